This is an optimization exercise on Yosys and OpenROAD, whose aim is small area, a short achievable clock period and few clock cycles, not a production implementation. Where RTL was checked, it was by simulation tests only, not by an equivalence proof against the original. Runs are listed by start time; runs that overlapped did not see each other's results, and the first one shown may already differ from the original design. Some runs may be left out. An edit can pass the tests and still lose a function that they never use. For runs 3, 4, 12, 13, 19 to 23, 25 to 28, 32 and 33, only the layout was checked, not whether the RTL still works. Power figures rest on the tool's default switching activity, not on a simulated workload.

<file path="constraint.sdc">
create_clock -name core_clock -period 6.5 [get_ports {clk}]
set_input_delay 1.3000 -clock core_clock [delete_from_list [all_inputs] [get_ports {clk}]]
set_output_delay 1.3000 -clock core_clock [all_outputs]
set_load 0.01 [all_outputs]
</file>
<file path="design.v">
module pov_core (
    input  wire        clk,
    input  wire        rst,           
    input  wire        cmd_valid,
    input  wire [39:0] cmd_word,
    output wire        cmd_ready,
    output reg         resp_valid,
    output reg  [7:0]  resp_code,
    input  wire        tick_valid,
    output wire        tick_ready,
    output reg         led_data,
    output reg         led_clk,
    output reg         led_latch,
    output wire        led_oe,
    output reg  [3:0]  coil,
    output reg  [31:0] step_delay_ms,
    output reg         timer_armed
);
    localparam CAP       = 16;
    localparam CW        = 4;
    localparam SPP       = 26;
    localparam L         = 3;
    localparam BACK_LAG  = (L + SPP - 1) / SPP;
    localparam [7:0] BACK_STEP0 = (SPP - (L % SPP)) % SPP;
    localparam integer READ_BACK0_I = (CAP - (BACK_LAG % CAP)) % CAP;
    localparam [CW-1:0] READ_BACK0 = READ_BACK0_I[CW-1:0];
    localparam [7:0] FRONT_MASK = 8'h55;
    localparam [7:0] BACK_MASK  = 8'hAA;
    localparam [7:0] R_OK      = 8'h00;
    localparam [7:0] R_FULL    = 8'h01;
    localparam [7:0] R_ILLEGAL = 8'h80;
    localparam [7:0] R_BADARG  = 8'h81;
    localparam [7:0] R_HALTED  = 8'h82;
    localparam [7:0] OP_PUSH     = 8'h01;
    localparam [7:0] OP_SETDIR   = 8'h02;
    localparam [7:0] OP_SETHL    = 8'h03;
    localparam [7:0] OP_SETSPEED = 8'h04;
    localparam [7:0] OP_SHUTDOWN = 8'h05;
    localparam [1:0] S_IDLE  = 2'd0;
    localparam [1:0] S_SHIFT = 2'd1;
    localparam [1:0] S_DIV   = 2'd2;
    localparam [1:0] S_DONE  = 2'd3;
    reg [1:0]    state;
    reg [7:0]    slots [0:CAP-1];
    reg [CW-1:0] write_end;
    reg [CW-1:0] read_front;
    reg [CW-1:0] read_back;
    reg [7:0]    pixel_step;
    reg [7:0]    back_step;
    reg [7:0]    highlighted;
    reg          underrun;
    reg [2:0]    phase_index;
    reg          dneg;
    reg          halted;
    reg [7:0]    frame;
    reg [4:0]    shift_cnt;      
    reg          coil_write;
    reg [3:0]    coil_next;
    reg [55:0]   div_dq;         
    reg [23:0]   div_rem;
    reg [23:0]   div_den;
    reg [3:0]    div_rshift;
    reg [5:0]    div_cnt;
    assign led_oe     = 1'b0;
    assign cmd_ready  = (state == S_IDLE);
    assign tick_ready = (state == S_IDLE) && !cmd_valid;
    wire cmd_fire  = cmd_valid && cmd_ready;
    wire tick_fire = tick_valid && tick_ready;
    wire [7:0]  op  = cmd_word[39:32];
    wire [31:0] arg = cmd_word[31:0];
    wire buf_full = (write_end == read_front - 4'd2);
    wire        sp_sign = arg[31];
    wire [7:0]  sp_exp  = arg[30:23];
    wire [22:0] sp_frac = arg[22:0];
    wire        sp_ok   = !sp_sign && (sp_exp != 8'hFF) && (arg[30:0] != 31'd0);
    wire [23:0] sp_mant = (sp_exp == 8'd0) ? {1'b0, sp_frac} : {1'b1, sp_frac};
    wire signed [9:0] sp_k = (sp_exp == 8'd0) ? 10'sd137
                                              : 10'sd138 - $signed({2'b00, sp_exp});
    wire        sp_sat  = (sp_k >= 10'sd41);
    wire        sp_zero = (sp_k <= -10'sd16);
    wire [5:0]  sp_lshift = (sp_k > 10'sd0) ? sp_k[5:0] : 6'd0;
    wire [3:0]  sp_rshift = (sp_k < 10'sd0) ? 4'd0 - sp_k[3:0] : 4'd0;
    wire [7:0] front_bits = (pixel_step <= highlighted) ? (slots[read_front] & FRONT_MASK) : 8'h00;
    wire [7:0] back_bits  = (back_step  <= highlighted) ? (slots[read_back]  & BACK_MASK)  : 8'h00;
    wire [7:0] tick_out   = front_bits | back_bits;
    wire [2:0] phase_nxt  = dneg ? phase_index - 3'd1 : phase_index + 3'd1;
    wire [7:0] pixel_nxt  = (pixel_step == SPP - 1) ? 8'd0 : pixel_step + 8'd1;
    wire [7:0] back_nxt   = (back_step  == SPP - 1) ? 8'd0 : back_step  + 8'd1;
    wire       front_wrap = (pixel_nxt == 8'd0);
    wire       front_adv  = front_wrap && (read_front != write_end);
    wire       under_nxt  = underrun || (front_wrap && (read_front == write_end));
    wire       back_adv   = (back_nxt == 8'd0) && !under_nxt;
    reg [3:0] phase_pattern;
    always @(*) begin
        case (phase_nxt)
            3'd0: phase_pattern = 4'b0001;
            3'd1: phase_pattern = 4'b0011;
            3'd2: phase_pattern = 4'b0010;
            3'd3: phase_pattern = 4'b0110;
            3'd4: phase_pattern = 4'b0100;
            3'd5: phase_pattern = 4'b1100;
            3'd6: phase_pattern = 4'b1000;
            default: phase_pattern = 4'b1001;
        endcase
    end
    wire [24:0] div_shl  = {div_rem[23:0], div_dq[55]};
    wire [24:0] div_sub  = div_shl - {1'b0, div_den};
    wire        div_geq  = !div_sub[24];
    wire [55:0] div_q    = div_dq >> div_rshift;
    integer i;
    always @(posedge clk) begin
        if (rst) begin
            state         <= S_IDLE;
            write_end     <= {CW{1'b0}};
            read_front    <= {CW{1'b0}};
            read_back     <= READ_BACK0;
            pixel_step    <= 8'd0;
            back_step     <= BACK_STEP0;
            highlighted   <= 8'd0;
            underrun      <= 1'b0;
            phase_index   <= 3'd0;
            dneg          <= 1'b0;
            halted        <= 1'b0;
            timer_armed   <= 1'b1;
            step_delay_ms <= 32'd0;
            for (i = 0; i < CAP; i = i + 1)
                slots[i] <= 8'h00;
            frame         <= 8'h00;
            shift_cnt     <= 5'd0;
            coil_write    <= 1'b0;
            coil_next     <= 4'd0;
            coil          <= 4'd0;
            led_data      <= 1'b0;
            led_clk       <= 1'b0;
            led_latch     <= 1'b0;
            resp_valid    <= 1'b0;
            resp_code     <= 8'h00;
            div_dq        <= 56'd0;
            div_rem       <= 24'd0;
            div_den       <= 24'd0;
            div_rshift    <= 4'd0;
            div_cnt       <= 6'd0;
        end else begin
            resp_valid <= 1'b0;
            case (state)
            S_IDLE: begin
                if (cmd_fire) begin
                    resp_valid <= 1'b1;
                    if (halted) begin
                        resp_code <= R_HALTED;
                    end else begin
                        case (op)
                        OP_PUSH: begin
                            if (arg[31:8] != 24'd0) begin
                                resp_code <= R_BADARG;
                            end else if (buf_full) begin
                                resp_code <= R_FULL;
                            end else begin
                                slots[write_end] <= arg[7:0];
                                write_end        <= write_end + 1'b1;
                                underrun         <= 1'b0;
                                resp_code        <= R_OK;
                            end
                        end
                        OP_SETDIR: begin
                            if (arg[31:1] != 31'd0) begin
                                resp_code <= R_BADARG;
                            end else begin
                                dneg      <= arg[0];
                                resp_code <= R_OK;
                            end
                        end
                        OP_SETHL: begin
                            highlighted <= (arg > SPP) ? SPP[7:0] : arg[7:0];
                            resp_code   <= R_OK;
                        end
                        OP_SETSPEED: begin
                            if (!sp_ok) begin
                                resp_code <= R_BADARG;
                            end else if (sp_sat) begin
                                step_delay_ms <= 32'hFFFF_FFFF;
                                resp_code     <= R_OK;
                            end else if (sp_zero) begin
                                step_delay_ms <= 32'd0;
                                resp_code     <= R_OK;
                            end else begin
                                resp_valid <= 1'b0;
                                div_dq     <= {40'd0, 16'd60000} << sp_lshift;
                                div_rem    <= 24'd0;
                                div_den    <= sp_mant;
                                div_rshift <= sp_rshift;
                                div_cnt    <= 6'd56;
                                state      <= S_DIV;
                            end
                        end
                        OP_SHUTDOWN: begin
                            if (arg != 32'd0) begin
                                resp_code <= R_BADARG;
                            end else begin
                                halted      <= 1'b1;
                                timer_armed <= 1'b0;
                                resp_code   <= R_OK;
                            end
                        end
                        default: resp_code <= R_ILLEGAL;
                        endcase
                    end
                end else if (tick_fire && !halted) begin
                    frame       <= tick_out;
                    phase_index <= phase_nxt;
                    pixel_step  <= pixel_nxt;
                    back_step   <= back_nxt;
                    if (front_adv)
                        read_front <= read_front + 1'b1;
                    underrun    <= under_nxt;
                    if (back_adv)
                        read_back <= read_back + 1'b1;
                    coil_write  <= !under_nxt;
                    coil_next   <= phase_pattern;
                    shift_cnt   <= 5'd0;
                    state       <= S_SHIFT;
                end
            end
            S_SHIFT: begin
                shift_cnt <= shift_cnt + 5'd1;
                if (shift_cnt < 5'd24) begin
                    case (shift_cnt % 3)
                    0: begin
                        led_data <= frame[7];
                        frame    <= {frame[6:0], 1'b0};
                    end
                    1: led_clk <= 1'b1;
                    default: led_clk <= 1'b0;
                    endcase
                end else if (shift_cnt == 5'd24) begin
                    led_latch <= 1'b1;
                end else if (shift_cnt == 5'd25) begin
                    led_latch <= 1'b0;
                end else begin
                    if (coil_write)
                        coil <= coil_next;
                    state <= S_IDLE;
                end
            end
            S_DIV: begin
                div_rem <= div_geq ? div_sub[23:0] : div_shl[23:0];
                div_dq  <= {div_dq[54:0], div_geq};
                div_cnt <= div_cnt - 6'd1;
                if (div_cnt == 6'd1)
                    state <= S_DONE;
            end
            default: begin  
                step_delay_ms <= (div_q[55:32] != 24'd0) ? 32'hFFFF_FFFF : div_q[31:0];
                resp_valid    <= 1'b1;
                resp_code     <= R_OK;
                state         <= S_IDLE;
            end
            endcase
        end
    end
endmodule
</file>
<file path="run.sh">
#!/bin/bash
# synth_recipe.tcl (not shown) runs the flow's synth.tcl, then flattens the netlist and writes it again
# the make line also repeats each setting of config.mk as NAME=value (left out here)
make -C /OpenROAD-flow-scripts/flow DESIGN_CONFIG=/design/flow/config.mk WORK_HOME=/design/flow/orfs CLKGATE_MAP_FILE= SYNTH_SCRIPT=/design/flow/synth_recipe.tcl finish
</file>
<file path="config.mk">
export PLATFORM = sky130hd
export DESIGN_NAME = pov_core
export DESIGN_NICKNAME = pov_core
export VERILOG_FILES = /design/flow/design.v
export SDC_FILE = /design/flow/constraint.sdc
export NUM_CORES = 4
export LEC_CHECK = 0
export CAP_MARGIN = 20
export CORE_MARGIN = 2
export CORE_UTILIZATION = 40
export PLACE_DENSITY = 0.6
export SLEW_MARGIN = 20
</file>
==> flow_summary.toml, run 1 <==
[run_status]
outcome = "complete, no violations"

[worst_setup_path]
crit_type = "reg2reg"
required_ps = 7030
path_common_cell = "ha_1"
crit_fanout = 17
cp_data_arrival_time_ps = 5790
crit_chain = "ha_1, o311ai_0, nand2_1, inv_1, ha_1, nor2_1, a22oi_1, a31oi_1, xnor2_1, ha_1, nor4_2, mux2i_1, a31oi_2, or4_1, nand2_1"
cp.buffers_inverters = 1
r2r_start = "shift_cnt[3]$_SDFFE_PP0P_"
slowest_delay_ps = 810
crit_family = "compound AO/OA/AOI/OAI gates"
start_kind = "register"
endpoint_kind = "register"
startpoint = "shift_cnt[3]$_SDFFE_PP0P_"
cp_slowest_cell = "o311ai_0"

[layout]
drive_gt1_share_pct = 9.73
fin_nets = 2437
fillers = 4884
final_cell_mix = "289 x nand2_1, 226 x dfxtp_1, 188 x nor2_1, 174 x a21oi_1, 137 x and2_1"
area_growth_pct = 13.9
ff_latch_area_um2 = 8410
multi_input_area_um2 = 11600
mostFrequentLayoutCell = "nand2_1"

[global_route]
grt_remaining_overflow = 0
antenna_found_initial = 7
grt_max_degree = 106
grt_pass1_wl_um = 90500
first_global_vias = 16400
grt_use_total_pct = 20.9

[yosys]
ys_ff_latch = 356
yosys.area_share.simple_pct = 19.9
syn-instance-count = 2285
syn_area_um2 = 20900
yosysSeqAreaShare_pct = 40.2
async_flop_share_pct = 0
avgSynthCellArea_um2 = 9.16
synth_flop_cell = "dfxtp_1"
synth_warnings = 1
synth_comb_area_leader = "simple AND/OR/NAND/NOR gates"
synth_edf_count = 128
ys_types = 82
synthAdderAreaFrac_pct = 4.85
synthMuxAreaShare_pct = 10.8
synth-compound-area-share_pct = 17.1
synth_xor_area_share_pct = 2.59

[routing]
vias_per_cell = 5.78
drt_iter0_drc = 1749
wl_um = 56900
antenna_left = 0
vias = 17500
firstDrtPassIters = 6
drc = 0
avgRoutedWirePerCell_um = 18.8

[die]
coreArea_um2 = 51500
start_util_pct = 40.6
io-pin-count = 96
dieHeight_um = 233
die_w_um = 233
die_area_um2 = 54200
rows = 83

[timing]
fin_skew_ps = 19.6
setup_viol = 0
tns_ps = 0
hold_viol_final = 0
period_minus_slack_ps = 5260
slew_headroom_pct = 34.9
slew_violations = 0
rsz0062_at_grt = "false"
hold_ws_ps = 452
max_slew.worst_pin.slew_ps = 973
max_freq_ghz = 0.190
period_share_pct = 81.0

[clock_network]
cts_buffer_depth = 3
path_clk_slew_ps = 60
cts_resized = 0
post-cts-setup-buffer-count = 0
clk_latency_ps = 580
cts_tree = "built"
htreeDepth = 2
clock_sinks = 356
cts-buffers-inserted = 41
root_buffer = "clkbuf_16"
cts_hold_buffers = 0

[worst_hold_path]
min_path_type = "reg2reg"
min_from = "div_den[10]$_SDFFE_PP0P_"

[power_and_ir_drop]
leakage_nw = 8.72
cellPowerDensity_nw_per_um2 = 270
seq_power_share_pct = 40.1
sw_frac_of_total_pct = 31.6
power_frac_clock_pct = 36.3
netSwitchingPower_w = 0.00204
combPwrFrac_pct = 23.6
p_int_w = 0.00440
ir_worst_vdd_uv = 190

[placed_design]
io_buffers = 89
gp_congestion = 0.881
post-dp-hpwl_um = 40000

[job]
maxCapViolCount = 0
-- layer usage --
layer,GRT usage (%),share of wire [%],vias up
met4,4.98,2.0,10
li1,-,-,8396
met3,4.47,7.3,96
met5,0,0.10,-
met1,29.5,46,8394
met2,32.8,44,578
-- worst paths after layout --
kind | end | slack (ps) | cells after the start
setup / recovery | frame[1]$_SDFFE_PP0P_ | 1240 | 15
hold / removal | div_den[10]$_SDFFE_PP0P_ | 450 | 2
setup reg to reg | frame[1]$_SDFFE_PP0P_ | 1240 | 15
hold reg to reg | div_den[10]$_SDFFE_PP0P_ | 450 | 2
-- registers in the layout, summed over array words and instances, names as in the netlist, 2 cells and up, named ones only --
register,flops
write_end,4
back_step,8
step_delay_ms,32
div_dq,56
div_den,24
div_rem,24
div_cnt,6
coil_next,4
coil,4
resp_code,3
highlighted,8
read_back,4
read_front,4
shift_cnt,5
phase_index,3
slots,128
frame,8
pixel_step,8
state,2
div_rshift,4
-- synth_stat cells (19+ instances only) --
master	number	share of area, %
ha_1	78	4.7
a21oi_1	176	4.2
and2_1	137	4.1
dfxtp_1	228	22
nand3_1	63	1.5
o41ai_1	19	0.79
mux2i_1	47	2.2
a211oi_1	55	2.0
o21ai_0	101	2.4
mux4_2	76	8.2
edfxtp_1	128	18
nor2_1	188	3.4
nand2_1	289	5.2
xor2_1	22	0.92
and3_1	45	1.3
inv_1	77	1.4
nor3_1	53	1.3
xnor2_1	40	1.7
clkbuf_1	125	2.2
a31oi_1	34	1.0
-- worst reg2reg max path: stages, from the launching register on --
cell and delay [ps]:
dfxtp_1 460, ha_1 490, o311ai_0 810, nand2_1 210, inv_1 130, ha_1 260, nor2_1 80, a22oi_1 360
a31oi_1 150, xnor2_1 200, ha_1 260, nor4_2 490, mux2i_1 360, a31oi_2 330, or4_1 550, nand2_1 70
-- logic make-up (layout without fill, tap and decap cells) --
kind of cell             count (synthesis)  count (layout)
AO/OA/AOI/OAI                          547             547
XOR/XNOR                                62              62
other                                    1               8
buffers and inverters                  240             293
AND/OR/NAND/NOR                        869             869
flip-flops                             356             356
multiplexers                           130             130
adder cells (fa/ha/maj)                 80              80
-- power groups by stage --
stage	combinational, W	clock, W	sequential, W
3_5_place_dp	0.00151	0	0.00263
3_3_place_gp	0.00148	0	0.00263
6_report	0.00152	0.00234	0.00259
2_1_floorplan	0.000983	0	0.00262
5_1_grt	0.00168	0.00247	0.00260
4_1_cts	0.00152	0.00238	0.00258
-- final cells by class --
cell class / count / area share, %
antenna: 2 / 0.0210
clock buffer: 53 / 4.62
clock inverter: 20 / 1.01
inverter: 79 / 1.24
multi-input combinational: 1694 / 48.8
sequential: 356 / 35.3
tap: 680 / 3.57
timing repair buffer: 141 / 5.46
-- per-stage QoR --
step | std cells | worst slack [ps] | util, % | total power, W | instance area [um2]
2_1_floorplan | 2290 | 2130 | - | 0.00360 | 21000
3_3_place_gp | 2948 | 1000 | 43.6 | 0.00411 | 22400
3_5_place_dp | 2949 | 968 | 43.6 | 0.00414 | 22500
4_1_cts | 3022 | 1130 | 46.2 | 0.00648 | 23800
5_1_grt | 3024 | 746 | 46.3 | 0.00675 | 23800
6_report | 3025 | 1240 | 46.3 | 0.00644 | 23800
Testbench counts, summed over its fixed seeds: cycles 138,238.
==> run 2: changes to the inputs <==
==> design.v (replaced) <==
module pov_core (
    input  wire        clk,
    input  wire        rst,           
    input  wire        cmd_valid,
    input  wire [39:0] cmd_word,
    output reg         cmd_ready,
    output reg         resp_valid,
    output wire [7:0]  resp_code,
    input  wire        tick_valid,
    output reg         tick_ready,
    output reg         led_data,
    output reg         led_clk,
    output reg         led_latch,
    output wire        led_oe,
    output reg  [3:0]  coil,
    output reg  [31:0] step_delay_ms,
    output reg         timer_armed
);
    assign led_oe = 1'b0;
    reg [127:0] ring;           
    reg [3:0]   rot;
    reg         clr;            
    reg [3:0]   write_end, read_front, read_back;
    reg [4:0]   pixel_step;     
    reg [4:0]   highlighted;
    reg         underrun, dneg;
    reg [2:0]   phase_index;
    reg [3:0]   fsh;            
    reg [3:0]   bsh;            
    wire        halted = ~timer_armed;
    reg         busy;
    reg [3:0]   cyc;
    reg [6:0]   sh;
    reg         cw;             
    reg [3:0]   cnext;          
    reg         d_push, d_dir, d_hl, d_hlsat, d_sat, d_zero, d_div, d_shut;
    reg         d_c7, d_c0;
    reg         rc7, rc1, rc0;
    assign resp_code = {rc7, 5'b00000, rc1, rc0};
    reg [22:0]  dm;             
    reg [23:0]  dr;             
    reg [5:0]   dcnt;
    reg         drun;
    wire cmd_acc  = cmd_valid & cmd_ready;
    wire tick_acc = tick_valid & tick_ready;
    wire tick_go  = tick_acc & ~halted;
    wire c14 = busy & (cyc == 4'd14);
    wire c15 = busy & (cyc == 4'd15);
    wire       front_on = (pixel_step <= highlighted);
    wire [4:0] back_step = (pixel_step >= 5'd3) ? pixel_step - 5'd3 : pixel_step + 5'd23;
    wire       back_on  = (back_step <= highlighted);
    wire [3:0] fb = front_on ? fsh : 4'd0;
    wire [3:0] bb = back_on  ? bsh : 4'd0;
    wire [7:0] frame = {bb[3], fb[3], bb[2], fb[2], bb[1], fb[1], bb[0], fb[0]};
    wire       pwrap  = (pixel_step == 5'd25);
    wire       f_eq_w = (read_front == write_end);
    wire       fadv   = pwrap & ~f_eq_w;
    wire       ur_n   = underrun | (pwrap & f_eq_w);
    wire       badv   = (pixel_step == 5'd2) & ~ur_n;
    reg [3:0] phase_pattern;
    always @(*) begin
        case (phase_index)
            3'd0: phase_pattern = 4'b0001;
            3'd1: phase_pattern = 4'b0011;
            3'd2: phase_pattern = 4'b0010;
            3'd3: phase_pattern = 4'b0110;
            3'd4: phase_pattern = 4'b0100;
            3'd5: phase_pattern = 4'b1100;
            3'd6: phase_pattern = 4'b1000;
            default: phase_pattern = 4'b1001;
        endcase
    end
    wire [7:0]  op  = cmd_word[39:32];
    wire [31:0] arg = cmd_word[31:0];
    wire [7:0]  sp_e = arg[30:23];
    wire        op1 = (op == 8'h01);
    wire        sp_ok = ~arg[31] & (sp_e != 8'hFF) & (arg[30:0] != 31'd0);
    wire        sp_sat = (sp_e < 8'd98) | ((sp_e == 8'd98) & (arg[22:0] <= 23'h6A6000));
    wire        sp_zero = (sp_e > 8'd130);
    wire        bad = (op1 & (arg[31:8] != 24'd0)) |
                      ((op == 8'h02) & (arg[31:1] != 31'd0)) |
                      ((op == 8'h04) & ~sp_ok) |
                      ((op == 8'h05) & (arg != 32'd0));
    wire        illegal = (op == 8'h00) | (op > 8'h05);
    wire full    = (write_end == read_front + 4'd14);
    wire live    = cmd_acc & ~halted;
    wire push_ok = live & d_push & ~full;
    wire div_go  = live & d_div;
    wire dlast   = drun & (dcnt == 6'd2);
    wire [24:0] dt   = {dr, 1'b0};
    wire [24:0] dsub = dt - {2'b01, dm};
    wire        dgeq = ~dsub[24];
    wire [7:0] p15d = push_ok ? arg[7:0] : (clr ? 8'd0 : ring[7:0]);
    wire       fcap = (tick_go & fadv) ? (rot == read_front + 4'd1) : (rot == read_front);
    wire       bcap = (tick_go & badv) ? (rot == read_back + 4'd1)  : (rot == read_back);
    wire div_busy_n = div_go | (drun & ~dlast);
    wire idle_n     = (~busy | c15) & ~tick_go;
    wire cmd_rdy_n  = cmd_valid & ~cmd_acc & ~div_busy_n &
                      (op1 ? (rot + 4'd1 == write_end) : ~c14);
    wire tick_rdy_n = (c14 | idle_n) & ~cmd_rdy_n;
    always @(posedge clk) begin
        ring <= {p15d, ring[127:8]};
        dr   <= div_go ? 24'h753000 : (dgeq ? dsub[23:0] : dt[23:0]);
        dcnt <= div_go ? arg[28:23] : dcnt + 6'd1;
        if (div_go)
            dm <= arg[22:0];
        {d_push, d_dir, d_hl, d_hlsat, d_sat, d_zero, d_div, d_shut} <=
            {op1 & ~bad, (op == 8'h02) & ~bad, (op == 8'h03), (arg > 32'd26),
             (op == 8'h04) & sp_ok & sp_sat, (op == 8'h04) & sp_ok & sp_zero,
             (op == 8'h04) & sp_ok & ~sp_sat & ~sp_zero, (op == 8'h05) & ~bad};
        {d_c7, d_c0} <= {bad | illegal, bad};
        if (tick_go)
            cw <= ~ur_n;
        if (c15)
            cnext <= cw ? phase_pattern : coil;
        if (tick_go)
            sh <= frame[6:0];
        else if (busy & cyc[0])
            sh <= {sh[5:0], 1'b0};
        if (rst) begin
            rot           <= 4'd0;
            clr           <= 1'b1;
            write_end     <= 4'd0;
            read_front    <= 4'd0;
            read_back     <= 4'd15;
            pixel_step    <= 5'd0;
            highlighted   <= 5'd0;
            underrun      <= 1'b0;
            dneg          <= 1'b0;
            phase_index   <= 3'd0;
            fsh           <= 4'd0;
            bsh           <= 4'd0;
            timer_armed   <= 1'b1;
            step_delay_ms <= 32'd0;
            busy          <= 1'b0;
            cyc           <= 4'd0;
            led_data      <= 1'b0;
            led_clk       <= 1'b0;
            led_latch     <= 1'b0;
            coil          <= 4'd0;
            cmd_ready     <= 1'b0;
            tick_ready    <= 1'b0;
            resp_valid    <= 1'b0;
            {rc7, rc1, rc0} <= 3'b000;
            drun          <= 1'b0;
        end else begin
            rot <= rot + 4'd1;
            if (rot == 4'd15)
                clr <= 1'b0;
            cmd_ready  <= cmd_rdy_n;
            tick_ready <= tick_rdy_n;
            if (fcap) fsh <= {p15d[6], p15d[4], p15d[2], p15d[0]};
            if (bcap) bsh <= {p15d[7], p15d[5], p15d[3], p15d[1]};
            resp_valid <= (cmd_acc & ~div_go) | dlast;
            if (cmd_acc) begin
                if (halted)
                    {rc7, rc1, rc0} <= 3'b110;
                else if (d_push & full)
                    {rc7, rc1, rc0} <= 3'b001;
                else
                    {rc7, rc1, rc0} <= {d_c7, 1'b0, d_c0};
            end
            if (push_ok) begin
                write_end <= write_end + 4'd1;
                underrun  <= 1'b0;
            end
            if (live & d_dir)
                dneg <= arg[0];
            if (live & d_hl)
                highlighted <= d_hlsat ? 5'd26 : arg[4:0];
            if (live & d_shut)
                timer_armed <= 1'b0;
            if (live & d_sat)
                step_delay_ms <= 32'hFFFF_FFFF;
            else if (live & (d_zero | d_div))
                step_delay_ms <= 32'd0;
            else if (drun)
                step_delay_ms <= {step_delay_ms[30:0], dgeq};
            if (div_go)
                drun <= 1'b1;
            else if (dlast)
                drun <= 1'b0;
            if (tick_go) begin
                phase_index <= dneg ? phase_index - 3'd1 : phase_index + 3'd1;
                pixel_step  <= pwrap ? 5'd0 : pixel_step + 5'd1;
                if (fadv)
                    read_front <= read_front + 4'd1;
                underrun <= ur_n;
                if (badv)
                    read_back <= read_back + 4'd1;
            end
            led_latch <= c15;
            if (tick_go) begin
                busy     <= 1'b1;
                cyc      <= 4'd0;
                led_clk  <= 1'b0;
                led_data <= frame[7];
            end else if (busy) begin
                cyc <= cyc + 4'd1;
                if (c15)
                    busy <= 1'b0;
                if (!cyc[0]) begin
                    led_clk <= 1'b1;
                end else begin
                    led_clk <= 1'b0;
                    if (!c15)
                        led_data <= sh[6];
                end
            end
            if (led_latch)
                coil <= cnext;
        end
    end
endmodule
==> flow_summary.toml, run 2 <==
[run_status]
outcome = "complete, no violations"

[global_route]
grt_max_degree = 90
grt_pass1_wl_um = 35700
grt_use_total_pct = 15.0
grt_use_met2_pct = 24.9
top_usage_layer = "met2"
met3_usage_pct = 2.68
first_global_vias = 7072
antenna_found_initial = 0
met1_usage_pct = 20.1
grt_remaining_overflow = 0

[clock_network]
cts_tree = "built"
htreeDepth = 1
cts_buffer_depth = 3
path_clk_slew_ps = 60
cts_hold_buffers = 0
clk_latency_ps = 560
post-cts-setup-buffer-count = 0
cts_resized = 0
cts-buffers-inserted = 31
root_buffer = "clkbuf_16"
clock_sinks = 294

[placed_design]
post-dp-hpwl_um = 15500
postPlaceCellArea_um2 = 12300
gp_congestion = 0.835
io_buffers = 89

[routing]
firstDrtPassIters = 5
drc = 0
avgRoutedWirePerCell_um = 14.3
drt_iter0_drc = 432
wl_um = 22300
vias = 7700
antenna_left = 0
vias_per_cell = 4.95

[worst_setup_path]
crit_chain = "clkdlybuf4s50_1, nand3_1, inv_1, and4_1, nand4_1, xor2_1, xor2_1, nand4b_2, mux2i_1, nor2_1"
r2r_start = "timer_armed$_SDFFE_PP1P_"
reg2reg_to = "bsh[3]$_SDFFE_PP0N_"
slowest_delay_ps = 600
r2r_setup_slack_ps = 3400
start_kind = "primary input"
path_common_cell = "xor2_1"
cp.buffers_inverters = 2
cp_data_arrival_time_ps = 4270
cp_slowest_cell = "inv_1"
crit_fanout = 17
crit_type = "in2reg"
crit_family = "simple AND/OR/NAND/NOR gates"
endpoint_kind = "register"
required_ps = 6920
reg2reg_depth = 9

[die]
die_area_um2 = 29200
coreArea_um2 = 27600
die_w_um = 171
rows = 61
dieHeight_um = 171
start_util_pct = 40.3
io-pin-count = 96

[timing]
rsz0062_at_grt = "false"
hold_viol_final = 0
setup_viol = 0
fin_skew_ps = 9.44
max_freq_ghz = 0.260
period_minus_slack_ps = 3850
period_share_pct = 59.2
tns_ps = 0
slew_violations = 0
max_slew.worst_pin.slew_ps = 894
slew_headroom_pct = 40.4
hold_ws_ps = 321

[yosys]
avgSynthCellArea_um2 = 10.4
synth_warnings = 1
ys_ff_latch = 294
synth_flop_cell = "dfxtp_1"
ys_types = 69
yosysTopAreaCellShare_pct = 46.6
syn-instance-count = 1075
syn_area_um2 = 11100
synth_area_leaders = "dfxtp_1 47%, edfxtp_1 9.4%, ha_1 5.8%"
synth_top_area_cell = "dfxtp_1"
synth_edf_count = 35
yosysSeqAreaShare_pct = 56.0
async_flop_share_pct = 0
synth_most_common_cell = "dfxtp_1"
synth_common_cells = "259 x dfxtp_1, 98 x nor2_1, 89 x a21oi_1"

[power_and_ir_drop]
ir_worst_vdd_uv = 276
leakage_nw = 5.21
cellPowerDensity_nw_per_um2 = 361

[layout]
fillers = 2564
final_area_um2 = 13300
mostFrequentLayoutCell = "dfxtp_1"
largest_reg_flops = 128
reg_top3 = "ring x128, step_delay_ms x32, dr x24"
regMostFlops = "ring"
drive_gt1_share_pct = 5.78
ff_latch_area_um2 = 6240
area_growth_pct = 19.6
fin_nets = 1250
final_cell_mix = "259 x dfxtp_1, 98 x nor2_1, 88 x clkdlybuf4s50_1, 87 x a21oi_1, 64 x nand2_1"
multi_input_area_um2 = 4500

[job]
maxCapViolCount = 0

[worst_hold_path]
hold_end = "ring[76]$_DFF_P_"
min_path_type = "reg2reg"
min_path_cells = 0
min_from = "ring[84]$_DFF_P_"
## run 2: cell types whose count changed in the layout (fill, tap and decap cells not counted), moves of 28 or more
cell	before	now
a21oi_1	174	87
a211oi_1	55	10
and2_1	137	3
nor3_1	53	19
o21ai_0	101	37
and3_1	45	8
nand2_1	289	64
dfxtp_1	226	259
mux4_2	76	0
nor2_1	188	98
buf_4	51	5
inv_1	77	49
nand3_1	63	23
edfxtp_1	128	35
## run 2: how the worst max path moves through the flow
stage	depth (start not counted)	startpoint	slack, ps	end
4_1_cts	10	tick_valid	2640	bsh[3]$_SDFFE_PP0N_
2_1_floorplan	6	cmd_valid	3080	dm[0]$_DFFE_PP_
5_1_grt	10	tick_valid	2340	bsh[1]$_SDFFE_PP0N_
3_3_place_gp	10	tick_valid	2110	bsh[3]$_SDFFE_PP0N_
3_5_place_dp	10	tick_valid	2050	bsh[3]$_SDFFE_PP0N_
6_report	10	tick_valid	2650	bsh[3]$_SDFFE_PP0N_
## run 2: metal layers
layer	vias up	wire length, um
met3	39	1060
met2	140	10100
met4	0	537
li1	3920	-
met1	3601	10600
met5	-	0
## run 2: cell type report
type | count | area share (%)
antenna | 1 | 0.0188
multi-input combinational | 682 | 33.8
tap | 378 | 3.55
inverter | 50 | 1.41
timing repair buffer | 94 | 6.93
sequential | 294 | 46.8
clock buffer | 46 | 6.70
clock inverter | 11 | 0.789
## run 2: metrics by stage
stage               setup WS, ps  std cells  util, %  power [W]
finish                      2650       1556     48.2    0.00480
global route                2340       1555     48.2    0.00508
CTS                         2640       1555     48.2    0.00485
detailed placement          2050       1498     44.6    0.00314
global placement            2110       1498     44.6    0.00312
floorplan                   3080       1080        -    0.00291
## run 2: where the power goes
part	total (W)	switching [W]	internal, W
combinational	0.00108	0.000604	0.000480
sequential	0.00202	0.0000685	0.00195
clock	0.00170	0.000707	0.000992
## run 2: worst reg2reg max path: stages (launching register included)
cell and delay, ps:
dfxtp_1 420, nand3_1 470, inv_1 610, and4_1 430
nand4_1 150, xor2_1 220, xor2_1 210, nand4b_2 210
mux2i_1 210, nor2_1 50
## run 2: logic make-up after synthesis
family	share of synthesized area, %
compound gates	14.2
xor+xnor	4.64
fa+ha+maj	6.02
buf+inv	3.84
flops	56.0
mux	2.44
other cells	0.0337
simple gates	12.9
Testbench counts for the RTL of run 2, summed over its fixed seeds: cycles 61,630.
==> run 3: changes to the inputs <==
--- a/design.v
+++ b/design.v
@@ -37,9 +37,13 @@
     reg         d_c7, d_c0;
     reg         rc7, rc1, rc0;
     assign resp_code = {rc7, 5'b00000, rc1, rc0};
-    reg [22:0]  dm;             
-    reg [23:0]  dr;             
-    reg [5:0]   dcnt;
+    reg [24:0]  dm;
+    reg [24:0]  dr;
+    reg [2:0]   dj;             
+    reg         dneg_r;         
+    reg         dcy;            
+    reg         dtop;           
+    reg [5:0]   dcnt;           
     reg         drun;
     wire cmd_acc  = cmd_valid & cmd_ready;
     wire tick_acc = tick_valid & tick_ready;
@@ -86,10 +90,12 @@
     wire live    = cmd_acc & ~halted;
     wire push_ok = live & d_push & ~full;
     wire div_go  = live & d_div;
-    wire dlast   = drun & (dcnt == 6'd2);
-    wire [24:0] dt   = {dr, 1'b0};
-    wire [24:0] dsub = dt - {2'b01, dm};
-    wire        dgeq = ~dsub[24];
+    wire d0      = (dj == 3'd0);
+    wire d4      = (dj == 3'd4);
+    wire dlast   = drun & d4 & (dcnt == 6'd2);
+    wire [4:0]  da   = {dr[3:0], dtop & ~d0};
+    wire [4:0]  db   = dneg_r ? dm[4:0] : ~dm[4:0];
+    wire [5:0]  dsum = {1'b0, da} + {1'b0, db} + {5'd0, d0 ? ~dneg_r : dcy};
     wire [7:0] p15d = push_ok ? arg[7:0] : (clr ? 8'd0 : ring[7:0]);
     wire       fcap = (tick_go & fadv) ? (rot == read_front + 4'd1) : (rot == read_front);
     wire       bcap = (tick_go & badv) ? (rot == read_back + 4'd1)  : (rot == read_back);
@@ -100,10 +106,19 @@
     wire tick_rdy_n = (c14 | idle_n) & ~cmd_rdy_n;
     always @(posedge clk) begin
         ring <= {p15d, ring[127:8]};
-        dr   <= div_go ? 24'h753000 : (dgeq ? dsub[23:0] : dt[23:0]);
-        dcnt <= div_go ? arg[28:23] : dcnt + 6'd1;
+        dr   <= div_go ? 25'h0753000 : {dsum[4:0], dr[24:5]};
+        dm   <= div_go ? {2'b01, arg[22:0]} : {dm[4:0], dm[24:5]};
+        dj   <= (div_go | d4) ? 3'd0 : dj + 3'd1;
+        dcy  <= dsum[5];
+        dtop <= dr[4];
         if (div_go)
-            dm <= arg[22:0];
+            dneg_r <= 1'b0;
+        else if (d4)
+            dneg_r <= dsum[4];
+        if (div_go)
+            dcnt <= arg[28:23];
+        else if (d4)
+            dcnt <= dcnt + 6'd1;
         {d_push, d_dir, d_hl, d_hlsat, d_sat, d_zero, d_div, d_shut} <=
             {op1 & ~bad, (op == 8'h02) & ~bad, (op == 8'h03), (arg > 32'd26),
              (op == 8'h04) & sp_ok & sp_sat, (op == 8'h04) & sp_ok & sp_zero,
@@ -174,8 +189,8 @@
                 step_delay_ms <= 32'hFFFF_FFFF;
             else if (live & (d_zero | d_div))
                 step_delay_ms <= 32'd0;
-            else if (drun)
-                step_delay_ms <= {step_delay_ms[30:0], dgeq};
+            else if (drun & d4)
+                step_delay_ms <= {step_delay_ms[30:0], ~dsum[4]};
             if (div_go)
                 drun <= 1'b1;
             else if (dlast)
--- a/config.mk
+++ b/config.mk
@@ -5,8 +5,10 @@
 export SDC_FILE = /design/flow/constraint.sdc
 export NUM_CORES = 4
 export LEC_CHECK = 0
+export ABC_CLOCK_PERIOD_IN_PS = 2500
 export CAP_MARGIN = 20
 export CORE_MARGIN = 2
 export CORE_UTILIZATION = 40
 export PLACE_DENSITY = 0.6
+export SETUP_SLACK_MARGIN = 4
 export SLEW_MARGIN = 20
==> flow_summary.toml, run 3 <==
[layout]
final_area_um2 = 12900
mostFrequentLayoutCell = "dfxtp_1"
instances_no_fill = 1452
area_growth_pct = 22.7
drive_gt1_share_pct = 16.8
largest_reg_flops = 128
fin_nets = 1174
regMostFlops = "ring"
reg_top3 = "ring x128, step_delay_ms x32"
final_cell_mix = "270 x dfxtp_1, 139 x nand2_1, 58 x a21oi_1, 55 x nor2_1, 34 x ha_1"
fillers = 2381

[worst_setup_path]
required_ps = 5200
crit_end = "step_delay_ms[21]"
cp_slowest_cell = "dfxtp_1"
crit_fanout = 3
cp_data_arrival_time_ps = 1190
reg2reg_to = "fsh[0]$_SDFFE_PP0N_"
slowest_delay_ps = 380
crit_type = "reg2out"
r2r_setup_slack_ps = 4130
startpoint = "step_delay_ms[21]$_SDFFE_PP0P_"
crit_chain = "clkdlybuf4s15_1"
endpoint_kind = "output pin"
start_kind = "register"
cp.buffers_inverters = 1
r2r_start = "read_front[1]$_SDFFE_PP0P_"
reg2reg_depth = 6
crit_cells = 1
crit_family = "flip-flops"

[die]
start_util_pct = 40.5
rows = 59
coreArea_um2 = 25900
die_w_um = 166
dieHeight_um = 166
die_area_um2 = 27600
io-pin-count = 96

[routing]
wl_met2_um = 9870
routed.top_layer = "met5"
drc = 0
antenna_left = 0
drt_iter0_drc = 386
firstDrtPassIters = 4
met1_length_um = 10700
wl_um = 22000
vias_per_cell = 4.89
wl_met3_um = 911
avgRoutedWirePerCell_um = 15.2
vias = 7107

[yosys]
synth_flop_cell = "dfxtp_1"
avgSynthCellArea_um2 = 10.5
ys_types = 74
synth_area_leaders = "dfxtp_1 54%, edfxtp_1 5.1%, nand2_1 5.0%"
synth_edf_count = 18
synth_top_area_cell = "dfxtp_1"
syn_area_um2 = 10500
yosysTopAreaCellShare_pct = 54.3
yosysSeqAreaShare_pct = 59.5
synth_common_cells = "285 x dfxtp_1, 141 x nand2_1, 59 x a21oi_1"
syn-instance-count = 999
ys_ff_latch = 303
synth_most_common_cell = "dfxtp_1"
async_flop_share_pct = 0
synth_warnings = 1

[job]
maxCapViolCount = 0

[clock_network]
cts_hold_buffers = 0
cts-buffers-inserted = 30
clock_sinks = 303
htreeDepth = 1
cts_buffer_depth = 3
root_buffer = "clkbuf_16"
clk_latency_ps = 560
cts_tree = "built"
path_clk_slew_ps = 70

[placed_design]
postPlaceCellArea_um2 = 11600
dp_cells = 1378
io_buffers = 89
gp_congestion = 0.846
post-dp-hpwl_um = 14400

[timing]
tns_ps = 0
rsz0062_at_grt = "true"
setup_viol = 0
max_freq_ghz = 0.402
fin_skew_ps = 12.7
period_minus_slack_ps = 2490
hold_viol_final = 0
period_share_pct = 38.2
slew_headroom_pct = 55.3
max_slew.worst_pin.slew_ps = 668
slew_violations = 0

[run_status]
outcome = "complete, no violations"

[global_route]
first_global_vias = 6827
grt_use_total_pct = 15.7
grt_max_degree = 81
grt_remaining_overflow = 0
grt_pass1_wl_um = 35700
antenna_found_initial = 2

[power_and_ir_drop]
cellPowerDensity_nw_per_um2 = 334
ir_worst_vdd_uv = 283
leakage_nw = 5.15

[worst_hold_path]
min_path_type = "reg2reg"
[run 3: changes by cell type in the layout (fill, tap and decap cells not counted), moves of 18 or more]
cell             before  now
clkdlybuf4s50_1      88    9
nand2_1              64  139
nor2_1               98   55
a21oi_1              87   58
inv_1                49   22
clkbuf_2              0   24
clkdlybuf4s15_1       0   19
ha_1                 52   34
[run 3: timing repair]
| item | 4_1_cts | 5_1_grt |
|---|---|---|
| pin swaps | 11 | 20 |
| setup buffers | 14 | 1 |
| gates cloned | 2 | 0 |
| resized for setup | 178 | 83 |
| setup endpoints to repair | 190 | 70 |
[run 3: layout make-up]
cell class	instances	area [um2]	share of cell area, %
Antenna cell	1	2.50	0.0194
Timing Repair Buffer	109	910	7.06
Multi-Input combinational cell	622	4180	32.4
Clock buffer	39	835	6.47
Clock inverter	17	171	1.33
Timing Repair inverter	1	5.00	0.0388
Tap cell	335	419	3.25
Sequential cell	303	6280	48.7
Inverter	25	97.6	0.757
[run 3: cell families (layout without fill, tap and decap cells)]
family / after synthesis / count (layout) / synth area share, %
buf+inv: 80 / 191 / 3.51
compound gates: 170 / 171 / 10.4
flops: 303 / 303 / 59.5
simple gates: 342 / 342 / 16.0
fa+ha+maj: 38 / 38 / 4.67
mux: 13 / 13 / 1.26
xor+xnor: 52 / 52 / 4.74
other cells: 1 / 7 / 0.0357
[run 3: how the worst min path moves through the flow]
| stage | to | start | slack, ps | depth (start not counted) |
|---|---|---|---|---|
| finish | ring[60]$_DFF_P_ | ring[68]$_DFF_P_ | 320 | 0 |
| global route | ring[82]$_DFF_P_ | ring[90]$_DFF_P_ | 330 | 0 |
| CTS | ring[5]$_DFF_P_ | ring[13]$_DFF_P_ | 320 | 0 |
| detailed placement | ring[35]$_DFF_P_ | ring[43]$_DFF_P_ | 310 | 0 |
| global placement | ring[78]$_DFF_P_ | ring[86]$_DFF_P_ | 310 | 0 |
| floorplan | dtop$_DFF_P_ | dr[4]$_SDFF_PP0_ | 310 | 0 |
[run 3: where the power goes]
| group | internal, W | total [W] | switching [W] |
|---|---|---|---|
| clock network | 0.000993 | 0.00171 | 0.000722 |
| registers | 0.00201 | 0.00207 | 0.0000613 |
| logic | 0.000272 | 0.000525 | 0.000253 |
[run 3: metrics by stage]
| stage | utilization, % | hold slack (ps) | power [W] | worst slack, ps |
|---|---|---|---|---|
| CTS | 49.6 | 321 | 0.00431 | 4000 |
| global placement | 44.9 | 310 | 0.00255 | 2530 |
| global route | 49.7 | 328 | 0.00450 | 3950 |
| finish | 49.8 | 321 | 0.00431 | 4010 |
| detailed placement | 44.9 | 312 | 0.00255 | 2500 |
| floorplan | - | 310 | 0.00241 | 3770 |
[run 3: layer usage]
metal  vias to the layer above  track usage [%]
li1                       3590                -
met1                      3354             22.3
met2                       121             24.5
met3                        40             2.67
met4                         2             5.03
met5                         -                0
==> run 4: changes to the inputs <==
--- a/config.mk
+++ b/config.mk
@@ -5,7 +5,6 @@
 export SDC_FILE = /design/flow/constraint.sdc
 export NUM_CORES = 4
 export LEC_CHECK = 0
-export ABC_CLOCK_PERIOD_IN_PS = 2500
 export CAP_MARGIN = 20
 export CORE_MARGIN = 2
 export CORE_UTILIZATION = 40
==> flow_summary.toml, run 4 <==
[placed_design]
post-dp-hpwl_um = 14400
gp_congestion = 0.846
io_buffers = 89
postPlaceCellArea_um2 = 11600

[global_route]
antenna_found_initial = 2
first_global_vias = 6827
grt_max_degree = 81
grt_remaining_overflow = 0
grt_use_total_pct = 15.7
grt_pass1_wl_um = 35700

[worst_setup_path]
crit_chain = "clkdlybuf4s15_1"
cp_slowest_cell = "dfxtp_1"
r2r_start = "read_front[1]$_SDFFE_PP0P_"
crit_fanout = 3
required_ps = 5200
crit_type = "reg2out"
r2r_setup_slack_ps = 4130
crit_family = "flip-flops"
reg2reg_to = "fsh[0]$_SDFFE_PP0N_"
start_kind = "register"
slowest_delay_ps = 380
reg2reg_depth = 6
cp.buffers_inverters = 1
cp_data_arrival_time_ps = 1190
endpoint_kind = "output pin"

[timing]
period_share_pct = 38.2
hold_ws_ps = 321
rsz0062_at_grt = "true"
slew_violations = 0
period_minus_slack_ps = 2490
tns_ps = 0
hold_viol_final = 0
max_freq_ghz = 0.402
setup_viol = 0
max_slew.worst_pin.slew_ps = 668
slew_headroom_pct = 55.3
fin_skew_ps = 12.7

[yosys]
yosysSeqAreaShare_pct = 59.5
avgSynthCellArea_um2 = 10.5
ys_types = 74
synth_warnings = 1
synth_edf_count = 18
synth_top_area_cell = "dfxtp_1"
yosysTopAreaCellShare_pct = 54.3
ys_ff_latch = 303
syn_area_um2 = 10500
synth_flop_cell = "dfxtp_1"
synth_area_leaders = "dfxtp_1 54%, edfxtp_1 5.1%, nand2_1 5.0%"
synth_most_common_cell = "dfxtp_1"
synth_common_cells = "285 x dfxtp_1, 141 x nand2_1, 59 x a21oi_1"
syn-instance-count = 999
async_flop_share_pct = 0

[run_status]
outcome = "complete, no violations"

[layout]
regMostFlops = "ring"
final_cell_mix = "270 x dfxtp_1, 139 x nand2_1, 58 x a21oi_1, 55 x nor2_1, 34 x ha_1"
drive_gt1_share_pct = 16.8
fin_nets = 1174
area_growth_pct = 22.7
mostFrequentLayoutCell = "dfxtp_1"
fin_util_pct = 49.8
largest_reg_flops = 128
reg_top3 = "ring x128, step_delay_ms x32"
final_area_um2 = 12900

[routing]
antenna_left = 0
firstDrtPassIters = 4
wl_um = 22000
vias_per_cell = 4.89
drc = 0
avgRoutedWirePerCell_um = 15.2
drt_iter0_drc = 386
vias = 7107

[die]
die_w_um = 166
dieHeight_um = 166
die_area_um2 = 27600
coreArea_um2 = 25900
rows = 59
io-pin-count = 96
start_util_pct = 40.5

[clock_network]
cts-buffers-inserted = 30
root_buffer = "clkbuf_16"
clk_latency_ps = 560
htreeDepth = 1
path_clk_slew_ps = 70
cts_buffer_depth = 3
cts_tree = "built"
clock_sinks = 303

[power_and_ir_drop]
fin_total_pwr_w = 0.00431
ir_worst_vdd_uv = 283
cellPowerDensity_nw_per_um2 = 334
leakage_nw = 5.15

[worst_hold_path]
min_path_type = "reg2reg"
hold_end = "ring[60]$_DFF_P_"
min_from = "ring[68]$_DFF_P_"
min_path_cells = 0

[job]
maxCapViolCount = 0
run 4: cell counts after synthesis:
No cell type changed its count.
run 4: repair_timing:
item	in CTS	in global routing
hold buffers	0	0
pin swaps	11	20
gates resized for setup	178	83
setup buffers	14	1
endpoints found under the setup margin	190	70
cloned	2	0
run 4: worst max path at each step:
stage | from | to | cells after the start
floorplan | cmd_word[3] | d_shut$_DFF_P_ | 5
global placement | tick_valid | bsh[1]$_SDFFE_PP0N_ | 8
detailed placement | tick_valid | bsh[3]$_SDFFE_PP0N_ | 8
CTS | step_delay_ms[23]$_SDFFE_PP0P_ | step_delay_ms[23] | 1
global route | pixel_step[0]$_SDFFE_PP0P_ | sh[5]$_DFFE_PP_ | 11
finish | step_delay_ms[21]$_SDFFE_PP0P_ | step_delay_ms[21] | 1
run 4: kinds of logic (layout without fill, tap and decap cells):
| logic type | Yosys count | after routing | synth area share, % |
|---|---|---|---|
| compound gates | 170 | 171 | 10.4 |
| xor+xnor | 52 | 52 | 4.74 |
| fa+ha+maj | 38 | 38 | 4.67 |
| buf+inv | 80 | 191 | 3.51 |
| flops | 303 | 303 | 59.5 |
| mux | 13 | 13 | 1.26 |
| other cells | 1 | 7 | 0.0357 |
| simple gates | 342 | 342 | 16.0 |
run 4: where the power goes:
part	switching [W]	total [W]	internal, W
combinational	0.000253	0.000525	0.000272
sequential	0.0000613	0.00207	0.00201
clock	0.000722	0.00171	0.000993
total	0.00104	0.00431	0.00327
run 4: worst register-to-register path: stages (launching register included):
cell and delay (ps):
dfxtp_1 460, xor2_1 580, nand4bb_2 340, and3_4 230, xnor2_2 120, xnor2_1 150
o311a_1 370
run 4: per-stage QoR:
step	std cells	setup slack, ps
after detailed placement	1378	2500
after floorplan	1004	3770
after global routing	1451	3950
after global placement	1378	2530
final	1452	4010
after CTS	1450	4000
run 4: layout make-up:
| class | count | area [um2] |
|---|---|---|
| Timing Repair Buffer | 109 | 910 |
| Clock buffer | 39 | 835 |
| Tap cell | 335 | 419 |
| Antenna cell | 1 | 2.50 |
| Inverter | 25 | 97.6 |
| Clock inverter | 17 | 171 |
| Multi-Input combinational cell | 622 | 4180 |
| Fill cell | 2381 | 13000 |
| Timing Repair inverter | 1 | 5.00 |
| Sequential cell | 303 | 6280 |
run 4: per-layer routing:
metal,vias to the layer above,share of wire [%],global-route usage (%)
li1,3590,-,-
met1,3354,48,22.3
met2,121,45,24.5
met3,40,4.1,2.67
met4,2,2.5,5.03
met5,-,0.059,0
==> run 5: changes to the inputs <==
==> design.v (replaced) <==
module pov_core (
    input  wire        clk,
    input  wire        rst,           
    input  wire        cmd_valid,
    input  wire [39:0] cmd_word,
    output reg         cmd_ready,
    output reg         resp_valid,
    output wire [7:0]  resp_code,
    input  wire        tick_valid,
    output reg         tick_ready,
    output reg         led_data,
    output reg         led_clk,
    output reg         led_latch,
    output wire        led_oe,
    output reg  [3:0]  coil,
    output reg  [31:0] step_delay_ms,
    output reg         timer_armed
);
    assign led_oe = 1'b0;
    reg [127:0] ring;           
    reg [3:0]   rot;
    reg         clr;            
    reg [3:0]   write_end, read_front, read_back;
    reg [4:0]   pixel_step;     
    reg         pwrap;          
    reg         pb2;            
    reg [4:0]   highlighted;
    reg         underrun, dneg;
    reg [2:0]   phase_index;
    reg [3:0]   fsh;            
    reg [3:0]   bsh;            
    wire        halted = ~timer_armed;
    reg         busy;
    reg [3:0]   cyc;
    reg         tgo;            
    reg [6:0]   sh;
    reg         cw;             
    reg [3:0]   cnext;          
    reg         p_ophz;         
    reg [2:0]   p_op;           
    reg         p_zx;           
    reg         p_zf;           
    reg         p_zb1;          
    reg         p_z0h;          
    reg         p_a0;           
    reg         p_neg;          
    reg         p_e0;           
    reg         p_eff;          
    reg         p_elt;          
    reg         p_egt;          
    reg         p_lgt;          
    reg         rc7, rc1, rc0;
    assign resp_code = {rc7, 5'b00000, rc1, rc0};
    reg [24:0]  dm;
    reg [24:0]  dr;
    reg [2:0]   dj;             
    reg         dneg_r;         
    reg         dcy;            
    reg         dtop;           
    reg [5:0]   dcnt;           
    reg         drun;
    reg         dovf;           
    wire cmd_acc  = cmd_valid & cmd_ready;
    wire tick_acc = tick_valid & tick_ready;
    wire c15 = busy & (cyc == 4'd15);
    wire busy_n = tgo | (busy & ~c15);
    wire [3:0] cyc_n = tgo ? 4'd0 : cyc + 4'd1;
    wire       front_on = (pixel_step <= highlighted);
    wire [4:0] back_step = (pixel_step >= 5'd3) ? pixel_step - 5'd3 : pixel_step + 5'd23;
    wire       back_on  = (back_step <= highlighted);
    wire [3:0] fb = front_on ? fsh : 4'd0;
    wire [3:0] bb = back_on  ? bsh : 4'd0;
    wire [7:0] frame = {bb[3], fb[3], bb[2], fb[2], bb[1], fb[1], bb[0], fb[0]};
    wire       f_eq_w = (read_front == write_end);
    wire       fadv   = pwrap & ~f_eq_w;
    wire       ur_n   = underrun | (pwrap & f_eq_w);
    wire       badv   = pb2 & ~underrun;    
    reg [3:0] phase_pattern;
    always @(*) begin
        case (phase_index)
            3'd0: phase_pattern = 4'b0001;
            3'd1: phase_pattern = 4'b0011;
            3'd2: phase_pattern = 4'b0010;
            3'd3: phase_pattern = 4'b0110;
            3'd4: phase_pattern = 4'b0100;
            3'd5: phase_pattern = 4'b1100;
            3'd6: phase_pattern = 4'b1000;
            default: phase_pattern = 4'b1001;
        endcase
    end
    wire [7:0]  op  = cmd_word[39:32];
    wire [31:0] arg = cmd_word[31:0];
    wire [7:0]  sp_e = arg[30:23];
    wire        op1 = (op == 8'h01);
    wire        is1 = p_ophz & (p_op == 3'd1);
    wire        is2 = p_ophz & (p_op == 3'd2);
    wire        is3 = p_ophz & (p_op == 3'd3);
    wire        is4 = p_ophz & (p_op == 3'd4);
    wire        is5 = p_ophz & (p_op == 3'd5);
    wire        zhi   = p_zx & p_zf & p_zb1;             
    wire        z31_1 = zhi & p_z0h;                     
    wire        fz    = p_zf & p_zb1 & p_z0h & ~p_a0;    
    wire        sp_ok = ~p_neg & ~p_eff & ~(p_e0 & fz);
    wire        bad = (is1 & ~zhi) |
                      (is2 & ~z31_1) |
                      (is4 & ~sp_ok) |
                      (is5 & ~(z31_1 & ~p_a0));
    wire        illegal = ~(is1 | is2 | is3 | is4 | is5);
    wire        d_push = is1 & zhi;
    wire        d_dir  = is2 & z31_1;
    wire        d_hl   = is3;
    wire        d_hlsat = ~zhi | p_lgt;
    wire        d_sat  = is4 & sp_ok & p_elt;
    wire        d_zero = is4 & sp_ok & p_egt;
    wire        d_div  = is4 & sp_ok & ~p_elt & ~p_egt;
    wire        d_shut = is5 & z31_1 & ~p_a0;
    wire full    = (tgo & fadv) ? (read_front == write_end + 4'd1)
                                : (read_front == write_end + 4'd2);
    wire live    = cmd_acc & ~halted;
    wire push_ok = live & d_push & ~full;
    wire div_go  = live & d_div;
    wire d4      = (dj == 3'd4);
    wire dsat    = drun & d4 & (dcnt == 6'd34) & ~dsum[4];
    wire dlast   = drun & d4 & (dcnt == 6'd2);
    wire [4:0]  da   = {dr[3:0], dtop};
    wire [4:0]  db   = dneg_r ? dm[4:0] : ~dm[4:0];
    wire [5:0]  dsum = {1'b0, da} + {1'b0, db} + {5'd0, dcy};
    wire [7:0] p15d = push_ok ? arg[7:0] : (clr ? 8'd0 : ring[7:0]);
    wire       fcap = (tgo & fadv) ? (rot == read_front + 4'd1) : (rot == read_front);
    wire       bcap = (tgo & badv) ? (rot == read_back + 4'd1)  : (rot == read_back);
    wire div_busy_n = div_go | (drun & ~dlast);    
    wire tslot_n    = ~busy_n | (cyc_n[3:1] == 3'b111);
    wire cmd_rdy_n  = cmd_valid & ~cmd_acc & ~div_busy_n &
                      (~op1 | (rot + 4'd1 == write_end));
    wire tick_rdy_n = tslot_n & ~tick_acc;
    always @(posedge clk) begin
        ring <= {p15d, ring[127:8]};
        dr   <= cmd_ready ? 25'h0753000 : {dsum[4:0], dr[24:5]};
        dm   <= cmd_ready ? {2'b01, arg[22:0]} : {dm[4:0], dm[24:5]};
        dj   <= (cmd_ready | d4) ? 3'd0 : dj + 3'd1;
        dcy  <= cmd_ready | (d4 ? ~dsum[4] : dsum[5]);
        dtop <= ~cmd_ready & ~d4 & dr[4];
        if (cmd_ready)
            dneg_r <= 1'b0;
        else if (d4)
            dneg_r <= dsum[4];
        if (cmd_ready)
            dcnt <= arg[28:23];
        else if (d4)
            dcnt <= dcnt + 6'd1;
        p_ophz <= (op[7:3] == 5'd0);
        p_op   <= op[2:0];
        p_zx   <= (arg[31:23] == 9'd0);
        p_zf   <= (arg[22:16] == 7'd0);
        p_zb1  <= (arg[15:8] == 8'd0);
        p_z0h  <= (arg[7:1] == 7'd0);
        p_a0   <= arg[0];
        p_neg  <= arg[31];
        p_e0   <= (sp_e == 8'd0);
        p_eff  <= (sp_e == 8'hFF);
        p_elt  <= (sp_e < 8'd98);
        p_egt  <= (sp_e > 8'd130);
        p_lgt  <= (arg[7:0] > 8'd26);
        cyc <= cyc_n;
        if (cmd_acc & ~rst) begin
            if (halted)
                {rc7, rc1, rc0} <= 3'b110;
            else if (d_push & full)
                {rc7, rc1, rc0} <= 3'b001;
            else
                {rc7, rc1, rc0} <= {bad | illegal, 1'b0, bad};
        end
        if (tgo)
            cw <= ~ur_n;
        if (c15)
            cnext <= cw ? phase_pattern : coil;
        if (tgo)
            sh <= frame[6:0];
        else if (busy & cyc[0])
            sh <= {sh[5:0], 1'b0};
        if (rst) begin
            rot           <= 4'd0;
            clr           <= 1'b1;
            write_end     <= 4'd0;
            read_front    <= 4'd0;
            read_back     <= 4'd15;
            pixel_step    <= 5'd0;
            pwrap         <= 1'b0;
            pb2           <= 1'b0;
            highlighted   <= 5'd0;
            underrun      <= 1'b0;
            dneg          <= 1'b0;
            phase_index   <= 3'd0;
            fsh           <= 4'd0;
            bsh           <= 4'd0;
            timer_armed   <= 1'b1;
            step_delay_ms <= 32'd0;
            busy          <= 1'b0;
            tgo           <= 1'b0;
            led_data      <= 1'b0;
            led_clk       <= 1'b0;
            led_latch     <= 1'b0;
            coil          <= 4'd0;
            cmd_ready     <= 1'b0;
            tick_ready    <= 1'b0;
            resp_valid    <= 1'b0;
            drun          <= 1'b0;
            dovf          <= 1'b0;
        end else begin
            rot <= rot + 4'd1;
            if (rot == 4'd15)
                clr <= 1'b0;
            cmd_ready  <= cmd_rdy_n;
            tick_ready <= tick_rdy_n;
            if (fcap) fsh <= {p15d[6], p15d[4], p15d[2], p15d[0]};
            if (bcap) bsh <= {p15d[7], p15d[5], p15d[3], p15d[1]};
            resp_valid <= (cmd_acc & ~div_go) | dlast | dovf;
            dovf       <= dsat;
            if (push_ok)
                write_end <= write_end + 4'd1;
            if (live & d_dir)
                dneg <= arg[0];
            if (live & d_hl)
                highlighted <= d_hlsat ? 5'd26 : arg[4:0];
            if (live & d_shut)
                timer_armed <= 1'b0;
            if (live & d_sat)
                step_delay_ms <= 32'hFFFF_FFFF;
            else if (live & (d_zero | d_div))
                step_delay_ms <= 32'd0;
            else if (drun & d4)
                step_delay_ms <= {step_delay_ms[30:0], ~dsum[4]};
            if (dovf)
                step_delay_ms <= 32'hFFFF_FFFF;
            if (div_go)
                drun <= 1'b1;
            else if (dlast | dsat)
                drun <= 1'b0;
            tgo <= tick_acc & ~halted & ~(live & d_shut);
            if (tgo) begin
                phase_index <= dneg ? phase_index - 3'd1 : phase_index + 3'd1;
                pixel_step  <= pwrap ? 5'd0 : pixel_step + 5'd1;
                pwrap       <= (pixel_step == 5'd24);
                pb2         <= (pixel_step == 5'd1);
                if (fadv)
                    read_front <= read_front + 4'd1;
                underrun <= ur_n;    
                if (badv)
                    read_back <= read_back + 4'd1;
            end
            if (push_ok)
                underrun <= 1'b0;
            led_latch <= c15;
            busy <= busy_n;
            if (tgo) begin
                led_clk  <= 1'b0;
                led_data <= frame[7];
            end else if (busy) begin
                if (!cyc[0]) begin
                    led_clk <= 1'b1;
                end else begin
                    led_clk <= 1'b0;
                    if (!c15)
                        led_data <= sh[6];
                end
            end
            if (led_latch)
                coil <= cnext;
        end
    end
endmodule
==> flow/run.sh (new file) <==
#!/bin/bash
# The standard layout (standard.sh), with every input and output
# port buffered by a plain buffer cell instead of the default choice.
set -e
export BUFFER_PORTS_ARGS="-buffer_cell sky130_fd_sc_hd__buf_2"
bash standard.sh > standard.log 2>&1
==> standard.sh (new file) <==
#!/bin/bash
# synth_recipe.tcl (not shown) runs the flow's synth.tcl, then flattens the netlist and writes it again
# the make line also repeats each setting of config.mk as NAME=value (left out here)
make -C /OpenROAD-flow-scripts/flow DESIGN_CONFIG=/design/flow/config.mk WORK_HOME=/design/flow/orfs CLKGATE_MAP_FILE= SYNTH_SCRIPT=/design/flow/synth_recipe.tcl "${@:-finish}"
--- a/config.mk
+++ b/config.mk
@@ -9,5 +9,5 @@
 export CORE_MARGIN = 2
 export CORE_UTILIZATION = 40
 export PLACE_DENSITY = 0.6
-export SETUP_SLACK_MARGIN = 4
+export SETUP_SLACK_MARGIN = 4.15
 export SLEW_MARGIN = 20
removed: run.sh
==> flow_summary.toml, run 5 <==
[global_route]
grt_remaining_overflow = 0
first_global_vias = 6397
grt_pass1_wl_um = 33100
antenna_found_initial = 0
grt_use_total_pct = 14.4
grt_max_degree = 64

[layout]
area_growth_pct = 25.8
instances_no_fill = 1417
fin_nets = 1137
reg_top3 = "ring x128, step_delay_ms x32"
largest_reg_flops = 128
drive_gt1_share_pct = 29.6
final_cell_mix = "234 x dfxtp_1, 66 x nor2_1, 63 x a21oi_1, 52 x buf_2, 45 x buf_4"
mostFrequentLayoutCell = "dfxtp_1"
antenna_cells = 0
regMostFlops = "ring"

[die]
dieHeight_um = 167
start_util_pct = 40.7
rows = 59
die_w_um = 167
die_area_um2 = 27700
io-pin-count = 96
coreArea_um2 = 26000

[routing]
firstDrtPassIters = 5
wl_um = 20900
vias = 6904
drc = 0
antenna_left = 0
vias_per_cell = 4.87
avgRoutedWirePerCell_um = 14.8
drt_iter0_drc = 358

[yosys]
yosysTopAreaCellShare_pct = 55.3
synth_flop_cell = "dfxtp_1"
synth_warnings = 1
avgSynthCellArea_um2 = 11.3
syn_area_um2 = 10600
synth_most_common_cell = "dfxtp_1"
synth_area_leaders = "dfxtp_1 55%, edfxtp_1 6.0%, ha_1 3.9%"
synth_common_cells = "292 x dfxtp_1, 67 x nor2_1, 65 x a21oi_1"
ys_ff_latch = 313
yosysSeqAreaShare_pct = 61.3
async_flop_share_pct = 0
synth_edf_count = 21
ys_types = 60
synth_top_area_cell = "dfxtp_1"
syn-instance-count = 935

[placed_design]
dp_cells = 1315
post-dp-hpwl_um = 13200
gp_congestion = 0.772
io_buffers = 89

[worst_hold_path]
min_path_type = "reg2reg"
min_path_cells = 0

[timing]
max_slew.worst_pin.slew_ps = 805
period_minus_slack_ps = 2430
slew_headroom_pct = 45.7
period_share_pct = 37.4
hold_viol_final = 0
slew_violations = 0
tns_ps = 0
max_freq_ghz = 0.411
fin_skew_ps = 13.9
hold_ws_ps = 319
setup_viol = 0
rsz0062_at_grt = "true"

[worst_setup_path]
cp_slowest_cell = "dfxtp_4"
crit_fanout = 2
crit_chain = "buf_12, buf_6"
crit_type = "reg2out"
endpoint_kind = "output pin"
start_kind = "register"
reg2reg_depth = 11
required_ps = 5200
cp_data_arrival_time_ps = 1130
slowest_delay_ps = 350

[clock_network]
cts-buffers-inserted = 31
clk_latency_ps = 560
clock_sinks = 313
cts_tree = "built"
htreeDepth = 1
cts_hold_buffers = 0
cts_buffer_depth = 3
path_clk_slew_ps = 60
root_buffer = "clkbuf_16"

[power_and_ir_drop]
leakage_nw = 5.24
fin_total_pwr_w = 0.00450
ir_worst_vdd_uv = 275
cellPowerDensity_nw_per_um2 = 339

[job]
maxCapViolCount = 0

[run_status]
outcome = "complete, no violations"
==> run 5: cell count changes in the layout (fill, tap and decap cells not counted), moves of 19 or more <==
| cell | delta |
|---|---|
| buf_2 | +44 |
| dfxtp_2 | +34 |
| dfxtp_1 | -36 |
| buf_6 | +36 |
| clkbuf_2 | -24 |
| clkdlybuf4s15_1 | -19 |
| nor2b_1 | +30 |
| buf_4 | +27 |
| mux2_2 | +22 |
| nand2_1 | -103 |
==> run 5: logic make-up after synthesis <==
group,count (synthesis),share of synthesized area (%)
buf+inv,80,3.32
other cells,1,0.0355
compound gates,167,10.4
xor+xnor,51,4.37
flops,313,61.3
mux,40,4.17
simple gates,248,12.1
fa+ha+maj,35,4.29
==> run 5: layout make-up <==
class                   instances  area [um2]
clock buffers                  44         896
clock inverters                13         138
fillers                      2301       12700
inverters                      25        93.8
multi-input cells             547        4020
flip-flops and latches        313        6580
well taps                     335         419
repair buffers                140        1140
==> run 5: timing repair <==
item                                    CTS  global route
setup buffers                            24            19
cloned                                    2             0
gates resized for setup                  92            58
endpoints found under the setup margin   73            62
endpoints found under the hold margin     0             0
pin swaps                                 4            14
==> run 5: critical path, delay by kind of cell, from the launching register on <==
family,cells,cell delay [ps]
DFF,1,350
buffers and inverters,2,230
==> run 5: path summary, 6_finish.rpt <==
kind	slack, ps	from	to
setup / recovery	4070	cmd_ready$_SDFF_PP0_	cmd_ready
hold / removal	320	ring[83]$_DFF_P_	ring[75]$_DFF_P_
setup reg to reg	4120	pixel_step[0]$_SDFFE_PP0P_	sh[5]$_DFFE_PP_
hold reg to reg	320	ring[83]$_DFF_P_	ring[75]$_DFF_P_
==> run 5: through the flow <==
step / util (%) / instance area, um2 / setup WS (ps)
detailed placement: 43.5 / 11300 / 3400
CTS: 49.4 / 12800 / 4040
floorplan: - / 10700 / 4020
global placement: 43.5 / 11300 / 3440
global route: 51.2 / 13300 / 4000
finish: 51.2 / 13300 / 4070
==> run 5: per-layer routing <==
layer	GRT usage, %	part of all wire, %
met3	2.50	3.9
met4	3.97	1.9
met1	21.2	50
met2	21.9	44
met5	0	0
==> run 5: where the power goes <==
part,internal (W),switching [W],leakage (nW)
Combinational,0.000291,0.000264,2.12
Sequential,0.00209,0.0000781,2.60
Clock,0.00104,0.000731,0.518
Total,0.00343,0.00107,5.24
Testbench counts for the RTL of run 5, summed over its fixed seeds: cycles 61,472.
==> run 6: changes to the inputs <==
==> run.sh (new file) <==
#!/bin/bash
# synth_recipe.tcl (not shown) runs the flow's synth.tcl, then flattens the netlist and writes it again
# the make line also repeats each setting of config.mk as NAME=value (left out here)
make -C /OpenROAD-flow-scripts/flow DESIGN_CONFIG=/design/flow/config.mk WORK_HOME=/design/flow/orfs CLKGATE_MAP_FILE= SYNTH_SCRIPT=/design/flow/synth_recipe.tcl finish
removed: flow/run.sh
removed: standard.sh
==> flow_summary.toml, run 6 <==
[global_route]
grt_remaining_overflow = 0
antenna_found_initial = 0
grt_use_total_pct = 14.6
grt_max_degree = 82
grt_pass1_wl_um = 33600
first_global_vias = 6512

[clock_network]
cts_tree = "built"
path_clk_slew_ps = 60
clock_sinks = 313
htreeDepth = 1
cts_hold_buffers = 0
cts_buffer_depth = 3
root_buffer = "clkbuf_16"
cts-buffers-inserted = 30
clk_latency_ps = 570

[die]
die_area_um2 = 27700
coreArea_um2 = 26000
die_w_um = 167
start_util_pct = 40.7
io-pin-count = 96
dieHeight_um = 167
rows = 59

[timing]
slew_violations = 0
period_share_pct = 36.3
slew_headroom_pct = 44.4
max_freq_ghz = 0.423
tns_ps = 0
setup_viol = 0
hold_viol_final = 0
rsz0062_at_grt = "true"
max_slew.worst_pin.slew_ps = 834
fin_skew_ps = 36.8
period_minus_slack_ps = 2360

[yosys]
yosysSeqAreaShare_pct = 61.3
synth_edf_count = 21
synth_area_leaders = "dfxtp_1 55%, edfxtp_1 6.0%, ha_1 3.9%"
synth_flop_cell = "dfxtp_1"
synth_common_cells = "292 x dfxtp_1, 67 x nor2_1, 65 x a21oi_1"
synth_top_area_cell = "dfxtp_1"
synth_warnings = 1
ys_types = 60
ys_ff_latch = 313
yosysTopAreaCellShare_pct = 55.3
async_flop_share_pct = 0
syn_area_um2 = 10600
avgSynthCellArea_um2 = 11.3
syn-instance-count = 935
synth_most_common_cell = "dfxtp_1"

[layout]
fin_nets = 1120
regMostFlops = "ring"
drive_gt1_share_pct = 24.3
area_growth_pct = 24.4
ff_latch_area_um2 = 6590
fillers = 2305
mostFrequentLayoutCell = "dfxtp_1"
multi_input_area_um2 = 4010
antenna_cells = 0
reg_top3 = "ring x128, step_delay_ms x32"
final_cell_mix = "233 x dfxtp_1, 67 x nor2_1, 63 x a21oi_1, 44 x dfxtp_2, 41 x clkdlybuf4s50_1"
final_area_um2 = 13100
largest_reg_flops = 128

[worst_hold_path]
min_path_type = "reg2reg"
min_path_cells = 0

[power_and_ir_drop]
combPwrFrac_pct = 12.2
p_int_w = 0.00342
netSwitchingPower_w = 0.00104
leakage_nw = 5.09
power_frac_clock_pct = 39.1
cellPowerDensity_nw_per_um2 = 339
fin_total_pwr_w = 0.00446
sw_frac_of_total_pct = 23.3
seq_power_share_pct = 48.7
ir_worst_vdd_uv = 268

[placed_design]
gp_congestion = 0.759
postPlaceCellArea_um2 = 11700
post-dp-hpwl_um = 13400
io_buffers = 89

[worst_setup_path]
crit_fanout = 1
cp_data_arrival_time_ps = 1060
reg2reg_depth = 12
start_kind = "register"
endpoint_kind = "output pin"
crit_type = "reg2out"
crit_chain = "buf_2"
cp_slowest_cell = "edfxtp_1"
cp.buffers_inverters = 1
required_ps = 5200
crit_cells = 1
slowest_delay_ps = 370
crit_family = "flip-flops"

[run_status]
outcome = "complete, no violations"

[routing]
drc = 0
vias_per_cell = 4.81
drt_iter0_drc = 375
vias = 6731
antenna_left = 0
avgRoutedWirePerCell_um = 14.8
wl_um = 20700
firstDrtPassIters = 5

[job]
maxCapViolCount = 0
-- run 6: cell counts after synthesis --
Identical to the previous run, type by type.
-- run 6: worst register-to-register path: stages (launching register included) --
cell and delay, ps:
dfxtp_4 350, nor3_4 180, o21ai_1 100, nor2_1 120, xor2_1 180, ha_1 270
nor2b_4 130, o21a_1 170, o21a_1 160, o21a_1 170, o22ai_2 100, and2_4 180
a22o_1 110
-- run 6: final timing paths --
kind / slack [ps] / start / endpoint
hold / removal: 320 / ring[108]$_DFF_P_ / ring[100]$_DFF_P_
hold reg to reg: 320 / ring[108]$_DFF_P_ / ring[100]$_DFF_P_
setup reg to reg: 4160 / pixel_step[4]$_SDFFE_PP0P_ / sh[1]$_DFFE_PP_
setup / recovery: 4140 / rc7$_SDFFCE_PN1P_ / resp_code[7]
-- run 6: area by class of cell --
type,instances,area share (%)
multi-input combinational,547,30.5
clock inverter,9,0.933
tap,335,3.19
timing repair buffer,124,7.66
clock buffer,46,6.87
inverter,25,0.714
sequential,313,50.1
-- run 6: routing by layer --
layer / vias to the layer above / track usage [%] / share of wire (%)
met1: 3154 / 20.9 / 49
met2: 130 / 22.8 / 45
met4: 0 / 3.79 / 2.1
li1: 3415 / - / -
met5: - / 0 / 0
met3: 32 / 2.57 / 3.8
-- run 6: what timing repair did --
action / in CTS / in global routing
setup buffers: 21 / 8
pin swaps: 5 / 11
endpoints found under the setup margin: 113 / 74
resized for setup: 256 / 53
hold endpoints to repair: 0 / 0
-- run 6: stage by stage --
stage	instances	hold slack (ps)	util, %	setup WS [ps]
floorplan	940	310	-	4020
CTS	1391	318	49.4	4110
global placement	1315	310	45.2	3210
finish	1399	319	50.6	4140
global route	1399	330	50.6	4000
detailed placement	1315	312	45.2	3140
-- run 6: kinds of logic (layout without fill, tap and decap cells) --
| group | after synthesis | after routing | synth area share [%] |
|---|---|---|---|
| AOI/OAI and AO/OA | 167 | 167 | 10.4 |
| xor gates and xnor gates | 51 | 51 | 4.37 |
| adders and majority gates | 35 | 35 | 4.29 |
| buffers and inverters | 80 | 204 | 3.32 |
| DFF | 313 | 313 | 61.3 |
| muxes | 40 | 40 | 4.17 |
| other | 1 | 6 | 0.0355 |
| and+or+nand+nor | 248 | 248 | 12.1 |
-- run 6: power groups by stage --
stage | logic, W | clock network [W] | registers (W)
CTS | 0.000497 | 0.00179 | 0.00217
global route | 0.000616 | 0.00188 | 0.00219
floorplan | 0.000371 | 0 | 0.00218
global placement | 0.000470 | 0 | 0.00221
finish | 0.000544 | 0.00174 | 0.00217
detailed placement | 0.000475 | 0 | 0.00221
==> run 7: changes to the inputs <==
==> flow/run.sh (new file) <==
#!/bin/bash
# The standard layout (standard.sh), with every input and output
# port buffered by a plain buffer cell instead of the default choice.
set -e
export BUFFER_PORTS_ARGS="-buffer_cell sky130_fd_sc_hd__buf_2"
bash standard.sh > standard.log 2>&1
==> standard.sh (new file) <==
#!/bin/bash
# synth_recipe.tcl (not shown) runs the flow's synth.tcl, then flattens the netlist and writes it again
# the make line also repeats each setting of config.mk as NAME=value (left out here)
make -C /OpenROAD-flow-scripts/flow DESIGN_CONFIG=/design/flow/config.mk WORK_HOME=/design/flow/orfs CLKGATE_MAP_FILE= SYNTH_SCRIPT=/design/flow/synth_recipe.tcl "${@:-finish}"
--- a/config.mk
+++ b/config.mk
@@ -8,6 +8,8 @@
 export CAP_MARGIN = 20
 export CORE_MARGIN = 2
 export CORE_UTILIZATION = 40
+export CTS_CLUSTER_DIAMETER = 60
+export CTS_CLUSTER_SIZE = 30
 export PLACE_DENSITY = 0.6
 export SETUP_SLACK_MARGIN = 4.15
 export SLEW_MARGIN = 20
removed: run.sh
==> flow_summary.toml, run 7 <==
[global_route]
grt_remaining_overflow = 0
first_global_vias = 6199
grt_pass1_wl_um = 32300
grt_use_total_pct = 14.1
antenna_found_initial = 0
grt_max_degree = 64

[layout]
drive_gt1_share_pct = 26.9
reg_top3 = "ring x128, step_delay_ms x32"
regMostFlops = "ring"
largest_reg_flops = 128
area_growth_pct = 19.6
fin_nets = 1111
fillers = 2392
final_cell_mix = "240 x dfxtp_1, 88 x buf_2, 66 x nor2_1, 63 x a21oi_1, 39 x nor2b_1"
fin_util_pct = 48.6
mostFrequentLayoutCell = "dfxtp_1"
antenna_cells = 0

[routing]
firstDrtPassIters = 5
drc = 0
vias = 6779
antenna_left = 0
wl_um = 20200
vias_per_cell = 4.91
avgRoutedWirePerCell_um = 14.6
drt_iter0_drc = 363

[yosys]
syn_area_um2 = 10600
synth_most_common_cell = "dfxtp_1"
synth_warnings = 1
async_flop_share_pct = 0
ys_types = 60
synth_edf_count = 21
synth_area_leaders = "dfxtp_1 55%, edfxtp_1 6.0%, ha_1 3.9%"
ys_ff_latch = 313
avgSynthCellArea_um2 = 11.3
synth_flop_cell = "dfxtp_1"
yosysTopAreaCellShare_pct = 55.3
yosysSeqAreaShare_pct = 61.3
synth_top_area_cell = "dfxtp_1"
syn-instance-count = 935
synth_common_cells = "292 x dfxtp_1, 67 x nor2_1, 65 x a21oi_1"

[worst_setup_path]
slowest_delay_ps = 360
r2r_start = "pixel_step[0]$_SDFFE_PP0P_"
crit_fanout = 2
crit_type = "reg2out"
crit_chain = "buf_12, buf_6"
reg2reg_to = "sh[5]$_DFFE_PP_"
r2r_setup_slack_ps = 4120
cp_data_arrival_time_ps = 1090
cp.buffers_inverters = 2
start_kind = "register"
required_ps = 5200
cp_slowest_cell = "dfxtp_4"
endpoint_kind = "output pin"
crit_family = "flip-flops"
reg2reg_depth = 11

[worst_hold_path]
min_path_type = "reg2reg"
min_path_cells = 0
hold_end = "ring[4]$_DFF_P_"
min_from = "ring[12]$_DFF_P_"

[timing]
fin_ws_ps = 4110
rsz0062_at_grt = "true"
max_freq_ghz = 0.419
fin_skew_ps = 28.7
slew_violations = 0
tns_ps = 0
max_slew.worst_pin.slew_ps = 841
slew_headroom_pct = 43.2
setup_viol = 0
period_share_pct = 36.7
period_minus_slack_ps = 2390
hold_viol_final = 0

[clock_network]
cts_buffer_depth = 3
htreeDepth = 1
cts_hold_buffers = 0
root_buffer = "clkbuf_16"
clock_sinks = 313
path_clk_slew_ps = 100
clk_latency_ps = 530
cts_tree = "built"
cts-buffers-inserted = 21

[placed_design]
io_buffers = 89
gp_congestion = 0.772
post-dp-hpwl_um = 13200
dp_slack_ps = 3400

[die]
die_area_um2 = 27700
start_util_pct = 40.7
dieHeight_um = 167
coreArea_um2 = 26000
io-pin-count = 96
die_w_um = 167
rows = 59

[job]
maxCapViolCount = 0

[run_status]
outcome = "complete, no violations"

[power_and_ir_drop]
fin_total_pwr_w = 0.00414
cellPowerDensity_nw_per_um2 = 327
ir_worst_vdd_uv = 203
leakage_nw = 4.97
[run 7: cells by family (layout without fill, tap and decap cells)]
group                    count (synthesis)  after routing  share of synthesized area [%]
multiplexers                            40             40                           4.17
AO/OA/AOI/OAI                          167            167                           10.4
buffers and inverters                   80            187                           3.32
flip-flops                             313            313                           61.3
other                                    1              6                         0.0355
XOR/XNOR                                51             51                           4.37
adder cells (fa/ha/maj)                 35             35                           4.29
AND/OR/NAND/NOR                        248            248                           12.1
[run 7: worst max path at each step]
stage / depth (start not counted) / end / startpoint
2_1_floorplan: 4 / fsh[1]$_SDFFE_PP0N_ / cmd_valid
3_3_place_gp: 8 / fsh[1]$_SDFFE_PP0N_ / tgo$_SDFF_PP0_
3_5_place_dp: 8 / fsh[2]$_SDFFE_PP0N_ / tgo$_SDFF_PP0_
4_1_cts: 2 / cmd_ready / cmd_ready$_SDFF_PP0_
5_1_grt: 12 / sh[5]$_DFFE_PP_ / pixel_step[4]$_SDFFE_PP0P_
6_report: 2 / cmd_ready / cmd_ready$_SDFF_PP0_
[run 7: worst reg2reg max path, stage by stage (launching register included)]
cell	delay, ps
dfxtp_4	360
inv_1	170
ha_4	240
xor2_1	140
ha_1	300
nor2b_1	130
o21a_1	160
o21a_1	160
o21a_1	170
o22ai_2	100
and2_4	180
a22o_1	130
[run 7: final cells by class]
cell class / instances / area [um2] / area share (%)
inverter: 25 / 93.8 / 0.742
clock buffer: 25 / 562 / 4.45
tap: 335 / 419 / 3.32
sequential: 313 / 6580 / 52.1
multi-input combinational: 547 / 3990 / 31.6
clock inverter: 13 / 196 / 1.55
timing repair buffer: 124 / 796 / 6.30
[run 7: power breakdown]
group          leakage [nW]  internal, W  switching [W]
logic                  2.01     0.000275       0.000258
clock network         0.363     0.000712       0.000729
registers              2.59      0.00209      0.0000752
[run 7: routing by layer]
| layer | wire length, um | up-vias | global-route usage [%] |
|---|---|---|---|
| met5 | 0 | - | 0 |
| met4 | 405 | 0 | 3.71 |
| met3 | 863 | 25 | 2.35 |
| met2 | 8740 | 111 | 21.1 |
| met1 | 10200 | 3236 | 20.9 |
| li1 | - | 3407 | - |
[run 7: what timing repair did]
action	in CTS	in global routing
gates resized for setup	46	59
setup endpoints to repair	45	49
pin swaps	5	11
setup buffers	17	10
gates cloned	2	0
[run 7: stage by stage]
stage	std cells	hold WS [ps]	cell area (um2)
6_report	1382	307	12600
3_3_place_gp	1315	311	11300
3_5_place_dp	1315	312	11300
5_1_grt	1382	321	12600
4_1_cts	1372	312	12400
2_1_floorplan	940	310	10700
==> run 8: changes to the inputs <==
==> flow/run.sh (replaced) <==
#!/bin/bash
# The standard layout (standard.sh), with every input and output
# port buffered by a plain buffer cell instead of the default choice.
set -e
export BUFFER_PORTS_ARGS="-buffer_cell sky130_fd_sc_hd__buf_1"
bash standard.sh > standard.log 2>&1
--- a/config.mk
+++ b/config.mk
@@ -8,8 +8,6 @@
 export CAP_MARGIN = 20
 export CORE_MARGIN = 2
 export CORE_UTILIZATION = 40
-export CTS_CLUSTER_DIAMETER = 60
-export CTS_CLUSTER_SIZE = 30
 export PLACE_DENSITY = 0.6
 export SETUP_SLACK_MARGIN = 4.15
 export SLEW_MARGIN = 20
==> flow_summary.toml, run 8 <==
[layout]
reg_top3 = "ring x128, step_delay_ms x32"
regMostFlops = "ring"
largest_reg_flops = 128
instances_no_fill = 1400
area_growth_pct = 22.4
drive_gt1_share_pct = 24.5
mostFrequentLayoutCell = "dfxtp_1"
fin_nets = 1121
final_cell_mix = "235 x dfxtp_1, 67 x nor2_1, 63 x a21oi_1, 42 x dfxtp_2, 42 x buf_1"
fin_util_pct = 49.8

[yosys]
synth_area_leaders = "dfxtp_1 55%, edfxtp_1 6.0%, ha_1 3.9%"
synth_common_cells = "292 x dfxtp_1, 67 x nor2_1, 65 x a21oi_1"
synth_flop_cell = "dfxtp_1"
synth_edf_count = 21
yosysTopAreaCellShare_pct = 55.3
yosysSeqAreaShare_pct = 61.3
async_flop_share_pct = 0
ys_types = 60
ys_ff_latch = 313
avgSynthCellArea_um2 = 11.3
synth_xor_area_share_pct = 4.37
syn-instance-count = 935
synth_most_common_cell = "dfxtp_1"
synth-compound-area-share_pct = 10.4
yosys.area_share.simple_pct = 12.1
synthMuxAreaShare_pct = 4.17
syn_area_um2 = 10600
synthAdderAreaFrac_pct = 4.29
synth_comb_area_leader = "simple AND/OR/NAND/NOR gates"
synth_top_area_cell = "dfxtp_1"
synth_warnings = 1

[die]
start_util_pct = 40.7
die_w_um = 167
die_area_um2 = 27700
dieHeight_um = 167
coreArea_um2 = 26000
rows = 59
io-pin-count = 96

[worst_setup_path]
crit_fanout = 3
r2r_start = "pixel_step[4]$_SDFFE_PP0P_"
crit_type = "reg2reg"
reg2reg_depth = 12
startpoint = "pixel_step[4]$_SDFFE_PP0P_"
r2r_setup_slack_ps = 4120
start_kind = "register"
reg2reg_to = "sh[3]$_DFFE_PP_"
required_ps = 6910
crit_end = "sh[3]$_DFFE_PP_"
endpoint_kind = "register"
cp_data_arrival_time_ps = 2800

[power_and_ir_drop]
fin_total_pwr_w = 0.00438
ir_worst_vdd_uv = 224
cellPowerDensity_nw_per_um2 = 339
leakage_nw = 4.99

[global_route]
met3_usage_pct = 2.52
grt_use_met2_pct = 22.0
antenna_found_initial = 0
grt_pass1_wl_um = 33100
grt_remaining_overflow = 0
grt_use_total_pct = 14.3
met1_usage_pct = 20.9
grt_max_degree = 66
first_global_vias = 6379
top_usage_layer = "met2"

[placed_design]
gp_congestion = 0.787
post-dp-hpwl_um = 13100
dp_cells = 1315
io_buffers = 89

[routing]
avgRoutedWirePerCell_um = 14.6
firstDrtPassIters = 5
drc = 0
wl_um = 20500
antenna_left = 0
vias = 6787
drt_iter0_drc = 493
vias_per_cell = 4.85

[clock_network]
cts_tree = "built"
cts_buffer_depth = 3
cts-buffers-inserted = 30
clk_latency_ps = 550
htreeDepth = 1
clock_sinks = 313
cts_hold_buffers = 0
path_clk_slew_ps = 60
root_buffer = "clkbuf_16"

[timing]
max_freq_ghz = 0.420
hold_viol_final = 0
slew_violations = 0
rsz0062_at_grt = "true"
period_minus_slack_ps = 2380
setup_viol = 0
slew_headroom_pct = 37.2
max_slew.worst_pin.slew_ps = 930
fin_skew_ps = 12.4
period_share_pct = 36.6
hold_ws_ps = 320
tns_ps = 0

[job]
maxCapViolCount = 0

[worst_hold_path]
min_from = "ring[31]$_DFF_P_"
min_path_type = "reg2reg"

[run_status]
outcome = "complete, no violations"
==> run 8: cell counts after synthesis <==
No cell type changed its count.
==> run 8: kinds of logic after synthesis <==
group,Yosys count
mux,40
simple gates,248
buf+inv,80
fa+ha+maj,35
compound gates,167
flops,313
other cells,1
xor+xnor,51
==> run 8: layer usage <==
metal	up-vias	part of all wire, %
li1	3426	-
met1	3225	50
met2	105	44
met3	31	3.9
met4	0	2.1
met5	-	0
==> run 8: metrics by stage <==
step	area (um2)	setup slack, ps
6_report	12900	4120
5_1_grt	12900	3970
4_1_cts	12500	4080
3_5_place_dp	11200	3380
3_3_place_gp	11200	3480
2_1_floorplan	10700	4020
==> run 8: power by group <==
part           switching, W  total (W)  internal, W
clock network      0.000719    0.00169     0.000973
logic              0.000262   0.000520     0.000258
registers         0.0000740    0.00217      0.00209
total               0.00105    0.00438      0.00332
==> run 8: how the worst min path moves through the flow <==
stage | cells after the start | end
floorplan | 0 | ring[0]$_DFF_P_
global placement | 0 | ring[79]$_DFF_P_
detailed placement | 0 | ring[72]$_DFF_P_
CTS | 0 | ring[30]$_DFF_P_
global route | 0 | ring[30]$_DFF_P_
finish | 0 | ring[23]$_DFF_P_
==> run 8: critical path: stages, from the launching register on <==
cell,delay [ps]
dfxtp_4,350
nor3_4,200
o21ai_2,80
nor2_1,130
xor2_1,180
ha_1,260
nor2b_1,130
o21a_1,160
o21a_1,160
o21a_1,170
o22ai_2,110
and2_4,180
a22o_1,130
==> run 8: final cells by class <==
cell class	count	area, um2
well taps	335	419
multi-input cells	547	4050
inverters	25	93.8
diodes	1	2.50
fillers	2341	13100
flip-flops and latches	313	6590
clock buffers	42	867
clock inverters	12	108
repair buffers	125	806
==> run 8: what timing repair did <==
action	CTS	global route
setup buffers	17	13
endpoints found under the setup margin	78	71
pin swaps	11	18
resized for setup	123	59
==> run 9: changes to the inputs <==
==> run.sh (new file) <==
#!/bin/bash
# synth_recipe.tcl (not shown) runs the flow's synth.tcl, then flattens the netlist and writes it again
# the make line also repeats each setting of config.mk as NAME=value (left out here)
make -C /OpenROAD-flow-scripts/flow DESIGN_CONFIG=/design/flow/config.mk WORK_HOME=/design/flow/orfs CLKGATE_MAP_FILE= SYNTH_SCRIPT=/design/flow/synth_recipe.tcl finish
--- a/config.mk
+++ b/config.mk
@@ -8,6 +8,8 @@
 export CAP_MARGIN = 20
 export CORE_MARGIN = 2
 export CORE_UTILIZATION = 40
+export CTS_CLUSTER_DIAMETER = 100
+export CTS_CLUSTER_SIZE = 25
 export PLACE_DENSITY = 0.6
 export SETUP_SLACK_MARGIN = 4.15
 export SLEW_MARGIN = 20
removed: flow/run.sh
removed: standard.sh
==> flow_summary.toml, run 9 <==
[layout]
fillers = 2370
largest_reg_flops = 128
mostFrequentLayoutCell = "dfxtp_1"
final_cell_mix = "233 x dfxtp_1, 67 x nor2_1, 63 x a21oi_1, 56 x buf_4, 48 x buf_2"
fin_nets = 1130
regMostFlops = "ring"
area_growth_pct = 20.0
reg_top3 = "ring x128, step_delay_ms x32"
antenna_cells = 0
drive_gt1_share_pct = 24.2

[worst_setup_path]
crit_family = "compound AO/OA/AOI/OAI gates"
path_common_cell = "o21a_1"
crit_cells = 12
crit_type = "reg2reg"
endpoint_kind = "register"
slowest_delay_ps = 370
crit_fanout = 3
reg2reg_depth = 12
cp_slowest_cell = "dfxtp_4"
cp.buffers_inverters = 0
required_ps = 6870
crit_chain = "nor3_4, o21ai_1, nor2_1, xor2_1, ha_1, nor2b_4, o21a_1, o21a_1, o21a_1, o22ai_2, and2_4, a22o_1"
cp_data_arrival_time_ps = 2720
start_kind = "register"

[yosys]
synth_most_common_cell = "dfxtp_1"
yosys.area_share.simple_pct = 12.1
syn-instance-count = 935
avgSynthCellArea_um2 = 11.3
synth-compound-area-share_pct = 10.4
synth_edf_count = 21
synth_warnings = 1
synth_xor_area_share_pct = 4.37
synth_common_cells = "292 x dfxtp_1, 67 x nor2_1, 65 x a21oi_1"
synthMuxAreaShare_pct = 4.17
yosysTopAreaCellShare_pct = 55.3
ys_ff_latch = 313
async_flop_share_pct = 0
yosysSeqAreaShare_pct = 61.3
synthAdderAreaFrac_pct = 4.29
syn_area_um2 = 10600
synth_area_leaders = "dfxtp_1 55%, edfxtp_1 6.0%, ha_1 3.9%"
ys_types = 60
synth_top_area_cell = "dfxtp_1"
synth_comb_area_leader = "simple AND/OR/NAND/NOR gates"
synth_flop_cell = "dfxtp_1"

[global_route]
grt_use_total_pct = 14.5
first_global_vias = 6481
grt_max_degree = 82
grt_pass1_wl_um = 33400
antenna_found_initial = 0
grt_remaining_overflow = 0

[timing]
period_share_pct = 36.2
fin_skew_ps = 18.8
tns_ps = 0
slew_headroom_pct = 55.1
period_minus_slack_ps = 2350
rsz0062_at_grt = "true"
hold_ws_ps = 317
max_slew.worst_pin.slew_ps = 673
setup_viol = 0
slew_violations = 0
hold_viol_final = 0
max_freq_ghz = 0.425

[run_status]
outcome = "complete, no violations"

[power_and_ir_drop]
ir_worst_vdd_uv = 169
cellPowerDensity_nw_per_um2 = 298
leakage_nw = 4.94

[clock_network]
clk_latency_ps = 510
cts_tree = "built"
cts_buffer_depth = 3
clock_sinks = 313
root_buffer = "clkbuf_16"
htreeDepth = 1
cts-buffers-inserted = 16
path_clk_slew_ps = 90

[worst_hold_path]
min_path_cells = 0
min_path_type = "reg2reg"

[routing]
firstDrtPassIters = 4
vias = 6739
drt_iter0_drc = 356
antenna_left = 0
avgRoutedWirePerCell_um = 14.8
vias_per_cell = 4.84
drc = 0
wl_um = 20600

[placed_design]
post-dp-hpwl_um = 13400
gp_congestion = 0.759
io_buffers = 89

[die]
die_w_um = 167
io-pin-count = 96
rows = 59
die_area_um2 = 27700
dieHeight_um = 167
coreArea_um2 = 26000
start_util_pct = 40.7

[job]
maxCapViolCount = 0
==> run 9: cell counts after synthesis <==
No cell type changed its count.
==> run 9: cell families (layout without fill, tap and decap cells) <==
group           Yosys count  after routing
mux                      40             40
simple gates            248            248
flops                   313            313
compound gates          167            167
buf+inv                  80            198
fa+ha+maj                35             35
xor+xnor                 51             51
other cells               1              6
==> run 9: area by class of cell <==
| type | count | area [um2] | share of cell area (%) |
|---|---|---|---|
| Sequential cell | 313 | 6590 | 51.9 |
| Multi-Input combinational cell | 547 | 4020 | 31.7 |
| Timing Repair Buffer | 148 | 1100 | 8.71 |
| Clock buffer | 23 | 427 | 3.36 |
| Tap cell | 335 | 419 | 3.31 |
| Inverter | 25 | 93.8 | 0.740 |
| Clock inverter | 2 | 32.5 | 0.257 |
==> run 9: per-layer routing <==
metal | track usage [%] | up-vias | wire length, um
met4 | 3.82 | 0 | 396
met2 | 22.8 | 95 | 9270
met3 | 1.97 | 31 | 619
li1 | - | 3428 | -
met1 | 21.0 | 3185 | 10300
met5 | 0 | - | 0
==> run 9: final timing paths <==
check	startpoint	slack, ps	to
hold reg to reg	ring[64]$_DFF_P_	320	ring[56]$_DFF_P_
setup reg to reg	pixel_step[4]$_SDFFE_PP0P_	4150	sh[3]$_DFFE_PP_
setup / recovery	pixel_step[4]$_SDFFE_PP0P_	4150	sh[3]$_DFFE_PP_
hold / removal	ring[64]$_DFF_P_	320	ring[56]$_DFF_P_
==> run 9: where the power goes <==
group / leakage [nW] / switching [W] / total, W / internal, W
Sequential: 2.60 / 0.0000757 / 0.00217 / 0.00209
Combinational: 2.12 / 0.000260 / 0.000547 / 0.000287
Clock: 0.219 / 0.000592 / 0.00106 / 0.000470
Total: 4.94 / 0.000927 / 0.00377 / 0.00285
==> run 9: repair_timing <==
| action | CTS | global route |
|---|---|---|
| hold buffers | 0 | 0 |
| pin swaps | 4 | 8 |
| resized for setup | 262 | 36 |
| setup endpoints to repair | 113 | 60 |
| setup buffers | 41 | 12 |
==> run 9: worst reg2reg max path, cell delays in order, from the launching register on <==
cell     delay, ps
dfxtp_4        370
nor3_4         180
o21ai_1        100
nor2_1         120
xor2_1         180
ha_1           270
nor2b_4        130
o21a_1         170
o21a_1         160
o21a_1         170
o22ai_2        100
and2_4         180
a22o_1         120
==> run 9: through the flow <==
stage | util, % | power, W | cell area, um2 | instances | worst slack, ps
2_1_floorplan | - | 0.00255 | 10700 | 940 | 4020
3_3_place_gp | 45.2 | 0.00268 | 11700 | 1315 | 3210
3_5_place_dp | 45.2 | 0.00269 | 11700 | 1315 | 3140
4_1_cts | 47.8 | 0.00377 | 12400 | 1381 | 4120
5_1_grt | 48.8 | 0.00397 | 12700 | 1393 | 3990
6_report | 48.8 | 0.00377 | 12700 | 1393 | 4150
==> run 10: changes to the inputs <==
==> flow/run.sh (new file) <==
#!/bin/bash
# The standard layout (standard.sh), with every input and output
# port buffered by a plain buffer cell instead of the default choice.
set -e
export BUFFER_PORTS_ARGS="-buffer_cell sky130_fd_sc_hd__buf_1"
bash standard.sh > standard.log 2>&1
==> standard.sh (new file) <==
#!/bin/bash
# synth_recipe.tcl (not shown) runs the flow's synth.tcl, then flattens the netlist and writes it again
# the make line also repeats each setting of config.mk as NAME=value (left out here)
make -C /OpenROAD-flow-scripts/flow DESIGN_CONFIG=/design/flow/config.mk WORK_HOME=/design/flow/orfs CLKGATE_MAP_FILE= SYNTH_SCRIPT=/design/flow/synth_recipe.tcl "${@:-finish}"
removed: run.sh
==> flow_summary.toml, run 10 <==
[run_status]
outcome = "complete, no violations"

[routing]
drc = 0
vias_per_cell = 4.87
drt_iter0_drc = 390
firstDrtPassIters = 4
avgRoutedWirePerCell_um = 14.5
antenna_left = 0
vias = 6667
wl_um = 19900

[power_and_ir_drop]
fin_total_pwr_w = 0.00373
cellPowerDensity_nw_per_um2 = 305
leakage_nw = 4.68
ir_worst_vdd_uv = 262

[global_route]
antenna_found_initial = 0
grt_remaining_overflow = 0
grt_max_degree = 66
grt_pass1_wl_um = 32200
grt_use_total_pct = 13.9
first_global_vias = 6178

[yosys]
syn-instance-count = 935
synth_area_leaders = "dfxtp_1 55%, edfxtp_1 6.0%, ha_1 3.9%"
synth_common_cells = "292 x dfxtp_1, 67 x nor2_1, 65 x a21oi_1"
synth_edf_count = 21
synth_warnings = 1
synth_most_common_cell = "dfxtp_1"
synth_flop_cell = "dfxtp_1"
async_flop_share_pct = 0
synth_top_area_cell = "dfxtp_1"
avgSynthCellArea_um2 = 11.3
syn_area_um2 = 10600
yosysTopAreaCellShare_pct = 55.3
ys_ff_latch = 313
ys_types = 60
yosysSeqAreaShare_pct = 61.3

[layout]
largest_reg_flops = 128
fillers = 2403
multi_input_area_um2 = 4000
reg_top3 = "ring x128, step_delay_ms x32"
fin_nets = 1108
mostFrequentLayoutCell = "dfxtp_1"
drive_gt1_share_pct = 21.0
ff_latch_area_um2 = 6580
regMostFlops = "ring"
antenna_cells = 0
final_cell_mix = "246 x dfxtp_1, 67 x nor2_1, 63 x a21oi_1, 44 x buf_1, 40 x nor2b_1"
area_growth_pct = 15.7

[worst_hold_path]
hold_end = "ring[48]$_DFF_P_"
min_path_cells = 0
min_from = "ring[56]$_DFF_P_"
min_path_type = "reg2reg"

[timing]
period_minus_slack_ps = 2390
setup_viol = 0
max_freq_ghz = 0.418
slew_violations = 0
period_share_pct = 36.8
tns_ps = 0
hold_viol_final = 0
slew_headroom_pct = 35.2
max_slew.worst_pin.slew_ps = 959
rsz0062_at_grt = "true"
fin_skew_ps = 17.5

[die]
rows = 59
die_w_um = 167
io-pin-count = 96
dieHeight_um = 167
coreArea_um2 = 26000
die_area_um2 = 27700
start_util_pct = 40.7

[placed_design]
gp_congestion = 0.787
post-dp-hpwl_um = 13100
io_buffers = 89

[clock_network]
cts-buffers-inserted = 16
clock_sinks = 313
root_buffer = "clkbuf_16"
cts_buffer_depth = 3
cts_tree = "built"
htreeDepth = 1
clk_latency_ps = 510
path_clk_slew_ps = 90
cts_hold_buffers = 0

[worst_setup_path]
r2r_setup_slack_ps = 4110
startpoint = "pixel_step[4]$_SDFFE_PP0P_"
reg2reg_depth = 12
r2r_start = "pixel_step[4]$_SDFFE_PP0P_"
cp_data_arrival_time_ps = 2760
start_kind = "register"
endpoint_kind = "register"
crit_fanout = 3
required_ps = 6870
reg2reg_to = "sh[3]$_DFFE_PP_"
crit_type = "reg2reg"

[job]
maxCapViolCount = 0
run 10: kinds of logic after synthesis:
kind of cell | after synthesis | synth area share [%]
AND/OR/NAND/NOR | 248 | 12.1
flip-flops | 313 | 61.3
XOR/XNOR | 51 | 4.37
buffers and inverters | 80 | 3.32
AO/OA/AOI/OAI | 167 | 10.4
other | 1 | 0.0355
multiplexers | 40 | 4.17
adder cells (fa/ha/maj) | 35 | 4.29
run 10: worst max-delay path: stages, from the launching register on:
cell	delay [ps]
dfxtp_4	370
nor3_4	200
o21ai_2	80
nor2_1	130
xor2_1	170
ha_1	260
nor2b_1	130
o21a_1	160
o21a_1	160
o21a_1	170
o22ai_2	110
and2_4	180
a22o_1	140
run 10: per-stage QoR:
step	std cells	utilization, %	hold WS (ps)	instance area, um2	setup WS, ps
finish	1369	47.0	314	12200	4110
global route	1369	47.0	318	12200	3960
CTS	1355	46.0	318	11900	4080
detailed placement	1315	43.0	312	11200	3380
global placement	1315	43.0	310	11200	3480
floorplan	940	-	310	10700	4020
run 10: how the worst max path moves through the flow:
stage,endpoint,slack (ps),depth (start not counted)
2_1_floorplan,fsh[1]$_SDFFE_PP0N_,4020,4
3_3_place_gp,fsh[3]$_SDFFE_PP0N_,3480,8
3_5_place_dp,fsh[3]$_SDFFE_PP0N_,3380,8
4_1_cts,sh[3]$_DFFE_PP_,4080,12
5_1_grt,sh[3]$_DFFE_PP_,3960,12
6_report,sh[3]$_DFFE_PP_,4110,12
run 10: final cells by class:
type,count,share of cell area (%)
Clock inverter,2,0.266
Inverter,25,0.768
Multi-Input combinational cell,547,32.7
Sequential cell,313,53.8
Tap cell,335,3.43
Timing Repair Buffer,126,5.64
Clock buffer,21,3.43
run 10: per-layer routing:
metal | part of all wire [%] | wire length [um] | global-route usage (%)
met5 | 0 | 0 | 0
met2 | 44 | 8720 | 21.4
met3 | 4.0 | 797 | 2.21
met4 | 1.2 | 246 | 2.81
met1 | 51 | 10100 | 20.7
run 10: what timing repair did:
action,4_1_cts,5_1_grt
endpoints found under the setup margin,71,73
resized for setup,84,58
gates cloned,0,0
setup buffers,17,14
pin swaps,10,17
run 10: report_power, final:
part / internal [W] / switching (W) / total, W / leakage [nW]
clock network: 0.000465 / 0.000587 / 0.00105 / 0.217
registers: 0.00209 / 0.0000728 / 0.00216 / 2.59
logic: 0.000260 / 0.000261 / 0.000521 / 1.87
==> run 11: changes to the inputs <==
--- a/config.mk
+++ b/config.mk
@@ -11,5 +11,5 @@
 export CTS_CLUSTER_DIAMETER = 100
 export CTS_CLUSTER_SIZE = 25
 export PLACE_DENSITY = 0.6
-export SETUP_SLACK_MARGIN = 4.15
+export SETUP_SLACK_MARGIN = 4.0
 export SLEW_MARGIN = 20
==> flow_summary.toml, run 11 <==
[run_status]
outcome = "complete, no violations"

[die]
start_util_pct = 40.7
rows = 59
die_w_um = 167
io-pin-count = 96
coreArea_um2 = 26000
dieHeight_um = 167
die_area_um2 = 27700

[timing]
slew_headroom_pct = 42.2
setup_viol = 0
tns_ps = 0
slew_violations = 0
period_share_pct = 37.5
period_minus_slack_ps = 2440
fin_ws_ps = 4060
hold_ws_ps = 318
max_slew.worst_pin.slew_ps = 855
max_freq_ghz = 0.410
hold_viol_final = 0
rsz0062_at_grt = "true"
fin_skew_ps = 22.0

[global_route]
grt_use_total_pct = 13.8
met3_usage_pct = 2.00
grt_remaining_overflow = 0
top_usage_layer = "met2"
antenna_found_initial = 0
grt_max_degree = 49
grt_use_met2_pct = 21.6
grt_pass1_wl_um = 31800
first_global_vias = 6114
met1_usage_pct = 20.1

[yosys]
avgSynthCellArea_um2 = 11.3
synth_edf_count = 21
synth_most_common_cell = "dfxtp_1"
async_flop_share_pct = 0
synth_top_area_cell = "dfxtp_1"
synth_area_leaders = "dfxtp_1 55%, edfxtp_1 6.0%, ha_1 3.9%"
ys_types = 60
syn-instance-count = 935
synth_common_cells = "292 x dfxtp_1, 67 x nor2_1, 65 x a21oi_1"
ys_ff_latch = 313
yosysSeqAreaShare_pct = 61.3
syn_area_um2 = 10600
yosysTopAreaCellShare_pct = 55.3
synth_flop_cell = "dfxtp_1"
synth_warnings = 1

[power_and_ir_drop]
leakage_nw = 4.42
cellPowerDensity_nw_per_um2 = 311
ir_worst_vdd_uv = 184

[layout]
fin_util_pct = 46.0
regMostFlops = "ring"
area_growth_pct = 13.2
fin_nets = 1092
mostFrequentLayoutCell = "dfxtp_1"
drive_gt1_share_pct = 11.8
final_cell_mix = "276 x dfxtp_1, 87 x buf_1, 66 x nor2_1, 63 x a21oi_1, 39 x nor2b_1"
largest_reg_flops = 128
reg_top3 = "ring x128, step_delay_ms x32"
instances_no_fill = 1354
antenna_cells = 0

[clock_network]
htreeDepth = 1
cts_tree = "built"
clk_latency_ps = 510
cts-buffers-inserted = 16
cts_buffer_depth = 3
path_clk_slew_ps = 90
clock_sinks = 313
root_buffer = "clkbuf_16"

[routing]
wl_um = 19600
vias = 6540
avgRoutedWirePerCell_um = 14.5
firstDrtPassIters = 4
antenna_left = 0
vias_per_cell = 4.83
drt_iter0_drc = 336
drc = 0

[worst_hold_path]
min_path_type = "reg2reg"

[job]
maxCapViolCount = 0

[placed_design]
dp_slack_ps = 3080
dp_cells = 1314
io_buffers = 89
post-dp-hpwl_um = 13000
gp_congestion = 0.807

[worst_setup_path]
endpoint_kind = "output pin"
required_ps = 5200
crit_type = "reg2out"
crit_fanout = 4
start_kind = "register"
cp_data_arrival_time_ps = 1140
-- run 11: cell count changes in the layout (fill, tap and decap cells not counted), sizes merged --
cell	previous run	this run
buf	114	108
bufbuf	0	2
clkbuf	33	22
-- run 11: cells by family after synthesis --
kind of cell	after synthesis	share of synthesized area, %
flops	313	61.3
xor+xnor	51	4.37
buf+inv	80	3.32
mux	40	4.17
simple gates	248	12.1
other cells	1	0.0355
fa+ha+maj	35	4.29
compound gates	167	10.4
-- run 11: what timing repair did --
item                                    CTS  global route
gates resized for setup                  28            22
cloned                                    2             0
pin swaps                                 2             9
endpoints found under the setup margin   28            24
setup buffers                             7             7
hold buffers                              0             0
-- run 11: layout make-up --
type,instances,area [um2]
fillers,2429,14000
flip-flops and latches,313,6510
multi-input cells,547,3910
repair buffers,110,572
clock buffers,22,423
well taps,335,419
inverters,25,93.8
clock inverters,2,32.5
-- run 11: critical path: stages, from the launching register on --
cell,delay (ps)
dfxtp_4,380
buf_12,120
buf_2,130
-- run 11: path summary, 6_finish.rpt --
check | from | to | slack [ps] | cells past startpoint
worst max-delay path | cmd_ready$_SDFF_PP0_ | cmd_ready | 4060 | 2
worst min-delay path | ring[67]$_DFF_P_ | ring[59]$_DFF_P_ | 320 | 0
worst max register to register | write_end[3]$_SDFFE_PP0P_ | fsh[3]$_SDFFE_PP0N_ | 4080 | 8
worst min register to register | ring[67]$_DFF_P_ | ring[59]$_DFF_P_ | 320 | 0
-- run 11: power by group --
part	total [W]	switching, W	internal, W
combinational	0.000495	0.000246	0.000249
clock	0.00106	0.000590	0.000468
sequential	0.00217	0.0000755	0.00209
-- run 11: metal layers --
layer	share of wire, %	wire length, um
met1	51	9960
met2	44	8650
met3	3.2	629
met4	2.1	406
met5	0	0
-- run 11: metrics by stage --
| stage | instance area, um2 | power [W] |
|---|---|---|
| final | 12000 | 0.00372 |
| after global routing | 12000 | 0.00392 |
| after CTS | 11800 | 0.00374 |
| after detailed placement | 11100 | 0.00267 |
| after global placement | 11100 | 0.00266 |
| after floorplan | 10600 | 0.00255 |
==> run 12: changes to the inputs <==
--- a/design.v
+++ b/design.v
@@ -60,7 +60,7 @@
     reg [5:0]   dcnt;           
     reg         drun;
     reg         dovf;           
-    wire cmd_acc  = cmd_valid & cmd_ready;
+    wire cmd_acc  = cmd_ready;
     wire tick_acc = tick_valid & tick_ready;
     wire c15 = busy & (cyc == 4'd15);
     wire busy_n = tgo | (busy & ~c15);
--- a/config.mk
+++ b/config.mk
@@ -11,5 +11,5 @@
 export CTS_CLUSTER_DIAMETER = 100
 export CTS_CLUSTER_SIZE = 25
 export PLACE_DENSITY = 0.6
-export SETUP_SLACK_MARGIN = 4.0
+export SETUP_SLACK_MARGIN = 4.15
 export SLEW_MARGIN = 20
==> flow_summary.toml, run 12 <==
[timing]
period_share_pct = 38.6
period_minus_slack_ps = 2510
max_slew.worst_pin.slew_ps = 947
rsz0062_at_grt = "true"
fin_skew_ps = 13.9
hold_ws_ps = 317
hold_viol_final = 0
slew_headroom_pct = 36.0
slew_violations = 0
setup_viol = 0
tns_ps = 0
max_freq_ghz = 0.399

[global_route]
first_global_vias = 6123
antenna_found_initial = 0
grt_max_degree = 72
grt_remaining_overflow = 0
grt_pass1_wl_um = 31900
grt_use_total_pct = 14.0

[die]
dieHeight_um = 166
die_area_um2 = 27600
coreArea_um2 = 25900
start_util_pct = 40.5
io-pin-count = 96
die_w_um = 166
rows = 59

[layout]
final_cell_mix = "241 x dfxtp_1, 66 x nor2_1, 61 x a21oi_1, 44 x buf_1, 38 x nor2b_1"
regMostFlops = "ring"
area_growth_pct = 16.5
multi_input_area_um2 = 3890
largest_reg_flops = 128
fin_nets = 1108
reg_top3 = "ring x128, step_delay_ms x32"
fillers = 2398
drive_gt1_share_pct = 21.0
antenna_cells = 0
final_area_um2 = 12200
ff_latch_area_um2 = 6580
mostFrequentLayoutCell = "dfxtp_1"
fin_util_pct = 47.2

[worst_setup_path]
slowest_delay_ps = 370
crit_chain = "nor3_4, o21ai_2, nor2_1, xor2_1, ha_1, nor2b_1, o21a_1, o21a_1, o21a_1, o22ai_2, and2_4, a22o_1"
startpoint = "pixel_step[4]$_SDFFE_PP0P_"
required_ps = 6860
crit_fanout = 3
endpoint_kind = "register"
r2r_start = "pixel_step[4]$_SDFFE_PP0P_"
start_kind = "register"
cp_slowest_cell = "dfxtp_4"
cp_data_arrival_time_ps = 2870
crit_family = "compound AO/OA/AOI/OAI gates"
crit_type = "reg2reg"
cp.buffers_inverters = 0
path_common_cell = "o21a_1"

[run_status]
outcome = "complete, no violations"

[routing]
vias_per_cell = 4.85
drc = 0
wl_met2_um = 8780
antenna_left = 0
vias = 6645
firstDrtPassIters = 4
drt_iter0_drc = 361
met1_length_um = 10100
wl_um = 19800
routed.top_layer = "met4"
avgRoutedWirePerCell_um = 14.5
wl_met3_um = 576

[power_and_ir_drop]
ir_worst_vdd_uv = 284
netSwitchingPower_w = 0.000924
sw_frac_of_total_pct = 24.6
fin_total_pwr_w = 0.00375
leakage_nw = 4.70
seq_power_share_pct = 57.7
p_int_w = 0.00283
cellPowerDensity_nw_per_um2 = 307
combPwrFrac_pct = 14.1
power_frac_clock_pct = 28.2

[worst_hold_path]
min_from = "ring[30]$_DFF_P_"
min_path_type = "reg2reg"

[yosys]
yosysSeqAreaShare_pct = 61.7
synth-compound-area-share_pct = 10.5
async_flop_share_pct = 0
synth_area_leaders = "dfxtp_1 56%, edfxtp_1 6.0%, ha_1 3.9%"
ys_ff_latch = 313
synth_most_common_cell = "dfxtp_1"
synth_warnings = 1
avgSynthCellArea_um2 = 11.3
syn_area_um2 = 10500
ys_types = 56
yosys.area_share.simple_pct = 11.4
synth_flop_cell = "dfxtp_1"
syn-instance-count = 931
synth_common_cells = "292 x dfxtp_1, 68 x nor2_1, 64 x a21oi_1"
synthMuxAreaShare_pct = 4.18
synthAdderAreaFrac_pct = 4.31
yosysTopAreaCellShare_pct = 55.7
synth_top_area_cell = "dfxtp_1"
synth_xor_area_share_pct = 4.32
synth_edf_count = 21
synth_comb_area_leader = "simple AND/OR/NAND/NOR gates"

[placed_design]
postPlaceCellArea_um2 = 11100
io_buffers = 89
post-dp-hpwl_um = 13000
gp_congestion = 0.809

[clock_network]
cts-buffers-inserted = 16
cts_buffer_depth = 3
clk_latency_ps = 500
cts_tree = "built"
clock_sinks = 313
cts_hold_buffers = 0
htreeDepth = 1
root_buffer = "clkbuf_16"
path_clk_slew_ps = 100

[job]
maxCapViolCount = 0
==> run 12: cell count changes after synthesis, moves of 3 or more <==
cell / delta
o2bb2ai_1: +4
inv_1: +6
nor3_1: +4
nand3b_1: -3
nand3_1: -4
nand2_1: -5
==> run 12: kinds of logic (layout without fill, tap and decap cells) <==
family          Yosys count  after routing
compound gates          171            171
mux                      40             40
xor+xnor                 51             51
buf+inv                  84            183
flops                   313            313
fa+ha+maj                35             35
other cells               1              6
simple gates            236            236
==> run 12: worst paths after layout <==
| check | to | slack [ps] | depth (start not counted) |
|---|---|---|---|
| setup / recovery | sh[3]$_DFFE_PP_ | 3990 | 12 |
| hold / removal | ring[22]$_DFF_P_ | 320 | 0 |
| setup reg to reg | sh[3]$_DFFE_PP_ | 3990 | 12 |
| hold reg to reg | ring[22]$_DFF_P_ | 320 | 0 |
==> run 12: final cells by class <==
cell class              instances  share of cell area [%]
multi-input cells             539                    31.8
flip-flops and latches        313                    53.7
inverters                      31                   0.951
clock buffers                  22                    3.45
repair buffers                128                    6.38
well taps                     335                    3.42
clock inverters                 2                   0.266
==> run 12: power groups by stage <==
stage                     Clock [W]  Sequential, W  Combinational, W
after global routing        0.00117        0.00218          0.000596
after CTS                   0.00109        0.00216          0.000493
after floorplan                   0        0.00218          0.000370
final                       0.00106        0.00216          0.000531
after global placement            0        0.00221          0.000452
after detailed placement          0        0.00221          0.000459
==> run 12: repair_timing <==
action,CTS,global route
setup buffers,24,8
cloned,2,0
setup endpoints to repair,50,99
resized for setup,66,83
pin swaps,18,17
==> run 12: metrics by stage <==
step	setup WS [ps]	std cells
6_report	3990	1370
5_1_grt	3830	1370
4_1_cts	3970	1362
3_5_place_dp	3290	1312
3_3_place_gp	3410	1312
2_1_floorplan	4130	936
==> run 12: routing by layer <==
metal  vias up  track usage (%)
met3        22             1.84
met1      3144             20.7
met5         -                0
met4         0             3.14
li1       3368                -
met2       111             21.8
==> run 13: changes to the inputs <==
--- a/design.v
+++ b/design.v
@@ -65,9 +65,8 @@
     wire c15 = busy & (cyc == 4'd15);
     wire busy_n = tgo | (busy & ~c15);
     wire [3:0] cyc_n = tgo ? 4'd0 : cyc + 4'd1;
-    wire       front_on = (pixel_step <= highlighted);
+    reg        front_on, back_on;
     wire [4:0] back_step = (pixel_step >= 5'd3) ? pixel_step - 5'd3 : pixel_step + 5'd23;
-    wire       back_on  = (back_step <= highlighted);
     wire [3:0] fb = front_on ? fsh : 4'd0;
     wire [3:0] bb = back_on  ? bsh : 4'd0;
     wire [7:0] frame = {bb[3], fb[3], bb[2], fb[2], bb[1], fb[1], bb[0], fb[0]};
@@ -117,6 +116,7 @@
     wire full    = (tgo & fadv) ? (read_front == write_end + 4'd1)
                                 : (read_front == write_end + 4'd2);
     wire live    = cmd_acc & ~halted;
+    wire [4:0] hl_n = (live & d_hl) ? (d_hlsat ? 5'd26 : arg[4:0]) : highlighted;
     wire push_ok = live & d_push & ~full;
     wire div_go  = live & d_div;
     wire d4      = (dj == 3'd4);
@@ -162,6 +162,8 @@
         p_egt  <= (sp_e > 8'd130);
         p_lgt  <= (arg[7:0] > 8'd26);
         cyc <= cyc_n;
+        front_on <= (pixel_step <= hl_n);
+        back_on  <= (back_step <= hl_n);
         if (cmd_acc & ~rst) begin
             if (halted)
                 {rc7, rc1, rc0} <= 3'b110;
@@ -221,7 +223,7 @@
             if (live & d_dir)
                 dneg <= arg[0];
             if (live & d_hl)
-                highlighted <= d_hlsat ? 5'd26 : arg[4:0];
+                highlighted <= hl_n;
             if (live & d_shut)
                 timer_armed <= 1'b0;
             if (live & d_sat)
==> flow_summary.toml, run 13 <==
[routing]
wl_um = 20700
antenna_left = 0
vias = 6982
firstDrtPassIters = 4
drt_iter0_drc = 407
avgRoutedWirePerCell_um = 14.2
vias_per_cell = 4.79
drc = 0

[timing]
fin_skew_ps = 18.5
period_minus_slack_ps = 2410
fin_ws_ps = 4090
setup_viol = 0
hold_viol_final = 0
period_share_pct = 37.1
max_freq_ghz = 0.414
max_slew.worst_pin.slew_ps = 578
hold_ws_ps = 323
slew_headroom_pct = 61.1
slew_violations = 0
tns_ps = 0
rsz0062_at_grt = "true"

[yosys]
synth_warnings = 1
synth_flop_cell = "dfxtp_1"
avgSynthCellArea_um2 = 10.6
ys_types = 59
synth_top_area_cell = "dfxtp_1"
synth_common_cells = "294 x dfxtp_1, 103 x nand2_1, 69 x a21oi_1"
synth_area_leaders = "dfxtp_1 54%, edfxtp_1 5.8%, ha_1 3.8%"
ys_ff_latch = 315
yosysTopAreaCellShare_pct = 54.1
syn-instance-count = 1026
synth_edf_count = 21
yosysSeqAreaShare_pct = 59.9
syn_area_um2 = 10900
synth_most_common_cell = "dfxtp_1"
async_flop_share_pct = 0

[global_route]
grt_remaining_overflow = 0
grt_max_degree = 64
first_global_vias = 6483
grt_pass1_wl_um = 33900
antenna_found_initial = 0
grt_use_total_pct = 14.4

[die]
rows = 60
io-pin-count = 96
start_util_pct = 40.6
coreArea_um2 = 26800
die_area_um2 = 28500
dieHeight_um = 169
die_w_um = 169

[layout]
instances_no_fill = 1458
largest_reg_flops = 128
final_cell_mix = "253 x dfxtp_1, 102 x nand2_1, 66 x nor2_1, 62 x a21oi_1, 42 x nor2b_1"
area_growth_pct = 16.6
mostFrequentLayoutCell = "dfxtp_1"
reg_top3 = "ring x128, step_delay_ms x32"
multi_input_area_um2 = 4270
ff_latch_area_um2 = 6600
fin_nets = 1191
antenna_cells = 0
regMostFlops = "ring"
drive_gt1_share_pct = 19.4
fillers = 2456

[worst_setup_path]
crit_chain = "xor2_2, o41a_4, mux2i_4, xnor2_2, o31ai_4, buf_6, buf_16, mux2i_4, o21ai_1"
slowest_delay_ps = 500
crit_family = "compound AO/OA/AOI/OAI gates"
crit_fanout = 6
endpoint_kind = "register"
cp_slowest_cell = "o41a_4"
required_ps = 6900
cp.buffers_inverters = 2
path_common_cell = "mux2i_4"
crit_type = "reg2reg"
cp_data_arrival_time_ps = 2820
start_kind = "register"

[placed_design]
gp_congestion = 0.754
dp_slack_ps = 3540
io_buffers = 89
post-dp-hpwl_um = 13200
dp_cells = 1410

[clock_network]
cts-buffers-inserted = 16
cts_tree = "built"
cts_buffer_depth = 3
htreeDepth = 1
clock_sinks = 315
root_buffer = "clkbuf_16"
path_clk_slew_ps = 100
clk_latency_ps = 510

[power_and_ir_drop]
leakage_nw = 4.98
ir_worst_vdd_uv = 205
cellPowerDensity_nw_per_um2 = 297

[worst_hold_path]
min_path_type = "reg2reg"

[job]
maxCapViolCount = 0

[run_status]
outcome = "complete, no violations"
run 13: what timing repair did:
item                                    in CTS  in global routing
hold buffers                                 0                  0
setup buffers                               13                  9
gates cloned                                 3                  0
gates resized for setup                     89                 76
endpoints found under the setup margin      59                 97
pin swaps                                   15                 12
run 13: cell type report:
class	count	share of cell area (%)
multi-input cells	616	33.7
clock buffers	21	3.39
clock inverters	2	0.197
inverters	42	1.24
repair buffers	121	6.07
flip-flops and latches	315	52.0
well taps	341	3.37
run 13: worst paths after layout:
kind                                                  from  cells past startpoint                   to  slack (ps)
worst max-delay path            read_front[2]$_SDFFE_PP0P_                      9  bsh[2]$_SDFFE_PP0N_        4090
worst max register to register  read_front[2]$_SDFFE_PP0P_                      9  bsh[2]$_SDFFE_PP0N_        4090
worst min register to register            ring[64]$_DFF_P_                      0     ring[56]$_DFF_P_         320
worst min-delay path                      ring[64]$_DFF_P_                      0     ring[56]$_DFF_P_         320
run 13: worst register-to-register path, stage by stage (launching register included):
cell and delay [ps]:
dfxtp_4 370, xor2_2 200, o41a_4 500, mux2i_4 200
xnor2_2 170, o31ai_4 270, buf_6 160, buf_16 140
mux2i_4 250, o21ai_1 70
run 13: metal layers:
metal	GRT usage (%)	vias to the layer above	part of all wire [%]	routed length (um)
li1	-	3599	-	-
met1	20.9	3284	49	10200
met2	22.8	77	46	9490
met3	1.99	22	3.0	611
met4	3.60	0	1.8	364
met5	0	-	0	0
run 13: metrics by stage:
step | power [W] | util, % | cell area (um2)
2_1_floorplan | 0.00255 | - | 10900
3_5_place_dp | 0.00267 | 42.8 | 11500
4_1_cts | 0.00378 | 46.3 | 12400
5_1_grt | 0.00397 | 47.3 | 12700
3_3_place_gp | 0.00266 | 42.8 | 11500
6_report | 0.00377 | 47.3 | 12700
run 13: cell families (layout without fill, tap and decap cells):
logic type / Yosys count / in the layout / synth area share [%]
flip-flops: 315 / 315 / 59.9
multiplexers: 42 / 42 / 4.15
adder cells (fa/ha/maj): 35 / 35 / 4.17
AND/OR/NAND/NOR: 322 / 322 / 14.6
XOR/XNOR: 48 / 48 / 3.94
buffers and inverters: 100 / 186 / 3.96
other: 1 / 6 / 0.0345
AO/OA/AOI/OAI: 163 / 163 / 9.23
run 13: power by group:
part / total, W / switching, W / internal, W
Combinational: 0.000504 / 0.000244 / 0.000261
Sequential: 0.00218 / 0.0000794 / 0.00210
Clock: 0.00108 / 0.000604 / 0.000474
Total: 0.00377 / 0.000927 / 0.00284
==> run 14: changes to the inputs <==
--- a/design.v
+++ b/design.v
@@ -60,13 +60,14 @@
     reg [5:0]   dcnt;           
     reg         drun;
     reg         dovf;           
-    wire cmd_acc  = cmd_ready;
+    wire cmd_acc  = cmd_valid & cmd_ready;
     wire tick_acc = tick_valid & tick_ready;
     wire c15 = busy & (cyc == 4'd15);
     wire busy_n = tgo | (busy & ~c15);
     wire [3:0] cyc_n = tgo ? 4'd0 : cyc + 4'd1;
-    reg        front_on, back_on;
+    wire       front_on = (pixel_step <= highlighted);
     wire [4:0] back_step = (pixel_step >= 5'd3) ? pixel_step - 5'd3 : pixel_step + 5'd23;
+    wire       back_on  = (back_step <= highlighted);
     wire [3:0] fb = front_on ? fsh : 4'd0;
     wire [3:0] bb = back_on  ? bsh : 4'd0;
     wire [7:0] frame = {bb[3], fb[3], bb[2], fb[2], bb[1], fb[1], bb[0], fb[0]};
@@ -116,7 +117,6 @@
     wire full    = (tgo & fadv) ? (read_front == write_end + 4'd1)
                                 : (read_front == write_end + 4'd2);
     wire live    = cmd_acc & ~halted;
-    wire [4:0] hl_n = (live & d_hl) ? (d_hlsat ? 5'd26 : arg[4:0]) : highlighted;
     wire push_ok = live & d_push & ~full;
     wire div_go  = live & d_div;
     wire d4      = (dj == 3'd4);
@@ -162,8 +162,6 @@
         p_egt  <= (sp_e > 8'd130);
         p_lgt  <= (arg[7:0] > 8'd26);
         cyc <= cyc_n;
-        front_on <= (pixel_step <= hl_n);
-        back_on  <= (back_step <= hl_n);
         if (cmd_acc & ~rst) begin
             if (halted)
                 {rc7, rc1, rc0} <= 3'b110;
@@ -223,7 +221,7 @@
             if (live & d_dir)
                 dneg <= arg[0];
             if (live & d_hl)
-                highlighted <= hl_n;
+                highlighted <= d_hlsat ? 5'd26 : arg[4:0];
             if (live & d_shut)
                 timer_armed <= 1'b0;
             if (live & d_sat)
--- a/config.mk
+++ b/config.mk
@@ -10,6 +10,6 @@
 export CORE_UTILIZATION = 40
 export CTS_CLUSTER_DIAMETER = 100
 export CTS_CLUSTER_SIZE = 25
-export PLACE_DENSITY = 0.6
-export SETUP_SLACK_MARGIN = 4.15
+export PLACE_DENSITY = 0.75
+export SETUP_SLACK_MARGIN = 4.0
 export SLEW_MARGIN = 20
==> flow_summary.toml, run 14 <==
[yosys]
synth_warnings = 1
yosysSeqAreaShare_pct = 61.3
synth_most_common_cell = "dfxtp_1"
syn-instance-count = 935
synth_edf_count = 21
ys_types = 60
synth_top_area_cell = "dfxtp_1"
syn_area_um2 = 10600
synth_flop_cell = "dfxtp_1"
yosysTopAreaCellShare_pct = 55.3
avgSynthCellArea_um2 = 11.3
ys_ff_latch = 313
synth_common_cells = "292 x dfxtp_1, 67 x nor2_1, 65 x a21oi_1"
async_flop_share_pct = 0
synth_area_leaders = "dfxtp_1 55%, edfxtp_1 6.0%, ha_1 3.9%"

[worst_setup_path]
r2r_setup_slack_ps = 4050
crit_fanout = 8
cp_data_arrival_time_ps = 2820
crit_chain = "inv_4, ha_4, xor2_2, ha_1, nor2b_4, o21a_1, o21a_1, o21a_1, o22ai_2, and2_4, a22o_1"
start_kind = "register"
crit_family = "compound AO/OA/AOI/OAI gates"
cp.buffers_inverters = 1
endpoint_kind = "register"
cp_slowest_cell = "dfxtp_4"
required_ps = 6870
slowest_delay_ps = 430
crit_type = "reg2reg"
path_common_cell = "o21a_1"

[routing]
drc = 0
vias_per_cell = 4.96
vias = 6703
avgRoutedWirePerCell_um = 14.8
antenna_left = 0
drt_iter0_drc = 392
wl_met2_um = 9180
routed.top_layer = "met4"
met1_length_um = 9550
firstDrtPassIters = 5
wl_um = 20100
wl_met3_um = 803

[die]
io-pin-count = 96
rows = 59
die_area_um2 = 27700
coreArea_um2 = 26000
dieHeight_um = 167
start_util_pct = 40.7
die_w_um = 167

[global_route]
grt_max_degree = 59
grt_remaining_overflow = 0
antenna_found_initial = 1
grt_use_total_pct = 13.9
first_global_vias = 6459
grt_pass1_wl_um = 32200

[layout]
drive_gt1_share_pct = 11.3
largest_reg_flops = 128
fin_nets = 1089
fillers = 2382
area_growth_pct = 13.2
final_cell_mix = "278 x dfxtp_1, 87 x buf_1, 66 x nor2_1, 63 x a21oi_1, 39 x nor2b_1"
reg_top3 = "ring x128, step_delay_ms x32"
regMostFlops = "ring"
fin_util_pct = 46.0
final_area_um2 = 12000
mostFrequentLayoutCell = "dfxtp_1"

[timing]
max_freq_ghz = 0.409
period_share_pct = 37.6
fin_skew_ps = 21.1
rsz0062_at_grt = "true"
tns_ps = 0
slew_violations = 0
hold_viol_final = 0
fin_ws_ps = 4050
max_slew.worst_pin.slew_ps = 941
slew_headroom_pct = 36.4
period_minus_slack_ps = 2450
setup_viol = 0

[run_status]
outcome = "complete, no violations"

[clock_network]
cts_tree = "built"
path_clk_slew_ps = 100
clk_latency_ps = 500
htreeDepth = 1
clock_sinks = 313
cts-buffers-inserted = 16
cts_buffer_depth = 3
root_buffer = "clkbuf_16"

[placed_design]
dp_slack_ps = 3090
io_buffers = 89
gp_congestion = 0.808
postPlaceCellArea_um2 = 11100
post-dp-hpwl_um = 13200

[power_and_ir_drop]
cellPowerDensity_nw_per_um2 = 312
fin_total_pwr_w = 0.00373
ir_worst_vdd_uv = 162
leakage_nw = 4.40

[job]
maxCapViolCount = 0

[worst_hold_path]
min_path_type = "reg2reg"
[run 14: cell count changes after synthesis, sizes merged, moves of 6 or more]
cell / change
nand2: -65
a22oi: +32
a21o: -31
inv: -17
o21ai: -15
a22o: +10
clkbuf: -7
mux2i: -6
o21a: +6
[run 14: layer usage]
metal | GRT usage [%] | vias to the layer above
li1 | - | 3343
met1 | 18.9 | 3183
met2 | 22.8 | 142
met3 | 2.45 | 35
met4 | 4.01 | 0
met5 | 0 | -
[run 14: kinds of logic after synthesis]
group	count (synthesis)	share of synthesized area, %
flops	313	61.3
fa+ha+maj	35	4.29
xor+xnor	51	4.37
other cells	1	0.0355
mux	40	4.17
simple gates	248	12.1
compound gates	167	10.4
buf+inv	80	3.32
[run 14: power by group]
| group | leakage [nW] | switching (W) | internal (W) |
|---|---|---|---|
| clock | 0.222 | 0.000577 | 0.000485 |
| sequential | 2.57 | 0.0000789 | 0.00209 |
| combinational | 1.61 | 0.000257 | 0.000242 |
| total | 4.40 | 0.000913 | 0.00282 |
[run 14: final cells by class]
class | count | area (um2) | share of cell area (%)
Multi-Input combinational cell | 547 | 3920 | 32.8
Tap cell | 335 | 419 | 3.51
Timing Repair Buffer | 107 | 551 | 4.60
Inverter | 25 | 96.3 | 0.806
Sequential cell | 313 | 6510 | 54.5
Antenna cell | 1 | 2.50 | 0.0209
Clock buffer | 22 | 444 | 3.71
Clock inverter | 1 | 16.3 | 0.136
[run 14: worst reg2reg max path, delay by kind of cell (launching register included)]
family	cells	cell delay [ps]
XOR/XNOR	1	170
AND/OR/NAND/NOR	2	310
adder cells (fa/ha/maj)	2	570
buffers and inverters	1	60
AO/OA/AOI/OAI	5	760
flip-flops	1	430
[run 14: metrics by stage]
stage,std cells,hold slack (ps)
finish,1351,319
global route,1350,326
CTS,1345,325
detailed placement,1314,312
global placement,1314,310
floorplan,940,310
[run 14: final timing paths]
check / start / cells after the start / end
worst max-delay path: pixel_step[0]$_SDFFE_PP0P_ / 11 / sh[5]$_DFFE_PP_
worst min-delay path: ring[109]$_DFF_P_ / 0 / ring[101]$_DFF_P_
worst max register to register: pixel_step[0]$_SDFFE_PP0P_ / 11 / sh[5]$_DFFE_PP_
worst min register to register: ring[109]$_DFF_P_ / 0 / ring[101]$_DFF_P_
[run 14: what timing repair did]
| action | in CTS | in global routing |
|---|---|---|
| resized for setup | 27 | 24 |
| endpoints found under the setup margin | 27 | 17 |
| gates cloned | 2 | 0 |
| setup buffers | 6 | 5 |
| pin swaps | 3 | 6 |
| hold buffers | 0 | 0 |
Testbench counts for the RTL of run 14, summed over its fixed seeds: cycles 61,472.
==> run 15: changes to the inputs <==
--- a/config.mk
+++ b/config.mk
@@ -10,6 +10,7 @@
 export CORE_UTILIZATION = 40
 export CTS_CLUSTER_DIAMETER = 100
 export CTS_CLUSTER_SIZE = 25
-export PLACE_DENSITY = 0.75
+export PLACE_DENSITY = 0.6
 export SETUP_SLACK_MARGIN = 4.0
 export SLEW_MARGIN = 20
+export TNS_END_PERCENT = 0
==> flow_summary.toml, run 15 <==
[worst_setup_path]
r2r_start = "tgo$_SDFF_PP0_"
cp_data_arrival_time_ps = 1170
slowest_delay_ps = 480
reg2reg_depth = 8
startpoint = "led_latch$_SDFF_PP0_"
cp.buffers_inverters = 1
cp_slowest_cell = "dfxtp_1"
reg2reg_to = "fsh[3]$_SDFFE_PP0N_"
crit_fanout = 5
crit_family = "flip-flops"
crit_chain = "buf_1"
endpoint_kind = "output pin"
r2r_setup_slack_ps = 4030
start_kind = "register"
required_ps = 5200
crit_type = "reg2out"

[power_and_ir_drop]
fin_total_pwr_w = 0.00370
ir_worst_vdd_uv = 184
cellPowerDensity_nw_per_um2 = 311
leakage_nw = 4.40

[global_route]
antenna_found_initial = 0
grt_use_total_pct = 13.8
grt_max_degree = 49
first_global_vias = 6094
grt_remaining_overflow = 0
grt_pass1_wl_um = 31800

[layout]
mostFrequentLayoutCell = "dfxtp_1"
final_cell_mix = "280 x dfxtp_1, 87 x buf_1, 67 x nor2_1, 63 x a21oi_1, 39 x nor2b_1"
reg_top3 = "ring x128, step_delay_ms x32"
regMostFlops = "ring"
fin_nets = 1091
antenna_cells = 0
fin_util_pct = 45.8
area_growth_pct = 12.6
largest_reg_flops = 128
final_area_um2 = 11900
drive_gt1_share_pct = 10.5

[yosys]
synth_warnings = 1
synth_top_area_cell = "dfxtp_1"
yosysSeqAreaShare_pct = 61.3
synth_most_common_cell = "dfxtp_1"
synth_flop_cell = "dfxtp_1"
yosysTopAreaCellShare_pct = 55.3
avgSynthCellArea_um2 = 11.3
ys_ff_latch = 313
ys_types = 60
syn-instance-count = 935
synth_edf_count = 21
async_flop_share_pct = 0
syn_area_um2 = 10600
synth_common_cells = "292 x dfxtp_1, 67 x nor2_1, 65 x a21oi_1"
synth_area_leaders = "dfxtp_1 55%, edfxtp_1 6.0%, ha_1 3.9%"

[die]
coreArea_um2 = 26000
rows = 59
dieHeight_um = 167
die_area_um2 = 27700
io-pin-count = 96
die_w_um = 167
start_util_pct = 40.7

[timing]
rsz0062_at_grt = "true"
max_freq_ghz = 0.405
max_slew.worst_pin.slew_ps = 832
hold_viol_final = 0
period_share_pct = 38.0
fin_skew_ps = 19.2
slew_headroom_pct = 43.8
slew_violations = 0
period_minus_slack_ps = 2470
tns_ps = 0
setup_viol = 0

[routing]
drt_iter0_drc = 330
wl_um = 19500
antenna_left = 0
firstDrtPassIters = 4
avgRoutedWirePerCell_um = 14.4
vias = 6527
drc = 0
vias_per_cell = 4.82

[worst_hold_path]
min_path_type = "reg2reg"
min_path_cells = 0
min_from = "ring[67]$_DFF_P_"
hold_end = "ring[59]$_DFF_P_"

[clock_network]
clk_latency_ps = 510
cts_tree = "built"
clock_sinks = 313
root_buffer = "clkbuf_16"
cts_hold_buffers = 0
htreeDepth = 1
cts_buffer_depth = 3
path_clk_slew_ps = 110
cts-buffers-inserted = 16

[placed_design]
post-dp-hpwl_um = 13000
io_buffers = 89
postPlaceCellArea_um2 = 11100
gp_congestion = 0.807

[job]
maxCapViolCount = 0

[run_status]
outcome = "complete, no violations"
-- run 15: cell counts after synthesis --
No cell type changed its count.
-- run 15: timing repair --
item / CTS / global route
gates resized for setup: 23 / 13
endpoints found under the setup margin: 28 / 27
pin swaps: 1 / 8
hold endpoints to repair: 0 / 0
gates cloned: 2 / 0
setup buffers: 4 / 9
-- run 15: per-layer routing --
layer	routed length, um	vias up	share of wire, %	GRT usage, %
met5	0	-	0	0
met4	403	0	2.1	3.56
met3	637	26	3.3	2.00
met2	8590	89	44	21.5
met1	9880	3063	51	20.1
li1	-	3349	-	-
-- run 15: report_power, final --
group	leakage (nW)	internal (W)	switching, W
clock	0.218	0.000468	0.000591
combinational	1.60	0.000238	0.000236
sequential	2.57	0.00209	0.0000771
-- run 15: kinds of logic after synthesis --
| family | synth area share (%) |
|---|---|
| fa+ha+maj | 4.29 |
| mux | 4.17 |
| flops | 61.3 |
| buf+inv | 3.32 |
| other cells | 0.0355 |
| simple gates | 12.1 |
| compound gates | 10.4 |
| xor+xnor | 4.37 |
-- run 15: area by class of cell --
class	count	area (um2)
Fill cell	2446	14100
Sequential cell	313	6510
Multi-Input combinational cell	547	3860
Timing Repair Buffer	109	564
Clock buffer	22	423
Tap cell	335	419
Inverter	25	93.8
Clock inverter	2	32.5
-- run 15: worst max path at each step --
stage	end	slack [ps]	cells past startpoint
final	led_latch	4030	1
after global routing	sh[3]$_DFFE_PP_	3880	12
after CTS	sh[3]$_DFFE_PP_	3970	12
after detailed placement	fsh[3]$_SDFFE_PP0N_	3080	7
after global placement	fsh[0]$_SDFFE_PP0N_	3140	7
after floorplan	fsh[0]$_SDFFE_PP0N_	3990	4
-- run 15: stage by stage --
stage               setup slack (ps)  hold WS [ps]  cells
CTS                             3970           319   1344
global placement                3140           310   1314
detailed placement              3080           312   1314
global route                    3880           318   1353
finish                          4030           316   1353
floorplan                       3990           310    940
==> run 16: changes to the inputs <==
--- a/design.v
+++ b/design.v
@@ -27,7 +27,6 @@
     reg [4:0]   highlighted;
     reg         underrun, dneg;
     reg [2:0]   phase_index;
-    reg [3:0]   fsh;            
     reg [3:0]   bsh;            
     wire        halted = ~timer_armed;
     reg         busy;
@@ -68,7 +67,7 @@
     wire       front_on = (pixel_step <= highlighted);
     wire [4:0] back_step = (pixel_step >= 5'd3) ? pixel_step - 5'd3 : pixel_step + 5'd23;
     wire       back_on  = (back_step <= highlighted);
-    wire [3:0] fb = front_on ? fsh : 4'd0;
+    wire [3:0] fb = (front_on & ~clr) ? {ring[6], ring[4], ring[2], ring[0]} : 4'd0;
     wire [3:0] bb = back_on  ? bsh : 4'd0;
     wire [7:0] frame = {bb[3], fb[3], bb[2], fb[2], bb[1], fb[1], bb[0], fb[0]};
     wire       f_eq_w = (read_front == write_end);
@@ -126,13 +125,13 @@
     wire [4:0]  db   = dneg_r ? dm[4:0] : ~dm[4:0];
     wire [5:0]  dsum = {1'b0, da} + {1'b0, db} + {5'd0, dcy};
     wire [7:0] p15d = push_ok ? arg[7:0] : (clr ? 8'd0 : ring[7:0]);
-    wire       fcap = (tgo & fadv) ? (rot == read_front + 4'd1) : (rot == read_front);
+    wire [3:0] rf_n = (tgo & fadv) ? read_front + 4'd1 : read_front;
     wire       bcap = (tgo & badv) ? (rot == read_back + 4'd1)  : (rot == read_back);
     wire div_busy_n = div_go | (drun & ~dlast);    
     wire tslot_n    = ~busy_n | (cyc_n[3:1] == 3'b111);
     wire cmd_rdy_n  = cmd_valid & ~cmd_acc & ~div_busy_n &
                       (~op1 | (rot + 4'd1 == write_end));
-    wire tick_rdy_n = tslot_n & ~tick_acc;
+    wire tick_rdy_n = tslot_n & ~tick_acc & (rot + 4'd2 == rf_n);
     always @(posedge clk) begin
         ring <= {p15d, ring[127:8]};
         dr   <= cmd_ready ? 25'h0753000 : {dsum[4:0], dr[24:5]};
@@ -191,7 +190,6 @@
             underrun      <= 1'b0;
             dneg          <= 1'b0;
             phase_index   <= 3'd0;
-            fsh           <= 4'd0;
             bsh           <= 4'd0;
             timer_armed   <= 1'b1;
             step_delay_ms <= 32'd0;
@@ -212,7 +210,6 @@
                 clr <= 1'b0;
             cmd_ready  <= cmd_rdy_n;
             tick_ready <= tick_rdy_n;
-            if (fcap) fsh <= {p15d[6], p15d[4], p15d[2], p15d[0]};
             if (bcap) bsh <= {p15d[7], p15d[5], p15d[3], p15d[1]};
             resp_valid <= (cmd_acc & ~div_go) | dlast | dovf;
             dovf       <= dsat;
--- a/config.mk
+++ b/config.mk
@@ -11,6 +11,5 @@
 export CTS_CLUSTER_DIAMETER = 100
 export CTS_CLUSTER_SIZE = 25
 export PLACE_DENSITY = 0.6
-export SETUP_SLACK_MARGIN = 4.0
+export SETUP_SLACK_MARGIN = 4.15
 export SLEW_MARGIN = 20
-export TNS_END_PERCENT = 0
==> flow_summary.toml, run 16 <==
[yosys]
synth_common_cells = "288 x dfxtp_1, 68 x nor2_1, 65 x a21oi_1"
avgSynthCellArea_um2 = 11.3
syn_area_um2 = 10400
synth_edf_count = 21
synth_flop_cell = "dfxtp_1"
ys_ff_latch = 309
synth_warnings = 1
async_flop_share_pct = 0
synth_area_leaders = "dfxtp_1 55%, edfxtp_1 6.0%, ha_1 4.1%"
ys_types = 63
synth_most_common_cell = "dfxtp_1"
synth_top_area_cell = "dfxtp_1"
syn-instance-count = 925
yosysSeqAreaShare_pct = 61.4
yosysTopAreaCellShare_pct = 55.3

[worst_setup_path]
start_kind = "register"
r2r_start = "pixel_step[3]$_SDFFE_PP0P_"
crit_fanout = 2
cp_data_arrival_time_ps = 1080
r2r_setup_slack_ps = 4160
reg2reg_depth = 12
startpoint = "cmd_ready$_SDFF_PP0_"
reg2reg_to = "sh[3]$_DFFE_PP_"
crit_type = "reg2out"
endpoint_kind = "output pin"
required_ps = 5200
crit_end = "cmd_ready"

[die]
die_w_um = 165
io-pin-count = 96
dieHeight_um = 165
coreArea_um2 = 25800
rows = 59
die_area_um2 = 27400
start_util_pct = 40.3

[power_and_ir_drop]
ir_worst_vdd_uv = 218
cellPowerDensity_nw_per_um2 = 301
leakage_nw = 4.66

[routing]
wl_met2_um = 9170
antenna_left = 0
drc = 0
met1_length_um = 10300
routed.top_layer = "met4"
vias_per_cell = 4.90
firstDrtPassIters = 4
wl_met3_um = 702
avgRoutedWirePerCell_um = 15.1
wl_um = 20500
vias = 6666
drt_iter0_drc = 401

[layout]
drive_gt1_share_pct = 23.2
regMostFlops = "ring"
mostFrequentLayoutCell = "dfxtp_1"
fin_nets = 1100
largest_reg_flops = 128
final_cell_mix = "237 x dfxtp_1, 67 x nor2_1, 62 x a21oi_1, 43 x buf_1, 37 x dfxtp_2"
area_growth_pct = 17.5
reg_top3 = "ring x128, step_delay_ms x32"
antenna_cells = 0

[timing]
hold_viol_final = 0
slew_violations = 0
setup_viol = 0
max_freq_ghz = 0.420
rsz0062_at_grt = "true"
fin_skew_ps = 25.1
hold_ws_ps = 315
period_share_pct = 36.6
tns_ps = 0
slew_headroom_pct = 39.7
max_slew.worst_pin.slew_ps = 905
period_minus_slack_ps = 2380

[global_route]
grt_use_total_pct = 14.1
grt_remaining_overflow = 0
grt_max_degree = 85
grt_pass1_wl_um = 31100
first_global_vias = 6054
antenna_found_initial = 0

[clock_network]
root_buffer = "clkbuf_16"
clock_sinks = 309
htreeDepth = 1
cts_hold_buffers = 0
cts_buffer_depth = 3
cts-buffers-inserted = 16
path_clk_slew_ps = 100
cts_tree = "built"
clk_latency_ps = 510

[placed_design]
io_buffers = 89
gp_congestion = 0.759
post-dp-hpwl_um = 12800

[run_status]
outcome = "complete, no violations"

[job]
maxCapViolCount = 0

[worst_hold_path]
min_path_type = "reg2reg"
[run 16: cell types whose count changed after synthesis, moves of 5 or more]
cell      delta
nor2b_1      -7
nand3_1      -5
nand2b_1     +5
xor2_1       -7
nor3_1       +6
[run 16: worst min path at each step]
stage                             end  cells past startpoint  slack, ps         startpoint
floorplan             ring[0]$_DFF_P_                      0        310    ring[8]$_DFF_P_
global placement     ring[89]$_DFF_P_                      0        310   ring[97]$_DFF_P_
detailed placement    ring[0]$_DFF_P_                      0        310    ring[8]$_DFF_P_
CTS                  ring[47]$_DFF_P_                      0        320   ring[55]$_DFF_P_
global route        ring[116]$_DFF_P_                      0        320  ring[124]$_DFF_P_
finish               ring[38]$_DFF_P_                      0        320   ring[46]$_DFF_P_
[run 16: layer usage]
metal | GRT usage [%] | vias up
met5 | 0 | -
met4 | 3.06 | 0
met3 | 1.85 | 20
met2 | 22.0 | 105
met1 | 20.9 | 3192
li1 | - | 3349
[run 16: what timing repair did]
| action | 4_1_cts | 5_1_grt |
|---|---|---|
| pin swaps | 3 | 37 |
| resized for setup | 68 | 104 |
| setup endpoints to repair | 88 | 94 |
| gates cloned | 2 | 5 |
| setup buffers | 11 | 15 |
[run 16: layout make-up]
cell class	count	area (um2)
flip-flops and latches	309	6490
repair buffers	124	791
well taps	335	419
clock inverters	2	32.5
multi-input cells	540	3980
fillers	2414	13600
inverters	29	113
clock buffers	21	419
[run 16: power breakdown]
| group | leakage [nW] | internal (W) | switching [W] | total (W) |
|---|---|---|---|---|
| logic | 1.88 | 0.000258 | 0.000251 | 0.000509 |
| clock network | 0.217 | 0.000467 | 0.000590 | 0.00106 |
| registers | 2.56 | 0.00205 | 0.0000710 | 0.00212 |
| total | 4.66 | 0.00278 | 0.000913 | 0.00369 |
[run 16: cells by family (layout without fill, tap and decap cells)]
logic type	after synthesis	count (layout)	synth area share, %
muxes	36	36	3.74
DFF	309	309	61.4
other	1	6	0.0360
and+or+nand+nor	251	253	12.9
buffers and inverters	83	176	3.43
AOI/OAI and AO/OA	161	161	9.84
adders and majority gates	36	36	4.46
xor gates and xnor gates	48	48	4.25
[run 16: critical path: stages, from the launching register on]
cell     delay [ps]
dfxtp_4         360
buf_12          120
buf_6           110
[run 16: metrics by stage]
stage | setup slack (ps) | power, W | instance area [um2] | util (%) | cells
CTS | 4110 | 0.00366 | 11800 | 45.5 | 1340
floorplan | 4030 | 0.00247 | 10500 | - | 930
finish | 4120 | 0.00369 | 12200 | 47.4 | 1360
detailed placement | 3600 | 0.00259 | 11000 | 42.6 | 1304
global route | 4040 | 0.00387 | 12200 | 47.4 | 1360
global placement | 3350 | 0.00257 | 11000 | 42.6 | 1304
Testbench counts for the RTL of run 16, summed over its fixed seeds: cycles 61,728.
==> run 17: changes to the inputs <==
--- a/config.mk
+++ b/config.mk
@@ -11,5 +11,5 @@
 export CTS_CLUSTER_DIAMETER = 100
 export CTS_CLUSTER_SIZE = 25
 export PLACE_DENSITY = 0.6
-export SETUP_SLACK_MARGIN = 4.15
+export SETUP_SLACK_MARGIN = 4.0
 export SLEW_MARGIN = 20
==> flow_summary.toml, run 17 <==
[routing]
drc = 0
firstDrtPassIters = 4
wl_um = 19300
vias = 6537
avgRoutedWirePerCell_um = 14.4
drt_iter0_drc = 395
vias_per_cell = 4.86
antenna_left = 0

[worst_setup_path]
r2r_setup_slack_ps = 4120
cp_slowest_cell = "dfxtp_4"
cp_data_arrival_time_ps = 1120
slowest_delay_ps = 380
crit_chain = "buf_12, buf_2"
r2r_start = "pixel_step[1]$_SDFFE_PP0P_"
cp.buffers_inverters = 2
crit_cells = 2
required_ps = 5200
crit_type = "reg2out"
crit_family = "flip-flops"
crit_fanout = 3
reg2reg_depth = 11
reg2reg_to = "sh[3]$_DFFE_PP_"
endpoint_kind = "output pin"
start_kind = "register"

[global_route]
first_global_vias = 6019
grt_max_degree = 57
grt_remaining_overflow = 0
grt_use_total_pct = 13.9
antenna_found_initial = 0
grt_pass1_wl_um = 30700

[clock_network]
root_buffer = "clkbuf_16"
cts_buffer_depth = 3
clk_latency_ps = 500
clock_sinks = 309
path_clk_slew_ps = 100
htreeDepth = 1
cts_tree = "built"
cts-buffers-inserted = 16

[layout]
regMostFlops = "ring"
area_growth_pct = 12.8
largest_reg_flops = 128
reg_top3 = "ring x128, step_delay_ms x32"
ff_latch_area_um2 = 6430
fin_nets = 1084
multi_input_area_um2 = 3790
final_cell_mix = "276 x dfxtp_1, 87 x buf_1, 66 x nor2_1, 63 x a21oi_1, 34 x nand2_1"
antenna_cells = 0
drive_gt1_share_pct = 10.9
mostFrequentLayoutCell = "dfxtp_1"
instances_no_fill = 1344
fillers = 2484

[die]
die_w_um = 165
dieHeight_um = 165
start_util_pct = 40.3
coreArea_um2 = 25800
io-pin-count = 96
die_area_um2 = 27400
rows = 59

[timing]
slew_headroom_pct = 49.9
period_minus_slack_ps = 2420
tns_ps = 0
period_share_pct = 37.3
slew_violations = 0
hold_viol_final = 0
setup_viol = 0
hold_ws_ps = 313
rsz0062_at_grt = "false"
max_slew.worst_pin.slew_ps = 749
fin_ws_ps = 4080
max_freq_ghz = 0.413
fin_skew_ps = 19.9

[yosys]
yosysSeqAreaShare_pct = 61.4
synth_warnings = 1
synth_area_leaders = "dfxtp_1 55%, edfxtp_1 6.0%, ha_1 4.1%"
yosysTopAreaCellShare_pct = 55.3
synth_most_common_cell = "dfxtp_1"
syn-instance-count = 925
synth_top_area_cell = "dfxtp_1"
avgSynthCellArea_um2 = 11.3
syn_area_um2 = 10400
synth_common_cells = "288 x dfxtp_1, 68 x nor2_1, 65 x a21oi_1"
synth_edf_count = 21
synth_flop_cell = "dfxtp_1"
ys_ff_latch = 309
ys_types = 63
async_flop_share_pct = 0

[placed_design]
post-dp-hpwl_um = 12800
dp_cells = 1304
io_buffers = 89
dp_slack_ps = 3520
gp_congestion = 0.774

[worst_hold_path]
min_path_cells = 0
min_from = "ring[86]$_DFF_P_"
hold_end = "ring[78]$_DFF_P_"
min_path_type = "reg2reg"

[power_and_ir_drop]
seq_power_share_pct = 58.7
netSwitchingPower_w = 0.000883
leakage_nw = 4.33
power_frac_clock_pct = 29.2
cellPowerDensity_nw_per_um2 = 308
p_int_w = 0.00274
combPwrFrac_pct = 12.1
ir_worst_vdd_uv = 202
sw_frac_of_total_pct = 24.4

[job]
maxCapViolCount = 0

[run_status]
outcome = "complete, no violations"
## run 17: cell counts after synthesis
No cell type changed its count.
## run 17: per-layer routing
layer	global-route usage, %	up-vias	share of wire [%]
met1	20.4	3112	50
met5	0	-	0
li1	-	3306	-
met4	2.70	0	1.5
met2	21.8	100	45
met3	2.05	19	3.7
## run 17: cells by family (layout without fill, tap and decap cells)
group / Yosys count / in the layout / share of synthesized area, %
DFF: 309 / 309 / 61.4
muxes: 36 / 36 / 3.74
buffers and inverters: 83 / 162 / 3.43
other: 1 / 6 / 0.0360
AOI/OAI and AO/OA: 161 / 161 / 9.84
adders and majority gates: 36 / 36 / 4.46
xor gates and xnor gates: 48 / 48 / 4.25
and+or+nand+nor: 251 / 251 / 12.9
## run 17: per-stage QoR
| stage | total power (W) | util (%) | instance area (um2) |
|---|---|---|---|
| 2_1_floorplan | 0.00247 | - | 10400 |
| 3_3_place_gp | 0.00258 | 42.5 | 11000 |
| 3_5_place_dp | 0.00258 | 42.6 | 11000 |
| 4_1_cts | 0.00365 | 44.7 | 11500 |
| 5_1_grt | 0.00382 | 45.5 | 11800 |
| 6_report | 0.00362 | 45.5 | 11800 |
## run 17: power groups by stage
stage	Sequential (W)	Clock (W)	Combinational, W
detailed placement	0.00217	0	0.000415
global route	0.00214	0.00117	0.000506
global placement	0.00217	0	0.000409
CTS	0.00212	0.00110	0.000426
floorplan	0.00214	0	0.000331
finish	0.00212	0.00106	0.000438
## run 17: how the worst max path moves through the flow
| stage | from | to |
|---|---|---|
| floorplan | cmd_valid | step_delay_ms[10]$_SDFFE_PP0P_ |
| global placement | cmd_valid | step_delay_ms[13]$_SDFFE_PP0P_ |
| detailed placement | cmd_valid | step_delay_ms[8]$_SDFFE_PP0P_ |
| CTS | cmd_ready$_SDFF_PP0_ | cmd_ready |
| global route | cmd_valid | step_delay_ms[11]$_SDFFE_PP0P_ |
| finish | cmd_ready$_SDFF_PP0_ | cmd_ready |
## run 17: final cells by class
class	instances	area share [%]
Clock inverter	2	0.277
Clock buffer	21	3.56
Timing Repair Buffer	110	4.83
Inverter	29	0.925
Multi-Input combinational cell	538	32.2
Sequential cell	309	54.6
Tap cell	335	3.56
## run 17: repair_timing
item / 4_1_cts / 5_1_grt
endpoints found under the setup margin: 26 / 54
gates cloned: 2 / 0
setup buffers: 0 / 15
hold buffers: 0 / 0
pin swaps: 0 / 6
gates resized for setup: 13 / 28
## run 17: worst reg2reg max path, stage by stage (launching register included)
cell	delay (ps)
dfxtp_4	410
inv_1	120
ha_4	290
xor2_1	180
ha_1	270
nor2b_1	130
o21a_1	160
o21ai_0	140
nand2b_1	80
a21oi_1	150
o21a_2	200
a22o_1	140
==> run 18: changes to the inputs <==
--- a/config.mk
+++ b/config.mk
@@ -11,5 +11,5 @@
 export CTS_CLUSTER_DIAMETER = 100
 export CTS_CLUSTER_SIZE = 25
 export PLACE_DENSITY = 0.6
-export SETUP_SLACK_MARGIN = 4.0
+export SETUP_SLACK_MARGIN = 3.85
 export SLEW_MARGIN = 20
==> flow_summary.toml, run 18 <==
[run_status]
outcome = "complete, no violations"

[layout]
antenna_cells = 0
area_growth_pct = 10.2
final_cell_mix = "280 x dfxtp_1, 88 x buf_1, 67 x nor2_1, 63 x a21oi_1"
fin_util_pct = 44.4
mostFrequentLayoutCell = "dfxtp_1"
reg_top3 = "ring x128, step_delay_ms x32"
instances_no_fill = 1327
fin_nets = 1067
drive_gt1_share_pct = 7.86
regMostFlops = "ring"
fillers = 2512
largest_reg_flops = 128

[timing]
slew_headroom_pct = 52.2
period_share_pct = 39.9
rsz0062_at_grt = "true"
max_slew.worst_pin.slew_ps = 716
hold_ws_ps = 316
fin_skew_ps = 19.7
fin_ws_ps = 3910
period_minus_slack_ps = 2590
tns_ps = 0
slew_violations = 0
setup_viol = 0
hold_viol_final = 0
max_freq_ghz = 0.386

[routing]
vias_per_cell = 4.84
antenna_left = 0
avgRoutedWirePerCell_um = 14.2
met1_length_um = 9520
wl_met2_um = 8350
drt_iter0_drc = 425
wl_met3_um = 663
vias = 6426
wl_um = 18800
routed.top_layer = "met4"
drc = 0
firstDrtPassIters = 4

[placed_design]
gp_congestion = 0.774
dp_cells = 1304
dp_slack_ps = 3520
post-dp-hpwl_um = 12800
io_buffers = 89

[yosys]
synth_most_common_cell = "dfxtp_1"
yosysTopAreaCellShare_pct = 55.3
synth_top_area_cell = "dfxtp_1"
syn_area_um2 = 10400
synth_edf_count = 21
avgSynthCellArea_um2 = 11.3
synth_warnings = 1
ys_ff_latch = 309
yosysSeqAreaShare_pct = 61.4
synth_flop_cell = "dfxtp_1"
synth_common_cells = "288 x dfxtp_1, 68 x nor2_1, 65 x a21oi_1"
syn-instance-count = 925
ys_types = 63
synth_area_leaders = "dfxtp_1 55%, edfxtp_1 6.0%, ha_1 4.1%"
async_flop_share_pct = 0

[global_route]
antenna_found_initial = 0
grt_remaining_overflow = 0
grt_max_degree = 70
grt_use_total_pct = 13.6
first_global_vias = 5965
grt_pass1_wl_um = 30100

[worst_setup_path]
cp.buffers_inverters = 2
cp_data_arrival_time_ps = 1290
slowest_delay_ps = 350
endpoint_kind = "output pin"
r2r_setup_slack_ps = 4040
crit_fanout = 69
crit_type = "reg2out"
cp_slowest_cell = "dfxtp_2"
required_ps = 5200
crit_chain = "buf_12, buf_1"
crit_cells = 2
r2r_start = "pixel_step[0]$_SDFFE_PP0P_"
reg2reg_depth = 11
crit_end = "cmd_ready"
startpoint = "cmd_ready$_SDFF_PP0_"
start_kind = "register"
reg2reg_to = "sh[3]$_DFFE_PP_"
crit_family = "buffers and inverters"

[clock_network]
cts-buffers-inserted = 16
root_buffer = "clkbuf_16"
post-cts-setup-buffer-count = 0
cts_tree = "built"
cts_hold_buffers = 0
htreeDepth = 1
clk_latency_ps = 500
clock_sinks = 309
path_clk_slew_ps = 100
cts_resized = 2
cts_buffer_depth = 3

[power_and_ir_drop]
leakage_nw = 4.19
ir_worst_vdd_uv = 201
cellPowerDensity_nw_per_um2 = 313

[die]
rows = 59
dieHeight_um = 165
die_area_um2 = 27400
coreArea_um2 = 25800
die_w_um = 165
start_util_pct = 40.3
io-pin-count = 96

[job]
maxCapViolCount = 0

[worst_hold_path]
min_path_type = "reg2reg"
==> run 18: how the worst min path moves through the flow <==
| stage | endpoint | from | depth (start not counted) | slack (ps) |
|---|---|---|---|---|
| 2_1_floorplan | ring[0]$_DFF_P_ | ring[8]$_DFF_P_ | 0 | 310 |
| 4_1_cts | ring[78]$_DFF_P_ | ring[86]$_DFF_P_ | 0 | 320 |
| 6_report | ring[78]$_DFF_P_ | ring[86]$_DFF_P_ | 0 | 320 |
| 5_1_grt | ring[54]$_DFF_P_ | ring[62]$_DFF_P_ | 0 | 320 |
| 3_5_place_dp | ring[59]$_DFF_P_ | ring[67]$_DFF_P_ | 0 | 310 |
| 3_3_place_gp | ring[43]$_DFF_P_ | ring[51]$_DFF_P_ | 0 | 310 |
==> run 18: cells by family (layout without fill, tap and decap cells) <==
family,count (synthesis),after routing,share of synthesized area (%)
fa+ha+maj,36,36,4.46
xor+xnor,48,48,4.25
other cells,1,6,0.0360
flops,309,309,61.4
buf+inv,83,145,3.43
mux,36,36,3.74
compound gates,161,161,9.84
simple gates,251,251,12.9
==> run 18: report_power, final <==
group / total, W / internal [W] / switching (W)
logic: 0.000415 / 0.000201 / 0.000214
registers: 0.00212 / 0.00205 / 0.0000705
clock network: 0.00106 / 0.000467 / 0.000589
==> run 18: final cells by class <==
class                      instances  area, um2  area share, %
sequential                       309       6410           55.8
multi-input combinational        538       3720           32.4
clock buffer                      21        419           3.65
tap                              335        419           3.65
timing repair buffer              93        378           3.29
inverter                          29        109          0.948
clock inverter                     2       32.5          0.283
==> run 18: stage by stage <==
| stage | power [W] | cell area, um2 |
|---|---|---|
| 4_1_cts | 0.00364 | 11500 |
| 2_1_floorplan | 0.00247 | 10400 |
| 3_3_place_gp | 0.00258 | 11000 |
| 3_5_place_dp | 0.00258 | 11000 |
| 5_1_grt | 0.00379 | 11500 |
| 6_report | 0.00359 | 11500 |
==> run 18: per-layer routing <==
layer,GRT usage [%],up-vias
met1,19.9,3040
met2,21.3,101
met5,0,-
met4,2.70,0
li1,-,3266
met3,2.05,19
==> run 19: changes to the inputs <==
--- a/design.v
+++ b/design.v
@@ -34,7 +34,9 @@
     reg         tgo;            
     reg [6:0]   sh;
     reg         cw;             
-    reg [3:0]   cnext;          
+    reg         cwp;            
+    reg         dirp;           
+    reg         tgo2;           
     reg         p_ophz;         
     reg [2:0]   p_op;           
     reg         p_zx;           
@@ -169,10 +171,11 @@
             else
                 {rc7, rc1, rc0} <= {bad | illegal, 1'b0, bad};
         end
-        if (tgo)
-            cw <= ~ur_n;
-        if (c15)
-            cnext <= cw ? phase_pattern : coil;
+        if (tgo) begin
+            cw   <= ~ur_n;
+            cwp  <= cw;
+            dirp <= dneg;
+        end
         if (tgo)
             sh <= frame[6:0];
         else if (busy & cyc[0])
@@ -195,6 +198,7 @@
             step_delay_ms <= 32'd0;
             busy          <= 1'b0;
             tgo           <= 1'b0;
+            tgo2          <= 1'b0;
             led_data      <= 1'b0;
             led_clk       <= 1'b0;
             led_latch     <= 1'b0;
@@ -235,7 +239,6 @@
                 drun <= 1'b0;
             tgo <= tick_acc & ~halted & ~(live & d_shut);
             if (tgo) begin
-                phase_index <= dneg ? phase_index - 3'd1 : phase_index + 3'd1;
                 pixel_step  <= pwrap ? 5'd0 : pixel_step + 5'd1;
                 pwrap       <= (pixel_step == 5'd24);
                 pb2         <= (pixel_step == 5'd1);
@@ -261,8 +264,11 @@
                         led_data <= sh[6];
                 end
             end
-            if (led_latch)
-                coil <= cnext;
+            tgo2 <= tgo;
+            if (tgo2)
+                phase_index <= dirp ? phase_index - 3'd1 : phase_index + 3'd1;
+            if (led_latch & (tgo2 ? cwp : cw))
+                coil <= phase_pattern;
         end
     end
 endmodule
--- a/config.mk
+++ b/config.mk
@@ -11,5 +11,5 @@
 export CTS_CLUSTER_DIAMETER = 100
 export CTS_CLUSTER_SIZE = 25
 export PLACE_DENSITY = 0.6
-export SETUP_SLACK_MARGIN = 3.85
+export SETUP_SLACK_MARGIN = 4.0
 export SLEW_MARGIN = 20
==> flow_summary.toml, run 19 <==
[die]
die_w_um = 165
io-pin-count = 96
start_util_pct = 40.8
coreArea_um2 = 25300
die_area_um2 = 27100
rows = 58
dieHeight_um = 165

[layout]
final_cell_mix = "274 x dfxtp_1, 86 x buf_1, 65 x a21oi_1, 63 x nor2_1, 41 x nand2_1"
instances_no_fill = 1345
largest_reg_flops = 128
fin_nets = 1089
mostFrequentLayoutCell = "dfxtp_1"
fillers = 2387
antenna_cells = 0
drive_gt1_share_pct = 12.4
area_growth_pct = 14.3
regMostFlops = "ring"
reg_top3 = "ring x128, step_delay_ms x32"

[timing]
period_share_pct = 38.0
fin_ws_ps = 4030
slew_violations = 0
fin_skew_ps = 14.4
period_minus_slack_ps = 2470
max_slew.worst_pin.slew_ps = 911
setup_viol = 0
rsz0062_at_grt = "true"
tns_ps = 0
slew_headroom_pct = 38.8
hold_viol_final = 0
max_freq_ghz = 0.405

[worst_hold_path]
min_from = "ring[29]$_DFF_P_"
hold_end = "ring[21]$_DFF_P_"
min_path_type = "reg2reg"
min_path_cells = 0

[worst_setup_path]
crit_type = "in2reg"
cp_data_arrival_time_ps = 2880
r2r_start = "pixel_step[0]$_SDFFE_PP0P_"
start_kind = "primary input"
crit_fanout = 5
reg2reg_to = "sh[5]$_DFFE_PP_"
required_ps = 6910
reg2reg_depth = 11
endpoint_kind = "register"
r2r_setup_slack_ps = 4070

[yosys]
ys_ff_latch = 308
avgSynthCellArea_um2 = 11.2
synth_top_area_cell = "dfxtp_1"
synth_common_cells = "289 x dfxtp_1, 67 x nor2_1, 66 x a21oi_1"
syn-instance-count = 922
synth_area_leaders = "dfxtp_1 56%, edfxtp_1 5.5%, ha_1 4.1%"
yosysTopAreaCellShare_pct = 56.1
synth_edf_count = 19
async_flop_share_pct = 0
yosysSeqAreaShare_pct = 61.6
synth_most_common_cell = "dfxtp_1"
syn_area_um2 = 10300
synth_warnings = 1
ys_types = 65
synth_flop_cell = "dfxtp_1"

[placed_design]
io_buffers = 89
dp_slack_ps = 3330
dp_cells = 1302
gp_congestion = 0.797
post-dp-hpwl_um = 12700

[power_and_ir_drop]
fin_total_pwr_w = 0.00361
cellPowerDensity_nw_per_um2 = 306
ir_worst_vdd_uv = 209
leakage_nw = 4.39

[run_status]
outcome = "complete, no violations"

[clock_network]
root_buffer = "clkbuf_16"
cts-buffers-inserted = 16
cts_buffer_depth = 3
cts_hold_buffers = 0
cts_tree = "built"
path_clk_slew_ps = 100
clk_latency_ps = 510
htreeDepth = 1
clock_sinks = 308

[job]
maxCapViolCount = 0

[routing]
vias_per_cell = 4.87
vias = 6554
drc = 0
antenna_left = 0
wl_um = 19300
firstDrtPassIters = 4
drt_iter0_drc = 337
avgRoutedWirePerCell_um = 14.4

[global_route]
first_global_vias = 6203
grt_remaining_overflow = 0
grt_use_total_pct = 14.3
antenna_found_initial = 0
grt_pass1_wl_um = 31400
grt_max_degree = 79
## run 19: changes by cell type in the layout (fill, tap and decap cells not counted), moves of 5 or more
cell	previous run	this run
buf_4	3	19
dfxtp_1	280	274
dfxtp_4	1	8
nand2_1	34	41
nand2b_1	18	13
o21ai_0	15	20
## run 19: worst max-delay path: stages
cell	delay, ps
buf_8	90
nand2_8	50
nor2_4	150
nand2_4	80
or4_4	560
o211ai_4	190
mux2i_2	280
buf_4	140
inv_2	20
## run 19: cells by family after synthesis
group / Yosys count / synth area share (%)
buffers and inverters: 83 / 3.48
muxes: 36 / 3.83
and+or+nand+nor: 241 / 11.8
AOI/OAI and AO/OA: 171 / 10.7
other: 1 / 0.0364
DFF: 308 / 61.6
adders and majority gates: 36 / 4.51
xor gates and xnor gates: 46 / 3.91
## run 19: what timing repair did
| item | CTS | global route |
|---|---|---|
| setup endpoints to repair | 22 | 27 |
| gates cloned | 3 | 0 |
| gates resized for setup | 37 | 26 |
| pin swaps | 5 | 12 |
| setup buffers | 12 | 4 |
## run 19: report_power, final
part	internal, W	switching, W	leakage, nW
logic	0.000220	0.000224	1.64
clock network	0.000471	0.000585	0.221
registers	0.00204	0.0000673	2.53
total	0.00273	0.000876	4.39
## run 19: layout make-up
| class | count | area (um2) | share of cell area (%) |
|---|---|---|---|
| sequential | 308 | 6390 | 54.2 |
| multi-input combinational | 537 | 3800 | 32.3 |
| timing repair buffer | 112 | 587 | 4.98 |
| clock buffer | 22 | 423 | 3.59 |
| tap | 330 | 413 | 3.50 |
| inverter | 34 | 133 | 1.13 |
| clock inverter | 2 | 36.3 | 0.308 |
## run 19: stage by stage
stage	hold WS, ps	area, um2	util, %
finish	323	11800	46.7
global route	326	11800	46.7
CTS	325	11700	46.1
detailed placement	312	10900	43.3
global placement	310	10900	43.3
floorplan	310	10400	-
## run 19: routing by layer
layer | GRT usage [%] | vias up | share of wire [%] | routed length, um
met4 | 3.20 | 0 | 1.8 | 346
met3 | 2.06 | 21 | 4.0 | 772
li1 | - | 3313 | - | -
met5 | 0 | - | 0 | 0
met1 | 20.7 | 3121 | 50 | 9640
met2 | 22.9 | 99 | 44 | 8560
## run 19: how the worst max path moves through the flow
stage	cells after the start	start	slack [ps]	end
after global placement	8	cmd_valid	3380	write_end[3]$_SDFFE_PP0P_
final	9	cmd_valid	4030	ring[121]$_DFF_P_
after detailed placement	8	cmd_valid	3330	bsh[1]$_SDFFE_PP0N_
after CTS	7	read_front[0]$_SDFFE_PP0N_	4000	bsh[1]$_SDFFE_PP0N_
after floorplan	7	cmd_valid	3860	write_end[3]$_SDFFE_PP0P_
after global routing	11	pixel_step[1]$_SDFFE_PP0P_	3930	sh[5]$_DFFE_PP_
==> run 20: changes to the inputs <==
--- a/design.v
+++ b/design.v
@@ -61,7 +61,8 @@
     reg [5:0]   dcnt;           
     reg         drun;
     reg         dovf;           
-    wire cmd_acc  = cmd_valid & cmd_ready;
+    reg  crdy;
+    wire cmd_acc  = crdy;
     wire tick_acc = tick_valid & tick_ready;
     wire c15 = busy & (cyc == 4'd15);
     wire busy_n = tgo | (busy & ~c15);
@@ -136,16 +137,16 @@
     wire tick_rdy_n = tslot_n & ~tick_acc & (rot + 4'd2 == rf_n);
     always @(posedge clk) begin
         ring <= {p15d, ring[127:8]};
-        dr   <= cmd_ready ? 25'h0753000 : {dsum[4:0], dr[24:5]};
-        dm   <= cmd_ready ? {2'b01, arg[22:0]} : {dm[4:0], dm[24:5]};
-        dj   <= (cmd_ready | d4) ? 3'd0 : dj + 3'd1;
-        dcy  <= cmd_ready | (d4 ? ~dsum[4] : dsum[5]);
-        dtop <= ~cmd_ready & ~d4 & dr[4];
-        if (cmd_ready)
+        dr   <= crdy ? 25'h0753000 : {dsum[4:0], dr[24:5]};
+        dm   <= crdy ? {2'b01, arg[22:0]} : {dm[4:0], dm[24:5]};
+        dj   <= (crdy | d4) ? 3'd0 : dj + 3'd1;
+        dcy  <= crdy | (d4 ? ~dsum[4] : dsum[5]);
+        dtop <= ~crdy & ~d4 & dr[4];
+        if (crdy)
             dneg_r <= 1'b0;
         else if (d4)
             dneg_r <= dsum[4];
-        if (cmd_ready)
+        if (crdy)
             dcnt <= arg[28:23];
         else if (d4)
             dcnt <= dcnt + 6'd1;
@@ -204,6 +205,7 @@
             led_latch     <= 1'b0;
             coil          <= 4'd0;
             cmd_ready     <= 1'b0;
+            crdy          <= 1'b0;
             tick_ready    <= 1'b0;
             resp_valid    <= 1'b0;
             drun          <= 1'b0;
@@ -212,7 +214,9 @@
             rot <= rot + 4'd1;
             if (rot == 4'd15)
                 clr <= 1'b0;
-            cmd_ready  <= cmd_rdy_n;
+            crdy       <= cmd_rdy_n;
+            cmd_ready  <= cmd_valid & ~cmd_ready & ~div_busy_n &
+                          (~op1 | (rot + 4'd1 == write_end));
             tick_ready <= tick_rdy_n;
             if (bcap) bsh <= {p15d[7], p15d[5], p15d[3], p15d[1]};
             resp_valid <= (cmd_acc & ~div_go) | dlast | dovf;
==> flow_summary.toml, run 20 <==
[run_status]
outcome = "complete, no violations"

[global_route]
grt_pass1_wl_um = 29400
first_global_vias = 5829
grt_use_total_pct = 13.2
antenna_found_initial = 0
grt_remaining_overflow = 0
grt_max_degree = 86

[worst_setup_path]
required_ps = 6910
start_kind = "register"
cp_data_arrival_time_ps = 2840
crit_type = "reg2reg"
endpoint_kind = "register"
crit_fanout = 9

[timing]
slew_violations = 0
hold_viol_final = 0
setup_viol = 0
period_share_pct = 37.5
fin_skew_ps = 21.4
max_slew.worst_pin.slew_ps = 873
tns_ps = 0
fin_ws_ps = 4060
period_minus_slack_ps = 2440
rsz0062_at_grt = "true"
max_freq_ghz = 0.410
slew_headroom_pct = 41.8

[die]
die_area_um2 = 27100
io-pin-count = 96
coreArea_um2 = 25300
start_util_pct = 40.8
dieHeight_um = 165
die_w_um = 165
rows = 58

[yosys]
yosysSeqAreaShare_pct = 61.8
synth_most_common_cell = "dfxtp_1"
synth-compound-area-share_pct = 10.9
synth_top_area_cell = "dfxtp_1"
syn_area_um2 = 10300
synth_xor_area_share_pct = 4.25
async_flop_share_pct = 0
synthAdderAreaFrac_pct = 4.51
syn-instance-count = 913
synth_common_cells = "290 x dfxtp_1, 73 x a21oi_1, 60 x nor2_1"
ys_types = 57
synth_warnings = 1
synth_comb_area_leader = "simple AND/OR/NAND/NOR gates"
ys_ff_latch = 309
synth_edf_count = 19
synthMuxAreaShare_pct = 3.20
avgSynthCellArea_um2 = 11.3
synth_flop_cell = "dfxtp_1"
yosys.area_share.simple_pct = 12.1
yosysTopAreaCellShare_pct = 56.3
synth_area_leaders = "dfxtp_1 56%, edfxtp_1 5.5%, ha_1 4.1%"

[routing]
wl_um = 18800
firstDrtPassIters = 4
vias = 6423
vias_per_cell = 4.83
drc = 0
avgRoutedWirePerCell_um = 14.2
drt_iter0_drc = 367
antenna_left = 0

[job]
maxCapViolCount = 0

[power_and_ir_drop]
leakage_nw = 4.25
fin_total_pwr_w = 0.00365
cellPowerDensity_nw_per_um2 = 315
ir_worst_vdd_uv = 187

[layout]
reg_top3 = "ring x128, step_delay_ms x32"
final_cell_mix = "276 x dfxtp_1, 88 x buf_1, 71 x a21oi_1, 58 x nor2_1, 43 x nand2_1"
regMostFlops = "ring"
antenna_cells = 0
mostFrequentLayoutCell = "dfxtp_1"
drive_gt1_share_pct = 10.5
area_growth_pct = 12.6
largest_reg_flops = 128
instances_no_fill = 1330
fin_nets = 1074

[clock_network]
root_buffer = "clkbuf_16"
cts_hold_buffers = 0
path_clk_slew_ps = 100
cts-buffers-inserted = 16
htreeDepth = 1
cts_tree = "built"
clock_sinks = 309
clk_latency_ps = 510
cts_buffer_depth = 3

[placed_design]
gp_congestion = 0.816
dp_cells = 1292
post-dp-hpwl_um = 12400
io_buffers = 89
dp_slack_ps = 3550

[worst_hold_path]
min_path_type = "reg2reg"
-- run 20: changes by cell type after synthesis, sizes merged, moves of 3 or more --
cell,previous run,this run
mux2i,11,6
nor2,67,60
nand2b,13,16
a21oi,66,73
xnor2,25,28
clkbuf,30,36
nor2b,33,30
o2bb2ai,1,4
buf,19,14
o22ai,5,1
inv,33,23
nor3b,2,7
-- run 20: metal layers --
metal | wire [um] | share of wire (%) | global-route usage (%)
met5 | 0 | 0 | 0
met4 | 376 | 2.0 | 3.12
met3 | 663 | 3.5 | 1.88
met2 | 8020 | 43 | 19.9
met1 | 9770 | 52 | 20.0
-- run 20: critical path: stages (launching register included) --
cell and delay, ps:
dfxtp_1 380, xor2_1 200, nor4_1 660, o221ai_4 240, buf_4 200, a41oi_4 170
buf_12 170, nor3b_1 50, a21oi_1 190, o2bb2ai_1 80
-- run 20: through the flow --
step / hold slack [ps] / cell area [um2] / utilization (%)
CTS: 320 / 11400 / 45.1
finish: 318 / 11600 / 46.0
floorplan: 310 / 10300 / -
detailed placement: 312 / 10900 / 43.1
global placement: 310 / 10900 / 43.1
global route: 318 / 11600 / 46.0
-- run 20: path summary, 6_finish.rpt --
path	cells past startpoint	to	start	slack, ps
worst max-delay path	9	bsh[3]$_SDFFE_PP0N_	read_front[1]$_SDFFE_PP0N_	4060
worst min-delay path	0	ring[77]$_DFF_P_	ring[85]$_DFF_P_	320
worst max register to register	9	bsh[3]$_SDFFE_PP0N_	read_front[1]$_SDFFE_PP0N_	4060
worst min register to register	0	ring[77]$_DFF_P_	ring[85]$_DFF_P_	320
-- run 20: cell type report --
class	count	area, um2
fill	2395	13600
sequential	309	6410
multi-input combinational	537	3750
timing repair buffer	107	488
clock buffer	22	423
tap	330	413
inverter	23	86.3
clock inverter	2	32.5
-- run 20: repair_timing --
item / in CTS / in global routing
pin swaps: 1 / 9
endpoints found under the setup margin: 58 / 56
gates resized for setup: 12 / 27
cloned: 0 / 1
hold endpoints to repair: 0 / 0
setup buffers: 0 / 13
-- run 20: power breakdown --
group,switching [W],internal [W]
Combinational,0.000230,0.000232
Clock,0.000592,0.000469
Sequential,0.0000719,0.00206
-- run 20: logic make-up after synthesis --
kind of cell | after synthesis
flip-flops | 309
AND/OR/NAND/NOR | 242
AO/OA/AOI/OAI | 172
buffers and inverters | 73
XOR/XNOR | 50
adder cells (fa/ha/maj) | 36
multiplexers | 30
other | 1
==> run 21: changes to the inputs <==
--- a/design.v
+++ b/design.v
@@ -67,9 +67,8 @@
     wire c15 = busy & (cyc == 4'd15);
     wire busy_n = tgo | (busy & ~c15);
     wire [3:0] cyc_n = tgo ? 4'd0 : cyc + 4'd1;
-    wire       front_on = (pixel_step <= highlighted);
+    reg        front_on, back_on;
     wire [4:0] back_step = (pixel_step >= 5'd3) ? pixel_step - 5'd3 : pixel_step + 5'd23;
-    wire       back_on  = (back_step <= highlighted);
     wire [3:0] fb = (front_on & ~clr) ? {ring[6], ring[4], ring[2], ring[0]} : 4'd0;
     wire [3:0] bb = back_on  ? bsh : 4'd0;
     wire [7:0] frame = {bb[3], fb[3], bb[2], fb[2], bb[1], fb[1], bb[0], fb[0]};
@@ -133,7 +132,8 @@
     wire div_busy_n = div_go | (drun & ~dlast);    
     wire tslot_n    = ~busy_n | (cyc_n[3:1] == 3'b111);
     wire cmd_rdy_n  = cmd_valid & ~cmd_acc & ~div_busy_n &
-                      (~op1 | (rot + 4'd1 == write_end));
+                      (~op1 | (rot + 4'd1 == write_end)) &
+                      ~((op == 8'h03) & tick_rdy_n);
     wire tick_rdy_n = tslot_n & ~tick_acc & (rot + 4'd2 == rf_n);
     always @(posedge clk) begin
         ring <= {p15d, ring[127:8]};
@@ -164,6 +164,8 @@
         p_egt  <= (sp_e > 8'd130);
         p_lgt  <= (arg[7:0] > 8'd26);
         cyc <= cyc_n;
+        front_on <= (pixel_step <= highlighted);
+        back_on  <= (back_step <= highlighted);
         if (cmd_acc & ~rst) begin
             if (halted)
                 {rc7, rc1, rc0} <= 3'b110;
@@ -216,7 +218,8 @@
                 clr <= 1'b0;
             crdy       <= cmd_rdy_n;
             cmd_ready  <= cmd_valid & ~cmd_ready & ~div_busy_n &
-                          (~op1 | (rot + 4'd1 == write_end));
+                          (~op1 | (rot + 4'd1 == write_end)) &
+                          ~((op == 8'h03) & tick_rdy_n);
             tick_ready <= tick_rdy_n;
             if (bcap) bsh <= {p15d[7], p15d[5], p15d[3], p15d[1]};
             resp_valid <= (cmd_acc & ~div_go) | dlast | dovf;
==> flow_summary.toml, run 21 <==
[run_status]
outcome = "complete, no violations"

[layout]
final_area_um2 = 11800
final_cell_mix = "286 x dfxtp_1, 88 x buf_1, 68 x a21oi_1, 55 x nor2_1, 52 x nand2_1"
fillers = 2502
regMostFlops = "ring"
antenna_cells = 0
ff_latch_area_um2 = 6430
fin_nets = 1106
multi_input_area_um2 = 4000
reg_top3 = "ring x128, step_delay_ms x32"
drive_gt1_share_pct = 9.51
largest_reg_flops = 128
mostFrequentLayoutCell = "dfxtp_1"
area_growth_pct = 10.6

[clock_network]
cts_buffer_depth = 3
cts_tree = "built"
cts-buffers-inserted = 16
htreeDepth = 1
clock_sinks = 311
cts_hold_buffers = 0
root_buffer = "clkbuf_16"
path_clk_slew_ps = 100
clk_latency_ps = 510

[yosys]
synth_warnings = 1
synth_flop_cell = "dfxtp_1"
synth_area_leaders = "dfxtp_1 55%, edfxtp_1 5.3%, ha_1 4.0%"
ys_ff_latch = 311
synth_most_common_cell = "dfxtp_1"
synth_edf_count = 19
yosysTopAreaCellShare_pct = 54.6
synth_common_cells = "292 x dfxtp_1, 70 x a21oi_1, 56 x nor2_1"
avgSynthCellArea_um2 = 11.2
yosysSeqAreaShare_pct = 59.9
async_flop_share_pct = 0
ys_types = 75
syn-instance-count = 956
syn_area_um2 = 10700
synth_top_area_cell = "dfxtp_1"

[worst_setup_path]
crit_type = "reg2reg"
required_ps = 6890
crit_fanout = 11
start_kind = "register"
endpoint_kind = "register"
cp_data_arrival_time_ps = 2810

[timing]
slew_violations = 0
period_share_pct = 37.3
max_freq_ghz = 0.412
hold_viol_final = 0
period_minus_slack_ps = 2430
fin_skew_ps = 20.1
rsz0062_at_grt = "false"
max_slew.worst_pin.slew_ps = 666
tns_ps = 0
slew_headroom_pct = 55.3
setup_viol = 0

[routing]
drc = 0
vias = 6738
avgRoutedWirePerCell_um = 14.8
wl_um = 20200
vias_per_cell = 4.94
drt_iter0_drc = 357
firstDrtPassIters = 5
antenna_left = 0

[die]
coreArea_um2 = 26100
start_util_pct = 41.0
dieHeight_um = 168
die_area_um2 = 28100
die_w_um = 168
rows = 59
io-pin-count = 96

[global_route]
grt_max_degree = 81
antenna_found_initial = 1
grt_use_total_pct = 14.2
grt_remaining_overflow = 0
grt_pass1_wl_um = 32900
first_global_vias = 6331

[power_and_ir_drop]
ir_worst_vdd_uv = 165
cellPowerDensity_nw_per_um2 = 309
leakage_nw = 4.31

[placed_design]
postPlaceCellArea_um2 = 11300
gp_congestion = 0.752
io_buffers = 89
post-dp-hpwl_um = 13800

[job]
maxCapViolCount = 0

[worst_hold_path]
min_path_type = "reg2reg"
## run 21: cell count changes after synthesis, moves of 4 or more
| cell | change |
|---|---|
| o211ai_1 | +4 |
| inv_1 | +5 |
| mux2_2 | +4 |
| buf_6 | +4 |
| nand2_1 | +9 |
| nor2b_1 | +6 |
| o21ai_0 | +9 |
| nor2_1 | -4 |
| xor2_1 | -9 |
| a22o_1 | -6 |
| nor4b_1 | +4 |
| o21a_1 | -5 |
| nand3_1 | +10 |
## run 21: cell type report
type                       count  area share [%]
sequential                   311            54.3
multi-input combinational    568            33.8
inverter                      29           0.920
timing repair buffer         100            3.63
clock buffer                  20            3.69
tap                          335            3.54
clock inverter                 2           0.148
## run 21: layer usage
layer	GRT usage [%]	vias up	routed length (um)
met5	0	-	12
met1	19.9	3163	9910
met4	3.10	2	368
met3	3.83	32	1080
met2	22.0	111	8860
li1	-	3430	-
## run 21: kinds of logic (layout without fill, tap and decap cells)
group / count (synthesis) / in the layout / synth area share (%)
compound gates: 179 / 179 / 10.8
xor+xnor: 46 / 46 / 4.58
fa+ha+maj: 36 / 36 / 4.35
buf+inv: 82 / 151 / 3.54
flops: 311 / 311 / 59.9
mux: 34 / 34 / 3.55
other cells: 1 / 6 / 0.0350
simple gates: 267 / 267 / 13.2
## run 21: worst paths after layout
path	from	to	slack, ps	depth (start not counted)
max	write_end[1]$_SDFFE_PP0P_	ring[123]$_DFF_P_	4070	6
min	ring[94]$_DFF_P_	ring[86]$_DFF_P_	320	0
max reg2reg	write_end[1]$_SDFFE_PP0P_	ring[123]$_DFF_P_	4070	6
min reg2reg	ring[94]$_DFF_P_	ring[86]$_DFF_P_	320	0
## run 21: critical path, cell delays in order, from the launching register on
cell      delay, ps
dfxtp_1         520
xor2_1          380
o41a_4          290
o21ai_0         200
o2111a_2        260
nor2_4          290
mux2_2          380
## run 21: power by group
part | internal [W] | switching, W
logic | 0.000219 | 0.000216
registers | 0.00207 | 0.0000766
clock network | 0.000483 | 0.000591
## run 21: what timing repair did
action	in CTS	in global routing
pin swaps	0	2
gates resized for setup	9	9
setup endpoints to repair	60	47
setup buffers	0	6
## run 21: stage by stage
step / utilization [%] / hold WS [ps] / instances / total power, W / setup WS (ps)
global route: 45.3 / 331 / 1365 / 0.00384 / 3980
CTS: 45.0 / 323 / 1359 / 0.00370 / 3990
global placement: 43.1 / 309 / 1337 / 0.00262 / 3370
detailed placement: 43.1 / 312 / 1337 / 0.00263 / 3240
floorplan: - / 310 / 961 / 0.00252 / 3990
finish: 45.3 / 322 / 1365 / 0.00366 / 4070
==> run 22: changes to the inputs <==
--- a/config.mk
+++ b/config.mk
@@ -11,5 +11,5 @@
 export CTS_CLUSTER_DIAMETER = 100
 export CTS_CLUSTER_SIZE = 25
 export PLACE_DENSITY = 0.6
-export SETUP_SLACK_MARGIN = 4.0
+export SETUP_SLACK_MARGIN = 4.2
 export SLEW_MARGIN = 20
==> flow_summary.toml, run 22 <==
[run_status]
outcome = "complete, no violations"

[placed_design]
post-dp-hpwl_um = 14100
io_buffers = 89
gp_congestion = 0.768

[yosys]
async_flop_share_pct = 0
synth_area_leaders = "dfxtp_1 55%, edfxtp_1 5.3%, ha_1 4.0%"
ys_ff_latch = 311
synth_warnings = 1
syn_area_um2 = 10700
synth_top_area_cell = "dfxtp_1"
synth_edf_count = 19
yosysSeqAreaShare_pct = 59.9
synth_flop_cell = "dfxtp_1"
synth_common_cells = "292 x dfxtp_1, 70 x a21oi_1, 56 x nor2_1"
syn-instance-count = 956
avgSynthCellArea_um2 = 11.2
ys_types = 75
yosysTopAreaCellShare_pct = 54.6
synth_most_common_cell = "dfxtp_1"

[worst_setup_path]
r2r_start = "write_end[0]$_SDFFE_PP0P_"
crit_chain = "clkbuf_2"
r2r_setup_slack_ps = 4260
cp.buffers_inverters = 1
required_ps = 5200
crit_fanout = 1
crit_family = "flip-flops"
crit_type = "reg2out"
cp_slowest_cell = "edfxtp_1"
endpoint_kind = "output pin"
cp_data_arrival_time_ps = 1040
start_kind = "register"
reg2reg_depth = 8
startpoint = "rc0$_SDFFCE_PN0P_"
crit_cells = 1
reg2reg_to = "write_end[2]$_SDFFE_PP0P_"
slowest_delay_ps = 390
crit_end = "resp_code[0]"

[clock_network]
cts-buffers-inserted = 16
cts_buffer_depth = 3
path_clk_slew_ps = 100
clock_sinks = 311
cts_tree = "built"
htreeDepth = 1
root_buffer = "clkbuf_16"
clk_latency_ps = 510

[layout]
largest_reg_flops = 128
mostFrequentLayoutCell = "dfxtp_1"
drive_gt1_share_pct = 23.2
final_cell_mix = "237 x dfxtp_1, 67 x a21oi_1, 55 x nor2_1, 51 x nand2_1, 44 x dfxtp_2"
area_growth_pct = 18.3
reg_top3 = "ring x128, step_delay_ms x32"
regMostFlops = "ring"
fin_nets = 1145

[timing]
slew_violations = 0
tns_ps = 0
slew_headroom_pct = 51.3
hold_ws_ps = 328
max_slew.worst_pin.slew_ps = 727
period_minus_slack_ps = 2340
hold_viol_final = 0
fin_skew_ps = 28.2
rsz0062_at_grt = "true"
max_freq_ghz = 0.427
setup_viol = 0
period_share_pct = 36.1

[die]
start_util_pct = 41.0
io-pin-count = 96
die_area_um2 = 28100
coreArea_um2 = 26100
dieHeight_um = 168
die_w_um = 168
rows = 59

[global_route]
grt_use_total_pct = 14.9
first_global_vias = 6754
grt_remaining_overflow = 0
grt_max_degree = 70
grt_pass1_wl_um = 34500
antenna_found_initial = 0

[routing]
drc = 0
avgRoutedWirePerCell_um = 15.1
wl_um = 21300
drt_iter0_drc = 348
firstDrtPassIters = 5
vias_per_cell = 4.92
vias = 6915
antenna_left = 0

[power_and_ir_drop]
power_frac_clock_pct = 28.8
combPwrFrac_pct = 12.7
fin_total_pwr_w = 0.00366
leakage_nw = 4.77
netSwitchingPower_w = 0.000890
sw_frac_of_total_pct = 24.3
ir_worst_vdd_uv = 159
cellPowerDensity_nw_per_um2 = 289
p_int_w = 0.00277
seq_power_share_pct = 58.5

[worst_hold_path]
min_path_type = "reg2reg"

[job]
maxCapViolCount = 0
run 22: cell types whose count changed in the layout (fill, tap and decap cells not counted), moves of 3 or more:
cell / previous run / this run
dfxtp_1: 286 / 237
buf_1: 88 / 42
buf_6: 1 / 40
dfxtp_2: 5 / 44
buf_4: 9 / 42
dfxtp_4: 1 / 11
buf_2: 0 / 6
clkbuf_2: 1 / 5
buf_12: 0 / 3
or3_4: 0 / 3
run 22: metrics by stage:
stage                     cell area (um2)  worst slack [ps]  cells  utilization, %
after global placement              11300              3420   1338            43.2
after CTS                           12300              4120   1395            47.0
final                               12700              4160   1405            48.4
after detailed placement            11300              3420   1338            43.2
after floorplan                     10800              4010    961               -
after global routing                12700              4110   1404            48.4
run 22: what timing repair did:
action	CTS	global route
pin swaps	6	12
hold endpoints to repair	0	0
resized for setup	114	74
endpoints found under the setup margin	101	92
setup buffers	35	9
hold buffers	0	0
run 22: how the worst min path moves through the flow:
stage / end / depth (start not counted) / from / slack, ps
6_report: ring[116]$_DFF_P_ / 0 / ring[124]$_DFF_P_ / 330
5_1_grt: ring[84]$_DFF_P_ / 0 / ring[92]$_DFF_P_ / 340
4_1_cts: ring[116]$_DFF_P_ / 0 / ring[124]$_DFF_P_ / 330
3_5_place_dp: ring[16]$_DFF_P_ / 0 / ring[24]$_DFF_P_ / 310
3_3_place_gp: ring[55]$_DFF_P_ / 0 / ring[63]$_DFF_P_ / 310
2_1_floorplan: ring[0]$_DFF_P_ / 0 / ring[8]$_DFF_P_ / 310
run 22: power groups by stage:
stage,Sequential (W),Clock [W],Combinational (W)
floorplan,0.00216,0,0.000360
global placement,0.00219,0,0.000426
detailed placement,0.00219,0,0.000435
CTS,0.00214,0.00110,0.000461
global route,0.00216,0.00116,0.000534
finish,0.00214,0.00105,0.000465
run 22: logic make-up after synthesis:
group,Yosys count,share of synthesized area [%]
XOR/XNOR,46,4.58
adder cells (fa/ha/maj),36,4.35
other,1,0.0350
AND/OR/NAND/NOR,267,13.2
buffers and inverters,82,3.54
multiplexers,34,3.55
flip-flops,311,59.9
AO/OA/AOI/OAI,179,10.8
run 22: final cells by class:
cell class | count | area, um2
diodes | 1 | 2.50
flip-flops and latches | 311 | 6510
clock inverters | 2 | 32.5
multi-input cells | 568 | 4110
repair buffers | 139 | 1050
inverters | 29 | 109
fillers | 2416 | 13500
clock buffers | 20 | 415
well taps | 335 | 419
run 22: metal layers:
layer  share of wire (%)  wire length [um]  GRT usage, %
met3                 5.0              1070          3.57
met1                  47             10000          20.1
met5                   0                 0             0
met2                  46              9710          24.4
met4                 2.2               473          3.55
==> run 23: changes to the inputs <==
--- a/design.v
+++ b/design.v
@@ -67,8 +67,9 @@
     wire c15 = busy & (cyc == 4'd15);
     wire busy_n = tgo | (busy & ~c15);
     wire [3:0] cyc_n = tgo ? 4'd0 : cyc + 4'd1;
-    reg        front_on, back_on;
+    wire       front_on = (pixel_step <= highlighted);
     wire [4:0] back_step = (pixel_step >= 5'd3) ? pixel_step - 5'd3 : pixel_step + 5'd23;
+    wire       back_on  = (back_step <= highlighted);
     wire [3:0] fb = (front_on & ~clr) ? {ring[6], ring[4], ring[2], ring[0]} : 4'd0;
     wire [3:0] bb = back_on  ? bsh : 4'd0;
     wire [7:0] frame = {bb[3], fb[3], bb[2], fb[2], bb[1], fb[1], bb[0], fb[0]};
@@ -132,8 +133,7 @@
     wire div_busy_n = div_go | (drun & ~dlast);    
     wire tslot_n    = ~busy_n | (cyc_n[3:1] == 3'b111);
     wire cmd_rdy_n  = cmd_valid & ~cmd_acc & ~div_busy_n &
-                      (~op1 | (rot + 4'd1 == write_end)) &
-                      ~((op == 8'h03) & tick_rdy_n);
+                      (~op1 | (rot + 4'd1 == write_end));
     wire tick_rdy_n = tslot_n & ~tick_acc & (rot + 4'd2 == rf_n);
     always @(posedge clk) begin
         ring <= {p15d, ring[127:8]};
@@ -164,8 +164,6 @@
         p_egt  <= (sp_e > 8'd130);
         p_lgt  <= (arg[7:0] > 8'd26);
         cyc <= cyc_n;
-        front_on <= (pixel_step <= highlighted);
-        back_on  <= (back_step <= highlighted);
         if (cmd_acc & ~rst) begin
             if (halted)
                 {rc7, rc1, rc0} <= 3'b110;
@@ -218,8 +216,7 @@
                 clr <= 1'b0;
             crdy       <= cmd_rdy_n;
             cmd_ready  <= cmd_valid & ~cmd_ready & ~div_busy_n &
-                          (~op1 | (rot + 4'd1 == write_end)) &
-                          ~((op == 8'h03) & tick_rdy_n);
+                          (~op1 | (rot + 4'd1 == write_end));
             tick_ready <= tick_rdy_n;
             if (bcap) bsh <= {p15d[7], p15d[5], p15d[3], p15d[1]};
             resp_valid <= (cmd_acc & ~div_go) | dlast | dovf;
==> flow_summary.toml, run 23 <==
[run_status]
outcome = "complete, no violations"

[global_route]
grt_remaining_overflow = 0
first_global_vias = 6067
antenna_found_initial = 1
grt_max_degree = 86
grt_use_total_pct = 14.4
grt_pass1_wl_um = 31700

[timing]
hold_viol_final = 0
period_minus_slack_ps = 2410
max_slew.worst_pin.slew_ps = 862
hold_ws_ps = 311
rsz0062_at_grt = "true"
setup_viol = 0
fin_ws_ps = 4090
slew_headroom_pct = 42.6
tns_ps = 0
period_share_pct = 37.1
max_freq_ghz = 0.415
slew_violations = 0
fin_skew_ps = 19.5

[clock_network]
cts-buffers-inserted = 16
htreeDepth = 1
clk_latency_ps = 500
root_buffer = "clkbuf_16"
clock_sinks = 309
cts_buffer_depth = 3
cts_hold_buffers = 0
path_clk_slew_ps = 100
cts_tree = "built"

[layout]
final_cell_mix = "231 x dfxtp_1, 70 x a21oi_1, 59 x nor2_1, 46 x dfxtp_2, 43 x nand2_1"
drive_gt1_share_pct = 23.9
regMostFlops = "ring"
reg_top3 = "ring x128, step_delay_ms x32"
fillers = 2262
fin_nets = 1102
fin_util_pct = 48.8
largest_reg_flops = 128
mostFrequentLayoutCell = "dfxtp_1"
area_growth_pct = 19.6
antenna_cells = 0

[yosys]
synth_area_leaders = "dfxtp_1 56%, edfxtp_1 5.5%, ha_1 4.1%"
syn-instance-count = 913
avgSynthCellArea_um2 = 11.3
synth_most_common_cell = "dfxtp_1"
synth_common_cells = "290 x dfxtp_1, 73 x a21oi_1, 60 x nor2_1"
synth_warnings = 1
synth_edf_count = 19
ys_types = 57
synth_flop_cell = "dfxtp_1"
ys_ff_latch = 309
async_flop_share_pct = 0
synth_top_area_cell = "dfxtp_1"
yosysTopAreaCellShare_pct = 56.3
yosysSeqAreaShare_pct = 61.8
syn_area_um2 = 10300

[worst_setup_path]
required_ps = 5200
reg2reg_depth = 12
slowest_delay_ps = 450
crit_chain = "clkbuf_2"
r2r_start = "pixel_step[4]$_SDFFE_PP0P_"
reg2reg_to = "sh[1]$_DFFE_PP_"
cp.buffers_inverters = 1
cp_data_arrival_time_ps = 1110
start_kind = "register"
crit_type = "reg2out"
endpoint_kind = "output pin"
cp_slowest_cell = "edfxtp_1"
r2r_setup_slack_ps = 4170
crit_family = "flip-flops"
crit_fanout = 1

[die]
die_area_um2 = 27100
io-pin-count = 96
die_w_um = 165
rows = 58
dieHeight_um = 165
start_util_pct = 40.8
coreArea_um2 = 25300

[power_and_ir_drop]
cellPowerDensity_nw_per_um2 = 302
ir_worst_vdd_uv = 217
leakage_nw = 4.67
fin_total_pwr_w = 0.00372

[worst_hold_path]
min_path_type = "reg2reg"
min_from = "ring[109]$_DFF_P_"
hold_end = "ring[101]$_DFF_P_"
min_path_cells = 0

[routing]
drt_iter0_drc = 416
firstDrtPassIters = 4
vias = 6647
antenna_left = 0
wl_um = 19900
vias_per_cell = 4.90
avgRoutedWirePerCell_um = 14.7
drc = 0

[job]
maxCapViolCount = 0

[placed_design]
post-dp-hpwl_um = 12700
gp_congestion = 0.776
dp_slack_ps = 3550
io_buffers = 89
==> run 23: cell types whose count changed in the layout (fill, tap and decap cells not counted), moves of 7 or more <==
cell     previous run  this run
buf_6              40        30
nand2_1            51        43
inv_1              27        20
o21ai_0            26        17
nand3_1            27        17
buf_2               6        15
==> run 23: timing repair <==
action | in CTS | in global routing
gates resized for setup | 125 | 64
setup buffers | 32 | 9
gates cloned | 1 | 1
setup endpoints to repair | 108 | 97
pin swaps | 13 | 13
==> run 23: power by group <==
part / total [W] / switching [W] / leakage (nW) / internal, W
clock: 0.00106 / 0.000591 / 0.216 / 0.000465
combinational: 0.000544 / 0.000248 / 1.89 / 0.000296
sequential: 0.00212 / 0.0000694 / 2.57 / 0.00205
total: 0.00372 / 0.000908 / 4.67 / 0.00281
==> run 23: logic make-up (layout without fill, tap and decap cells) <==
logic type	after synthesis	count (layout)	share of synthesized area [%]
AOI/OAI and AO/OA	172	173	10.9
xor gates and xnor gates	50	50	4.25
adders and majority gates	36	36	4.51
buffers and inverters	73	180	3.14
DFF	309	309	61.8
muxes	30	30	3.20
other	1	6	0.0364
and+or+nand+nor	242	242	12.1
==> run 23: cell type report <==
cell class | instances | area, um2 | share of cell area, %
flip-flops and latches | 309 | 6480 | 52.6
multi-input cells | 537 | 3920 | 31.8
repair buffers | 135 | 978 | 7.93
clock buffers | 20 | 415 | 3.37
well taps | 330 | 413 | 3.35
inverters | 23 | 90.1 | 0.730
clock inverters | 2 | 32.5 | 0.264
==> run 23: worst max path at each step <==
stage                                from                        end  slack [ps]  cells after the start
2_1_floorplan         dneg_r$_SDFFE_PP0P_                dcy$_DFF_P_        4210                     10
3_3_place_gp               tgo$_SDFF_PP0_  write_end[3]$_SDFFE_PP0P_        3640                      7
3_5_place_dp               tgo$_SDFF_PP0_  write_end[3]$_SDFFE_PP0P_        3550                      7
4_1_cts                 rc0$_SDFFCE_PN0P_               resp_code[0]        4070                      1
5_1_grt        pixel_step[4]$_SDFFE_PP0P_            sh[1]$_DFFE_PP_        4010                     12
6_report                    rc1$_DFFE_PP_               resp_code[1]        4090                      1
==> run 23: worst reg2reg max path, cell delays in order (launching register included) <==
cell and delay [ps]:
dfxtp_4 370, nor3_4 190, o21ai_1 110, nor2_1 130, xor2_1 180, ha_1 260, nor2b_1 130, o21a_1 170
o21ai_2 110, nand2b_1 80, a21oi_2 140, o21a_1 190, a22o_1 150
==> run 23: per-stage QoR <==
step	area, um2	instances
2_1_floorplan	10300	918
3_3_place_gp	10900	1291
3_5_place_dp	10900	1291
4_1_cts	11900	1346
5_1_grt	12300	1356
6_report	12300	1356
==> run 23: per-layer routing <==
layer	wire length, um	part of all wire [%]	vias up	track usage [%]
met5	13	0.065	-	0
met4	382	1.9	2	3.40
met3	699	3.5	25	2.21
met2	8710	44	111	22.0
met1	10100	51	3161	21.5
li1	-	-	3348	-
==> run 24: changes to the inputs <==
==> design.v: back to that of run 16 <==
--- a/config.mk
+++ b/config.mk
@@ -7,9 +7,9 @@
 export LEC_CHECK = 0
 export CAP_MARGIN = 20
 export CORE_MARGIN = 2
-export CORE_UTILIZATION = 40
+export CORE_UTILIZATION = 60
 export CTS_CLUSTER_DIAMETER = 100
 export CTS_CLUSTER_SIZE = 25
-export PLACE_DENSITY = 0.6
-export SETUP_SLACK_MARGIN = 4.2
+export PLACE_DENSITY = 0.75
+export SETUP_SLACK_MARGIN = 4.0
 export SLEW_MARGIN = 20
==> flow_summary.toml, run 24 <==
[timing]
period_share_pct = 37.7
period_minus_slack_ps = 2450
setup_viol = 0
max_freq_ghz = 0.408
fin_skew_ps = 20.9
rsz0062_at_grt = "false"
slew_violations = 0
hold_viol_final = 0
tns_ps = 0
max_slew.worst_pin.slew_ps = 860
slew_headroom_pct = 42.7

[yosys]
yosysTopAreaCellShare_pct = 55.3
ys_ff_latch = 309
syn_area_um2 = 10400
yosysSeqAreaShare_pct = 61.4
synth_flop_cell = "dfxtp_1"
ys_types = 63
synth_warnings = 1
async_flop_share_pct = 0
synth_most_common_cell = "dfxtp_1"
synth_top_area_cell = "dfxtp_1"
synth_common_cells = "288 x dfxtp_1, 68 x nor2_1, 65 x a21oi_1"
avgSynthCellArea_um2 = 11.3
syn-instance-count = 925
synth_area_leaders = "dfxtp_1 55%, edfxtp_1 6.0%, ha_1 4.1%"
synth_edf_count = 21

[placed_design]
postPlaceCellArea_um2 = 10900
io_buffers = 89
post-dp-hpwl_um = 11900
gp_congestion = 0.831

[worst_setup_path]
reg2reg_to = "sh[1]$_DFFE_PP_"
slowest_delay_ps = 370
required_ps = 5200
cp.buffers_inverters = 2
cp_data_arrival_time_ps = 1150
crit_fanout = 17
crit_cells = 2
cp_slowest_cell = "dfxtp_4"
crit_type = "reg2out"
r2r_setup_slack_ps = 4150
crit_family = "flip-flops"
r2r_start = "pixel_step[4]$_SDFFE_PP0P_"
reg2reg_depth = 12
crit_chain = "buf_12, buf_2"
start_kind = "register"
endpoint_kind = "output pin"

[layout]
final_area_um2 = 11600
mostFrequentLayoutCell = "dfxtp_1"
fin_nets = 1084
drive_gt1_share_pct = 10.8
reg_top3 = "ring x128, step_delay_ms x32"
area_growth_pct = 11.5
largest_reg_flops = 128
antenna_cells = 0
final_cell_mix = "276 x dfxtp_1, 87 x buf_1, 65 x nor2_1, 63 x a21oi_1, 34 x nand2_1"
regMostFlops = "ring"
fillers = 1335

[clock_network]
cts_hold_buffers = 0
root_buffer = "clkbuf_16"
cts-buffers-inserted = 16
path_clk_slew_ps = 100
cts_buffer_depth = 3
htreeDepth = 1
clk_latency_ps = 500
cts_tree = "built"
clock_sinks = 309

[worst_hold_path]
min_path_cells = 0
min_path_type = "reg2reg"
min_from = "ring[63]$_DFF_P_"
hold_end = "ring[55]$_DFF_P_"

[die]
die_w_um = 136
dieHeight_um = 136
rows = 48
start_util_pct = 60.9
io-pin-count = 96
die_area_um2 = 18400
coreArea_um2 = 17100

[power_and_ir_drop]
leakage_nw = 4.34
ir_worst_vdd_uv = 253
cellPowerDensity_nw_per_um2 = 311
fin_total_pwr_w = 0.00361

[routing]
vias = 6569
avgRoutedWirePerCell_um = 14.8
vias_per_cell = 5.32
drt_iter0_drc = 484
firstDrtPassIters = 5
wl_um = 18300
drc = 0
antenna_left = 0

[job]
maxCapViolCount = 0

[run_status]
outcome = "complete, no violations"

[global_route]
grt_use_total_pct = 19.5
grt_pass1_wl_um = 29400
grt_max_degree = 84
first_global_vias = 6006
grt_remaining_overflow = 0
antenna_found_initial = 0
run 24: cell types whose count changed after synthesis, sizes merged, moves of 3 or more:
cell   before  now
nor2       60   70
nand2      43   34
a21oi      73   65
inv        23   29
mux2i       6   12
buf        14   17
nor2b      30   33
run 24: cell type report:
type	instances	area (um2)	area share (%)
Tap cell	225	282	2.42
Timing Repair Buffer	110	561	4.82
Inverter	29	109	0.937
Multi-Input combinational cell	538	3790	32.6
Clock inverter	2	32.5	0.280
Sequential cell	309	6430	55.3
Clock buffer	22	423	3.64
run 24: logic make-up after synthesis:
| group | synth area share (%) |
|---|---|
| mux | 3.74 |
| flops | 61.4 |
| compound gates | 9.84 |
| buf+inv | 3.43 |
| other cells | 0.0360 |
| xor+xnor | 4.25 |
| fa+ha+maj | 4.46 |
| simple gates | 12.9 |
run 24: power by group:
group	internal [W]	leakage, nW	switching (W)	total (W)
sequential	0.00205	2.54	0.0000742	0.00213
combinational	0.000220	1.58	0.000226	0.000446
clock	0.000469	0.218	0.000572	0.00104
run 24: metrics by stage:
step,cells,hold WS (ps),util (%),setup slack [ps]
after global routing,1235,307,67.9,3930
after detailed placement,1194,312,63.5,3520
after global placement,1194,310,63.4,3380
final,1235,308,67.9,4050
after CTS,1222,309,66.8,4010
after floorplan,930,310,-,3970
run 24: what timing repair did:
action,in CTS,in global routing
cloned,2,0
setup buffers,2,13
resized for setup,16,22
setup endpoints to repair,14,47
pin swaps,0,5
run 24: how the worst max path moves through the flow:
stage	start	end	slack (ps)
final	cmd_ready$_SDFF_PP0_	cmd_ready	4050
after global placement	cmd_valid	step_delay_ms[26]$_SDFFE_PP0P_	3380
after floorplan	cmd_valid	step_delay_ms[10]$_SDFFE_PP0P_	3970
after global routing	cmd_valid	step_delay_ms[21]$_SDFFE_PP0P_	3930
after detailed placement	cmd_valid	step_delay_ms[25]$_SDFFE_PP0P_	3520
after CTS	led_latch$_SDFF_PP0_	led_latch	4010
run 24: layer usage:
metal,wire length (um),up-vias,global-route usage (%)
li1,-,3314,-
met1,8880,3101,28.3
met2,8410,123,30.9
met3,677,31,2.80
met4,333,0,4.69
met5,0,-,0
Testbench counts for the RTL of run 24, summed over its fixed seeds: cycles 61,728.
==> run 25: changes to the inputs <==
--- a/design.v
+++ b/design.v
@@ -34,7 +34,9 @@
     reg         tgo;            
     reg [6:0]   sh;
     reg         cw;             
-    reg [3:0]   cnext;          
+    reg         cwp;            
+    reg         dirp;           
+    reg         tgo2;           
     reg         p_ophz;         
     reg [2:0]   p_op;           
     reg         p_zx;           
@@ -169,10 +171,11 @@
             else
                 {rc7, rc1, rc0} <= {bad | illegal, 1'b0, bad};
         end
-        if (tgo)
-            cw <= ~ur_n;
-        if (c15)
-            cnext <= cw ? phase_pattern : coil;
+        if (tgo) begin
+            cw   <= ~ur_n;
+            cwp  <= cw;
+            dirp <= dneg;
+        end
         if (tgo)
             sh <= frame[6:0];
         else if (busy & cyc[0])
@@ -195,6 +198,7 @@
             step_delay_ms <= 32'd0;
             busy          <= 1'b0;
             tgo           <= 1'b0;
+            tgo2          <= 1'b0;
             led_data      <= 1'b0;
             led_clk       <= 1'b0;
             led_latch     <= 1'b0;
@@ -235,7 +239,6 @@
                 drun <= 1'b0;
             tgo <= tick_acc & ~halted & ~(live & d_shut);
             if (tgo) begin
-                phase_index <= dneg ? phase_index - 3'd1 : phase_index + 3'd1;
                 pixel_step  <= pwrap ? 5'd0 : pixel_step + 5'd1;
                 pwrap       <= (pixel_step == 5'd24);
                 pb2         <= (pixel_step == 5'd1);
@@ -261,8 +264,11 @@
                         led_data <= sh[6];
                 end
             end
-            if (led_latch)
-                coil <= cnext;
+            tgo2 <= tgo;
+            if (tgo2)
+                phase_index <= dirp ? phase_index - 3'd1 : phase_index + 3'd1;
+            if (led_latch & (tgo2 ? cwp : cw))
+                coil <= phase_pattern;
         end
     end
 endmodule
--- a/config.mk
+++ b/config.mk
@@ -7,9 +7,9 @@
 export LEC_CHECK = 0
 export CAP_MARGIN = 20
 export CORE_MARGIN = 2
-export CORE_UTILIZATION = 60
+export CORE_UTILIZATION = 50
 export CTS_CLUSTER_DIAMETER = 100
 export CTS_CLUSTER_SIZE = 25
-export PLACE_DENSITY = 0.75
+export PLACE_DENSITY = 0.65
 export SETUP_SLACK_MARGIN = 4.0
 export SLEW_MARGIN = 20
==> flow_summary.toml, run 25 <==
[run_status]
outcome = "complete, no violations"

[clock_network]
clock_sinks = 308
path_clk_slew_ps = 100
htreeDepth = 1
root_buffer = "clkbuf_16"
clk_latency_ps = 500
cts_hold_buffers = 0
cts_buffer_depth = 3
cts_tree = "built"
cts-buffers-inserted = 16

[yosys]
synth_top_area_cell = "dfxtp_1"
syn-instance-count = 922
synth_flop_cell = "dfxtp_1"
synth_warnings = 1
yosysTopAreaCellShare_pct = 56.1
synth_most_common_cell = "dfxtp_1"
ys_types = 65
synth_edf_count = 19
yosysSeqAreaShare_pct = 61.6
synth_common_cells = "289 x dfxtp_1, 67 x nor2_1, 66 x a21oi_1"
ys_ff_latch = 308
synth_area_leaders = "dfxtp_1 56%, edfxtp_1 5.5%, ha_1 4.1%"
syn_area_um2 = 10300
avgSynthCellArea_um2 = 11.2
async_flop_share_pct = 0

[power_and_ir_drop]
cellPowerDensity_nw_per_um2 = 308
leakage_nw = 4.39
ir_worst_vdd_uv = 263

[global_route]
grt_max_degree = 80
grt_use_total_pct = 17.2
first_global_vias = 6202
antenna_found_initial = 0
grt_remaining_overflow = 0
grt_pass1_wl_um = 31000

[die]
dieHeight_um = 148
io-pin-count = 96
rows = 52
coreArea_um2 = 20200
die_w_um = 148
die_area_um2 = 21800
start_util_pct = 51.0

[layout]
reg_top3 = "ring x128, step_delay_ms x32"
drive_gt1_share_pct = 12.2
mostFrequentLayoutCell = "dfxtp_1"
area_growth_pct = 13.6
largest_reg_flops = 128
final_cell_mix = "274 x dfxtp_1, 86 x buf_1, 64 x a21oi_1, 63 x nor2_1, 41 x nand2_1"
regMostFlops = "ring"
fin_util_pct = 57.9
antenna_cells = 0
final_area_um2 = 11700
fin_nets = 1092

[placed_design]
post-dp-hpwl_um = 12200
gp_congestion = 0.776
io_buffers = 89
postPlaceCellArea_um2 = 10800

[routing]
drc = 0
antenna_left = 0
avgRoutedWirePerCell_um = 14.8
vias = 6553
wl_um = 19000
firstDrtPassIters = 4
drt_iter0_drc = 338
vias_per_cell = 5.09

[worst_setup_path]
crit_type = "in2reg"
start_kind = "primary input"
endpoint_kind = "register"
required_ps = 6880
cp_data_arrival_time_ps = 2880
crit_fanout = 6

[timing]
slew_headroom_pct = 49.6
period_share_pct = 38.5
hold_viol_final = 0
fin_skew_ps = 20.0
max_freq_ghz = 0.400
max_slew.worst_pin.slew_ps = 754
period_minus_slack_ps = 2500
slew_violations = 0
tns_ps = 0
setup_viol = 0
rsz0062_at_grt = "true"

[worst_hold_path]
min_path_type = "reg2reg"

[job]
maxCapViolCount = 0
## run 25: cell types whose count changed after synthesis, moves of 4 or more
cell | before | now
nand2_1 | 34 | 43
clkbuf_1 | 37 | 30
o21ai_0 | 15 | 21
nand2b_1 | 18 | 13
inv_1 | 29 | 33
o21ai_1 | 4 | 0
## run 25: metal layers
layer | track usage, % | vias to the layer above | share of wire, %
met5 | 0 | - | 0
met4 | 3.80 | 0 | 2.1
met3 | 2.78 | 30 | 3.5
met2 | 27.4 | 114 | 45
met1 | 24.9 | 3077 | 49
li1 | - | 3332 | -
## run 25: cell families (layout without fill, tap and decap cells)
| group | Yosys count | in the layout | synth area share (%) |
|---|---|---|---|
| and+or+nand+nor | 241 | 241 | 11.8 |
| xor gates and xnor gates | 46 | 46 | 3.91 |
| other | 1 | 6 | 0.0364 |
| DFF | 308 | 308 | 61.6 |
| buffers and inverters | 83 | 173 | 3.48 |
| adders and majority gates | 36 | 36 | 4.51 |
| AOI/OAI and AO/OA | 171 | 172 | 10.7 |
| muxes | 36 | 36 | 3.83 |
## run 25: cell type report
class                           count  area, um2
Inverter                           34        133
Sequential cell                   308       6400
Timing Repair Buffer              115        599
Clock inverter                      2       36.3
Tap cell                          270        338
Multi-Input combinational cell    537       3790
Fill cell                        1748       8520
Clock buffer                       22        423
## run 25: path summary, 6_finish.rpt
check,startpoint,slack [ps],cells after the start,endpoint
setup / recovery,cmd_valid,4000,9,write_end[1]$_SDFFE_PP0P_
hold / removal,ring[65]$_DFF_P_,320,0,ring[57]$_DFF_P_
setup reg to reg,read_front[1]$_SDFFE_PP0N_,4000,8,write_end[1]$_SDFFE_PP0P_
hold reg to reg,ring[65]$_DFF_P_,320,0,ring[57]$_DFF_P_
## run 25: worst max-delay path, cell delays in order
cell and delay [ps]:
buf_2 150, nand2_8 70, nor2_4 110, nand2_2 130, or4_4 500, o211ai_4 190, buf_4 200, mux2i_1 180
nor2_1 50
## run 25: power by group
part	switching, W	leakage, nW	internal [W]
sequential	0.0000681	2.53	0.00204
clock	0.000586	0.221	0.000471
combinational	0.000220	1.63	0.000216
total	0.000874	4.39	0.00273
## run 25: metrics by stage
| step | total power, W | setup WS [ps] | instances | hold slack, ps |
|---|---|---|---|---|
| 3_3_place_gp | 0.00256 | 3320 | 1241 | 310 |
| 6_report | 0.00360 | 4000 | 1288 | 321 |
| 5_1_grt | 0.00378 | 3890 | 1288 | 329 |
| 3_5_place_dp | 0.00257 | 3320 | 1241 | 312 |
| 4_1_cts | 0.00364 | 4020 | 1281 | 324 |
| 2_1_floorplan | 0.00246 | 3860 | 927 | 310 |
## run 25: what timing repair did
action	CTS	global route
gates resized for setup	30	24
setup buffers	13	7
setup endpoints to repair	26	29
gates cloned	3	0
pin swaps	6	7
==> run 26: changes to the inputs <==
--- a/design.v
+++ b/design.v
@@ -61,7 +61,8 @@
     reg [5:0]   dcnt;           
     reg         drun;
     reg         dovf;           
-    wire cmd_acc  = cmd_valid & cmd_ready;
+    reg  crdy;
+    wire cmd_acc  = crdy;
     wire tick_acc = tick_valid & tick_ready;
     wire c15 = busy & (cyc == 4'd15);
     wire busy_n = tgo | (busy & ~c15);
@@ -136,16 +137,16 @@
     wire tick_rdy_n = tslot_n & ~tick_acc & (rot + 4'd2 == rf_n);
     always @(posedge clk) begin
         ring <= {p15d, ring[127:8]};
-        dr   <= cmd_ready ? 25'h0753000 : {dsum[4:0], dr[24:5]};
-        dm   <= cmd_ready ? {2'b01, arg[22:0]} : {dm[4:0], dm[24:5]};
-        dj   <= (cmd_ready | d4) ? 3'd0 : dj + 3'd1;
-        dcy  <= cmd_ready | (d4 ? ~dsum[4] : dsum[5]);
-        dtop <= ~cmd_ready & ~d4 & dr[4];
-        if (cmd_ready)
+        dr   <= crdy ? 25'h0753000 : {dsum[4:0], dr[24:5]};
+        dm   <= crdy ? {2'b01, arg[22:0]} : {dm[4:0], dm[24:5]};
+        dj   <= (crdy | d4) ? 3'd0 : dj + 3'd1;
+        dcy  <= crdy | (d4 ? ~dsum[4] : dsum[5]);
+        dtop <= ~crdy & ~d4 & dr[4];
+        if (crdy)
             dneg_r <= 1'b0;
         else if (d4)
             dneg_r <= dsum[4];
-        if (cmd_ready)
+        if (crdy)
             dcnt <= arg[28:23];
         else if (d4)
             dcnt <= dcnt + 6'd1;
@@ -204,6 +205,7 @@
             led_latch     <= 1'b0;
             coil          <= 4'd0;
             cmd_ready     <= 1'b0;
+            crdy          <= 1'b0;
             tick_ready    <= 1'b0;
             resp_valid    <= 1'b0;
             drun          <= 1'b0;
@@ -212,7 +214,9 @@
             rot <= rot + 4'd1;
             if (rot == 4'd15)
                 clr <= 1'b0;
-            cmd_ready  <= cmd_rdy_n;
+            crdy       <= cmd_rdy_n;
+            cmd_ready  <= cmd_valid & ~cmd_ready & ~div_busy_n &
+                          (~op1 | (rot + 4'd1 == write_end));
             tick_ready <= tick_rdy_n;
             if (bcap) bsh <= {p15d[7], p15d[5], p15d[3], p15d[1]};
             resp_valid <= (cmd_acc & ~div_go) | dlast | dovf;
==> flow_summary.toml, run 26 <==
[power_and_ir_drop]
ir_worst_vdd_uv = 265
fin_total_pwr_w = 0.00362
leakage_nw = 4.23
cellPowerDensity_nw_per_um2 = 314

[clock_network]
clk_latency_ps = 500
cts_tree = "built"
cts-buffers-inserted = 16
cts_buffer_depth = 3
clock_sinks = 309
cts_hold_buffers = 0
path_clk_slew_ps = 90
htreeDepth = 1
root_buffer = "clkbuf_16"

[worst_setup_path]
slowest_delay_ps = 430
required_ps = 5200
startpoint = "timer_armed$_SDFFE_PP1P_"
crit_family = "flip-flops"
crit_cells = 1
crit_chain = "buf_1"
cp_data_arrival_time_ps = 1100
cp.buffers_inverters = 1
start_kind = "register"
crit_fanout = 4
r2r_start = "write_end[0]$_SDFFE_PP0P_"
crit_type = "reg2out"
cp_slowest_cell = "dfxtp_1"
reg2reg_depth = 6
endpoint_kind = "output pin"

[yosys]
avgSynthCellArea_um2 = 11.3
syn-instance-count = 913
ys_ff_latch = 309
async_flop_share_pct = 0
synth_top_area_cell = "dfxtp_1"
ys_types = 57
synth_common_cells = "290 x dfxtp_1, 73 x a21oi_1, 60 x nor2_1"
syn_area_um2 = 10300
synth_flop_cell = "dfxtp_1"
synth_most_common_cell = "dfxtp_1"
synth_area_leaders = "dfxtp_1 56%, edfxtp_1 5.5%, ha_1 4.1%"
yosysTopAreaCellShare_pct = 56.3
synth_warnings = 1
synth_edf_count = 19
yosysSeqAreaShare_pct = 61.8

[routing]
drc = 0
antenna_left = 0
wl_um = 18400
firstDrtPassIters = 4
vias = 6452
avgRoutedWirePerCell_um = 14.5
drt_iter0_drc = 307
vias_per_cell = 5.10

[die]
start_util_pct = 51.0
dieHeight_um = 148
io-pin-count = 96
die_w_um = 148
rows = 52
coreArea_um2 = 20200
die_area_um2 = 21800

[global_route]
grt_remaining_overflow = 0
grt_max_degree = 71
grt_pass1_wl_um = 29300
antenna_found_initial = 2
first_global_vias = 5814
grt_use_total_pct = 16.3

[layout]
mostFrequentLayoutCell = "dfxtp_1"
multi_input_area_um2 = 3780
fillers = 1785
fin_nets = 1069
reg_top3 = "ring x128, step_delay_ms x32"
drive_gt1_share_pct = 10.3
ff_latch_area_um2 = 6410
regMostFlops = "ring"
final_area_um2 = 11500
final_cell_mix = "277 x dfxtp_1, 88 x buf_1, 72 x a21oi_1, 59 x nor2_1, 43 x nand2_1"
area_growth_pct = 11.7
largest_reg_flops = 128

[timing]
period_share_pct = 37.0
fin_skew_ps = 15.8
max_slew.worst_pin.slew_ps = 668
max_freq_ghz = 0.416
slew_violations = 0
tns_ps = 0
setup_viol = 0
slew_headroom_pct = 54.9
period_minus_slack_ps = 2400
hold_viol_final = 0
hold_ws_ps = 322
rsz0062_at_grt = "true"

[placed_design]
postPlaceCellArea_um2 = 10800
io_buffers = 89
gp_congestion = 0.831
post-dp-hpwl_um = 12200

[worst_hold_path]
min_from = "ring[111]$_DFF_P_"
min_path_type = "reg2reg"
min_path_cells = 0

[job]
maxCapViolCount = 0

[run_status]
outcome = "complete, no violations"
-- run 26: cell types whose count changed in the layout (fill, tap and decap cells not counted), sizes merged, moves of 3 or more --
cell / before / now
inv: 34 / 24
nor2: 67 / 60
o211ai: 3 / 0
o2bb2ai: 1 / 4
xnor2: 25 / 28
nand2b: 13 / 16
nor2b: 33 / 30
nor3b: 2 / 7
buf: 112 / 101
o22ai: 5 / 1
a21oi: 66 / 73
mux2i: 11 / 6
-- run 26: cell type report --
class	instances	area share (%)
Multi-Input combinational cell	537	32.8
Antenna cell	2	0.0434
Clock buffer	21	3.64
Inverter	23	0.749
Timing Repair Buffer	102	3.92
Tap cell	270	2.93
Sequential cell	309	55.6
Clock inverter	2	0.282
-- run 26: per-layer routing --
layer | up-vias | GRT usage (%) | part of all wire (%)
li1 | 3294 | - | -
met1 | 3036 | 24.3 | 50
met3 | 17 | 2.84 | 4.2
met4 | 0 | 3.17 | 1.5
met2 | 105 | 25.0 | 44
met5 | - | 0 | 0
-- run 26: through the flow --
step,setup WS [ps],util (%),cells
2_1_floorplan,4050,-,918
3_3_place_gp,3600,53.5,1232
3_5_place_dp,3570,53.5,1232
4_1_cts,4000,55.9,1255
5_1_grt,3950,56.9,1264
6_report,4100,56.9,1266
-- run 26: final timing paths --
kind                             to  slack [ps]
hold / removal    ring[103]$_DFF_P_         320
hold reg to reg   ring[103]$_DFF_P_         320
setup reg to reg  rc0$_SDFFCE_PN0P_        4120
setup / recovery        timer_armed        4100
-- run 26: kinds of logic after synthesis --
family,Yosys count,share of synthesized area [%]
flops,309,61.8
simple gates,242,12.1
compound gates,172,10.9
buf+inv,73,3.14
xor+xnor,50,4.25
fa+ha+maj,36,4.51
mux,30,3.20
other cells,1,0.0364
-- run 26: where the power goes --
| part | total, W | internal [W] | switching, W | leakage [nW] |
|---|---|---|---|---|
| combinational | 0.000459 | 0.000226 | 0.000233 | 1.47 |
| clock | 0.00104 | 0.000466 | 0.000571 | 0.217 |
| sequential | 0.00212 | 0.00206 | 0.0000698 | 2.54 |
| total | 0.00362 | 0.00275 | 0.000874 | 4.23 |
-- run 26: timing repair --
| item | in CTS | in global routing |
|---|---|---|
| gates cloned | 0 | 1 |
| setup buffers | 0 | 8 |
| gates resized for setup | 12 | 30 |
| endpoints found under the setup margin | 58 | 56 |
| pin swaps | 1 | 8 |
==> run 27: changes to the inputs <==
--- a/design.v
+++ b/design.v
@@ -34,9 +34,7 @@
     reg         tgo;            
     reg [6:0]   sh;
     reg         cw;             
-    reg         cwp;            
-    reg         dirp;           
-    reg         tgo2;           
+    reg [3:0]   cnext;          
     reg         p_ophz;         
     reg [2:0]   p_op;           
     reg         p_zx;           
@@ -172,11 +170,10 @@
             else
                 {rc7, rc1, rc0} <= {bad | illegal, 1'b0, bad};
         end
-        if (tgo) begin
-            cw   <= ~ur_n;
-            cwp  <= cw;
-            dirp <= dneg;
-        end
+        if (tgo)
+            cw <= ~ur_n;
+        if (c15)
+            cnext <= cw ? phase_pattern : coil;
         if (tgo)
             sh <= frame[6:0];
         else if (busy & cyc[0])
@@ -199,7 +196,6 @@
             step_delay_ms <= 32'd0;
             busy          <= 1'b0;
             tgo           <= 1'b0;
-            tgo2          <= 1'b0;
             led_data      <= 1'b0;
             led_clk       <= 1'b0;
             led_latch     <= 1'b0;
@@ -243,6 +239,7 @@
                 drun <= 1'b0;
             tgo <= tick_acc & ~halted & ~(live & d_shut);
             if (tgo) begin
+                phase_index <= dneg ? phase_index - 3'd1 : phase_index + 3'd1;
                 pixel_step  <= pwrap ? 5'd0 : pixel_step + 5'd1;
                 pwrap       <= (pixel_step == 5'd24);
                 pb2         <= (pixel_step == 5'd1);
@@ -268,11 +265,8 @@
                         led_data <= sh[6];
                 end
             end
-            tgo2 <= tgo;
-            if (tgo2)
-                phase_index <= dirp ? phase_index - 3'd1 : phase_index + 3'd1;
-            if (led_latch & (tgo2 ? cwp : cw))
-                coil <= phase_pattern;
+            if (led_latch)
+                coil <= cnext;
         end
     end
 endmodule
--- a/config.mk
+++ b/config.mk
@@ -7,9 +7,9 @@
 export LEC_CHECK = 0
 export CAP_MARGIN = 20
 export CORE_MARGIN = 2
-export CORE_UTILIZATION = 50
+export CORE_UTILIZATION = 40
 export CTS_CLUSTER_DIAMETER = 100
 export CTS_CLUSTER_SIZE = 25
-export PLACE_DENSITY = 0.65
+export PLACE_DENSITY = 0.6
 export SETUP_SLACK_MARGIN = 4.0
 export SLEW_MARGIN = 20
==> flow_summary.toml, run 27 <==
[placed_design]
dp_slack_ps = 3490
dp_cells = 1304
post-dp-hpwl_um = 12400
io_buffers = 89
gp_congestion = 0.792

[timing]
slew_violations = 0
max_slew.worst_pin.slew_ps = 765
max_freq_ghz = 0.417
fin_ws_ps = 4100
setup_viol = 0
hold_viol_final = 0
tns_ps = 0
period_minus_slack_ps = 2400
fin_skew_ps = 18.0
slew_headroom_pct = 48.9
rsz0062_at_grt = "false"
period_share_pct = 36.9

[worst_setup_path]
reg2reg_depth = 11
startpoint = "timer_armed$_SDFFE_PP1P_"
crit_fanout = 5
crit_family = "flip-flops"
crit_cells = 1
cp.buffers_inverters = 1
cp_slowest_cell = "dfxtp_2"
cp_data_arrival_time_ps = 1100
slowest_delay_ps = 420
required_ps = 5200
crit_type = "reg2out"
endpoint_kind = "output pin"
crit_chain = "buf_1"
r2r_start = "pixel_step[0]$_SDFFE_PP0P_"
start_kind = "register"

[job]
maxCapViolCount = 0

[clock_network]
htreeDepth = 1
clock_sinks = 310
clk_latency_ps = 500
cts_tree = "built"
path_clk_slew_ps = 100
cts_hold_buffers = 0
root_buffer = "clkbuf_16"
cts-buffers-inserted = 16
cts_buffer_depth = 3

[layout]
instances_no_fill = 1339
mostFrequentLayoutCell = "dfxtp_1"
antenna_cells = 0
reg_top3 = "ring x128, step_delay_ms x32"
regMostFlops = "ring"
drive_gt1_share_pct = 10.1
area_growth_pct = 11.4
fin_nets = 1078
largest_reg_flops = 128
final_cell_mix = "278 x dfxtp_1, 88 x buf_1, 67 x nor2_1, 63 x a21oi_1, 40 x nand2_1"

[routing]
vias_per_cell = 4.79
vias = 6417
drt_iter0_drc = 328
antenna_left = 0
avgRoutedWirePerCell_um = 13.9
drc = 0
firstDrtPassIters = 4
wl_um = 18700

[yosys]
syn-instance-count = 926
synth_edf_count = 21
yosysTopAreaCellShare_pct = 55.3
synth_top_area_cell = "dfxtp_1"
avgSynthCellArea_um2 = 11.3
ys_ff_latch = 310
synth_most_common_cell = "dfxtp_1"
synth_area_leaders = "dfxtp_1 55%, edfxtp_1 6.0%, ha_1 4.1%"
async_flop_share_pct = 0
synth_warnings = 1
yosysSeqAreaShare_pct = 61.3
ys_types = 67
synth_flop_cell = "dfxtp_1"
syn_area_um2 = 10500
synth_common_cells = "289 x dfxtp_1, 68 x nor2_1, 63 x a21oi_1"

[die]
dieHeight_um = 166
rows = 59
die_area_um2 = 27500
coreArea_um2 = 25900
io-pin-count = 96
die_w_um = 166
start_util_pct = 40.4

[global_route]
met1_usage_pct = 19.1
grt_remaining_overflow = 0
grt_use_met2_pct = 20.4
grt_use_total_pct = 13.1
top_usage_layer = "met2"
antenna_found_initial = 0
grt_max_degree = 72
first_global_vias = 5955
grt_pass1_wl_um = 30300
met3_usage_pct = 2.05

[run_status]
outcome = "complete, no violations"

[worst_hold_path]
min_path_type = "reg2reg"
min_path_cells = 0
min_from = "ring[78]$_DFF_P_"

[power_and_ir_drop]
fin_total_pwr_w = 0.00358
leakage_nw = 4.27
cellPowerDensity_nw_per_um2 = 307
ir_worst_vdd_uv = 192
-- run 27: cell count changes in the layout (fill, tap and decap cells not counted), moves of 3 or more --
cell | before | now
mux2i_1 | 6 | 11
nand4_1 | 10 | 7
nor3b_1 | 5 | 1
nor2_1 | 59 | 67
inv_1 | 23 | 28
o21ai_2 | 1 | 5
and3_1 | 3 | 0
nor2b_1 | 30 | 34
a21oi_1 | 72 | 63
o21ai_0 | 17 | 13
nand2_1 | 43 | 40
nor3_1 | 19 | 16
-- run 27: cells by family after synthesis --
| kind of cell | Yosys count | synth area share [%] |
|---|---|---|
| compound gates | 166 | 10.4 |
| xor+xnor | 49 | 4.17 |
| fa+ha+maj | 36 | 4.45 |
| buf+inv | 83 | 3.62 |
| flops | 310 | 61.3 |
| mux | 35 | 3.63 |
| other cells | 1 | 0.0358 |
| simple gates | 246 | 12.4 |
-- run 27: path summary, 6_finish.rpt --
| kind | end | slack (ps) |
|---|---|---|
| min | ring[70]$_DFF_P_ | 310 |
| max reg2reg | sh[1]$_DFFE_PP_ | 4160 |
| min reg2reg | ring[70]$_DFF_P_ | 310 |
| max | timer_armed | 4100 |
-- run 27: metal layers --
metal / part of all wire (%) / wire (um)
met2: 44 / 8120
met5: 0 / 0
met4: 1.7 / 324
met3: 3.4 / 637
met1: 51 / 9580
-- run 27: what timing repair did --
item                                    4_1_cts  5_1_grt
pin swaps                                     0        5
setup buffers                                 0       11
endpoints found under the setup margin       48       61
gates cloned                                  0        0
resized for setup                            11       25
endpoints found under the hold margin         0        0
-- run 27: layout make-up --
cell class                 count  area [um2]
fill                        2447       14200
sequential                   310        6440
multi-input combinational    538        3780
timing repair buffer         104         460
clock buffer                  22         423
tap                          335         419
inverter                      28         105
clock inverter                 2        32.5
-- run 27: metrics by stage --
step / area (um2) / utilization (%) / hold WS (ps)
after floorplan: 10500 / - / 310
after global placement: 11000 / 42.5 / 310
after detailed placement: 11000 / 42.5 / 312
after CTS: 11500 / 44.4 / 316
after global routing: 11700 / 45.0 / 327
final: 11700 / 45.0 / 315
-- run 27: power by group --
part | switching (W) | leakage (nW) | internal (W)
clock | 0.000586 | 0.218 | 0.000469
combinational | 0.000201 | 1.50 | 0.000198
sequential | 0.0000685 | 2.55 | 0.00206
==> run 28: changes to the inputs <==
--- a/config.mk
+++ b/config.mk
@@ -7,9 +7,9 @@
 export LEC_CHECK = 0
 export CAP_MARGIN = 20
 export CORE_MARGIN = 2
-export CORE_UTILIZATION = 40
+export CORE_UTILIZATION = 50
 export CTS_CLUSTER_DIAMETER = 100
 export CTS_CLUSTER_SIZE = 25
-export PLACE_DENSITY = 0.6
+export PLACE_DENSITY = 0.65
 export SETUP_SLACK_MARGIN = 4.0
 export SLEW_MARGIN = 20
==> flow_summary.toml, run 28 <==
[yosys]
synth_area_leaders = "dfxtp_1 55%, edfxtp_1 6.0%, ha_1 4.1%"
synth_most_common_cell = "dfxtp_1"
ys_types = 67
ys_ff_latch = 310
synth_warnings = 1
avgSynthCellArea_um2 = 11.3
synth_top_area_cell = "dfxtp_1"
synth_common_cells = "289 x dfxtp_1, 68 x nor2_1, 63 x a21oi_1"
yosysTopAreaCellShare_pct = 55.3
synth_flop_cell = "dfxtp_1"
syn-instance-count = 926
synth_edf_count = 21
syn_area_um2 = 10500
yosysSeqAreaShare_pct = 61.3
async_flop_share_pct = 0

[timing]
slew_headroom_pct = 54.3
period_minus_slack_ps = 2390
max_slew.worst_pin.slew_ps = 685
slew_violations = 0
hold_viol_final = 0
tns_ps = 0
rsz0062_at_grt = "true"
hold_ws_ps = 316
setup_viol = 0
fin_skew_ps = 18.4
period_share_pct = 36.7
max_freq_ghz = 0.419

[job]
maxCapViolCount = 0

[layout]
fin_nets = 1082
drive_gt1_share_pct = 10.8
antenna_cells = 0
ff_latch_area_um2 = 6450
final_cell_mix = "275 x dfxtp_1, 88 x buf_1, 66 x nor2_1, 63 x a21oi_1, 40 x nand2_1"
final_area_um2 = 11600
multi_input_area_um2 = 3780
regMostFlops = "ring"
area_growth_pct = 11.0
mostFrequentLayoutCell = "dfxtp_1"
reg_top3 = "ring x128, step_delay_ms x32"
largest_reg_flops = 128
fillers = 1775

[die]
rows = 52
die_area_um2 = 22100
io-pin-count = 96
die_w_um = 149
start_util_pct = 51.4
dieHeight_um = 149
coreArea_um2 = 20400

[worst_hold_path]
hold_end = "ring[76]$_DFF_P_"
min_path_type = "reg2reg"
min_from = "ring[84]$_DFF_P_"
min_path_cells = 0

[placed_design]
gp_congestion = 0.791
post-dp-hpwl_um = 12700
postPlaceCellArea_um2 = 10900
io_buffers = 89

[clock_network]
path_clk_slew_ps = 100
cts_hold_buffers = 0
cts_buffer_depth = 3
cts-buffers-inserted = 16
clk_latency_ps = 510
htreeDepth = 1
root_buffer = "clkbuf_16"
cts_tree = "built"
clock_sinks = 310

[global_route]
grt_use_met2_pct = 26.0
first_global_vias = 5989
top_usage_layer = "met2"
grt_remaining_overflow = 0
grt_use_total_pct = 16.7
met3_usage_pct = 2.55
met1_usage_pct = 24.7
grt_pass1_wl_um = 30100
antenna_found_initial = 0
grt_max_degree = 72

[routing]
wl_um = 18700
vias = 6511
avgRoutedWirePerCell_um = 14.6
drc = 0
firstDrtPassIters = 4
antenna_left = 0
drt_iter0_drc = 291
vias_per_cell = 5.09

[power_and_ir_drop]
p_int_w = 0.00273
ir_worst_vdd_uv = 228
cellPowerDensity_nw_per_um2 = 309
power_frac_clock_pct = 29.5
combPwrFrac_pct = 11.3
sw_frac_of_total_pct = 23.9
seq_power_share_pct = 59.3
leakage_nw = 4.31
netSwitchingPower_w = 0.000857

[worst_setup_path]
endpoint_kind = "register"
cp.buffers_inverters = 2
startpoint = "rst"
r2r_setup_slack_ps = 4170
cp_slowest_cell = "buf_4"
crit_type = "in2reg"
required_ps = 6880
crit_fanout = 58
crit_family = "buffers and inverters"
cp_data_arrival_time_ps = 2770
r2r_start = "read_front[0]$_SDFFE_PP0N_"
reg2reg_to = "bsh[3]$_SDFFE_PP0N_"
start_kind = "primary input"
crit_chain = "clkbuf_2, buf_4, nand4b_1, a41o_1, nor2_1"
slowest_delay_ps = 620
reg2reg_depth = 7

[run_status]
outcome = "complete, no violations"
## run 28: cell count changes in the layout (fill, tap and decap cells not counted), moves of 2 or more
cell / change
nor4_2: -2
dfxtp_1: -3
nor2_2: +2
buf_4: +4
dfxtp_2: +4
## run 28: worst max-delay path by stage
| stage | to | slack [ps] | cells past startpoint |
|---|---|---|---|
| after detailed placement | crdy$_SDFF_PP0_ | 3580 | 5 |
| after CTS | dcy$_DFF_P_ | 4000 | 10 |
| after global routing | sh[4]$_DFFE_PP_ | 3990 | 9 |
| after floorplan | sh[1]$_DFFE_PP_ | 4160 | 13 |
| after global placement | crdy$_SDFF_PP0_ | 3580 | 5 |
| final | crdy$_SDFF_PP0_ | 4110 | 5 |
## run 28: repair_timing
item,CTS,global route
setup buffers,0,14
pin swaps,0,7
gates resized for setup,9,30
setup endpoints to repair,48,53
cloned,0,0
## run 28: routing by layer
layer  vias to the layer above  wire length (um)
met4                         0               316
li1                       3312                 -
met5                         -                 0
met2                        96              8270
met1                      3087              9480
met3                        16               609
## run 28: layout make-up
cell class | count | area share (%)
sequential | 310 | 55.5
multi-input combinational | 538 | 32.6
timing repair buffer | 108 | 4.20
clock buffer | 23 | 3.67
tap | 270 | 2.91
inverter | 28 | 0.904
clock inverter | 2 | 0.280
## run 28: power by group through the flow
stage | sequential, W | clock, W | combinational [W]
finish | 0.00213 | 0.00106 | 0.000405
global route | 0.00215 | 0.00116 | 0.000461
CTS | 0.00213 | 0.00110 | 0.000390
detailed placement | 0.00217 | 0 | 0.000385
global placement | 0.00217 | 0 | 0.000378
floorplan | 0.00215 | 0 | 0.000312
## run 28: metrics by stage
| stage | cells | util (%) | total power [W] | setup slack (ps) |
|---|---|---|---|---|
| global placement | 1240 | 53.7 | 0.00255 | 3580 |
| floorplan | 931 | - | 0.00246 | 4160 |
| CTS | 1265 | 56.1 | 0.00362 | 4000 |
| detailed placement | 1240 | 53.7 | 0.00256 | 3580 |
| finish | 1279 | 57.1 | 0.00359 | 4110 |
| global route | 1279 | 57.1 | 0.00377 | 3990 |
## run 28: logic make-up (layout without fill, tap and decap cells)
family	Yosys count	in the layout	synth area share (%)
buffers and inverters	83	161	3.62
xor gates and xnor gates	49	49	4.17
DFF	310	310	61.3
and+or+nand+nor	246	246	12.4
other	1	6	0.0358
AOI/OAI and AO/OA	166	166	10.4
muxes	35	35	3.63
adders and majority gates	36	36	4.45
==> run 29: changes to the inputs <==
--- a/design.v
+++ b/design.v
@@ -59,8 +59,7 @@
     reg [5:0]   dcnt;           
     reg         drun;
     reg         dovf;           
-    reg  crdy;
-    wire cmd_acc  = crdy;
+    wire cmd_acc  = cmd_valid & cmd_ready;
     wire tick_acc = tick_valid & tick_ready;
     wire c15 = busy & (cyc == 4'd15);
     wire busy_n = tgo | (busy & ~c15);
@@ -135,16 +134,16 @@
     wire tick_rdy_n = tslot_n & ~tick_acc & (rot + 4'd2 == rf_n);
     always @(posedge clk) begin
         ring <= {p15d, ring[127:8]};
-        dr   <= crdy ? 25'h0753000 : {dsum[4:0], dr[24:5]};
-        dm   <= crdy ? {2'b01, arg[22:0]} : {dm[4:0], dm[24:5]};
-        dj   <= (crdy | d4) ? 3'd0 : dj + 3'd1;
-        dcy  <= crdy | (d4 ? ~dsum[4] : dsum[5]);
-        dtop <= ~crdy & ~d4 & dr[4];
-        if (crdy)
+        dr   <= cmd_ready ? 25'h0753000 : {dsum[4:0], dr[24:5]};
+        dm   <= cmd_ready ? {2'b01, arg[22:0]} : {dm[4:0], dm[24:5]};
+        dj   <= (cmd_ready | d4) ? 3'd0 : dj + 3'd1;
+        dcy  <= cmd_ready | (d4 ? ~dsum[4] : dsum[5]);
+        dtop <= ~cmd_ready & ~d4 & dr[4];
+        if (cmd_ready)
             dneg_r <= 1'b0;
         else if (d4)
             dneg_r <= dsum[4];
-        if (crdy)
+        if (cmd_ready)
             dcnt <= arg[28:23];
         else if (d4)
             dcnt <= dcnt + 6'd1;
@@ -201,7 +200,6 @@
             led_latch     <= 1'b0;
             coil          <= 4'd0;
             cmd_ready     <= 1'b0;
-            crdy          <= 1'b0;
             tick_ready    <= 1'b0;
             resp_valid    <= 1'b0;
             drun          <= 1'b0;
@@ -210,9 +208,7 @@
             rot <= rot + 4'd1;
             if (rot == 4'd15)
                 clr <= 1'b0;
-            crdy       <= cmd_rdy_n;
-            cmd_ready  <= cmd_valid & ~cmd_ready & ~div_busy_n &
-                          (~op1 | (rot + 4'd1 == write_end));
+            cmd_ready  <= cmd_rdy_n;
             tick_ready <= tick_rdy_n;
             if (bcap) bsh <= {p15d[7], p15d[5], p15d[3], p15d[1]};
             resp_valid <= (cmd_acc & ~div_go) | dlast | dovf;
--- a/config.mk
+++ b/config.mk
@@ -7,9 +7,10 @@
 export LEC_CHECK = 0
 export CAP_MARGIN = 20
 export CORE_MARGIN = 2
-export CORE_UTILIZATION = 50
+export CORE_UTILIZATION = 40
 export CTS_CLUSTER_DIAMETER = 100
 export CTS_CLUSTER_SIZE = 25
-export PLACE_DENSITY = 0.65
+export GPL_ROUTABILITY_DRIVEN = 0
+export PLACE_DENSITY = 0.6
 export SETUP_SLACK_MARGIN = 4.0
 export SLEW_MARGIN = 20
==> flow_summary.toml, run 29 <==
[run_status]
outcome = "complete, no violations"

[layout]
reg_top3 = "ring x128, step_delay_ms x32"
mostFrequentLayoutCell = "dfxtp_1"
multi_input_area_um2 = 3790
largest_reg_flops = 128
final_cell_mix = "276 x dfxtp_1, 87 x buf_1, 66 x nor2_1, 63 x a21oi_1, 34 x nand2_1"
fillers = 2484
drive_gt1_share_pct = 10.9
fin_nets = 1084
area_growth_pct = 12.8
antenna_cells = 0
ff_latch_area_um2 = 6430
regMostFlops = "ring"

[job]
maxCapViolCount = 0

[worst_setup_path]
endpoint_kind = "output pin"
required_ps = 5200
start_kind = "register"
r2r_setup_slack_ps = 4120
cp_data_arrival_time_ps = 1120
reg2reg_to = "sh[3]$_DFFE_PP_"
reg2reg_depth = 11
r2r_start = "pixel_step[1]$_SDFFE_PP0P_"
crit_fanout = 3
crit_type = "reg2out"

[yosys]
synth_most_common_cell = "dfxtp_1"
synth_common_cells = "288 x dfxtp_1, 68 x nor2_1, 65 x a21oi_1"
synth_area_leaders = "dfxtp_1 55%, edfxtp_1 6.0%, ha_1 4.1%"
async_flop_share_pct = 0
yosysSeqAreaShare_pct = 61.4
synth_warnings = 1
avgSynthCellArea_um2 = 11.3
ys_types = 63
ys_ff_latch = 309
syn_area_um2 = 10400
yosysTopAreaCellShare_pct = 55.3
synth_edf_count = 21
synth_flop_cell = "dfxtp_1"
synth_top_area_cell = "dfxtp_1"
syn-instance-count = 925

[timing]
hold_ws_ps = 313
rsz0062_at_grt = "false"
tns_ps = 0
setup_viol = 0
period_minus_slack_ps = 2420
max_slew.worst_pin.slew_ps = 749
hold_viol_final = 0
slew_headroom_pct = 49.9
fin_skew_ps = 19.9
slew_violations = 0
max_freq_ghz = 0.413
period_share_pct = 37.3

[clock_network]
cts-buffers-inserted = 16
cts_tree = "built"
clock_sinks = 309
clk_latency_ps = 500
path_clk_slew_ps = 100
cts_hold_buffers = 0
cts_buffer_depth = 3
htreeDepth = 1
root_buffer = "clkbuf_16"

[routing]
drt_iter0_drc = 395
avgRoutedWirePerCell_um = 14.4
wl_um = 19300
vias_per_cell = 4.86
firstDrtPassIters = 4
drc = 0
vias = 6537
antenna_left = 0

[power_and_ir_drop]
seq_power_share_pct = 58.7
power_frac_clock_pct = 29.2
cellPowerDensity_nw_per_um2 = 308
combPwrFrac_pct = 12.1
p_int_w = 0.00274
ir_worst_vdd_uv = 202
netSwitchingPower_w = 0.000883
leakage_nw = 4.33
sw_frac_of_total_pct = 24.4

[worst_hold_path]
hold_end = "ring[78]$_DFF_P_"
min_from = "ring[86]$_DFF_P_"
min_path_cells = 0
min_path_type = "reg2reg"

[global_route]
antenna_found_initial = 0
grt_remaining_overflow = 0
grt_use_total_pct = 13.9
grt_max_degree = 57
first_global_vias = 6019
grt_pass1_wl_um = 30700

[die]
rows = 59
die_w_um = 165
die_area_um2 = 27400
start_util_pct = 40.3
io-pin-count = 96
dieHeight_um = 165
coreArea_um2 = 25800

[placed_design]
io_buffers = 89
post-dp-hpwl_um = 12800
[run 29: cell count changes after synthesis, sizes merged, moves of 3 or more]
cell	previous run	this run
buf	14	17
clkbuf	41	37
nand2	41	34
nand3	16	19
nor3	19	22
nor3b	3	6
[run 29: timing repair]
| item | in CTS | in global routing |
|---|---|---|
| resized for setup | 13 | 28 |
| setup buffers | 0 | 15 |
| cloned | 2 | 0 |
| pin swaps | 0 | 6 |
| endpoints found under the setup margin | 26 | 54 |
[run 29: metal layers]
layer  wire length [um]  global-route usage (%)  vias to the layer above  part of all wire [%]
met3                710                    2.05                       19                   3.7
met2               8600                    21.8                      100                    45
li1                   -                       -                     3306                     -
met1               9710                    20.4                     3112                    50
met4                287                    2.70                        0                   1.5
met5                  0                       0                        -                     0
[run 29: final cells by class]
type                            instances  area share, %
Sequential cell                       309           54.6
Multi-Input combinational cell        538           32.2
Timing Repair Buffer                  110           4.83
Clock buffer                           21           3.56
Tap cell                              335           3.56
Inverter                               29          0.925
Clock inverter                          2          0.277
[run 29: logic make-up after synthesis]
logic type | count (synthesis) | synth area share, %
mux | 36 | 3.74
flops | 309 | 61.4
compound gates | 161 | 9.84
other cells | 1 | 0.0360
fa+ha+maj | 36 | 4.46
xor+xnor | 48 | 4.25
simple gates | 251 | 12.9
buf+inv | 83 | 3.43
[run 29: per-stage QoR]
step                      util, %  cells  setup WS, ps  instance area, um2  total power [W]
final                        45.5   1344          4080               11800          0.00362
after global routing         45.5   1344          3990               11800          0.00382
after CTS                    44.7   1329          3970               11500          0.00365
after detailed placement     42.6   1304          3520               11000          0.00258
after global placement       42.5   1304          3340               11000          0.00258
after floorplan                 -    930          3970               10400          0.00247
[run 29: power by group through the flow]
stage,clock network (W),logic (W),registers [W]
5_1_grt,0.00117,0.000506,0.00214
4_1_cts,0.00110,0.000426,0.00212
3_5_place_dp,0,0.000415,0.00217
3_3_place_gp,0,0.000409,0.00217
6_report,0.00106,0.000438,0.00212
2_1_floorplan,0,0.000331,0.00214
[run 29: worst max-delay path by stage]
stage | start | end | slack, ps
2_1_floorplan | cmd_valid | step_delay_ms[10]$_SDFFE_PP0P_ | 3970
3_3_place_gp | cmd_valid | step_delay_ms[13]$_SDFFE_PP0P_ | 3340
3_5_place_dp | cmd_valid | step_delay_ms[8]$_SDFFE_PP0P_ | 3520
4_1_cts | cmd_ready$_SDFF_PP0_ | cmd_ready | 3970
5_1_grt | cmd_valid | step_delay_ms[11]$_SDFFE_PP0P_ | 3990
6_report | cmd_ready$_SDFF_PP0_ | cmd_ready | 4080
[run 29: worst max-delay path: stages, from the launching register on]
cell     delay (ps)
dfxtp_4         380
buf_12          120
buf_2           120
Testbench counts for the RTL of run 29, summed over its fixed seeds: cycles 61,728.
==> run 30: changes to the inputs <==
--- a/config.mk
+++ b/config.mk
@@ -10,7 +10,7 @@
 export CORE_UTILIZATION = 40
 export CTS_CLUSTER_DIAMETER = 100
 export CTS_CLUSTER_SIZE = 25
-export GPL_ROUTABILITY_DRIVEN = 0
+export GPL_TIMING_DRIVEN = 0
 export PLACE_DENSITY = 0.6
 export SETUP_SLACK_MARGIN = 4.0
 export SLEW_MARGIN = 20
==> flow_summary.toml, run 30 <==
[placed_design]
post-dp-hpwl_um = 14400
gp_congestion = 0.799
io_buffers = 89

[layout]
area_growth_pct = 13.5
regMostFlops = "ring"
largest_reg_flops = 128
fin_util_pct = 45.8
final_cell_mix = "281 x dfxtp_1, 91 x buf_1, 66 x nor2_1, 63 x a21oi_1"
mostFrequentLayoutCell = "dfxtp_1"
antenna_cells = 0
ff_latch_area_um2 = 6410
fillers = 2466
fin_nets = 1122
drive_gt1_share_pct = 10.8
reg_top3 = "ring x128, step_delay_ms x32"
multi_input_area_um2 = 3770

[power_and_ir_drop]
p_int_w = 0.00275
leakage_nw = 4.39
netSwitchingPower_w = 0.000891
sw_frac_of_total_pct = 24.5
seq_power_share_pct = 58.1
cellPowerDensity_nw_per_um2 = 308
combPwrFrac_pct = 12.9
power_frac_clock_pct = 29.1
ir_worst_vdd_uv = 176

[worst_setup_path]
crit_fanout = 1
start_kind = "register"
crit_family = "flip-flops"
crit_chain = "buf_4, buf_1"
required_ps = 5200
cp_data_arrival_time_ps = 1150
slowest_delay_ps = 390
cp_slowest_cell = "edfxtp_1"
cp.buffers_inverters = 2
endpoint_kind = "output pin"
crit_type = "reg2out"

[routing]
antenna_left = 0
drt_iter0_drc = 366
vias = 6662
firstDrtPassIters = 4
avgRoutedWirePerCell_um = 14.5
wl_um = 20100
vias_per_cell = 4.82
drc = 0

[timing]
max_freq_ghz = 0.408
period_share_pct = 37.7
slew_violations = 0
slew_headroom_pct = 50.9
hold_viol_final = 0
max_slew.worst_pin.slew_ps = 737
setup_viol = 0
period_minus_slack_ps = 2450
rsz0062_at_grt = "true"
tns_ps = 0
hold_ws_ps = 311
fin_skew_ps = 23.0

[global_route]
grt_max_degree = 27
grt_pass1_wl_um = 31100
grt_remaining_overflow = 0
grt_use_total_pct = 14.2
antenna_found_initial = 0
first_global_vias = 5995

[yosys]
synth_edf_count = 21
synth_warnings = 1
synth_common_cells = "288 x dfxtp_1, 68 x nor2_1, 65 x a21oi_1"
yosysTopAreaCellShare_pct = 55.3
synth_top_area_cell = "dfxtp_1"
yosysSeqAreaShare_pct = 61.4
synth_most_common_cell = "dfxtp_1"
syn_area_um2 = 10400
async_flop_share_pct = 0
syn-instance-count = 925
avgSynthCellArea_um2 = 11.3
synth_flop_cell = "dfxtp_1"
ys_ff_latch = 309
synth_area_leaders = "dfxtp_1 55%, edfxtp_1 6.0%, ha_1 4.1%"
ys_types = 63

[clock_network]
path_clk_slew_ps = 100
cts_hold_buffers = 0
htreeDepth = 1
cts_buffer_depth = 3
root_buffer = "clkbuf_16"
cts_tree = "built"
cts-buffers-inserted = 16
clk_latency_ps = 500
clock_sinks = 309

[die]
coreArea_um2 = 25800
dieHeight_um = 165
die_area_um2 = 27400
rows = 59
io-pin-count = 96
start_util_pct = 40.3
die_w_um = 165

[worst_hold_path]
min_path_type = "reg2reg"

[job]
maxCapViolCount = 0

[run_status]
outcome = "complete, no violations"
==> run 30: cell counts after synthesis <==
Identical to the previous run, type by type.
==> run 30: final cells by class <==
cell class                 count  area share [%]
clock inverter                 2           0.275
clock buffer                  22            3.58
multi-input combinational    538            31.9
buffer                        54            2.45
sequential                   309            54.2
timing repair buffer          94            3.18
inverter                      29           0.920
tap                          335            3.54
==> run 30: layer usage <==
metal	routed length, um	global-route usage (%)
met1	10000	21.0
met3	939	2.07
met5	0	0
met2	8860	22.1
met4	285	2.70
==> run 30: cells by family after synthesis <==
logic type / after synthesis / synth area share, %
other cells: 1 / 0.0360
fa+ha+maj: 36 / 4.46
mux: 36 / 3.74
flops: 309 / 61.4
compound gates: 161 / 9.84
xor+xnor: 48 / 4.25
simple gates: 251 / 12.9
buf+inv: 83 / 3.43
==> run 30: worst paths after layout <==
kind	from	cells past startpoint	slack (ps)	end
min reg2reg	ring[43]$_DFF_P_	0	310	ring[35]$_DFF_P_
min	ring[43]$_DFF_P_	0	310	ring[35]$_DFF_P_
max	rc1$_DFFE_PP_	2	4050	resp_code[1]
max reg2reg	pixel_step[0]$_SDFFE_PP0P_	13	4090	sh[3]$_DFFE_PP_
==> run 30: power by group through the flow <==
stage               Sequential (W)  Combinational, W  Clock (W)
CTS                        0.00211          0.000449    0.00109
global placement           0.00215          0.000430          0
finish                     0.00211          0.000469    0.00106
global route               0.00213          0.000539    0.00116
detailed placement         0.00216          0.000441          0
floorplan                  0.00214          0.000331          0
==> run 30: timing repair <==
action | 4_1_cts | 5_1_grt
gates cloned | 0 | 1
setup endpoints to repair | 36 | 48
setup buffers | 0 | 4
gates resized for setup | 17 | 54
pin swaps | 2 | 7
==> run 30: metrics by stage <==
| stage | worst slack, ps | std cells | area [um2] | power [W] |
|---|---|---|---|---|
| 2_1_floorplan | 3970 | 930 | 10400 | 0.00247 |
| 3_3_place_gp | 3440 | 1354 | 11200 | 0.00258 |
| 3_5_place_dp | 3450 | 1354 | 11200 | 0.00260 |
| 4_1_cts | 4000 | 1378 | 11700 | 0.00365 |
| 5_1_grt | 3970 | 1383 | 11800 | 0.00383 |
| 6_report | 4050 | 1383 | 11800 | 0.00364 |
==> run 31: changes to the inputs <==
--- a/config.mk
+++ b/config.mk
@@ -7,10 +7,9 @@
 export LEC_CHECK = 0
 export CAP_MARGIN = 20
 export CORE_MARGIN = 2
-export CORE_UTILIZATION = 40
+export CORE_UTILIZATION = 50
 export CTS_CLUSTER_DIAMETER = 100
 export CTS_CLUSTER_SIZE = 25
-export GPL_TIMING_DRIVEN = 0
-export PLACE_DENSITY = 0.6
+export PLACE_DENSITY = 0.65
 export SETUP_SLACK_MARGIN = 4.0
 export SLEW_MARGIN = 20
==> flow_summary.toml, run 31 <==
[clock_network]
clock_sinks = 309
root_buffer = "clkbuf_16"
clk_latency_ps = 510
cts-buffers-inserted = 16
cts_buffer_depth = 3
htreeDepth = 1
cts_tree = "built"
path_clk_slew_ps = 100

[run_status]
outcome = "complete, no violations"

[layout]
area_growth_pct = 10.3
antenna_cells = 0
fillers = 1773
regMostFlops = "ring"
final_cell_mix = "277 x dfxtp_1, 88 x buf_1, 67 x nor2_1, 63 x a21oi_1, 34 x nand2_1"
fin_nets = 1075
mostFrequentLayoutCell = "dfxtp_1"
largest_reg_flops = 128
reg_top3 = "ring x128, step_delay_ms x32"
drive_gt1_share_pct = 9.30
ff_latch_area_um2 = 6420
multi_input_area_um2 = 3750

[timing]
fin_skew_ps = 25.7
slew_headroom_pct = 45.1
setup_viol = 0
period_minus_slack_ps = 2440
slew_violations = 0
hold_ws_ps = 316
rsz0062_at_grt = "true"
hold_viol_final = 0
period_share_pct = 37.6
max_slew.worst_pin.slew_ps = 824
max_freq_ghz = 0.409
tns_ps = 0

[yosys]
synth_warnings = 1
synth_area_leaders = "dfxtp_1 55%, edfxtp_1 6.0%, ha_1 4.1%"
ys_ff_latch = 309
synth_top_area_cell = "dfxtp_1"
yosysSeqAreaShare_pct = 61.4
async_flop_share_pct = 0
avgSynthCellArea_um2 = 11.3
syn-instance-count = 925
synth_common_cells = "288 x dfxtp_1, 68 x nor2_1, 65 x a21oi_1"
synth_most_common_cell = "dfxtp_1"
ys_types = 63
synth_flop_cell = "dfxtp_1"
yosysTopAreaCellShare_pct = 55.3
syn_area_um2 = 10400
synth_edf_count = 21

[die]
dieHeight_um = 148
die_w_um = 148
start_util_pct = 51.2
die_area_um2 = 22000
coreArea_um2 = 20400
rows = 52
io-pin-count = 96

[global_route]
first_global_vias = 6082
grt_pass1_wl_um = 29700
grt_max_degree = 79
grt_use_total_pct = 16.5
grt_remaining_overflow = 0
antenna_found_initial = 0

[routing]
vias = 6421
vias_per_cell = 5.06
wl_um = 18000
antenna_left = 0
avgRoutedWirePerCell_um = 14.2
drt_iter0_drc = 348
firstDrtPassIters = 4
drc = 0

[worst_setup_path]
crit_family = "flip-flops"
crit_chain = "buf_1"
slowest_delay_ps = 470
cp.buffers_inverters = 1
reg2reg_depth = 11
crit_fanout = 17
endpoint_kind = "output pin"
required_ps = 5200
cp_data_arrival_time_ps = 1140
reg2reg_to = "sh[1]$_DFFE_PP_"
crit_cells = 1
cp_slowest_cell = "dfxtp_4"
r2r_start = "pixel_step[0]$_SDFFE_PP0P_"
r2r_setup_slack_ps = 4140
crit_type = "reg2out"
start_kind = "register"

[worst_hold_path]
min_from = "ring[46]$_DFF_P_"
hold_end = "ring[38]$_DFF_P_"
min_path_cells = 0
min_path_type = "reg2reg"

[placed_design]
post-dp-hpwl_um = 12200
io_buffers = 89
gp_congestion = 0.783

[job]
maxCapViolCount = 0

[power_and_ir_drop]
leakage_nw = 4.25
ir_worst_vdd_uv = 229
cellPowerDensity_nw_per_um2 = 313
==> run 31: cell types whose count changed in the layout (fill, tap and decap cells not counted), sizes merged <==
| cell | previous run | this run |
|---|---|---|
| clkbuf | 50 | 23 |
| buf | 120 | 99 |
==> run 31: per-layer routing <==
metal	global-route usage [%]	up-vias	part of all wire [%]
met4	4.19	0	1.9
met1	23.7	2993	49
met2	26.2	109	44
met5	0	-	0
li1	-	3290	-
met3	2.48	29	4.3
==> run 31: area by class of cell <==
| class | instances | area share [%] |
|---|---|---|
| tap | 270 | 2.94 |
| clock buffer | 21 | 3.64 |
| clock inverter | 2 | 0.283 |
| inverter | 29 | 0.946 |
| multi-input combinational | 538 | 32.6 |
| sequential | 309 | 55.9 |
| timing repair buffer | 101 | 3.71 |
==> run 31: how the worst max path moves through the flow <==
stage | start | end | slack [ps]
floorplan | cmd_valid | step_delay_ms[10]$_SDFFE_PP0P_ | 3970
global placement | cmd_valid | step_delay_ms[16]$_SDFFE_PP0P_ | 3380
detailed placement | cmd_valid | step_delay_ms[17]$_SDFFE_PP0P_ | 3540
CTS | pixel_step[4]$_SDFFE_PP0P_ | sh[1]$_DFFE_PP_ | 4010
global route | pixel_step[1]$_SDFFE_PP0P_ | sh[1]$_DFFE_PP_ | 3990
finish | cmd_ready$_SDFF_PP0_ | cmd_ready | 4060
==> run 31: through the flow <==
stage | area [um2] | setup WS [ps] | power [W] | utilization (%) | cells
floorplan | 10400 | 3970 | 0.00247 | - | 930
global placement | 10900 | 3380 | 0.00257 | 53.6 | 1239
detailed placement | 10900 | 3540 | 0.00258 | 53.6 | 1239
CTS | 11400 | 4010 | 0.00362 | 55.9 | 1263
global route | 11500 | 3990 | 0.00378 | 56.5 | 1270
finish | 11500 | 4060 | 0.00360 | 56.5 | 1270
==> run 31: logic make-up (layout without fill, tap and decap cells) <==
family / Yosys count / in the layout / synth area share [%]
xor+xnor: 48 / 48 / 4.25
flops: 309 / 309 / 61.4
fa+ha+maj: 36 / 36 / 4.46
compound gates: 161 / 161 / 9.84
buf+inv: 83 / 153 / 3.43
other cells: 1 / 6 / 0.0360
simple gates: 251 / 251 / 12.9
mux: 36 / 36 / 3.74
==> run 31: worst reg2reg max path, delay by kind of cell, from the launching register on <==
kind	cells	cell delay, ps
AND/OR/NAND/NOR	2	200
flip-flops	1	390
adder cells (fa/ha/maj)	2	630
AO/OA/AOI/OAI	5	660
XOR/XNOR	1	160
buffers and inverters	1	90
==> run 31: what timing repair did <==
action                                  CTS  global route
pin swaps                                 0             4
cloned                                    0             0
setup buffers                             1             7
endpoints found under the setup margin   21            49
resized for setup                         9            19
hold buffers                              0             0
==> run 31: report_power, final <==
part           internal, W  total (W)  switching, W
combinational     0.000209   0.000425      0.000216
sequential         0.00205    0.00213     0.0000724
clock             0.000466    0.00105      0.000580
total              0.00273    0.00360      0.000868
==> run 32: changes to the inputs <==
--- a/design.v
+++ b/design.v
@@ -32,7 +32,8 @@
     reg         busy;
     reg [3:0]   cyc;
     reg         tgo;            
-    reg [6:0]   sh;
+    reg [2:0]   sb;             
+    reg         fon_f;          
     reg         cw;             
     reg [3:0]   cnext;          
     reg         p_ophz;         
@@ -129,9 +130,19 @@
     wire       bcap = (tgo & badv) ? (rot == read_back + 4'd1)  : (rot == read_back);
     wire div_busy_n = div_go | (drun & ~dlast);    
     wire tslot_n    = ~busy_n | (cyc_n[3:1] == 3'b111);
+    wire push_rf    = op1 & (write_end == rf_n);
     wire cmd_rdy_n  = cmd_valid & ~cmd_acc & ~div_busy_n &
-                      (~op1 | (rot + 4'd1 == write_end));
-    wire tick_rdy_n = tslot_n & ~tick_acc & (rot + 4'd2 == rf_n);
+                      (~op1 | (rot + 4'd1 == write_end)) & ~(tick_acc & push_rf);
+    wire tick_rdy_n = tslot_n & ~tick_acc & (rot + 4'd2 == rf_n) & ~(cmd_valid & push_rf);
+    reg ftap;
+    always @(*) begin
+        case (cyc[3:2])
+            2'd0: ftap = ring[8*14 + 6];
+            2'd1: ftap = ring[8*10 + 4];
+            2'd2: ftap = ring[8*6 + 2];
+            default: ftap = ring[8*2 + 0];
+        endcase
+    end
     always @(posedge clk) begin
         ring <= {p15d, ring[127:8]};
         dr   <= cmd_ready ? 25'h0753000 : {dsum[4:0], dr[24:5]};
@@ -173,10 +184,11 @@
             cw <= ~ur_n;
         if (c15)
             cnext <= cw ? phase_pattern : coil;
-        if (tgo)
-            sh <= frame[6:0];
-        else if (busy & cyc[0])
-            sh <= {sh[5:0], 1'b0};
+        if (tgo) begin
+            sb    <= bb[2:0];
+            fon_f <= front_on;
+        end else if (busy & cyc[0] & cyc[1])
+            sb <= {sb[1:0], 1'b0};
         if (rst) begin
             rot           <= 4'd0;
             clr           <= 1'b1;
@@ -258,7 +270,7 @@
                 end else begin
                     led_clk <= 1'b0;
                     if (!c15)
-                        led_data <= sh[6];
+                        led_data <= cyc[1] ? sb[2] : (fon_f & ftap);
                 end
             end
             if (led_latch)
--- a/config.mk
+++ b/config.mk
@@ -7,9 +7,9 @@
 export LEC_CHECK = 0
 export CAP_MARGIN = 20
 export CORE_MARGIN = 2
-export CORE_UTILIZATION = 50
+export CORE_UTILIZATION = 40
 export CTS_CLUSTER_DIAMETER = 100
 export CTS_CLUSTER_SIZE = 25
-export PLACE_DENSITY = 0.65
+export PLACE_DENSITY = 0.6
 export SETUP_SLACK_MARGIN = 4.0
 export SLEW_MARGIN = 20
==> flow_summary.toml, run 32 <==
[power_and_ir_drop]
sw_frac_of_total_pct = 24.7
combPwrFrac_pct = 12.4
seq_power_share_pct = 58.2
ir_worst_vdd_uv = 217
netSwitchingPower_w = 0.000895
p_int_w = 0.00273
cellPowerDensity_nw_per_um2 = 309
leakage_nw = 4.32
power_frac_clock_pct = 29.4

[job]
maxCapViolCount = 0

[worst_setup_path]
start_kind = "register"
endpoint_kind = "register"
r2r_start = "pixel_step[1]$_SDFFE_PP0P_"
crit_type = "reg2reg"
cp_data_arrival_time_ps = 2850
r2r_setup_slack_ps = 4020
startpoint = "pixel_step[1]$_SDFFE_PP0P_"
required_ps = 6870
crit_fanout = 7

[timing]
slew_violations = 0
period_share_pct = 38.1
rsz0062_at_grt = "true"
fin_ws_ps = 4020
max_slew.worst_pin.slew_ps = 734
max_freq_ghz = 0.403
period_minus_slack_ps = 2480
tns_ps = 0
fin_skew_ps = 36.0
hold_ws_ps = 329
setup_viol = 0
hold_viol_final = 0
slew_headroom_pct = 50.9

[yosys]
syn-instance-count = 925
ys_types = 60
synth_most_common_cell = "dfxtp_1"
synth_area_leaders = "dfxtp_1 56%, edfxtp_1 5.2%, ha_1 4.1%"
async_flop_share_pct = 0
synth_flop_cell = "dfxtp_1"
synth_common_cells = "288 x dfxtp_1, 76 x nor2_1, 66 x a21oi_1"
synth_warnings = 1
synth_top_area_cell = "dfxtp_1"
yosysTopAreaCellShare_pct = 56.0
ys_ff_latch = 306
synth_edf_count = 18
yosysSeqAreaShare_pct = 61.2
syn_area_um2 = 10300
avgSynthCellArea_um2 = 11.1

[clock_network]
clk_latency_ps = 520
cts_buffer_depth = 3
root_buffer = "clkbuf_16"
cts_tree = "built"
clock_sinks = 306
htreeDepth = 1
cts_hold_buffers = 0
cts-buffers-inserted = 16
path_clk_slew_ps = 100

[global_route]
grt_max_degree = 56
antenna_found_initial = 0
grt_remaining_overflow = 0
grt_use_total_pct = 15.1
grt_pass1_wl_um = 32700
first_global_vias = 6212

[placed_design]
post-dp-hpwl_um = 13200
io_buffers = 89
dp_slack_ps = 3200
gp_congestion = 0.773
postPlaceCellArea_um2 = 10900

[layout]
antenna_cells = 0
regMostFlops = "ring"
drive_gt1_share_pct = 10.6
final_area_um2 = 11700
largest_reg_flops = 128
multi_input_area_um2 = 3860
ff_latch_area_um2 = 6340
area_growth_pct = 13.9
fillers = 2336
reg_top3 = "ring x128, step_delay_ms x32"
fin_util_pct = 46.5
final_cell_mix = "278 x dfxtp_1, 87 x buf_1, 74 x nor2_1, 64 x a21oi_1, 41 x nand2_1"
fin_nets = 1090
mostFrequentLayoutCell = "dfxtp_1"

[routing]
firstDrtPassIters = 5
antenna_left = 0
drc = 0
wl_met3_um = 634
wl_um = 20200
vias = 6553
wl_met2_um = 9470
vias_per_cell = 4.87
drt_iter0_drc = 297
routed.top_layer = "met4"
avgRoutedWirePerCell_um = 15.0
met1_length_um = 9660

[die]
dieHeight_um = 164
die_w_um = 164
start_util_pct = 40.8
io-pin-count = 96
coreArea_um2 = 25300
rows = 58
die_area_um2 = 27000

[worst_hold_path]
min_from = "ring[108]$_DFF_P_"
min_path_type = "reg2reg"

[run_status]
outcome = "complete, no violations"
-- run 32: cell count changes in the layout (fill, tap and decap cells not counted), moves of 4 or more --
cell	before	now
buf_4	10	18
inv_1	29	25
mux2i_1	12	8
nand2_1	34	41
nor2_1	67	74
nor2b_1	33	29
o21ai_0	13	19
o2bb2ai_1	4	0
xnor2_1	26	31
-- run 32: kinds of logic (layout without fill, tap and decap cells) --
logic type	count (synthesis)	after routing	synth area share (%)
flip-flops	306	306	61.2
AND/OR/NAND/NOR	250	250	12.3
AO/OA/AOI/OAI	170	172	10.5
buffers and inverters	76	160	3.24
XOR/XNOR	52	52	4.42
adder cells (fa/ha/maj)	36	36	4.52
multiplexers	34	34	3.75
other	1	6	0.0364
-- run 32: stage by stage --
step | power (W) | std cells
floorplan | 0.00246 | 930
global placement | 0.00256 | 1303
detailed placement | 0.00257 | 1303
CTS | 0.00366 | 1338
global route | 0.00381 | 1346
finish | 0.00362 | 1346
-- run 32: cell type report --
cell class	count	area share [%]
multi-input cells	550	32.9
repair buffers	111	4.84
clock buffers	22	3.60
inverters	25	0.800
well taps	330	3.52
clock inverters	2	0.309
flip-flops and latches	306	54.0
-- run 32: final timing paths --
path / endpoint / cells after the start
hold / removal: ring[100]$_DFF_P_ / 0
hold reg to reg: ring[100]$_DFF_P_ / 0
setup reg to reg: sb[0]$_SDFFCE_PN0P_ / 11
setup / recovery: sb[0]$_SDFFCE_PN0P_ / 11
-- run 32: what timing repair did --
item	CTS	global route
pin swaps	4	10
endpoints found under the setup margin	58	53
hold endpoints to repair	0	0
resized for setup	27	15
gates cloned	4	0
setup buffers	7	8
-- run 32: metal layers --
| layer | GRT usage (%) | up-vias |
|---|---|---|
| met3 | 2.21 | 26 |
| met5 | 0 | - |
| met2 | 24.6 | 88 |
| met1 | 21.0 | 3093 |
| met4 | 3.83 | 0 |
| li1 | - | 3346 |
-- run 32: worst max-delay path, stage by stage (launching register included) --
cell and delay [ps]:
dfxtp_4 380, inv_1 150, ha_4 230, xor2_1 160, ha_1 310, nor2b_1 150, o21a_1 160, o21a_1 160
o21a_1 170, o22ai_2 170, buf_4 150, and3_4 160
-- run 32: power by group through the flow --
stage | combinational, W | sequential (W) | clock (W)
floorplan | 0.000334 | 0.00212 | 0
global placement | 0.000413 | 0.00215 | 0
detailed placement | 0.000421 | 0.00215 | 0
CTS | 0.000447 | 0.00211 | 0.00110
global route | 0.000516 | 0.00213 | 0.00117
finish | 0.000449 | 0.00211 | 0.00106
==> run 33: changes to the inputs <==
--- a/config.mk
+++ b/config.mk
@@ -7,9 +7,9 @@
 export LEC_CHECK = 0
 export CAP_MARGIN = 20
 export CORE_MARGIN = 2
-export CORE_UTILIZATION = 40
+export CORE_UTILIZATION = 50
 export CTS_CLUSTER_DIAMETER = 100
 export CTS_CLUSTER_SIZE = 25
-export PLACE_DENSITY = 0.6
+export PLACE_DENSITY = 0.65
 export SETUP_SLACK_MARGIN = 4.0
 export SLEW_MARGIN = 20
==> flow_summary.toml, run 33 <==
[clock_network]
clk_latency_ps = 500
htreeDepth = 1
cts_hold_buffers = 0
cts_tree = "built"
path_clk_slew_ps = 100
root_buffer = "clkbuf_16"
cts-buffers-inserted = 16
clock_sinks = 306
cts_buffer_depth = 3

[yosys]
syn_area_um2 = 10300
synth_top_area_cell = "dfxtp_1"
avgSynthCellArea_um2 = 11.1
synth_area_leaders = "dfxtp_1 56%, edfxtp_1 5.2%, ha_1 4.1%"
synth_flop_cell = "dfxtp_1"
async_flop_share_pct = 0
syn-instance-count = 925
synth_most_common_cell = "dfxtp_1"
synth_common_cells = "288 x dfxtp_1, 76 x nor2_1, 66 x a21oi_1"
synth_warnings = 1
yosysTopAreaCellShare_pct = 56.0
ys_types = 60
ys_ff_latch = 306
yosysSeqAreaShare_pct = 61.2
synth_edf_count = 18

[power_and_ir_drop]
p_int_w = 0.00275
seq_power_share_pct = 58.0
netSwitchingPower_w = 0.000881
cellPowerDensity_nw_per_um2 = 311
combPwrFrac_pct = 12.6
leakage_nw = 4.33
sw_frac_of_total_pct = 24.3
power_frac_clock_pct = 29.4
ir_worst_vdd_uv = 315
fin_total_pwr_w = 0.00363

[job]
maxCapViolCount = 0

[die]
rows = 52
coreArea_um2 = 20200
die_area_um2 = 21800
die_w_um = 148
io-pin-count = 96
dieHeight_um = 148
start_util_pct = 50.9

[worst_setup_path]
crit_cells = 1
r2r_start = "pixel_step[2]$_SDFFE_PP0P_"
endpoint_kind = "output pin"
cp.buffers_inverters = 1
r2r_setup_slack_ps = 4110
reg2reg_to = "sb[0]$_SDFFCE_PN0P_"
crit_chain = "buf_1"
slowest_delay_ps = 470
crit_fanout = 5
crit_type = "reg2out"
reg2reg_depth = 12
cp_data_arrival_time_ps = 1150
start_kind = "register"
crit_family = "flip-flops"
required_ps = 5200
cp_slowest_cell = "dfxtp_1"

[routing]
vias = 6596
vias_per_cell = 5.13
firstDrtPassIters = 4
drt_iter0_drc = 308
avgRoutedWirePerCell_um = 15.1
wl_um = 19400
antenna_left = 0
drc = 0

[worst_hold_path]
min_path_cells = 0
min_path_type = "reg2reg"
min_from = "ring[91]$_DFF_P_"
hold_end = "ring[83]$_DFF_P_"

[layout]
area_growth_pct = 13.6
largest_reg_flops = 128
ff_latch_area_um2 = 6330
multi_input_area_um2 = 3890
mostFrequentLayoutCell = "dfxtp_1"
fin_nets = 1091
antenna_cells = 0
reg_top3 = "ring x128, step_delay_ms x32"
fillers = 1738
final_area_um2 = 11700
drive_gt1_share_pct = 11.2
regMostFlops = "ring"
final_cell_mix = "278 x dfxtp_1, 87 x buf_1, 74 x nor2_1, 64 x a21oi_1, 40 x nand2_1"

[placed_design]
postPlaceCellArea_um2 = 10800
gp_congestion = 0.790
post-dp-hpwl_um = 12400
io_buffers = 89

[timing]
setup_viol = 0
slew_headroom_pct = 53.3
rsz0062_at_grt = "true"
fin_skew_ps = 27.6
tns_ps = 0
period_share_pct = 37.6
hold_viol_final = 0
max_slew.worst_pin.slew_ps = 698
period_minus_slack_ps = 2450
max_freq_ghz = 0.409
slew_violations = 0

[run_status]
outcome = "complete, no violations"

[global_route]
antenna_found_initial = 0
grt_max_degree = 55
grt_pass1_wl_um = 31500
grt_remaining_overflow = 0
grt_use_total_pct = 17.6
first_global_vias = 6177
-- run 33: cell types whose count changed in the layout (fill, tap and decap cells not counted), moves of 2 or more --
cell,before,now
inv_1,25,23
inv_2,0,2
nor3_2,0,2
nor3_1,20,18
-- run 33: metal layers --
layer | track usage [%] | up-vias | wire (um) | part of all wire [%]
li1 | - | 3342 | - | -
met1 | 24.4 | 3106 | 9090 | 47
met3 | 2.65 | 22 | 724 | 3.7
met4 | 4.13 | 0 | 384 | 2.0
met2 | 29.2 | 126 | 9170 | 47
met5 | 0 | - | 0 | 0
-- run 33: power by group through the flow --
stage	Sequential [W]	Clock (W)	Combinational [W]
4_1_cts	0.00211	0.00111	0.000445
2_1_floorplan	0.00212	0	0.000334
6_report	0.00211	0.00107	0.000457
3_5_place_dp	0.00215	0	0.000422
3_3_place_gp	0.00215	0	0.000411
5_1_grt	0.00213	0.00117	0.000515
-- run 33: cells by family (layout without fill, tap and decap cells) --
kind of cell | count (synthesis) | in the layout | synth area share, %
AND/OR/NAND/NOR | 250 | 250 | 12.3
multiplexers | 34 | 34 | 3.75
XOR/XNOR | 52 | 52 | 4.42
flip-flops | 306 | 306 | 61.2
buffers and inverters | 76 | 161 | 3.24
AO/OA/AOI/OAI | 170 | 172 | 10.5
adder cells (fa/ha/maj) | 36 | 36 | 4.52
other | 1 | 6 | 0.0364
-- run 33: area by class of cell --
| class | count | area share (%) |
|---|---|---|
| clock buffer | 23 | 3.83 |
| clock inverter | 1 | 0.171 |
| inverter | 25 | 0.802 |
| multi-input combinational | 550 | 33.2 |
| sequential | 306 | 54.1 |
| tap | 270 | 2.89 |
| timing repair buffer | 112 | 4.95 |
-- run 33: through the flow --
| step | setup WS (ps) | util [%] | hold slack (ps) | instances |
|---|---|---|---|---|
| 3_5_place_dp | 3220 | 53.4 | 312 | 1242 |
| 4_1_cts | 4000 | 56.9 | 313 | 1274 |
| 5_1_grt | 3950 | 57.8 | 312 | 1287 |
| 6_report | 4050 | 57.8 | 318 | 1287 |
| 3_3_place_gp | 3310 | 53.4 | 310 | 1242 |
| 2_1_floorplan | 3950 | - | 310 | 930 |
-- run 33: worst max-delay path by stage --
stage,endpoint,from
final,led_latch,led_latch$_SDFF_PP0_
after global placement,bsh[2]$_SDFFE_PP0N_,cmd_valid
after floorplan,cmd_ready$_SDFF_PP0_,cmd_word[36]
after global routing,sb[1]$_DFFE_PP_,pixel_step[2]$_SDFFE_PP0P_
after detailed placement,bsh[2]$_SDFFE_PP0N_,cmd_valid
after CTS,led_data$_SDFFE_PP0P_,pixel_step[4]$_SDFFE_PP0P_
-- run 33: what timing repair did --
item | CTS | global route
setup buffers | 4 | 13
resized for setup | 27 | 22
setup endpoints to repair | 57 | 49
pin swaps | 2 | 7
cloned | 4 | 0

[what the ideal ports hide]
The flow's constraints put no driver on any port. The routed layouts listed below were extracted and timed again, unchanged, in two steps.
Step 1 sets driving cells, clkbuf_16 on the clock port and buf_2 on the other inputs (assumed; they add their load-dependent delay and slew).
Step 2 adds t to the input delays and takes it off the output delays; t is the mean of the earliest and latest rising clock arrival at the registers after step 1. Input paths then give back, and output paths get back, about the clock's delay inside the block.
Three values: ideal, step 1, step 2; two values: the first two.
| run | shift t [ns] | slack for setup (ns) | latest minus earliest clock arrival (ns) | pins driven straight from the clock port |
|---|---|---|---|---|
| run 1 | 0.627 | 1.236 / 1.236 / 0.783 | 0.021 / 0.021 | 1 |
| run 2 | 0.607 | 2.653 / 2.678 / 2.071 | 0.011 / 0.010 | 1 |
| run 3 | 0.595 | 4.014 / 3.968 / 3.456 | 0.015 / 0.015 | 1 |
| run 4 | 0.595 | 4.014 / 3.968 / 3.456 | 0.015 / 0.015 | 1 |
| run 5 | 0.601 | 4.067 / 4.020 / 3.733 | 0.019 / 0.019 | 1 |
| run 6 | 0.595 | 4.137 / 4.089 / 3.712 | 0.038 / 0.039 | 1 |
| run 7 | 0.563 | 4.111 / 4.066 / 3.762 | 0.032 / 0.032 | 1 |
| run 8 | 0.591 | 4.118 / 4.110 / 3.742 | 0.016 / 0.016 | 1 |
| run 9 | 0.546 | 4.148 / 4.114 / 3.728 | 0.020 / 0.020 | 1 |
| run 10 | 0.538 | 4.110 / 4.110 / 3.749 | 0.027 / 0.027 | 1 |
| run 11 | 0.546 | 4.063 / 4.018 / 3.604 | 0.029 / 0.029 | 1 |
| run 12 | 0.538 | 3.991 / 3.991 / 3.744 | 0.018 / 0.018 | 1 |
| run 13 | 0.548 | 4.086 / 4.048 / 3.652 | 0.019 / 0.018 | 1 |
| run 14 | 0.532 | 4.054 / 4.013 / 3.583 | 0.026 / 0.026 | 1 |
| run 15 | 0.544 | 4.030 / 3.984 / 3.606 | 0.026 / 0.025 | 1 |
| run 16 | 0.544 | 4.118 / 4.072 / 3.595 | 0.025 / 0.025 | 1 |
| run 17 | 0.537 | 4.076 / 4.031 / 3.616 | 0.022 / 0.022 | 1 |
| run 18 | 0.536 | 3.909 / 3.864 / 3.549 | 0.021 / 0.021 | 1 |
| run 19 | 0.544 | 4.030 / 4.012 / 3.468 | 0.016 / 0.016 | 1 |
| run 20 | 0.541 | 4.064 / 4.031 / 3.890 | 0.023 / 0.022 | 1 |
| run 21 | 0.538 | 4.073 / 4.073 / 3.812 | 0.025 / 0.025 | 1 |
| run 22 | 0.541 | 4.156 / 4.112 / 3.740 | 0.030 / 0.030 | 1 |
| run 23 | 0.544 | 4.088 / 4.041 / 3.902 | 0.028 / 0.029 | 1 |
| run 24 | 0.534 | 4.051 / 4.009 / 3.575 | 0.021 / 0.021 | 1 |
| run 25 | 0.538 | 3.999 / 4.000 / 3.470 | 0.022 / 0.021 | 1 |
| run 26 | 0.537 | 4.095 / 4.049 / 3.642 | 0.021 / 0.020 | 1 |
| run 27 | 0.538 | 4.100 / 4.057 / 3.786 | 0.021 / 0.021 | 1 |
| run 28 | 0.542 | 4.114 / 4.082 / 3.593 | 0.022 / 0.021 | 1 |
| run 29 | 0.537 | 4.076 / 4.031 / 3.616 | 0.022 / 0.022 | 1 |
| run 30 | 0.538 | 4.050 / 4.007 / 3.581 | 0.027 / 0.027 | 1 |
| run 31 | 0.544 | 4.056 / 4.012 / 3.658 | 0.030 / 0.029 | 1 |
| run 32 | 0.547 | 4.021 / 4.018 / 3.594 | 0.036 / 0.037 | 1 |
| run 33 | 0.535 | 4.055 / 4.007 / 3.668 | 0.028 / 0.028 | 1 |
After both steps setup and hold are still met in every run listed. The setup slack of run 2, which loses most, moves by +0.025 ns with the drivers and by -0.582 ns with both steps.
